Source: an optimization exercise on an open RTL-to-GDS flow (aim: small area, a short achievable clock period and few clock cycles). Production flows keep margins and buffers that such runs may drop. Where RTL was checked, it was by simulation tests only, not by an equivalence proof against the original. Order is by start time. A run may have started before the one above it ended, and the first run may already hold edits. The series may have gaps, and a smaller design here may also do less where the tests do not look. Function not checked in runs 4 to 7, 14 to 16, 18, 20 and 21: the RTL went through the layout flow alone. Power and IR drop assume default switching activity.

**flow/constraint.sdc**
```tcl
create_clock -name core_clock -period 13.5 [get_ports {clk}]
set_input_delay 2.7000 -clock core_clock [delete_from_list [all_inputs] [get_ports {clk}]]
set_output_delay 2.7000 -clock core_clock [all_outputs]
set_load 0.01 [all_outputs]
```
**flow/run.sh**
```bash
#!/bin/bash
# synth_recipe.tcl (not shown) runs the flow's synth.tcl, then flattens the netlist and writes it again
# the make line also repeats each setting of config.mk as NAME=value (left out here)
make -C /OpenROAD-flow-scripts/flow DESIGN_CONFIG=/design/flow/config.mk WORK_HOME=/design/flow/orfs CLKGATE_MAP_FILE= SYNTH_SCRIPT=/design/flow/synth_recipe.tcl finish
```
**flow/design.v**
```verilog
module cqsm_divider #(
  parameter WN = 26,    
  parameter WD = 17     
) (
  input               clk,
  input               rst,
  input               start,
  input  [WN-1:0]     dividend,
  input  [WD-1:0]     divisor,
  output reg          done,
  output reg [WN-1:0] quotient
);
  reg [WD:0]       rem;
  reg [WN-1:0]     num;
  reg [WD-1:0]     den;
  reg [5:0]        count;
  reg              busy;
  wire [WD:0] trial = {rem[WD-1:0], num[WN-1]};
  wire [WD:0] diff  = trial - {1'b0, den};
  always @(posedge clk) begin
    if (rst) begin
      busy <= 1'b0;
      done <= 1'b0;
    end else begin
      done <= 1'b0;
      if (start) begin
        busy     <= 1'b1;
        rem      <= {(WD+1){1'b0}};
        num      <= dividend;
        den      <= divisor;
        quotient <= {WN{1'b0}};
        count    <= WN[5:0];
      end else if (busy) begin
        if (!diff[WD]) begin
          rem      <= diff;
          quotient <= {quotient[WN-2:0], 1'b1};
        end else begin
          rem      <= trial;
          quotient <= {quotient[WN-2:0], 1'b0};
        end
        num   <= {num[WN-2:0], 1'b0};
        count <= count - 6'd1;
        if (count == 6'd1) begin
          busy <= 1'b0;
          done <= 1'b1;
        end
      end
    end
  end
endmodule
module cqsm_codec (
  input             clk,
  input             rst,           
  input             cmd_valid,
  output            cmd_ready,
  input      [1:0]  cmd_op,        
  input      [23:0] cmd_arg,
  input      [3:0]  cfg_kh,
  input      [3:0]  cfg_ks,
  input      [3:0]  cfg_kv,
  input      [8:0]  cfg_nh,
  input      [8:0]  cfg_ns,
  input      [8:0]  cfg_nv,
  input      [7:0]  cfg_gmin,
  input             pix_valid,
  output            pix_ready,
  input      [23:0] pix_hsv,
  output reg        res_valid,
  output reg [2:0]  res_err,
  output reg [8:0]  res_info,
  output reg [23:0] res_hsv,
  output reg [7:0]  res_sym,
  output reg [7:0]  res_mg
);
  localparam OP_CONFIG = 2'd0;
  localparam OP_ENC    = 2'd1;
  localparam OP_DEC    = 2'd2;
  localparam OP_CELL   = 2'd3;
  localparam E_OK    = 3'd0;
  localparam E_NOCFG = 3'd2;
  localparam E_QCFG  = 3'd5;
  localparam E_GUARD = 3'd6;
  localparam S_IDLE    = 3'd0;
  localparam S_BUILD   = 3'd1;
  localparam S_VERDICT = 3'd2;
  localparam S_ACC     = 3'd3;
  localparam S_DIV     = 3'd4;
  localparam S_DECODE  = 3'd5;
  reg [2:0] state;
  reg        cfgv;
  reg [11:0] kcfg;             
  reg [26:0] ncfg;             
  reg [7:0]  gmin;
  reg [7:0]  lvl [0:47];
  reg [7:0]  thr [0:47];
  wire [3:0] kh = kcfg[3:0];
  wire [3:0] ks = kcfg[7:4];
  wire [3:0] kv = kcfg[11:8];
  wire [3:0] bits = kh + ks + kv;
  wire [8:0] enc_mask = (9'd1 << bits) - 9'd1;
  wire [7:0] enc_sym  = cmd_arg[7:0] & enc_mask[7:0];
  wire [7:0] enc_iv  = enc_sym & ((8'd1 << kv) - 8'd1);
  wire [7:0] enc_is  = (enc_sym >> kv) & ((8'd1 << ks) - 8'd1);
  wire [7:0] enc_ih  = (enc_sym >> (kv + ks)) & ((8'd1 << kh) - 8'd1);
  wire [5:0] enc_ah  = {2'd0, enc_ih[3:0]};
  wire [5:0] enc_as  = 6'd16 + {2'd0, enc_is[3:0]};
  wire [5:0] enc_av  = 6'd32 + {2'd0, enc_iv[3:0]};
  wire [23:0] enc_hsv = {lvl[enc_av], lvl[enc_as], lvl[enc_ah]};
  reg  [23:0] mean;            
  wire [23:0] dec_in = (state == S_DECODE) ? mean : cmd_arg;
  wire [11:0] dec_idx;         
  function [3:0] popcount15;
    input [15:1] v;
    integer j;
    begin
      popcount15 = 4'd0;
      for (j = 1; j < 16; j = j + 1)
        popcount15 = popcount15 + {3'd0, v[j]};
    end
  endfunction
  genvar g, e;
  generate
    for (g = 0; g < 3; g = g + 1) begin : g_dec
      wire [3:0]  kc = kcfg[4*g +: 4];
      wire [7:0]  x  = dec_in[8*g +: 8];
      wire [15:1] reach;
      for (e = 1; e < 16; e = e + 1) begin : g_cmp
        assign reach[e] = (e < (5'd1 << kc)) && (x >= thr[16*g + e]);
      end
      assign dec_idx[4*g +: 4] = popcount15(reach);
    end
  endgenerate
  wire [7:0] dec_sym = ({4'd0, dec_idx[3:0]} << (ks + kv))
                     | ({4'd0, dec_idx[7:4]} << kv)
                     |  {4'd0, dec_idx[11:8]};
  wire [3:0] cfg_bits = cfg_kh + cfg_ks + cfg_kv;
  reg  [2:0] ck_err;
  reg  [8:0] ck_info;
  always @(*) begin
    ck_err  = E_QCFG;
    ck_info = 9'h000;
    if      (cfg_kh > 4'd4)                    ck_info = 9'h001;
    else if (cfg_ks > 4'd4)                    ck_info = 9'h011;
    else if (cfg_kv > 4'd4)                    ck_info = 9'h021;
    else if (cfg_bits == 4'd0 || cfg_bits > 4'd8) ck_info = 9'h002;
    else if (cfg_nh > 9'd256)                  ck_info = 9'h003;
    else if (cfg_nh < (9'd1 << cfg_kh))        ck_info = 9'h004;
    else if (cfg_ns > 9'd256)                  ck_info = 9'h013;
    else if (cfg_ns < (9'd1 << cfg_ks))        ck_info = 9'h014;
    else if (cfg_nv > 9'd256)                  ck_info = 9'h023;
    else if (cfg_nv < (9'd1 << cfg_kv))        ck_info = 9'h024;
    else                                       ck_err  = E_OK;
  end
  reg [3:0]  bidx;             
  reg [23:0] prev_lvl;         
  reg [7:0]  mg;               
  reg [2:0]  gfail;            
  reg [11:0] gfail_i;          
  wire [23:0] b_lvl;
  wire [23:0] b_thr;
  wire [2:0]  b_bnd;
  wire [2:0]  b_low;           
  wire [7:0]  b_g   [0:2];     
  generate
    for (g = 0; g < 3; g = g + 1) begin : g_build
      wire [3:0]  kc   = kcfg[4*g +: 4];
      wire [8:0]  nc   = ncfg[9*g +: 9];
      wire [7:0]  pl   = prev_lvl[8*g +: 8];
      wire        act  = {1'b0, bidx} < (5'd1 << kc);
      wire [16:0] prod = {8'd0, bidx, 1'b1} * {8'd0, nc};
      wire [16:0] quo  = prod >> (kc + 4'd1);
      wire [7:0]  l    = act ? quo[7:0] : 8'd0;
      wire [8:0]  mid  = ({1'b0, pl} + {1'b0, l} + 9'd1) >> 1;
      wire [7:0]  t    = b_bnd[g] ? mid[7:0] : 8'd0;
      wire [8:0]  gu   = {1'b0, t} - 9'd1 - {1'b0, pl};
      wire [8:0]  gl   = {1'b0, l} - {1'b0, t};
      wire [8:0]  gm   = (gu < gl) ? gu : gl;
      assign b_bnd[g] = act && (bidx != 4'd0);
      assign b_lvl[8*g +: 8] = l;
      assign b_thr[8*g +: 8] = t;
      assign b_low[g] = b_bnd[g] && (gu < {1'b0, gmin} || gl < {1'b0, gmin});
      assign b_g[g]   = !b_bnd[g] ? 8'd255 : (gm > 9'd255) ? 8'd255 : gm[7:0];
    end
  endgenerate
  wire [7:0] b_gmin01 = (b_g[0] < b_g[1]) ? b_g[0] : b_g[1];
  wire [7:0] b_gmin   = (b_gmin01 < b_g[2]) ? b_gmin01 : b_g[2];
  reg  [15:0] cell_n;
  reg  [15:0] remaining;
  reg  [71:0] sum;             
  reg         div_start;
  wire [2:0]  div_done;
  wire [77:0] div_q;
  generate
    for (g = 0; g < 3; g = g + 1) begin : g_div
      cqsm_divider #(.WN(26), .WD(17)) u_div (
        .clk      (clk),
        .rst      (rst),
        .start    (div_start),
        .dividend ({1'b0, sum[24*g +: 24], 1'b0} + {10'd0, cell_n}),
        .divisor  ({cell_n, 1'b0}),
        .done     (div_done[g]),
        .quotient (div_q[26*g +: 26])
      );
    end
  endgenerate
  assign cmd_ready = (state == S_IDLE);
  assign pix_ready = (state == S_ACC);
  wire cmd_fire = cmd_valid && cmd_ready;
  wire pix_fire = pix_valid && pix_ready;
  integer c;
  always @(posedge clk) begin
    if (rst) begin
      state     <= S_IDLE;
      cfgv      <= 1'b0;
      res_valid <= 1'b0;
      div_start <= 1'b0;
    end else begin
      res_valid <= 1'b0;
      div_start <= 1'b0;
      case (state)
        S_IDLE: if (cmd_fire) begin
          res_info <= 9'd0;
          case (cmd_op)
            OP_CONFIG: begin
              cfgv <= 1'b0;
              if (ck_err != E_OK) begin
                res_valid <= 1'b1;
                res_err   <= ck_err;
                res_info  <= ck_info;
              end else begin
                kcfg     <= {cfg_kv, cfg_ks, cfg_kh};
                ncfg     <= {cfg_nv, cfg_ns, cfg_nh};
                gmin     <= (cfg_gmin == 8'd0) ? 8'd1 : cfg_gmin;
                bidx     <= 4'd0;
                prev_lvl <= 24'd0;
                mg       <= 8'd255;
                gfail    <= 3'd0;
                gfail_i  <= 12'd0;
                state    <= S_BUILD;
              end
            end
            OP_ENC, OP_DEC: begin
              res_valid <= 1'b1;
              if (!cfgv) begin
                res_err <= E_NOCFG;
              end else begin
                res_err <= E_OK;
                res_hsv <= enc_hsv;
                res_sym <= dec_sym;
              end
            end
            OP_CELL: begin
              if (!cfgv) begin
                res_valid <= 1'b1;
                res_err   <= E_NOCFG;
              end else begin
                cell_n    <= cmd_arg[15:0];
                remaining <= cmd_arg[15:0];
                sum       <= 72'd0;
                state     <= S_ACC;
              end
            end
            default: ;
          endcase
        end
        S_BUILD: begin
          for (c = 0; c < 3; c = c + 1) begin
            lvl[16*c + bidx] <= b_lvl[8*c +: 8];
            thr[16*c + bidx] <= b_thr[8*c +: 8];
            if (b_low[c] && !gfail[c]) begin
              gfail[c]         <= 1'b1;
              gfail_i[4*c +: 4] <= bidx;
            end
          end
          prev_lvl <= b_lvl;
          if (b_gmin < mg)
            mg <= b_gmin;
          bidx <= bidx + 4'd1;
          if (bidx == 4'd15)
            state <= S_VERDICT;
        end
        S_VERDICT: begin
          res_valid <= 1'b1;
          res_mg    <= mg;
          state     <= S_IDLE;
          if (gfail[0]) begin
            res_err <= E_GUARD; res_info <= {1'b0, gfail_i[3:0], 4'd0};
          end else if (gfail[1]) begin
            res_err <= E_GUARD; res_info <= {1'b0, gfail_i[7:4], 4'd1};
          end else if (gfail[2]) begin
            res_err <= E_GUARD; res_info <= {1'b0, gfail_i[11:8], 4'd2};
          end else begin
            res_err <= E_OK;
            cfgv    <= 1'b1;
          end
        end
        S_ACC: if (pix_fire) begin
          sum[23:0]  <= sum[23:0]  + {16'd0, pix_hsv[7:0]};
          sum[47:24] <= sum[47:24] + {16'd0, pix_hsv[15:8]};
          sum[71:48] <= sum[71:48] + {16'd0, pix_hsv[23:16]};
          remaining  <= remaining - 16'd1;
          if (remaining == 16'd1) begin
            div_start <= 1'b1;
            state     <= S_DIV;
          end
        end
        S_DIV: if (div_done[0]) begin
          mean  <= {div_q[59:52], div_q[33:26], div_q[7:0]};
          state <= S_DECODE;
        end
        S_DECODE: begin
          res_valid <= 1'b1;
          res_err   <= E_OK;
          res_hsv   <= mean;
          res_sym   <= dec_sym;
          state     <= S_IDLE;
        end
        default: state <= S_IDLE;
      endcase
    end
  end
endmodule
```
**flow/config.mk**
```make
export PLATFORM = sky130hd
export DESIGN_NAME = cqsm_codec
export DESIGN_NICKNAME = cqsm_codec
export VERILOG_FILES = /design/flow/design.v
export SDC_FILE = /design/flow/constraint.sdc
export NUM_CORES = 4
export LEC_CHECK = 0
export CAP_MARGIN = 20
export CORE_MARGIN = 2
export CORE_UTILIZATION = 40
export SLEW_MARGIN = 20
```
==> results of run 1 <==
worst max-delay path, delay by kind of cell, from the launching register on:
| family | cells | cell delay [ns] |
|---|---|---|
| adder cells (fa/ha/maj) | 11 | 3.92 |
| AO/OA/AOI/OAI | 24 | 4.48 |
| flip-flops | 1 | 0.39 |
| buffers and inverters | 15 | 1.67 |
| multiplexers | 3 | 0.86 |
| AND/OR/NAND/NOR | 8 | 1.13 |
| XOR/XNOR | 2 | 0.38 |
cells in the mapped netlist, drive strengths merged, types with 22 or more instances:
cell type	number	area share
mux2i	282	0.038
nand2b	159	0.013
nor2	450	0.023
ha	777	0.13
a21boi	56	0.0057
mux2	67	0.010
edfxtp	1207	0.49
buf	58	0.0040
and3	33	0.0028
o21ai	343	0.023
a21o	121	0.012
and2	79	0.0066
a21oi	387	0.026
nor2b	189	0.016
clkbuf	137	0.0069
fa	120	0.032
xor2	65	0.0077
a211oi	32	0.0035
or3	28	0.0024
a31oi	27	0.0024
nand3	67	0.0045
mux4	38	0.012
o211ai	22	0.0023
xnor2	150	0.018
nand2	448	0.023
inv	721	0.036
o31ai	30	0.0032
o22ai	24	0.0020
nor3	84	0.0057
o21a	72	0.0073
o31a	38	0.0045
o21bai	28	0.0028
per-stage QoR:
step | instance area (sq um) | setup TNS, ns | worst slack (ns) | power (W) | util
floorplan | 74380 | 0 | 0.005872 | 0.007767 | -
global placement | 80560 | -1.313 | -0.1642 | 0.009520 | 0.4354
detailed placement | 80560 | -3.313 | -0.4144 | 0.009595 | 0.4354
CTS | 85280 | 0 | 0.004110 | 0.01359 | 0.4609
global route | 86390 | -1.251 | -0.1621 | 0.01498 | 0.4669
finish | 86400 | 0 | 0.4406 | 0.01422 | 0.4669
where the power goes:
group	total (W)	switching (W)	internal, W
clock network	0.00382	0.00161	0.00221
registers	0.00446	0.0000475	0.00441
logic	0.00594	0.00324	0.00270
total	0.0142	0.00490	0.00932
per-layer routing:
layer | wire [um] | share of wire | up-vias
met5 | 0 | 0 | -
met4 | 6406 | 0.031 | 0
met3 | 10170 | 0.050 | 306
met2 | 98180 | 0.48 | 1294
met1 | 88720 | 0.44 | 25050
li1 | - | - | 24280
state kept, by name (all words and copies together), names as in the netlist, 4 cells and up:
register / cells
prev_lvl: 24
mg: 8
res_sym: 8
res_mg: 8
g_div.u_div.count: 18
sum: 72
thr: 360
lvl: 384
ncfg: 27
kcfg: 12
g_div.u_div.quotient: 24
g_div.u_div.rem: 51
cell_n: 16
res_hsv: 24
g_div.u_div.num: 78
g_div.u_div.den: 16
mean: 24
gfail_i: 12
res_info: 7
remaining: 16
gmin: 8
bidx: 4
final timing paths:
check                           slack, ns                        from       end  cells past startpoint
worst min-delay path                 0.43  g_div[1].u_div.quotient[7]  mean[15]                      0
worst max-delay path                 0.44                     bidx[3]     mg[5]                     63
worst max register to register       0.44                     bidx[3]     mg[5]                     63
worst min register to register       0.43  g_div[1].u_div.quotient[7]  mean[15]                      0
cell type report:
type	instances	area (sq um)
clock inverters	77	920.9
repair buffers	469	4004
diodes	4	10.01
fillers	16830	98640
multi-input cells	4415	35500
flip-flops and latches	1217	36450
inverters	725	2723
well taps	2480	3103
clock buffers	175	3686
kinds of logic after synthesis:
logic type               count (synthesis)
multiplexers                           387
flip-flops                            1217
XOR/XNOR                               215
adder cells (fa/ha/maj)                899
AO/OA/AOI/OAI                         1282
AND/OR/NAND/NOR                       1630
other                                    1
buffers and inverters                  920
timing repair:
| item | 4_1_cts | 5_1_grt |
|---|---|---|
| gates cloned | 0 | 1 |
| setup endpoints to repair | 8 | 11 |
| gates resized for setup | 13 | 173 |
| pin swaps | 3 | 92 |
| setup buffers | 6 | 33 |
==> results.ini, run 1 <==
[routing]
firstDrtPassIters=5
drt_iter0_markers=3838
wirelength_um=203500
drc_errors=0
ant_nets=0
vias_per_cell=5.326
wl_per_cell_um=21.28
routed-via-count=50930

[grt]
grt_busiest_layer=met2
grt_max_degree=140
grt_use_met3=0.02841
grt_pass1_vias=50080
antenna_found_initial=5
grtUsageMet2=0.3585
grt_usage=0.2097
grt_overflow=0
grt_pass1_wl_um=304500
grt_use_met1=0.2777

[logic_synthesis]
synth_xor_area_frac=0.02533
synth_fa_ha_area_frac=0.1634
ys_warn_count=2
synth.cell_area_sq_um=74340
ys_ff_latch=1217
synth.avg_cell_area_sq_um=11.35
yosys_most_used_dff=edfxtp_1
synth_cells=6551
async_flop_share=0
synth_cell_types=96
synth-simple-area-share=0.1055
synthMuxAreaShare=0.05978
synth_comb_area_leader=adder cells
synth_seq_area_share=0.4902
synth_compound_area_frac=0.1082
synth-edff-count=1207

[clock_network]
clock_latency_ns=0.79
clkSinkCount=1217
cts-root-buf=clkbuf_16
cts_buffers=141
clockBufferDepth=3
hold_buffers=0
cts_max_level=4
cts.clk_slew.worst_paths_ns=0.06
cts_tree=built

[sta]
fin_crit_sh=0.9674
period_minus_slack_ns=13.06
maxSlewHeadroom=0.2777
hold_viol=0
fin_hold_ws_ns=0.4270
setup-violations-final=0
tightest_slew_ns=1.083
fin_skew_ns=0.04309
slew_violations=0
max_freq_ghz=0.07657

[power]
powerDensity_nw_per_um2=164.5
vdd_drop_max_mv=0.2803
p_leak_nw=35.32

[setup_path]
cp-end-kind=register
crit_path_max_fanout=15
worstPathRequired_ns=14.02
crit_slowest_cell=fa_1
slowest_delay_ns=0.55
critPathArrivalTime_ns=13.58
critPathLaunchType=register
critPathKind=reg2reg

[floorplanning]
die_y_um=435.1
die_x_um=435.1
num_rows=158
core_area_sq_um=185000
io_pins=156
die_area_sq_um=189300
start_util=0.4018

[min_path]
hold_class=reg2reg

[place]
io_buffers=153
dp_cells=9264
routabilityCongestion=0.9003
dpl.hpwl_um=141700

[layout]
nets=7967
stdcell_count=9562
syn2layout_area_growth_pct=16.22
layout_commonest_cell=edfxtp_1
final_cell_mix=edfxtp_1 (1207), ha_1 (754), inv_1 (712), nand2_1 (443), nor2_1 (428)
drive_above_1_share=0.1184

[outcome]
run_status=timing/DRC/antenna clean

[job]
max_cap_violations=0

Testbench counts, summed over its fixed seeds: cycles 135,243.
==> run 2: changes to the inputs <==
==> flow/design.v (replaced) <==
module cqsm_codec (
  input             clk,
  input             rst,           
  input             cmd_valid,
  output reg        cmd_ready,
  input      [1:0]  cmd_op,        
  input      [23:0] cmd_arg,
  input      [3:0]  cfg_kh,
  input      [3:0]  cfg_ks,
  input      [3:0]  cfg_kv,
  input      [8:0]  cfg_nh,
  input      [8:0]  cfg_ns,
  input      [8:0]  cfg_nv,
  input      [7:0]  cfg_gmin,
  input             pix_valid,
  output reg        pix_ready,
  input      [23:0] pix_hsv,
  output reg        res_valid,
  output reg [2:0]  res_err,
  output reg [8:0]  res_info,
  output reg [23:0] res_hsv,
  output reg [7:0]  res_sym,
  output reg [7:0]  res_mg
);
  localparam OP_CONFIG = 2'd0;
  localparam OP_ENC    = 2'd1;
  localparam OP_DEC    = 2'd2;
  localparam OP_CELL   = 2'd3;
  localparam E_OK    = 3'd0;
  localparam E_NOCFG = 3'd2;
  localparam E_QCFG  = 3'd5;
  localparam E_GUARD = 3'd6;
  localparam S_IDLE  = 4'd0;
  localparam S_EXEC  = 4'd1;
  localparam S_ACC   = 4'd2;
  localparam S_ALAST = 4'd3;
  localparam S_DIV   = 4'd4;
  localparam S_XD    = 4'd5;
  localparam S_DLOAD = 4'd6;
  localparam S_DDIV  = 4'd7;
  localparam S_DRES  = 4'd8;
  localparam S_MUL   = 4'd9;
  localparam S_ERES  = 4'd10;
  localparam S_SHIFT = 4'd11;
  localparam S_SCAN  = 4'd12;
  localparam S_VERD  = 4'd13;
  reg [3:0]  state;
  reg [1:0]  opr;
  reg [23:0] p;                
  reg        pv;               
  reg        cfgv;
  reg [11:0] kc;               
  reg [38:0] np;               
  reg [7:0]  gmin;
  reg [15:0] n;
  reg [15:0] rem;
  reg [3:0]  cnt;
  reg [71:0] acc;              
  reg [2:0]  sat;
  reg [1:0]  ch;
  reg [4:0]  frac;
  reg [7:0]  mg;
  reg        gf;
  reg [3:0]  gfi;
  reg [1:0]  gfc;
  wire cmd_fire = cmd_valid && cmd_ready;
  wire pix_fire = pix_valid && pix_ready;
  wire [3:0] kh = kc[3:0];
  wire [3:0] ks = kc[7:4];
  wire [3:0] kv = kc[11:8];
  function [3:0] kmask;
    input [3:0] k;
    case (k[2:0])
      3'd0: kmask = 4'b0000;
      3'd1: kmask = 4'b0001;
      3'd2: kmask = 4'b0011;
      3'd3: kmask = 4'b0111;
      default: kmask = 4'b1111;
    endcase
  endfunction
  wire [7:0]  esym = p[7:0];
  wire [7:0]  e_sv = esym >> kv;
  wire [7:0]  e_sh = esym >> (kv + ks);
  wire [11:0] eidx = {esym[3:0] & kmask(kv), e_sv[3:0] & kmask(ks), e_sh[3:0] & kmask(kh)};
  wire mulmode = (state == S_MUL);
  wire divmean = (state == S_DIV);
  wire do_step = (state == S_DIV) || (state == S_DDIV) || (state == S_MUL);
  wire do_init = (state == S_EXEC) && (opr == OP_CELL || opr == OP_DEC);
  wire do_eload = (state == S_EXEC) && (opr == OP_ENC);
  wire do_dload = (state == S_DLOAD);
  wire [14:0] init_v = (opr == OP_CELL) ? p[15:1] : 15'd0;
  reg  [71:0] acc_nx;
  wire [2:0]  dsat;
  wire [11:0] didx;            
  wire [23:0] elvl;            
  genvar g;
  generate
    for (g = 0; g < 3; g = g + 1) begin : g_ch
      wire [15:0] R    = acc[24*g+8 +: 16];
      wire [7:0]  L    = acc[24*g +: 8];
      wire [12:0] npc  = np[13*g +: 13];
      wire [3:0]  kcc  = kc[4*g +: 4];
      wire        inb  = mulmode ? 1'b1 : L[7];
      wire [15:0] dvs  = divmean ? n : {3'd0, npc};
      wire [17:0] tr   = {1'b0, R, inb} - {2'd0, dvs};
      wire        cmt  = mulmode ? L[7] : ~tr[17];
      wire [23:0] stepv = {cmt ? tr[15:0] : {R[14:0], inb}, L[6:0], cmt};
      wire [23:0] addv  = acc[24*g +: 24] + {16'd0, p[8*g +: 8]};
      wire [3:0]  ei    = eidx[4*g +: 4];
      always @(*) begin
        if (do_init)
          acc_nx[24*g +: 24] = {9'd0, init_v};
        else if (do_eload)
          acc_nx[24*g +: 24] = {16'hFFFF, ei, 1'b1, 3'b000};
        else if (do_dload)
          acc_nx[24*g +: 24] = {8'd0, L, 8'hF0};
        else if (do_step)
          acc_nx[24*g +: 24] = stepv;
        else if (pv)
          acc_nx[24*g +: 24] = addv;
        else
          acc_nx[24*g +: 24] = acc[24*g +: 24];
      end
      assign dsat[g] = ({5'd0, L} >= npc);
      wire [4:0] n5   = npc[4:0];
      wire       rsm  = (R[15:3] == 13'd0);
      wire [4:0] lo   = {1'b0, R[2:0], 1'b0} + 5'd2;
      wire [4:0] hi   = 5'd30 - {1'b0, R[2:0], 1'b0};
      wire       dec  = rsm && (n5 >= lo) && (n5 <= hi);
      wire [3:0] iraw = L[3:0] - {3'd0, dec};
      wire [3:0] mk   = kmask(kcc);
      assign didx[4*g +: 4] = (sat[g] || (iraw & ~mk) != 4'd0) ? mk : iraw;
      assign elvl[8*g +: 8] = ~R[12:5];
    end
  endgenerate
  wire [3:0] ksv = ks + kv;
  wire [7:0] dsym = ({4'd0, didx[3:0]} << ksv) | ({4'd0, didx[7:4]} << kv) | {4'd0, didx[11:8]};
  wire [3:0] cbits = kh + ks + kv;
  wire [8:0] nh0 = np[8:0];
  wire [8:0] ns0 = np[21:13];
  wire [8:0] nv0 = np[34:26];
  reg  [8:0] ck_info;
  reg        ck_bad;
  always @(*) begin
    ck_bad  = 1'b1;
    ck_info = 9'h000;
    if      (kh > 4'd4)                          ck_info = 9'h001;
    else if (ks > 4'd4)                          ck_info = 9'h011;
    else if (kv > 4'd4)                          ck_info = 9'h021;
    else if (cbits == 4'd0 || cbits > 4'd8)      ck_info = 9'h002;
    else if (nh0 > 9'd256)                       ck_info = 9'h003;
    else if (nh0 < (9'd1 << kh[2:0]))            ck_info = 9'h004;
    else if (ns0 > 9'd256)                       ck_info = 9'h013;
    else if (ns0 < (9'd1 << ks[2:0]))            ck_info = 9'h014;
    else if (nv0 > 9'd256)                       ck_info = 9'h023;
    else if (nv0 < (9'd1 << kv[2:0]))            ck_info = 9'h024;
    else                                         ck_bad  = 1'b0;
  end
  wire [3:0]  sk   = (ch == 2'd0) ? kh : (ch == 2'd1) ? ks : kv;
  wire [12:0] snp  = (ch == 2'd0) ? np[12:0] : (ch == 2'd1) ? np[25:13] : np[38:26];
  wire [4:0]  s_pw = 5'd1 << sk[2:0];
  wire        s_act = {1'b0, cnt} < s_pw;
  wire        s_last = ({1'b0, cnt} + 5'd1) >= s_pw;
  wire [4:0]  s_fin = (cnt == 4'd1) ? snp[4:0] : frac;
  wire [5:0]  s_sum = {1'b0, s_fin} + {1'b0, snp[3:0], 1'b0};
  wire [7:0]  s_mgi = snp[12:5] - {7'd0, ~s_sum[5] & ~snp[4]};
  wire [7:0]  geff  = (gmin == 8'd0) ? 8'd1 : gmin;
  integer c;
  always @(posedge clk) begin
    acc <= acc_nx;
    if (rst) begin
      state     <= S_IDLE;
      cmd_ready <= 1'b1;
      pix_ready <= 1'b0;
      pv        <= 1'b0;
      cfgv      <= 1'b0;
      res_valid <= 1'b0;
    end else begin
      res_valid <= 1'b0;
      pv        <= 1'b0;
      case (state)
        S_IDLE: if (cmd_fire) begin
          p         <= cmd_arg;
          opr       <= cmd_op;
          cmd_ready <= 1'b0;
          state     <= S_EXEC;
          if (cmd_op == OP_CONFIG) begin
            cfgv <= 1'b0;
            kc   <= {cfg_kv, cfg_ks, cfg_kh};
            np   <= {4'd0, cfg_nv, 4'd0, cfg_ns, 4'd0, cfg_nh};
            gmin <= cfg_gmin;
          end
        end
        S_EXEC: begin
          res_info <= 9'd0;
          cnt      <= 4'd0;
          if (opr == OP_CONFIG) begin
            if (ck_bad) begin
              res_valid <= 1'b1;
              res_err   <= E_QCFG;
              res_info  <= ck_info;
              cmd_ready <= 1'b1;
              state     <= S_IDLE;
            end else begin
              state <= S_SHIFT;
            end
          end else if (!cfgv) begin
            res_valid <= 1'b1;
            res_err   <= E_NOCFG;
            cmd_ready <= 1'b1;
            state     <= S_IDLE;
          end else begin
            case (opr)
              OP_ENC: state <= S_MUL;
              OP_DEC: begin
                pv    <= 1'b1;
                state <= S_XD;
              end
              default: begin
                n         <= p[15:0];
                rem       <= p[15:0];
                pix_ready <= 1'b1;
                state     <= S_ACC;
              end
            endcase
          end
        end
        S_ACC: if (pix_fire) begin
          p   <= pix_hsv;
          pv  <= 1'b1;
          rem <= rem - 16'd1;
          if (rem == 16'd1) begin
            pix_ready <= 1'b0;
            state     <= S_ALAST;
          end
        end
        S_ALAST: state <= S_DIV;
        S_DIV: begin
          cnt <= cnt + 4'd1;
          if (cnt == 4'd7) state <= S_DLOAD;
        end
        S_XD: state <= S_DLOAD;
        S_DLOAD: begin
          res_hsv <= {acc[55:48], acc[31:24], acc[7:0]};
          sat     <= dsat;
          cnt     <= 4'd0;
          state   <= S_DDIV;
        end
        S_DDIV: begin
          cnt <= cnt + 4'd1;
          if (cnt == 4'd3) state <= S_DRES;
        end
        S_DRES: begin
          res_valid <= 1'b1;
          res_err   <= E_OK;
          res_sym   <= dsym;
          cmd_ready <= 1'b1;
          state     <= S_IDLE;
        end
        S_MUL: begin
          cnt <= cnt + 4'd1;
          if (cnt == 4'd4) state <= S_ERES;
        end
        S_ERES: begin
          res_valid <= 1'b1;
          res_err   <= E_OK;
          res_hsv   <= elvl;
          cmd_ready <= 1'b1;
          state     <= S_IDLE;
        end
        S_SHIFT: begin
          for (c = 0; c < 3; c = c + 1)
            if ({1'b0, cnt[1:0]} + kc[4*c +: 3] < 3'd4)
              np[13*c +: 13] <= {np[13*c +: 12], 1'b0};
          cnt <= cnt + 4'd1;
          if (cnt == 4'd3) begin
            cnt   <= 4'd1;
            ch    <= 2'd0;
            mg    <= 8'd255;
            gf    <= 1'b0;
            state <= S_SCAN;
          end
        end
        S_SCAN: begin
          frac <= s_sum[4:0];
          if (s_act) begin
            if (s_mgi < mg) mg <= s_mgi;
            if (!gf && s_mgi < geff) begin
              gf  <= 1'b1;
              gfi <= cnt;
              gfc <= ch;
            end
          end
          if (s_last) begin
            cnt <= 4'd1;
            ch  <= ch + 2'd1;
            if (ch == 2'd2) state <= S_VERD;
          end else begin
            cnt <= cnt + 4'd1;
          end
        end
        S_VERD: begin
          res_valid <= 1'b1;
          res_mg    <= mg;
          cmd_ready <= 1'b1;
          state     <= S_IDLE;
          if (gf) begin
            res_err  <= E_GUARD;
            res_info <= {1'b0, gfi, 2'b00, gfc};
          end else begin
            res_err <= E_OK;
            cfgv    <= 1'b1;
          end
        end
        default: begin
          cmd_ready <= 1'b1;
          state     <= S_IDLE;
        end
      endcase
    end
  end
endmodule
==> run 2 against run 1 <==
  * Critical endpoint is now gfi[1]
  * Still clean
  * Largest power group is now registers
  * Flip-flop and latch count decreased by 941
  * Largest cell class is now multi-input combinational cells
  * Non-clock buffer count fell by 280
  * Sequential share of layout area fell by 11 points
  * Critical path type unchanged
  * Via count down 61%
==> results.ini, run 2 <==
[grt]
grt_pass1_wl_um=118200
grt_max_degree=54
antenna_found_initial=0
grt_pass1_vias=18970
grt_usage=0.2765
grt_overflow=0

[clock_network]
hold_buffers=0
clkSinkCount=276
cts-root-buf=clkbuf_16
cts_max_level=2
clock_latency_ns=0.58
cts_buffers=35
cts_resized=0
post_cts_buffers=0
clockBufferDepth=3
cts_tree=built
cts.clk_slew.worst_paths_ns=0.06

[setup_path]
cp-end-kind=register
reg2reg_depth=19
critPathLaunchType=register
path_buf_inv=1
crit_slowest_cell=ha_1
r2r_setup_slack_ns=7.74
cp_common_cell=ha_1
critPathArrivalTime_ns=6.07
worstReg2RegEnd=gfi[1]
slowest_delay_ns=0.77
critPathKind=reg2reg
reg2reg_from=ch[0]
cp-startpoint=ch[0]
path_delay_family=adder cells
path_cells=inv_1 > ha_1 > o21ai_0 > mux2_2 > ha_1 > fa_1 > a21o_1 > a211oi_1 > ha_1 > ha_1 > xnor2_1 > ha_1 > nor3_1 > nor2_1 > o41a_1 > a31oi_1 > maj3_1 > maj3_1 > and3_1
worstPathRequired_ns=13.81
crit_path_max_fanout=27

[power]
clock_power_share=0.356
switching_share=0.3306
p_switching_w=0.0009643
p_leak_nw=9.647
sequentialPowerShare=0.383
p_int_w=0.001952
p_comb_frac=0.262
vdd_drop_max_mv=0.1030
powerDensity_nw_per_um2=115.6

[min_path]
min_path_cells=0
holdPathEnd=res_mg[4]
hp-start=mg[4]
hold_class=reg2reg

[place]
dpl.hpwl_um=58200
routabilityCongestion=0.9683
io_buffers=153
dpl-instance-area_sq_um=23990

[outcome]
run_status=timing/DRC/antenna clean

[logic_synthesis]
async_flop_share=0
yosysTopAreaCellShare=0.3312
synth_top_cell_by_area=edfxtp_1
ys_warn_count=1
synth_cells=2420
synth.area.top_cells=edfxtp_1 (33%), ha_1 (11%), nand2_1 (5.2%)
synth-edff-count=240
synth_seq_area_share=0.3643
synth_cell_types=104
synth.cell_area_sq_um=21760
synth.most_common_cell=nand2_1
ys_ff_latch=276
yosys_most_used_dff=edfxtp_1
ys_top_cells_by_count=nand2_1 (301), edfxtp_1 (240), a21oi_1 (213)
synth.avg_cell_area_sq_um=8.993

[floorplanning]
core_area_sq_um=53810
die_y_um=237.3
die_x_um=237.3
num_rows=85
start_util=0.4044
die_area_sq_um=56290
io_pins=156

[sta]
tightest_slew_ns=1.060
period_minus_slack_ns=5.764
fin_skew_ns=0.03471
tns_ns=0
max_freq_ghz=0.1735
maxSlewHeadroom=0.2841
slew_violations=0
hold_viol=0
grt_setup_unrepaired=false
fin_crit_sh=0.4270
setup-violations-final=0

[routing]
firstDrtPassIters=5
ant_nets=0
vias_per_cell=6.168
wirelength_um=79570
routed-via-count=20070
wl_per_cell_um=24.46
drc_errors=0
drt_iter0_markers=2459

[job]
max_cap_violations=0

[layout]
top_regs=acc x72, np x39
nets=2835
layout_commonest_cell=nand2_1
final_cell_mix=nand2_1 (301), edfxtp_1 (240), a21oi_1 (211), o21ai_0 (195), ha_1 (192)
drive_above_1_share=0.06688
largest-register=acc
syn2layout_area_growth_pct=15.97
stdcell_area_sq_um=25240
largest_register_ffs=72
diodes=0

run 2: changes by cell type after synthesis, sizes merged, moves of 144 or more:
cell and change:
a21oi -173, edfxtp -967, ha -585, inv -629
mux2i -238, nand2 -144, nor2 -268, nor2b -155
run 2: routing by layer:
layer  vias to the layer above  global-route usage  wire (um)
met2                      1070              0.4303      35120
met3                       181             0.04610       7328
met4                         0              0.1256       3712
met5                         -                   0          0
met1                      9616              0.3772      33410
li1                       9199                   -          -
run 2: cell type report:
cell class,instances,area [sq um]
Timing Repair Buffer,189,1802
Inverter,93,349.1
Clock buffer,41,929.6
Sequential cell,276,7928
Clock inverter,23,321.6
Multi-Input combinational cell,1935,13040
Fill cell,5137,28580
Tap cell,696,870.8
run 2: worst max path at each step:
stage,end,slack (ns),cells past startpoint
floorplan,gfc[0],8.45,23
global placement,gfi[0],7.87,19
detailed placement,gfi[1],7.71,19
CTS,gfi[1],7.70,19
global route,gfi[1],7.25,19
finish,gfi[1],7.74,19
run 2: cells by family (layout without fill, tap and decap cells):
logic type | count (synthesis) | after routing | share of synthesized area
flops | 276 | 276 | 0.3643
simple gates | 818 | 818 | 0.1810
fa+ha+maj | 207 | 207 | 0.1228
xor+xnor | 127 | 127 | 0.05111
other cells | 1 | 2 | 0.0001723
mux | 65 | 65 | 0.03369
compound gates | 716 | 716 | 0.2078
buf+inv | 210 | 346 | 0.03915
run 2: power groups by stage:
stage / Sequential [W] / Combinational [W] / Clock [W]
CTS: 0.00111 / 0.000752 / 0.00105
floorplan: 0.00106 / 0.000580 / 0
global route: 0.00112 / 0.000844 / 0.00108
detailed placement: 0.00113 / 0.000746 / 0
global placement: 0.00113 / 0.000735 / 0
finish: 0.00112 / 0.000763 / 0.00104
run 2: through the flow:
stage / setup slack (ns) / utilization / total power (W) / hold WS (ns) / std cells
finish: 7.736 / 0.4690 / 0.002917 / 0.4556 / 3253
global route: 7.246 / 0.4690 / 0.003044 / 0.4668 / 3253
CTS: 7.699 / 0.4690 / 0.002911 / 0.4585 / 3253
detailed placement: 7.714 / 0.4457 / 0.001874 / 0.4433 / 3189
global placement: 7.874 / 0.4457 / 0.001863 / 0.4344 / 3189
floorplan: 8.446 / - / 0.001644 / 0.4204 / 2421
Testbench counts for the RTL of run 2, summed over its fixed seeds: cycles 124,556.
==> run 3: changes to the inputs <==
==> flow/design.v (replaced) <==
module cqsm_codec (
  input             clk,
  input             rst,           
  input             cmd_valid,
  output reg        cmd_ready,
  input      [1:0]  cmd_op,        
  input      [23:0] cmd_arg,
  input      [3:0]  cfg_kh,
  input      [3:0]  cfg_ks,
  input      [3:0]  cfg_kv,
  input      [8:0]  cfg_nh,
  input      [8:0]  cfg_ns,
  input      [8:0]  cfg_nv,
  input      [7:0]  cfg_gmin,
  input             pix_valid,
  output reg        pix_ready,
  input      [23:0] pix_hsv,
  output reg        res_valid,
  output reg [2:0]  res_err,
  output reg [8:0]  res_info,
  output reg [23:0] res_hsv,
  output reg [7:0]  res_sym,
  output reg [7:0]  res_mg
);
  localparam OP_CONFIG = 2'd0;
  localparam OP_ENC    = 2'd1;
  localparam OP_DEC    = 2'd2;
  localparam OP_CELL   = 2'd3;
  localparam E_OK    = 3'd0;
  localparam E_NOCFG = 3'd2;
  localparam E_QCFG  = 3'd5;
  localparam E_GUARD = 3'd6;
  localparam S_IDLE  = 4'd0;
  localparam S_EXEC  = 4'd1;
  localparam S_ACC   = 4'd2;
  localparam S_ALAST = 4'd3;
  localparam S_DIV   = 4'd4;
  localparam S_XD    = 4'd5;
  localparam S_DLOAD = 4'd6;
  localparam S_DDIV  = 4'd7;
  localparam S_DRES  = 4'd8;
  localparam S_MUL   = 4'd9;
  localparam S_ERES  = 4'd10;
  localparam S_SHIFT = 4'd11;
  localparam S_CST   = 4'd12;
  localparam S_CSTEP = 4'd13;
  localparam S_CEND  = 4'd14;
  localparam S_VERD  = 4'd15;
  reg [3:0]  state;
  reg [1:0]  opr;
  reg [23:0] p;                
  reg        pv;               
  reg        cfgv;
  reg [11:0] kc;               
  reg [38:0] np;               
  reg [15:0] n;
  reg [15:0] rem;
  reg [3:0]  cnt;
  reg [71:0] acc;              
  reg [2:0]  sat;
  reg f_ini, f_eld, f_dld, f_stp, f_mul, f_dvm, f_dvl, f_dd0;
  reg [1:0]  ch;
  reg [4:0]  frac;
  reg [3:0]  m4;
  reg [3:0]  km;
  reg        fa, fb, anyz;
  wire cmd_fire = cmd_valid && cmd_ready;
  wire pix_fire = pix_valid && pix_ready;
  wire [3:0] kh = kc[3:0];
  wire [3:0] ks = kc[7:4];
  wire [3:0] kv = kc[11:8];
  function [3:0] kmask;
    input [3:0] k;
    case (k[2:0])
      3'd0: kmask = 4'b0000;
      3'd1: kmask = 4'b0001;
      3'd2: kmask = 4'b0011;
      3'd3: kmask = 4'b0111;
      default: kmask = 4'b1111;
    endcase
  endfunction
  wire [7:0]  esym = p[7:0];
  wire [7:0]  e_sv = esym >> kv;
  wire [7:0]  e_sh = esym >> (kv + ks);
  wire [11:0] eidx = {esym[3:0] & kmask(kv), e_sv[3:0] & kmask(ks), e_sh[3:0] & kmask(kh)};
  wire [14:0] init_v = (opr == OP_CELL) ? p[15:1] : 15'd0;
  reg  [71:0] acc_nx;
  wire [2:0]  dsat;
  wire [11:0] didx;            
  wire [23:0] elvl;            
  wire [23:0] mean_nx;         
  genvar g;
  generate
    for (g = 0; g < 3; g = g + 1) begin : g_ch
      wire [15:0] R    = acc[24*g+8 +: 16];
      wire [7:0]  L    = acc[24*g +: 8];
      wire [12:0] npc  = np[13*g +: 13];
      wire [3:0]  kcc  = kc[4*g +: 4];
      wire        inb  = f_mul | L[7];
      wire [15:0] dvs  = f_dvm ? n : {3'd0, npc};
      wire [17:0] tr   = {1'b0, R, inb} - {2'd0, dvs};
      wire        cmt  = f_mul ? L[7] : ~tr[17];
      wire [7:0]  lnx  = {L[6:0], cmt};
      wire [15:0] rnx  = cmt ? tr[15:0] : {R[14:0], inb};
      wire [23:0] addv = acc[24*g +: 24] + {16'd0, p[8*g +: 8]};
      wire [3:0]  ei   = eidx[4*g +: 4];
      always @(*) begin
        if (f_ini)
          acc_nx[24*g +: 24] = {9'd0, init_v};
        else if (f_eld)
          acc_nx[24*g +: 24] = {16'hFFFF, ei, 1'b1, 3'b000};
        else if (f_dld)
          acc_nx[24*g +: 24] = {8'd0, L, 8'hF0};
        else if (f_dvl)
          acc_nx[24*g +: 24] = {8'd0, lnx, 8'hF0};
        else if (f_stp)
          acc_nx[24*g +: 24] = {rnx, lnx};
        else if (pv)
          acc_nx[24*g +: 24] = addv;
        else
          acc_nx[24*g +: 24] = acc[24*g +: 24];
      end
      assign mean_nx[8*g +: 8] = lnx;
      assign dsat[g] = ({5'd0, R[7:0]} >= npc);
      wire [4:0] n5   = npc[4:0];
      wire       rsm  = (R[15:3] == 13'd0);
      wire [4:0] lo   = {1'b0, R[2:0], 1'b0} + 5'd2;
      wire [4:0] hi   = 5'd30 - {1'b0, R[2:0], 1'b0};
      wire       dec  = rsm && (n5 >= lo) && (n5 <= hi);
      wire [3:0] iraw = L[3:0] - {3'd0, dec};
      wire [3:0] mk   = kmask(kcc);
      assign didx[4*g +: 4] = (sat[g] || (iraw & ~mk) != 4'd0) ? mk : iraw;
      assign elvl[8*g +: 8] = ~R[12:5];
    end
  endgenerate
  wire [3:0] ksv = ks + kv;
  wire [7:0] dsym = ({4'd0, didx[3:0]} << ksv) | ({4'd0, didx[7:4]} << kv) | {4'd0, didx[11:8]};
  wire [3:0] cbits = kh + ks + kv;
  wire [8:0] nh0 = np[8:0];
  wire [8:0] ns0 = np[21:13];
  wire [8:0] nv0 = np[34:26];
  reg  [8:0] ck_info;
  reg        ck_bad;
  always @(*) begin
    ck_bad  = 1'b1;
    ck_info = 9'h000;
    if      (kh > 4'd4)                          ck_info = 9'h001;
    else if (ks > 4'd4)                          ck_info = 9'h011;
    else if (kv > 4'd4)                          ck_info = 9'h021;
    else if (cbits == 4'd0 || cbits > 4'd8)      ck_info = 9'h002;
    else if (nh0 > 9'd256)                       ck_info = 9'h003;
    else if (nh0 < (9'd1 << kh[2:0]))            ck_info = 9'h004;
    else if (ns0 > 9'd256)                       ck_info = 9'h013;
    else if (ns0 < (9'd1 << ks[2:0]))            ck_info = 9'h014;
    else if (nv0 > 9'd256)                       ck_info = 9'h023;
    else if (nv0 < (9'd1 << kv[2:0]))            ck_info = 9'h024;
    else                                         ck_bad  = 1'b0;
  end
  wire [3:0]  sk   = (ch == 2'd0) ? kh : (ch == 2'd1) ? ks : kv;
  wire [12:0] snp  = (ch == 2'd0) ? np[12:0] : (ch == 2'd1) ? np[25:13] : np[38:26];
  wire [7:0]  s_mb = snp[12:5];
  wire [7:0]  s_ma = snp[12:5] - {7'd0, ~snp[4]};
  wire [7:0]  geff = (res_sym == 8'd0) ? 8'd1 : res_sym;
  wire [7:0]  s_cm = anyz ? s_ma : s_mb;
  wire [5:0]  s_sum = {1'b0, frac} + {1'b0, m4, 1'b0};
  wire        s_fail = s_sum[5] ? fb : fa;
  reg [3:0] state_nx;
  always @(*) begin
    state_nx = state;
    case (state)
      S_IDLE:  if (cmd_fire) state_nx = S_EXEC;
      S_EXEC:  begin
        if (opr == OP_CONFIG)      state_nx = ck_bad ? S_IDLE : S_SHIFT;
        else if (!cfgv)            state_nx = S_IDLE;
        else if (opr == OP_ENC)    state_nx = S_MUL;
        else if (opr == OP_DEC)    state_nx = S_XD;
        else                       state_nx = S_ACC;
      end
      S_ACC:   if (pix_fire && rem == 16'd1) state_nx = S_ALAST;
      S_ALAST: state_nx = S_DIV;
      S_DIV:   if (cnt == 4'd7) state_nx = S_DDIV;
      S_XD:    state_nx = S_DLOAD;
      S_DLOAD: state_nx = S_DDIV;
      S_DDIV:  if (cnt == 4'd3) state_nx = S_DRES;
      S_DRES:  state_nx = S_IDLE;
      S_MUL:   if (cnt == 4'd4) state_nx = S_ERES;
      S_ERES:  state_nx = S_IDLE;
      S_SHIFT: if (cnt == 4'd3) state_nx = S_CST;
      S_CST:   state_nx = (kmask(sk) == 4'd0) ? S_CEND : S_CSTEP;
      S_CSTEP: if (cnt == km) state_nx = S_CEND;
      S_CEND:  state_nx = (ch == 2'd2) ? S_VERD : S_CST;
      S_VERD:  state_nx = S_IDLE;
      default: state_nx = S_IDLE;
    endcase
  end
  always @(posedge clk) begin
    if (rst) begin
      state     <= S_IDLE;
      cmd_ready <= 1'b1;
      pix_ready <= 1'b0;
      pv        <= 1'b0;
      res_valid <= 1'b0;
      cfgv      <= 1'b0;
      f_ini <= 1'b0; f_eld <= 1'b0; f_dld <= 1'b0; f_stp <= 1'b0;
      f_mul <= 1'b0; f_dvm <= 1'b0; f_dvl <= 1'b0; f_dd0 <= 1'b0;
    end else begin
      state     <= state_nx;
      cmd_ready <= (state_nx == S_IDLE);
      pix_ready <= (state_nx == S_ACC);
      pv        <= pix_fire || (state == S_EXEC && opr == OP_DEC);
      res_valid <= (state_nx == S_IDLE) && (state != S_IDLE);
      f_ini <= cmd_fire && cmd_op[1];
      f_eld <= cmd_fire && (cmd_op == OP_ENC);
      f_dld <= (state_nx == S_DLOAD);
      f_stp <= (state_nx == S_DIV) || (state_nx == S_DDIV) || (state_nx == S_MUL);
      f_mul <= (state_nx == S_MUL);
      f_dvm <= (state_nx == S_DIV);
      f_dvl <= (state == S_DIV && cnt == 4'd6);
      f_dd0 <= (state_nx == S_DDIV && state != S_DDIV);
      if (state == S_EXEC && opr == OP_CONFIG)
        cfgv <= 1'b0;
      if (state == S_VERD && res_err == E_OK)
        cfgv <= 1'b1;
    end
  end
  integer c;
  always @(posedge clk) begin
    acc <= acc_nx;
    if (pix_ready)
      p <= pix_hsv;
    else if (cmd_ready)
      p <= cmd_arg;
    if (cmd_ready)
      opr <= cmd_op;
    if (cmd_fire && cmd_op == OP_CONFIG) begin
      kc      <= {cfg_kv, cfg_ks, cfg_kh};
      np      <= {4'd0, cfg_nv, 4'd0, cfg_ns, 4'd0, cfg_nh};
      res_sym <= cfg_gmin;
    end
    if (f_dd0)
      sat <= dsat;
    if (f_dvl)
      res_hsv <= mean_nx;
    case (state)
      S_EXEC: begin
        cnt      <= 4'd0;
        res_info <= 9'd0;
        res_err  <= E_OK;
        res_mg   <= 8'd255;
        if (opr == OP_CONFIG) begin
          if (ck_bad) begin
            res_err  <= E_QCFG;
            res_info <= ck_info;
          end
        end else if (!cfgv) begin
          res_err <= E_NOCFG;
        end
        n   <= p[15:0];
        rem <= p[15:0];
      end
      S_ACC: if (pix_fire) rem <= rem - 16'd1;
      S_DIV: cnt <= (cnt == 4'd7) ? 4'd0 : cnt + 4'd1;
      S_DLOAD: cnt <= 4'd0;
      S_DDIV: cnt <= cnt + 4'd1;
      S_DRES: res_sym <= dsym;
      S_MUL: cnt <= cnt + 4'd1;
      S_ERES: res_hsv <= elvl;
      S_SHIFT: begin
        for (c = 0; c < 3; c = c + 1)
          if ({1'b0, cnt[1:0]} + kc[4*c +: 3] < 3'd4)
            np[13*c +: 13] <= {np[13*c +: 12], 1'b0};
        cnt <= cnt + 4'd1;
        if (cnt == 4'd3)
          ch <= 2'd0;
      end
      S_CST: begin
        frac <= snp[4:0];
        m4   <= snp[3:0];
        km   <= kmask(sk);
        fa   <= (s_ma < geff);
        fb   <= (s_mb < geff);
        anyz <= 1'b0;
        cnt  <= 4'd1;
      end
      S_CSTEP: begin
        frac <= s_sum[4:0];
        if (!s_sum[5]) anyz <= 1'b1;
        if (s_fail && res_err == E_OK) begin
          res_err  <= E_GUARD;
          res_info <= {1'b0, cnt, 2'b00, ch};
        end
        cnt <= cnt + 4'd1;
      end
      S_CEND: begin
        if (km != 4'd0 && s_cm < res_mg)
          res_mg <= s_cm;
        ch <= ch + 2'd1;
      end
      default: ;
    endcase
  end
endmodule
==> run 3 against run 2 <==
  * Still clean
  * Clock-buffer cell count is 5 higher
  * Power is 7.7% higher
  * Synthesized cell count is 5.0% higher
  * Routed wire length is 0.17% higher
  * Final area is 1.9% higher
  * Clock skew is 0.0090 ns lower
  * Worst hold slack better by 0.051 ns
  * Non-clock buffer count is 5 lower
  * Flip-flop and latch count is 4 lower
  * Utilization is 0.33 points lower
==> results.ini, run 3 <==
[logic_synthesis]
synth.most_common_cell=nand2_1
synth_comb_area_leader=compound AO/OA/AOI/OAI gates
synthMuxAreaShare=0.07709
synth_fa_ha_area_frac=0.1171
ys_warn_count=1
synth_seq_area_share=0.3283
yosys_most_used_dff=edfxtp_1
synth.cell_area_sq_um=22350
synth_xor_area_frac=0.05369
ys_ff_latch=272
ys_top_cells_by_count=nand2_1 (280), nor2_1 (194), ha_1 (190), o21ai_0 (190), edfxtp_1 (189)
async_flop_share=0
synth_compound_area_frac=0.2035
synth_cell_types=104
synth_cells=2541
synth-simple-area-share=0.1736
synth.avg_cell_area_sq_um=8.795
synth.area.top_cells=edfxtp_1 (25%), ha_1 (11%), dfxtp_1 (7.4%)
synth_top_cell_by_area=edfxtp_1
synth-edff-count=189
yosysTopAreaCellShare=0.2539

[routing]
firstDrtPassIters=8
routed-via-count=20420
wirelength_um=79710
drt_iter0_markers=2052
drc_errors=0
wl_per_cell_um=23.41
ant_nets=0
vias_per_cell=5.996

[sta]
maxSlewHeadroom=0.2672
period_minus_slack_ns=4.837
fin_crit_sh=0.3583
tns_ns=0
max_freq_ghz=0.2068
setup-violations-final=0
hold_viol=0
tightest_slew_ns=1.095
fin_skew_ns=0.02568
grt_setup_unrepaired=false
slew_violations=0

[clock_network]
clkSinkCount=272
cts_buffers=36
cts_tree=built
hold_buffers=0
cts.clk_slew.worst_paths_ns=0.06
post_cts_buffers=0
cts_resized=0
cts-root-buf=clkbuf_16
clockBufferDepth=3
cts_max_level=2
clock_latency_ns=0.57

[grt]
grt_pass1_wl_um=119500
antenna_found_initial=0
grt_overflow=0
grt_usage=0.2732
grt_max_degree=63
grt_pass1_vias=19510

[layout]
drive_above_1_share=0.06398
syn2layout_area_growth_pct=15.03
diodes=0
stdcell_area_sq_um=25710
top_regs=acc x72, np x39
fillCellCount=5277
largest_register_ffs=72
largest-register=acc
nets=2932
final_cell_mix=nand2_1 (279), nor2_1 (194), ha_1 (190), o21ai_0 (189), edfxtp_1 (189)
fin_util=0.4657
stdcell_count=3405
layout_commonest_cell=nand2_1

[setup_path]
critPathArrivalTime_ns=5.26
path_delay_family=buffers and inverters
path_cells=clkdlybuf4s50_1 > nand2_1 > or3_1 > inv_2 > mux2i_1 > o21ai_0
path_buf_inv=2
critPathLaunchType=primary input
slowest_delay_ns=0.87
crit_slowest_cell=inv_2
cp-end-kind=register
critPathKind=in2reg
worstPathRequired_ns=13.92
crit_path_max_fanout=39

[power]
power.total_w=0.003142
vdd_drop_max_mv=0.07721
powerDensity_nw_per_um2=122.2
p_leak_nw=10.00

[floorplanning]
num_rows=86
start_util=0.4049
die_y_um=240.4
core_area_sq_um=55200
die_area_sq_um=57780
die_x_um=240.4
io_pins=156

[place]
io_buffers=153
dpl.hpwl_um=59460
dp_cells=3339
routabilityCongestion=0.9329
dpl-instance-area_sq_um=24500

[outcome]
run_status=timing/DRC/antenna clean

[min_path]
hold_class=reg2reg

[job]
max_cap_violations=0

run 3: cell count changes in the layout (fill, tap and decap cells not counted), moves of 20 or more:
| cell | previous run | this run |
|---|---|---|
| mux2_2 | 16 | 36 |
| edfxtp_1 | 240 | 189 |
| mux2i_1 | 44 | 117 |
| dfxtp_1 | 36 | 80 |
| and2_1 | 30 | 10 |
| nand2_1 | 301 | 279 |
| a21oi_1 | 211 | 172 |
| inv_1 | 91 | 124 |
run 3: final timing paths:
check                  from          to  slack (ns)  cells past startpoint
setup / recovery  cmd_valid      np[17]        8.66                      6
hold / removal         cfgv        cfgv        0.51                      2
setup reg to reg     acc[8]  res_sym[4]        8.78                     16
hold reg to reg        cfgv        cfgv        0.51                      2
run 3: power by group:
part           leakage [nW]  internal, W  switching, W
clock                 0.584     0.000598      0.000400
combinational          6.99     0.000455      0.000549
sequential             2.43     0.000973      0.000167
run 3: worst min-delay path, stage by stage, from the launching register on:
cell and delay [ns]:
dfxtp_1 0.34, nand2_1 0.07, a21oi_1 0.05
run 3: routing by layer:
metal	vias to the layer above	track usage	routed length [um]	share of wire
met4	0	0.1077	3208	0.040
met3	154	0.04168	6005	0.075
met5	-	0	0	0
li1	9519	-	-	-
met2	900	0.4387	36500	0.46
met1	9842	0.3689	34000	0.43
run 3: cells by family (layout without fill, tap and decap cells):
| group | Yosys count | after routing |
|---|---|---|
| simple gates | 809 | 809 |
| compound gates | 700 | 700 |
| flops | 272 | 272 |
| buf+inv | 262 | 377 |
| fa+ha+maj | 202 | 202 |
| mux | 162 | 162 |
| xor+xnor | 133 | 133 |
| other cells | 1 | 2 |
run 3: stage by stage:
stage	hold slack [ns]	setup WS (ns)
6_report	0.5064	8.663
5_1_grt	0.5432	8.403
4_1_cts	0.5029	8.667
3_5_place_dp	0.4950	8.098
3_3_place_gp	0.4857	8.229
2_1_floorplan	0.4500	8.938
run 3: area by class of cell:
class | instances | area (sq um) | area share
Multi-Input combinational cell | 2008 | 13980 | 0.5440
Clock inverter | 20 | 214.0 | 0.008323
Tap cell | 748 | 935.9 | 0.03641
Timing Repair Buffer | 184 | 1764 | 0.06863
Sequential cell | 272 | 7341 | 0.2856
Inverter | 127 | 476.7 | 0.01854
Clock buffer | 46 | 991.0 | 0.03855
Testbench counts for the RTL of run 3, summed over its fixed seeds: cycles 123,610.
==> run 4: changes to the inputs <==
--- a/flow/design.v
+++ b/flow/design.v
@@ -57,8 +57,7 @@
   reg [15:0] rem;
   reg [3:0]  cnt;
   reg [71:0] acc;              
-  reg [2:0]  sat;
-  reg f_ini, f_eld, f_dld, f_stp, f_mul, f_dvm, f_dvl, f_dd0;
+  reg f_ini, f_eld, f_dld, f_stp, f_mul, f_dvm, f_dvl;
   reg [1:0]  ch;
   reg [4:0]  frac;
   reg [3:0]  m4;
@@ -85,7 +84,6 @@
   wire [11:0] eidx = {esym[3:0] & kmask(kv), e_sv[3:0] & kmask(ks), e_sh[3:0] & kmask(kh)};
   wire [14:0] init_v = (opr == OP_CELL) ? p[15:1] : 15'd0;
   reg  [71:0] acc_nx;
-  wire [2:0]  dsat;
   wire [11:0] didx;            
   wire [23:0] elvl;            
   wire [23:0] mean_nx;         
@@ -110,9 +108,9 @@
         else if (f_eld)
           acc_nx[24*g +: 24] = {16'hFFFF, ei, 1'b1, 3'b000};
         else if (f_dld)
-          acc_nx[24*g +: 24] = {8'd0, L, 8'hF0};
+          acc_nx[24*g +: 24] = {9'd0, L, 4'hF, 3'd0};
         else if (f_dvl)
-          acc_nx[24*g +: 24] = {8'd0, lnx, 8'hF0};
+          acc_nx[24*g +: 24] = {9'd0, lnx, 4'hF, 3'd0};
         else if (f_stp)
           acc_nx[24*g +: 24] = {rnx, lnx};
         else if (pv)
@@ -121,7 +119,6 @@
           acc_nx[24*g +: 24] = acc[24*g +: 24];
       end
       assign mean_nx[8*g +: 8] = lnx;
-      assign dsat[g] = ({5'd0, R[7:0]} >= npc);
       wire [4:0] n5   = npc[4:0];
       wire       rsm  = (R[15:3] == 13'd0);
       wire [4:0] lo   = {1'b0, R[2:0], 1'b0} + 5'd2;
@@ -129,7 +126,7 @@
       wire       dec  = rsm && (n5 >= lo) && (n5 <= hi);
       wire [3:0] iraw = L[3:0] - {3'd0, dec};
       wire [3:0] mk   = kmask(kcc);
-      assign didx[4*g +: 4] = (sat[g] || (iraw & ~mk) != 4'd0) ? mk : iraw;
+      assign didx[4*g +: 4] = (L[4] || (iraw & ~mk) != 4'd0) ? mk : iraw;
       assign elvl[8*g +: 8] = ~R[12:5];
     end
   endgenerate
@@ -181,7 +178,7 @@
       S_DIV:   if (cnt == 4'd7) state_nx = S_DDIV;
       S_XD:    state_nx = S_DLOAD;
       S_DLOAD: state_nx = S_DDIV;
-      S_DDIV:  if (cnt == 4'd3) state_nx = S_DRES;
+      S_DDIV:  if (cnt == 4'd4) state_nx = S_DRES;
       S_DRES:  state_nx = S_IDLE;
       S_MUL:   if (cnt == 4'd4) state_nx = S_ERES;
       S_ERES:  state_nx = S_IDLE;
@@ -202,7 +199,7 @@
       res_valid <= 1'b0;
       cfgv      <= 1'b0;
       f_ini <= 1'b0; f_eld <= 1'b0; f_dld <= 1'b0; f_stp <= 1'b0;
-      f_mul <= 1'b0; f_dvm <= 1'b0; f_dvl <= 1'b0; f_dd0 <= 1'b0;
+      f_mul <= 1'b0; f_dvm <= 1'b0; f_dvl <= 1'b0;
     end else begin
       state     <= state_nx;
       cmd_ready <= (state_nx == S_IDLE);
@@ -216,7 +213,6 @@
       f_mul <= (state_nx == S_MUL);
       f_dvm <= (state_nx == S_DIV);
       f_dvl <= (state == S_DIV && cnt == 4'd6);
-      f_dd0 <= (state_nx == S_DDIV && state != S_DDIV);
       if (state == S_EXEC && opr == OP_CONFIG)
         cfgv <= 1'b0;
       if (state == S_VERD && res_err == E_OK)
@@ -237,8 +233,6 @@
       np      <= {4'd0, cfg_nv, 4'd0, cfg_ns, 4'd0, cfg_nh};
       res_sym <= cfg_gmin;
     end
-    if (f_dd0)
-      sat <= dsat;
     if (f_dvl)
       res_hsv <= mean_nx;
     case (state)
==> flow/flow/run.sh (new file) <==
#!/bin/bash
set -euo pipefail
bash standard.sh SETUP_SLACK_MARGIN=8.5 finish > make_finish.log 2>&1
==> flow/standard.sh (new file) <==
#!/bin/bash
# synth_recipe.tcl (not shown) runs the flow's synth.tcl, then flattens the netlist and writes it again
# the make line also repeats each setting of config.mk as NAME=value (left out here)
make -C /OpenROAD-flow-scripts/flow DESIGN_CONFIG=/design/flow/config.mk WORK_HOME=/design/flow/orfs CLKGATE_MAP_FILE= SYNTH_SCRIPT=/design/flow/synth_recipe.tcl "${@:-finish}"
removed: flow/run.sh
==> run 4 against run 3 <==
  * Still clean
  * Routed wire length decreased by 1.6%
  * Sequential share of layout area is 0.40 points higher
  * Clock-buffer cell count decreased by 3
  * Synthesized cell count fell by 3.1%
  * Power up 49%
  * Non-clock buffer count down 4
  * Worst hold slack got worse by 0.0077 ns
  * Die area is 3.3% lower
  * Area after synthesis fell by 3.3%
  * Fmax increased by 2.2%
  * Clock skew is 0.015 ns higher
  * Critical path type is now reg2reg
  * Largest cell class unchanged
==> results.ini, run 4 <==
[outcome]
run_status=timing/DRC/antenna clean

[routing]
ant_nets=0
drc_errors=0
routed-via-count=20100
vias_per_cell=6.130
drt_iter0_markers=2212
wirelength_um=78430
wl_per_cell_um=23.92
firstDrtPassIters=6

[setup_path]
slowest_delay_ns=0.88
crit_path_max_fanout=16
critPathKind=reg2reg
cp.depth=13
cp_common_cell=ha_1
path_cells=inv_1 > ha_1 > mux2_2 > mux2i_1 > ha_1 > and3_1 > and3_1 > nand4_1 > xnor2_1 > ha_1 > a2111oi_0 > o21ai_0 > nand2_1
r2r_setup_slack_ns=8.77
path_buf_inv=1
reg2reg_from=ch[1]
endpoint=res_mg[0]
path_delay_family=adder cells
crit_slowest_cell=ha_1
critPathLaunchType=register
cp-startpoint=ch[1]
worstReg2RegEnd=res_mg[0]
worstPathRequired_ns=13.71
reg2reg_depth=13
critPathArrivalTime_ns=4.95
cp-end-kind=register

[sta]
hold_viol=0
maxSlewHeadroom=0.2742
setup-violations-final=0
max_freq_ghz=0.2112
grt_setup_unrepaired=false
fin_skew_ns=0.04052
tightest_slew_ns=1.085
slew_violations=0
fin_crit_sh=0.3507
tns_ns=0
period_minus_slack_ns=4.735

[logic_synthesis]
synth-edff-count=186
synth.most_common_cell=nand2_1
synth.area.top_cells=edfxtp_1 (26%), ha_1 (9.6%), dfxtp_1 (7.6%)
yosysTopAreaCellShare=0.2585
yosys_most_used_dff=edfxtp_1
ys_ff_latch=268
synth_top_cell_by_area=edfxtp_1
synth.avg_cell_area_sq_um=8.778
ys_top_cells_by_count=nand2_1 (273), o21ai_0 (218), nor2_1 (194)
synth.cell_area_sq_um=21610
ys_warn_count=1
async_flop_share=0
synth_cell_types=102
synth_seq_area_share=0.3344
synth_cells=2462

[place]
dpl-instance-area_sq_um=23740
routabilityCongestion=0.9403
dp_cells=3217
io_buffers=153
dpl.hpwl_um=58110

[layout]
diodes=0
top_regs=acc x72, np x39
drive_above_1_share=0.07123
stdcell_count=3279
layout_commonest_cell=nand2_1
syn2layout_area_growth_pct=15.56
largest-register=acc
nets=2838
stdcell_area_sq_um=24970
final_cell_mix=nand2_1 (273), o21ai_0 (218), nor2_1 (193), edfxtp_1 (186), ha_1 (166)
largest_register_ffs=72

[power]
p_switching_w=0.002021
powerDensity_nw_per_um2=187.2
sequentialPowerShare=0.320
clock_power_share=0.218
p_int_w=0.002654
p_leak_nw=9.348
vdd_drop_max_mv=0.08520
switching_share=0.4322
p_comb_frac=0.463

[grt]
grt_usage=0.2735
grt_overflow=0
grt_max_degree=54
grt_pass1_wl_um=117500
grt_pass1_vias=19180
antenna_found_initial=1

[floorplanning]
die_x_um=236.4
io_pins=156
num_rows=85
die_area_sq_um=55900
start_util=0.4032
die_y_um=236.4
core_area_sq_um=53600

[clock_network]
cts_tree=built
post_cts_buffers=0
hold_buffers=0
cts_max_level=2
clock_latency_ns=0.58
cts_buffers=36
cts.clk_slew.worst_paths_ns=0.06
clkSinkCount=268
clockBufferDepth=3
cts_resized=0
cts-root-buf=clkbuf_16

[job]
max_cap_violations=0

[min_path]
hold_class=reg2reg

-- run 4: cell count changes after synthesis, sizes merged, moves of 8 or more --
| cell | previous run | this run |
|---|---|---|
| xnor2 | 80 | 91 |
| and3 | 35 | 21 |
| ha | 190 | 166 |
| o21ai | 201 | 225 |
| a21o | 40 | 28 |
| a211oi | 22 | 30 |
| xor2 | 51 | 38 |
| o211ai | 36 | 12 |
| mux2i | 117 | 109 |
| nand3 | 55 | 47 |
| inv | 125 | 108 |
| clkbuf | 101 | 93 |
| a21oi | 174 | 162 |
-- run 4: worst min path at each step --
stage,startpoint,to,depth (start not counted)
floorplan,np[38],np[38],2
global placement,np[38],np[38],2
detailed placement,np[25],np[25],2
CTS,np[38],np[38],2
global route,np[38],np[38],2
finish,np[12],np[12],2
-- run 4: through the flow --
step / hold WS [ns] / total power (W) / utilization / setup WS (ns)
4_1_cts: 0.4988 / 0.004635 / 0.4656 / 8.599
5_1_grt: 0.5309 / 0.004950 / 0.4659 / 8.553
3_3_place_gp: 0.4750 / 0.003557 / 0.4428 / 8.158
2_1_floorplan: 0.4477 / 0.002926 / - / 8.922
6_report: 0.4987 / 0.004675 / 0.4659 / 8.765
3_5_place_dp: 0.4853 / 0.003613 / 0.4428 / 8.052
-- run 4: kinds of logic (layout without fill, tap and decap cells) --
kind of cell / after synthesis / after routing / synth area share
XOR/XNOR: 131 / 131 / 0.05471
adder cells (fa/ha/maj): 178 / 178 / 0.1072
AND/OR/NAND/NOR: 797 / 797 / 0.1751
AO/OA/AOI/OAI: 703 / 703 / 0.2095
buffers and inverters: 230 / 350 / 0.04174
other: 1 / 2 / 0.0001735
multiplexers: 154 / 154 / 0.07706
flip-flops: 268 / 268 / 0.3344
-- run 4: power by group through the flow --
stage	Sequential [W]	Clock [W]	Combinational (W)
global route	0.00151	0.00106	0.00239
detailed placement	0.00149	0	0.00212
global placement	0.00149	0	0.00207
CTS	0.00148	0.00102	0.00213
finish	0.00149	0.00102	0.00216
floorplan	0.00130	0	0.00163
-- run 4: metal layers --
| metal | vias to the layer above | track usage | wire length (um) | share of wire |
|---|---|---|---|---|
| met5 | - | 0 | 0 | 0 |
| met4 | 0 | 0.1174 | 3191 | 0.041 |
| met3 | 167 | 0.03675 | 6243 | 0.080 |
| met2 | 942 | 0.4333 | 35460 | 0.45 |
| met1 | 9658 | 0.3740 | 33540 | 0.43 |
| li1 | 9332 | - | - | - |
-- run 4: layout make-up --
class	instances	area (sq um)
timing repair buffer	180	1734
sequential	268	7231
tap	696	870.8
fill	5241	28630
multi-input combinational	1965	13510
clock inverter	19	231.5
clock buffer	43	989.7
inverter	108	407.9
-- run 4: worst reg2reg max path, stage by stage (launching register included) --
cell       delay (ns)
edfxtp_1         0.39
inv_1            0.12
ha_1             0.89
mux2_2           0.43
mux2i_1          0.32
ha_1             0.23
and3_1           0.20
and3_1           0.25
nand4_1          0.14
xnor2_1          0.22
ha_1             0.28
a2111oi_0        0.46
o21ai_0          0.16
nand2_1          0.31
==> run 5: changes to the inputs <==
==> flow/flow/run.sh (replaced) <==
#!/bin/bash
set -euo pipefail
bash standard.sh SETUP_SLACK_MARGIN=9.5 finish > make_finish.log 2>&1
==> run 5 against run 4 <==
  * Still clean
  * Flip-flop and latch count stayed put
  * Area after synthesis stayed put
  * Non-clock buffer count increased by 35
  * Final area increased by 1.7%
  * Clock power fell by 9%
  * Clock skew down 0.011 ns
  * Largest cell class unchanged
  * Largest power group unchanged
==> results.ini, run 5 <==
[power]
sequentialPowerShare=0.320
powerDensity_nw_per_um2=182.3
switching_share=0.4342
vdd_drop_max_mv=0.1185
p_switching_w=0.002010
p_leak_nw=9.556
p_int_w=0.002619
power.total_w=0.004629
clock_power_share=0.201
p_comb_frac=0.479

[setup_path]
critPathArrivalTime_ns=4.29
r2r_setup_slack_ns=9.51
reg2reg_depth=15
worstReg2RegEnd=res_sym[7]
crit_path_max_fanout=3
worstPathRequired_ns=13.81
reg2reg_from=acc[33]
cp-end-kind=register
critPathLaunchType=register
critPathKind=reg2reg
cp-startpoint=acc[33]

[min_path]
hp-start=np[38]
holdPathEnd=np[38]
min_path_cells=2
hold_class=reg2reg

[routing]
vias_per_cell=6.114
wirelength_um=78810
firstDrtPassIters=6
routed-via-count=20250
drc_errors=0
drt_iter0_markers=2178
ant_nets=0
wl_per_cell_um=23.79

[sta]
layout_setup_ws_ns=9.512
period_minus_slack_ns=3.988
fin_crit_sh=0.2954
slew_violations=0
grt_setup_unrepaired=true
maxSlewHeadroom=0.2687
setup-violations-final=0
tightest_slew_ns=1.093
max_freq_ghz=0.2507
hold_viol=0
fin_skew_ns=0.02931
tns_ns=0

[layout]
diodes=0
largest-register=acc
syn2layout_area_growth_pct=17.47
largest_register_ffs=72
fillCellCount=5178
layout_commonest_cell=nand2_1
stdcell_count=3312
final_cell_mix=nand2_1 (270), o21ai_0 (207), nor2_1 (193), edfxtp_1 (186), ha_1 (161)
stdcell_area_sq_um=25390
nets=2872
drive_above_1_share=0.1017
top_regs=acc x72, np x39

[logic_synthesis]
yosys_most_used_dff=edfxtp_1
synth_seq_area_share=0.3344
synth.avg_cell_area_sq_um=8.778
ys_top_cells_by_count=nand2_1 (273), o21ai_0 (218), nor2_1 (194)
ys_ff_latch=268
synth_cells=2462
synth.area.top_cells=edfxtp_1 (26%), ha_1 (9.6%), dfxtp_1 (7.6%)
ys_warn_count=1
synth_top_cell_by_area=edfxtp_1
synth-edff-count=186
synth.most_common_cell=nand2_1
async_flop_share=0
yosysTopAreaCellShare=0.2585
synth_cell_types=102
synth.cell_area_sq_um=21610

[grt]
antenna_found_initial=1
grt_pass1_wl_um=117000
grt_max_degree=75
grt_pass1_vias=19040
grt_overflow=0
grt_usage=0.2736

[floorplanning]
core_area_sq_um=53600
die_area_sq_um=55900
start_util=0.4032
die_x_um=236.4
num_rows=85
die_y_um=236.4
io_pins=156

[clock_network]
cts_buffers=35
hold_buffers=0
cts.clk_slew.worst_paths_ns=0.06
cts_tree=built
cts_max_level=2
clock_latency_ns=0.56
clockBufferDepth=3
clkSinkCount=268
cts-root-buf=clkbuf_16

[job]
max_cap_violations=0

[place]
routabilityCongestion=0.9496
dpl.hpwl_um=58280
io_buffers=153
dpl-instance-area_sq_um=23730
pre_cts_slack_ns=8.361
dp_cells=3215

[outcome]
run_status=timing/DRC/antenna clean

## run 5: what timing repair did
action | CTS | global route
pin swaps | 4 | 33
resized for setup | 91 | 51
endpoints found under the setup margin | 135 | 36
setup buffers | 14 | 23
## run 5: cell type report
class | instances | area, sq um | area share
clock buffers | 48 | 964.7 | 0.03800
clock inverters | 12 | 136.4 | 0.005372
inverters | 108 | 431.7 | 0.01700
multi-input cells | 1965 | 13780 | 0.5429
flip-flops and latches | 268 | 7236 | 0.2850
well taps | 696 | 870.8 | 0.03430
repair buffers | 215 | 1966 | 0.07743
## run 5: stage by stage
stage | hold slack (ns) | util
floorplan | 0.4477 | -
global placement | 0.4926 | 0.4426
detailed placement | 0.4865 | 0.4426
CTS | 0.4976 | 0.4663
global route | 0.5203 | 0.4736
finish | 0.5096 | 0.4736
## run 5: cells by family after synthesis
group | share of synthesized area
adders and majority gates | 0.1072
xor gates and xnor gates | 0.05471
and+or+nand+nor | 0.1751
DFF | 0.3344
AOI/OAI and AO/OA | 0.2095
muxes | 0.07706
other | 0.0001735
buffers and inverters | 0.04174
## run 5: routing by layer
layer	part of all wire	track usage	routed length, um
met2	0.46	0.4384	36020
met3	0.081	0.04073	6385
met4	0.044	0.1195	3454
met1	0.42	0.3665	32930
met5	0.00016	0	13
## run 5: how the worst max path moves through the flow
stage / cells after the start / slack [ns] / end
after CTS: 17 / 9.50 / res_sym[4]
after detailed placement: 6 / 8.36 / np[31]
after global placement: 6 / 8.41 / np[7]
after global routing: 15 / 9.38 / res_sym[2]
after floorplan: 7 / 9.51 / np[3]
final: 15 / 9.51 / res_sym[7]
## run 5: power by group through the flow
stage,Clock (W),Sequential (W),Combinational [W]
final,0.000931,0.00148,0.00222
after global placement,0,0.00148,0.00207
after CTS,0.000949,0.00147,0.00215
after global routing,0.000976,0.00150,0.00244
after detailed placement,0,0.00149,0.00212
after floorplan,0,0.00130,0.00163
## run 5: worst max-delay path, cell delays in order, from the launching register on
cell and delay [ns]:
edfxtp_1 0.43, buf_4 0.18, ha_1 0.30, nor2b_1 0.13, o21ai_0 0.13, nand2b_1 0.10
a311oi_2 0.35, ha_2 0.24, or3b_4 0.40, o32a_1 0.44, a21oi_2 0.17, a31oi_2 0.06
a221oi_4 0.34, mux2i_2 0.15, a32oi_2 0.24, o21ai_1 0.08
==> run 6: changes to the inputs <==
==> flow/flow/run.sh (replaced) <==
#!/bin/bash
set -euo pipefail
bash standard.sh SETUP_SLACK_MARGIN=10.0 finish > make_finish.log 2>&1
==> run 6 against run 5 <==
  * Area after synthesis unchanged
  * Final area up 3.3%
  * Die area stayed put
  * Utilization up 1.6 points
  * Register-to-register slack lost 0.14 ns
  * Cell count grew 1.5%
  * Sequential power about the same
  * Via count grew 1.2%
  * Power up 4.5%
  * Sequential share of layout area decreased by 0.88 points
  * Worst hold slack better by 0.010 ns
  * Synthesized cell count stayed put
  * Critical path type unchanged
  * Largest cell class unchanged
==> results.ini, run 6 <==
[place]
pre_cts_slack_ns=8.565
io_buffers=153
dpl.hpwl_um=57920
routabilityCongestion=0.9474

[power]
vdd_drop_max_mv=0.08625
p_leak_nw=9.912
powerDensity_nw_per_um2=184.4

[layout]
drive_above_1_share=0.1657
syn2layout_area_growth_pct=21.37
nets=2921
layout_commonest_cell=nand2_1
top_regs=acc x72, np x39
fillCellCount=5108
largest_register_ffs=72
final_cell_mix=nand2_1 (265), nor2_1 (191), o21ai_0 (187), edfxtp_1 (186), a21oi_1 (149)
diodes=0
largest-register=acc

[clock_network]
clkSinkCount=268
cts.clk_slew.worst_paths_ns=0.06
hold_buffers=0
clock_latency_ns=0.56
clockBufferDepth=3
cts-root-buf=clkbuf_16
cts_buffers=36
cts_tree=built
cts_max_level=2

[sta]
period_minus_slack_ns=4.125
max_freq_ghz=0.2424
tightest_slew_ns=1.231
setup-violations-final=0
slew_violations=0
fin_crit_sh=0.3056
tns_ns=0
grt_setup_unrepaired=true
layout_setup_ws_ns=9.375
fin_skew_ns=0.02246
maxSlewHeadroom=0.1719
hold_viol=0

[routing]
drc_errors=0
ant_nets=0
routed-via-count=20490
firstDrtPassIters=6
drt_iter0_markers=2235
wl_per_cell_um=23.91
wirelength_um=80400
vias_per_cell=6.092

[logic_synthesis]
yosys_most_used_dff=edfxtp_1
synth.avg_cell_area_sq_um=8.778
synth_cells=2462
synth.area.top_cells=edfxtp_1 (26%), ha_1 (9.6%), dfxtp_1 (7.6%)
ys_top_cells_by_count=nand2_1 (273), o21ai_0 (218), nor2_1 (194)
ys_ff_latch=268
synth_cell_types=102
synth.most_common_cell=nand2_1
ys_warn_count=1
synth-edff-count=186
yosysTopAreaCellShare=0.2585
synth_seq_area_share=0.3344
synth.cell_area_sq_um=21610
async_flop_share=0
synth_top_cell_by_area=edfxtp_1

[setup_path]
path_cells=ha_1 > inv_2 > ha_4 > a21o_1 > a21o_1 > a21oi_2 > a311oi_2 > ha_2 > or3b_4 > o32a_1 > a21oi_2 > a31oi_2 > a221oi_4 > mux2i_1 > a32oi_1 > o21ai_0
crit_slowest_cell=edfxtp_1
worstReg2RegEnd=res_sym[7]
crit_path_max_fanout=4
reg2reg_from=acc[33]
reg2reg_depth=16
slowest_delay_ns=0.46
critPathLaunchType=register
worstPathRequired_ns=13.78
path_buf_inv=1
cp-end-kind=register
critPathKind=reg2reg
cp.depth=16
cp-startpoint=acc[33]
critPathArrivalTime_ns=4.41
r2r_setup_slack_ns=9.37
endpoint=res_sym[7]
path_delay_family=compound AO/OA/AOI/OAI gates

[floorplanning]
num_rows=85
die_x_um=236.4
start_util=0.4032
io_pins=156
core_area_sq_um=53600
die_y_um=236.4
die_area_sq_um=55900

[grt]
grt_max_degree=54
grt_overflow=0
antenna_found_initial=1
grt_pass1_wl_um=120000
grt_pass1_vias=19620
grt_usage=0.2804

[min_path]
min_path_cells=2
hold_class=reg2reg

[outcome]
run_status=timing/DRC/antenna clean

[job]
max_cap_violations=0

==> run 6: cell counts after synthesis <==
Identical to the previous run, type by type.
==> run 6: timing repair <==
item                       4_1_cts  5_1_grt
setup endpoints to repair      208      137
pin swaps                       26       29
setup buffers                   45       29
hold endpoints to repair         0        0
resized for setup              301      105
cloned                           6        1
==> run 6: per-layer routing <==
layer	global-route usage	up-vias	wire, um
met2	0.4440	999	36850
met1	0.3730	9811	32690
met5	0	-	13
met3	0.04985	196	7169
li1	-	9480	-
met4	0.1275	2	3677
==> run 6: worst min path at each step <==
stage                start     end  slack, ns
floorplan           np[38]  np[38]       0.45
global placement    np[38]  np[38]       0.47
detailed placement  np[25]  np[25]       0.50
CTS                 np[36]  np[36]       0.51
global route        np[12]  np[12]       0.54
finish              np[22]  np[22]       0.52
==> run 6: tightest hold or removal path, delay by kind of cell (launching register included) <==
kind            cells  cell delay, ns
compound gates      1            0.06
flops               1            0.35
simple gates        1            0.07
==> run 6: final cells by class <==
cell class / count / area (sq um) / area share
Clock buffer: 48 / 1051 / 0.04007
Clock inverter: 15 / 106.4 / 0.004055
Inverter: 108 / 421.7 / 0.01608
Multi-Input combinational cell: 1965 / 14220 / 0.5423
Sequential cell: 268 / 7246 / 0.2762
Tap cell: 696 / 870.8 / 0.03320
Timing Repair Buffer: 260 / 2282 / 0.08701
Timing Repair inverter: 3 / 26.28 / 0.001002
==> run 6: logic make-up after synthesis <==
logic type,share of synthesized area
adders and majority gates,0.1072
DFF,0.3344
other,0.0001735
AOI/OAI and AO/OA,0.2095
and+or+nand+nor,0.1751
buffers and inverters,0.04174
muxes,0.07706
xor gates and xnor gates,0.05471
==> run 6: metrics by stage <==
stage	util	hold slack, ns	instance area, sq um	std cells	power [W]
finish	0.4893	0.5198	26230	3363	0.004837
global route	0.4893	0.5440	26230	3363	0.005128
CTS	0.4766	0.5097	25540	3333	0.004665
detailed placement	0.4442	0.4979	23810	3219	0.003612
global placement	0.4441	0.4727	23800	3219	0.003559
floorplan	-	0.4477	21720	2463	0.002933
==> run 6: report_power, final <==
part           leakage, nW  internal (W)  switching (W)  total, W
Clock                0.559      0.000566       0.000393  0.000959
Sequential            2.38       0.00112       0.000372   0.00149
Combinational         6.97       0.00105        0.00133   0.00239
==> run 7: changes to the inputs <==
==> flow/flow/run.sh (replaced) <==
#!/bin/bash
set -euo pipefail
bash standard.sh SETUP_SLACK_MARGIN=10.5 finish > make_finish.log 2>&1
==> run 7 against run 6 <==
  * Combinational power is 28% higher
  * Sequential share of layout area is 2.9 points lower
  * Power is 15% higher
  * Largest power group unchanged
==> results.ini, run 7 <==
[floorplanning]
die_x_um=236.4
start_util=0.4032
core_area_sq_um=53600
die_area_sq_um=55900
num_rows=85
die_y_um=236.4
io_pins=156

[power]
p_switching_w=0.002387
p_int_w=0.003175
p_leak_nw=11.23
clock_power_share=0.178
switching_share=0.4292
sequentialPowerShare=0.271
vdd_drop_max_mv=0.1053
p_comb_frac=0.551
powerDensity_nw_per_um2=189.7

[logic_synthesis]
yosys_most_used_dff=edfxtp_1
ys_warn_count=1
ys_ff_latch=268
synth_cell_types=102
synth_cells=2462
synth-edff-count=186
async_flop_share=0
synth_seq_area_share=0.3344
synth.area.top_cells=edfxtp_1 (26%), ha_1 (9.6%), dfxtp_1 (7.6%)
synth.cell_area_sq_um=21610
synth.avg_cell_area_sq_um=8.778
synth_top_cell_by_area=edfxtp_1
yosysTopAreaCellShare=0.2585
ys_top_cells_by_count=nand2_1 (273), o21ai_0 (218), nor2_1 (194)
synth.most_common_cell=nand2_1

[setup_path]
cp-end-kind=register
r2r_setup_slack_ns=9.38
critPathArrivalTime_ns=4.37
endpoint=res_sym[3]
worstPathRequired_ns=13.75
crit_path_max_fanout=8
cp-startpoint=acc[34]
critPathKind=reg2reg
reg2reg_from=acc[34]
worstReg2RegEnd=res_sym[3]
reg2reg_depth=14
critPathLaunchType=register

[routing]
wl_per_cell_um=24.49
drt_iter0_markers=2284
vias_per_cell=6.189
firstDrtPassIters=7
routed-via-count=21680
ant_nets=0
drc_errors=0
wirelength_um=85800

[sta]
setup-violations-final=0
fin_crit_sh=0.3050
fin_skew_ns=0.04310
max_freq_ghz=0.2429
grt_setup_unrepaired=true
hold_viol=0
period_minus_slack_ns=4.117
slew_violations=0
tightest_slew_ns=1.218
maxSlewHeadroom=0.1850
tns_ns=0

[layout]
layout_commonest_cell=nand2_1
largest_register_ffs=72
largest-register=acc
syn2layout_area_growth_pct=35.72
nets=3061
final_cell_mix=nand2_1 (242), edfxtp_1 (186), nor2_1 (184), buf_4 (162), o21ai_0 (148)
drive_above_1_share=0.2711
stdcell_area_sq_um=29330
diodes=0
top_regs=acc x72, np x39

[clock_network]
cts-root-buf=clkbuf_16
clkSinkCount=268
hold_buffers=0
cts.clk_slew.worst_paths_ns=0.06
cts_max_level=2
cts_tree=built
cts_buffers=35
clockBufferDepth=3
clock_latency_ns=0.58

[place]
io_buffers=153
routabilityCongestion=0.9616
dpl-instance-area_sq_um=23900
dpl.hpwl_um=57820

[grt]
grt_pass1_vias=20410
antenna_found_initial=1
grt_max_degree=54
grt_pass1_wl_um=124600
grt_overflow=0
grt_usage=0.2909

[outcome]
run_status=timing/DRC/antenna clean

[min_path]
hold_class=reg2reg
min_path_cells=2
hp-start=np[38]

[job]
max_cap_violations=0

==> run 7: cell counts after synthesis <==
No cell type changed its count.
==> run 7: worst min-delay path by stage <==
stage | end | slack [ns]
floorplan | np[38] | 0.45
global placement | np[38] | 0.47
detailed placement | np[25] | 0.48
CTS | np[38] | 0.50
global route | np[38] | 0.55
finish | np[38] | 0.52
==> run 7: worst max-delay path, cell delays in order (launching register included) <==
cell      delay, ns
edfxtp_1       0.59
and3_1         0.35
inv_1          0.08
ha_1           0.29
a21oi_2        0.05
a311oi_2       0.29
ha_2           0.27
or3b_4         0.41
o32a_1         0.37
a21oi_2        0.18
a31oi_1        0.07
a221oi_2       0.38
mux2i_1        0.19
nand2_1        0.12
a41oi_2        0.15
==> run 7: cell type report <==
class	instances	area, sq um
fill	4694	24270
multi-input combinational	1965	15690
sequential	268	7247
timing repair buffer	399	3825
clock buffer	43	945.9
tap	696	870.8
inverter	108	427.9
clock inverter	19	237.7
timing repair inverter	5	85.08
==> run 7: per-stage QoR <==
| step | power, W | hold slack [ns] | std cells | utilization | worst slack, ns |
|---|---|---|---|---|---|
| 3_5_place_dp | 0.003623 | 0.4816 | 3217 | 0.4458 | 8.561 |
| 3_3_place_gp | 0.003566 | 0.4703 | 3217 | 0.4458 | 8.603 |
| 5_1_grt | 0.005836 | 0.5481 | 3503 | 0.5472 | 9.380 |
| 2_1_floorplan | 0.002946 | 0.4477 | 2463 | - | 9.623 |
| 4_1_cts | 0.005157 | 0.5024 | 3423 | 0.5167 | 9.546 |
| 6_report | 0.005563 | 0.5218 | 3503 | 0.5472 | 9.383 |
==> run 7: logic make-up after synthesis <==
logic type,Yosys count,synth area share
buffers and inverters,230,0.04174
AND/OR/NAND/NOR,797,0.1751
flip-flops,268,0.3344
adder cells (fa/ha/maj),178,0.1072
multiplexers,154,0.07706
XOR/XNOR,131,0.05471
AO/OA/AOI/OAI,703,0.2095
other,1,0.0001735
==> run 7: per-layer routing <==
layer	part of all wire	global-route usage	wire length, um	vias up
met1	0.40	0.3843	34380	10490
met5	0	0	0	-
met4	0.052	0.1256	4438	0
met2	0.46	0.4650	39340	1146
li1	-	-	-	9803
met3	0.089	0.05453	7642	242
==> run 7: power by group through the flow <==
| stage | combinational (W) | clock (W) | sequential [W] |
|---|---|---|---|
| 3_5_place_dp | 0.00213 | 0 | 0.00149 |
| 4_1_cts | 0.00268 | 0.000998 | 0.00148 |
| 2_1_floorplan | 0.00165 | 0 | 0.00130 |
| 5_1_grt | 0.00328 | 0.00103 | 0.00152 |
| 3_3_place_gp | 0.00208 | 0 | 0.00149 |
| 6_report | 0.00307 | 0.000989 | 0.00151 |
==> run 7: timing repair <==
item	CTS	global route
setup buffers	128	79
resized for setup	635	190
cloned	16	1
pin swaps	91	113
setup endpoints to repair	321	235
==> run 8: changes to the inputs <==
--- a/flow/design.v
+++ b/flow/design.v
@@ -60,8 +60,6 @@
   reg f_ini, f_eld, f_dld, f_stp, f_mul, f_dvm, f_dvl;
   reg [1:0]  ch;
   reg [4:0]  frac;
-  reg [3:0]  m4;
-  reg [3:0]  km;
   reg        fa, fb, anyz;
   wire cmd_fire = cmd_valid && cmd_ready;
   wire pix_fire = pix_valid && pix_ready;
@@ -77,6 +75,14 @@
       3'd3: kmask = 4'b0111;
       default: kmask = 4'b1111;
     endcase
+  endfunction
+  function [3:0] dec_c4;
+    input [4:0] n5;
+    reg   [5:0] m;
+    begin
+      m = n5[4] ? (6'd32 - {1'b0, n5}) : {1'b0, n5};
+      dec_c4 = 4'd15 - m[4:1];
+    end
   endfunction
   wire [7:0]  esym = p[7:0];
   wire [7:0]  e_sv = esym >> kv;
@@ -100,33 +106,26 @@
       wire        cmt  = f_mul ? L[7] : ~tr[17];
       wire [7:0]  lnx  = {L[6:0], cmt};
       wire [15:0] rnx  = cmt ? tr[15:0] : {R[14:0], inb};
-      wire [23:0] addv = acc[24*g +: 24] + {16'd0, p[8*g +: 8]};
+      wire [23:0] addv = acc[24*g +: 24] + {16'd0, p[8*g +: 8] & {8{pv}}};
       wire [3:0]  ei   = eidx[4*g +: 4];
+      wire [3:0]  c4   = dec_c4(npc[4:0]);
       always @(*) begin
         if (f_ini)
           acc_nx[24*g +: 24] = {9'd0, init_v};
         else if (f_eld)
           acc_nx[24*g +: 24] = {16'hFFFF, ei, 1'b1, 3'b000};
         else if (f_dld)
-          acc_nx[24*g +: 24] = {9'd0, L, 4'hF, 3'd0};
+          acc_nx[24*g +: 24] = {9'd0, L, c4, 3'd0};
         else if (f_dvl)
-          acc_nx[24*g +: 24] = {9'd0, lnx, 4'hF, 3'd0};
+          acc_nx[24*g +: 24] = {9'd0, lnx, c4, 3'd0};
         else if (f_stp)
           acc_nx[24*g +: 24] = {rnx, lnx};
-        else if (pv)
+        else
           acc_nx[24*g +: 24] = addv;
-        else
-          acc_nx[24*g +: 24] = acc[24*g +: 24];
       end
       assign mean_nx[8*g +: 8] = lnx;
-      wire [4:0] n5   = npc[4:0];
-      wire       rsm  = (R[15:3] == 13'd0);
-      wire [4:0] lo   = {1'b0, R[2:0], 1'b0} + 5'd2;
-      wire [4:0] hi   = 5'd30 - {1'b0, R[2:0], 1'b0};
-      wire       dec  = rsm && (n5 >= lo) && (n5 <= hi);
-      wire [3:0] iraw = L[3:0] - {3'd0, dec};
       wire [3:0] mk   = kmask(kcc);
-      assign didx[4*g +: 4] = (L[4] || (iraw & ~mk) != 4'd0) ? mk : iraw;
+      assign didx[4*g +: 4] = (L[4] || (L[3:0] & ~mk) != 4'd0) ? mk : L[3:0];
       assign elvl[8*g +: 8] = ~R[12:5];
     end
   endgenerate
@@ -159,6 +158,8 @@
   wire [7:0]  s_ma = snp[12:5] - {7'd0, ~snp[4]};
   wire [7:0]  geff = (res_sym == 8'd0) ? 8'd1 : res_sym;
   wire [7:0]  s_cm = anyz ? s_ma : s_mb;
+  wire [3:0]  m4   = snp[3:0];
+  wire [3:0]  km   = kmask(sk);
   wire [5:0]  s_sum = {1'b0, frac} + {1'b0, m4, 1'b0};
   wire        s_fail = s_sum[5] ? fb : fa;
   reg [3:0] state_nx;
@@ -269,8 +270,6 @@
       end
       S_CST: begin
         frac <= snp[4:0];
-        m4   <= snp[3:0];
-        km   <= kmask(sk);
         fa   <= (s_ma < geff);
         fb   <= (s_mb < geff);
         anyz <= 1'b0;
==> flow/flow/run.sh (replaced) <==
#!/bin/bash
set -euo pipefail
bash standard.sh SETUP_SLACK_MARGIN=9.5 finish > make_finish.log 2>&1
==> run 8 against run 7 <==
  * Still clean on timing, DRC and antenna
  * Routed wire length down 14%
  * Flip-flop and latch count down 8
  * Setup slack better by 0.14 ns
  * Critical path type is now reg2out
  * Critical endpoint is now res_mg[0]
  * Largest cell class unchanged
==> results.ini, run 8 <==
[setup_path]
critPathArrivalTime_ns=1.27
crit_slowest_cell=edfxtp_1
slowest_delay_ns=0.42
crit_path_max_fanout=2
worstPathRequired_ns=10.80
critPathKind=reg2out
cp-end-kind=output pin
critPathLaunchType=register
path_buf_inv=1
path_cells=dlygate4sd2_1
path_delay_family=flip-flops

[clock_network]
cts_buffers=35
cts_tree=built
clockBufferDepth=3
hold_buffers=0
clock_latency_ns=0.56
cts-root-buf=clkbuf_16
clkSinkCount=260
cts_max_level=2
cts.clk_slew.worst_paths_ns=0.06

[sta]
fin_crit_sh=0.2943
setup-violations-final=0
grt_setup_unrepaired=true
slew_violations=0
hold_viol=0
maxSlewHeadroom=0.2139
max_freq_ghz=0.2517
layout_setup_ws_ns=9.527
tns_ns=0
period_minus_slack_ns=3.973
tightest_slew_ns=1.175
fin_skew_ns=0.01920

[logic_synthesis]
yosysTopAreaCellShare=0.2001
synth_fa_ha_area_frac=0.1011
ys_warn_count=1
synth-simple-area-share=0.1776
synth.most_common_cell=nand2_1
synth_compound_area_frac=0.2035
yosys_most_used_dff=edfxtp_1
async_flop_share=0
synth.avg_cell_area_sq_um=8.642
synth_comb_area_leader=compound AO/OA/AOI/OAI gates
ys_ff_latch=260
synth_cell_types=91
ys_top_cells_by_count=nand2_1 (250), o21ai_0 (185), nor2_1 (179)
synth-edff-count=133
synth_seq_area_share=0.3275
synth_cells=2309
synth_xor_area_frac=0.06019
synth.area.top_cells=edfxtp_1 (20%), dfxtp_1 (13%), ha_1 (8.9%)
synthMuxAreaShare=0.08722
synth.cell_area_sq_um=19960
synth_top_cell_by_area=edfxtp_1

[floorplanning]
io_pins=156
start_util=0.4068
die_area_sq_um=51690
num_rows=81
die_x_um=227.4
die_y_um=227.4
core_area_sq_um=49050

[outcome]
run_status=timing/DRC/antenna clean

[place]
dpl.hpwl_um=54030
pre_cts_slack_ns=8.348
dp_cells=3037
routabilityCongestion=0.9786
io_buffers=153

[power]
p_leak_nw=9.070
power.total_w=0.003491
switching_share=0.3843
clock_power_share=0.286
p_comb_frac=0.370
p_int_w=0.002149
sequentialPowerShare=0.344
powerDensity_nw_per_um2=146.7
vdd_drop_max_mv=0.07609
p_switching_w=0.001341

[layout]
largest_register_ffs=72
seq_area_sq_um=6545
diodes=0
largest-register=acc
drive_above_1_share=0.09458
top_regs=acc x72, np x39
final_cell_mix=nand2_1 (249), o21ai_0 (182), nor2_1 (177), a21oi_1 (148), ha_1 (141)
stdcell_count=3138
nets=2703
multi_input_area_sq_um=12700
syn2layout_area_growth_pct=19.22
layout_commonest_cell=nand2_1
fin_util=0.4850
fillCellCount=4735

[job]
max_cap_violations=0

[routing]
wirelength_um=73540
wl_per_cell_um=23.44
routed-via-count=18760
drt_iter0_markers=1803
ant_nets=0
vias_per_cell=5.978
firstDrtPassIters=7
drc_errors=0

[grt]
grt_max_degree=48
antenna_found_initial=4
grt_pass1_wl_um=110100
grt_overflow=0
grt_usage=0.2824
grt_pass1_vias=18000

[min_path]
hold_class=reg2reg

run 8: changes by cell type after synthesis, moves of 23 or more:
cell	delta
and2_1	+24
dfxtp_1	+45
ha_1	-24
nand2_1	-23
o21ai_0	-33
edfxtp_1	-53
run 8: stage by stage:
| stage | hold WS, ns | area, sq um |
|---|---|---|
| floorplan | 0.4244 | 19990 |
| global placement | 0.4959 | 22130 |
| detailed placement | 0.5034 | 22130 |
| CTS | 0.5133 | 23530 |
| global route | 0.5313 | 23790 |
| finish | 0.5151 | 23790 |
run 8: routing by layer:
layer,vias to the layer above,wire length (um),GRT usage
li1,8741,-,-
met1,9001,31140,0.3834
met2,872,33490,0.4499
met3,146,5971,0.04375
met4,0,2941,0.1130
met5,-,0,0
run 8: power by group through the flow:
stage / clock network, W / registers, W / logic, W
floorplan: 0 / 0.00107 / 0.000965
global placement: 0 / 0.00121 / 0.00122
detailed placement: 0 / 0.00121 / 0.00124
CTS: 0.00101 / 0.00119 / 0.00126
global route: 0.00104 / 0.00121 / 0.00143
finish: 0.00100 / 0.00120 / 0.00129
run 8: cell type report:
type	count	share of cell area
Multi-Input combinational cell	1829	0.5340
Sequential cell	260	0.2751
Timing Repair Buffer	228	0.08846
Clock buffer	44	0.04086
Tap cell	664	0.03492
Inverter	94	0.01620
Clock inverter	19	0.01047
run 8: cells by family after synthesis:
group / count (synthesis)
fa+ha+maj: 154
mux: 166
flops: 260
buf+inv: 221
simple gates: 743
other cells: 1
xor+xnor: 134
compound gates: 630
run 8: path summary, 6_finish.rpt:
| path | startpoint | to | slack [ns] | cells after the start |
|---|---|---|---|---|
| setup / recovery | res_mg[0] | res_mg[0] | 9.53 | 1 |
| hold / removal | cmd_ready | opr[1] | 0.52 | 0 |
| hold reg to reg | cmd_ready | opr[1] | 0.52 | 0 |
| setup reg to reg | kc[2] | f_stp | 9.65 | 11 |
run 8: repair_timing:
action | 4_1_cts | 5_1_grt
pin swaps | 1 | 6
gates cloned | 1 | 0
resized for setup | 91 | 24
setup endpoints to repair | 130 | 68
setup buffers | 13 | 24
Testbench counts for the RTL of run 8, summed over its fixed seeds: cycles 124,971.
==> run 9: changes to the inputs <==
==> flow/flow/run.sh (replaced) <==
#!/bin/bash
set -euo pipefail
bash standard.sh SETUP_SLACK_MARGIN=9.7 finish > make_finish.log 2>&1
==> run 9 against run 8 <==
  * Worst hold slack worse by 0.030 ns
  * Flip-flop and latch count stayed put
  * Synthesized cell count unchanged
  * Fmax grew 2.8%
  * Non-clock buffer count is 6 higher
  * Critical endpoint is now res_sym[7]
  * Sequential power barely moved
  * Die area unchanged
  * Final area shrank 0.46%
  * Critical path type unchanged
==> results.ini, run 9 <==
[logic_synthesis]
synth_seq_area_share=0.3275
synth.avg_cell_area_sq_um=8.642
synth_cells=2309
synth.area.top_cells=edfxtp_1 (20%), dfxtp_1 (13%), ha_1 (8.9%)
synth.cell_area_sq_um=19960
synth_cell_types=91
async_flop_share=0
yosys_most_used_dff=edfxtp_1
ys_warn_count=1
ys_top_cells_by_count=nand2_1 (250), o21ai_0 (185), nor2_1 (179)
ys_ff_latch=260
yosysTopAreaCellShare=0.2001
synth.most_common_cell=nand2_1
synth-edff-count=133
synth_top_cell_by_area=edfxtp_1

[clock_network]
clkSinkCount=260
clock_latency_ns=0.56
clockBufferDepth=3
cts_max_level=2
cts-root-buf=clkbuf_16
cts_buffers=34
hold_buffers=0
cts.clk_slew.worst_paths_ns=0.06
cts_tree=built

[floorplanning]
die_area_sq_um=51690
start_util=0.4068
num_rows=81
die_x_um=227.4
io_pins=156
die_y_um=227.4
core_area_sq_um=49050

[sta]
fin_crit_sh=0.2863
max_freq_ghz=0.2587
setup-violations-final=0
tightest_slew_ns=1.111
tns_ns=0
slew_violations=0
fin_skew_ns=0.02395
maxSlewHeadroom=0.2535
period_minus_slack_ns=3.866
hold_viol=0
fin_hold_ws_ns=0.4850
grt_setup_unrepaired=true

[layout]
largest-register=acc
nets=2711
diodes=0
layout_commonest_cell=nand2_1
drive_above_1_share=0.1205
top_regs=acc x72, np x39
largest_register_ffs=72
syn2layout_area_growth_pct=18.67
final_cell_mix=nand2_1 (248), nor2_1 (178), o21ai_0 (175), a21oi_1 (148), ha_1 (140)
stdcell_area_sq_um=23680

[routing]
wirelength_um=71450
routed-via-count=18810
drt_iter0_markers=2011
firstDrtPassIters=5
wl_per_cell_um=22.72
ant_nets=0
drc_errors=0
vias_per_cell=5.981

[setup_path]
path_delay_family=flip-flops
critPathArrivalTime_ns=1.17
crit_slowest_cell=edfxtp_1
slowest_delay_ns=0.43
cp-end-kind=output pin
critPathLaunchType=register
cp-startpoint=res_sym[7]
path_buf_inv=1
reg2reg_from=ch[1]
path_cells=buf_2
r2r_setup_slack_ns=9.77
crit_path_max_fanout=2
critPathKind=reg2out
worstPathRequired_ns=10.80

[place]
dpl.hpwl_um=52590
dpl-instance-area_sq_um=22110
io_buffers=153
routabilityCongestion=0.9735

[grt]
grt_pass1_vias=17780
grt_pass1_wl_um=106500
grt_usage=0.2716
antenna_found_initial=0
grt_overflow=0
grt_max_degree=65

[power]
p_int_w=0.002068
powerDensity_nw_per_um2=143.6
p_switching_w=0.001332
p_comb_frac=0.376
clock_power_share=0.271
sequentialPowerShare=0.353
vdd_drop_max_mv=0.09837
p_leak_nw=9.041
switching_share=0.3918

[job]
max_cap_violations=0

[min_path]
hold_class=reg2reg
hp-start=np[38]

[outcome]
run_status=timing/DRC/antenna clean

-- run 9: cell types whose count changed in the layout (fill, tap and decap cells not counted), moves of 4 or more --
cell	previous run	this run
buf_2	1	48
dlygate4sd2_1	43	0
clkdlybuf4s15_1	7	0
buf_4	67	71
o21ai_0	182	175
buf_12	2	6
buf_6	4	8
o21ai_1	4	11
-- run 9: timing repair --
| action | in CTS | in global routing |
|---|---|---|
| endpoints found under the hold margin | 0 | 0 |
| endpoints found under the setup margin | 172 | 83 |
| resized for setup | 248 | 32 |
| gates cloned | 2 | 2 |
| setup buffers | 32 | 16 |
| pin swaps | 4 | 13 |
-- run 9: power groups by stage --
stage	registers [W]	clock network (W)	logic, W
2_1_floorplan	0.00107	0	0.000966
6_report	0.00120	0.000920	0.00128
3_3_place_gp	0.00120	0	0.00120
5_1_grt	0.00121	0.000967	0.00141
3_5_place_dp	0.00120	0	0.00123
4_1_cts	0.00119	0.000937	0.00125
-- run 9: logic make-up after synthesis --
kind of cell / synth area share
compound gates: 0.2035
xor+xnor: 0.06019
fa+ha+maj: 0.1011
buf+inv: 0.04264
flops: 0.3275
mux: 0.08722
other cells: 0.0001879
simple gates: 0.1776
-- run 9: final timing paths --
path	end	cells past startpoint
max reg2reg	res_mg[0]	14
max	res_sym[7]	1
min	np[38]	2
min reg2reg	np[38]	2
-- run 9: final cells by class --
| class | count | area, sq um |
|---|---|---|
| inverter | 94 | 371.6 |
| fill | 4724 | 25370 |
| sequential | 260 | 6549 |
| timing repair inverter | 3 | 36.28 |
| clock inverter | 21 | 197.7 |
| multi-input combinational | 1829 | 12760 |
| clock buffer | 40 | 914.6 |
| timing repair buffer | 234 | 2019 |
| tap | 664 | 830.8 |
-- run 9: metal layers --
metal | share of wire | vias to the layer above | GRT usage
li1 | - | 8753 | -
met2 | 0.44 | 914 | 0.4268
met1 | 0.41 | 8986 | 0.3620
met4 | 0.046 | 0 | 0.1206
met3 | 0.096 | 156 | 0.05318
met5 | 0 | - | 0
-- run 9: per-stage QoR --
| step | setup slack, ns | utilization | std cells | total power [W] |
|---|---|---|---|---|
| after global routing | 9.610 | 0.4828 | 3145 | 0.003587 |
| after detailed placement | 8.499 | 0.4507 | 3032 | 0.002434 |
| after CTS | 9.601 | 0.4772 | 3127 | 0.003374 |
| after global placement | 8.621 | 0.4505 | 3032 | 0.002405 |
| after floorplan | 9.625 | - | 2310 | 0.002032 |
| final | 9.634 | 0.4828 | 3145 | 0.003400 |
==> run 10: changes to the inputs <==
--- a/flow/design.v
+++ b/flow/design.v
@@ -53,11 +53,11 @@
   reg        cfgv;
   reg [11:0] kc;               
   reg [38:0] np;               
-  reg [15:0] n;
-  reg [15:0] rem;
   reg [3:0]  cnt;
   reg [71:0] acc;              
-  reg f_ini, f_eld, f_dld, f_stp, f_mul, f_dvm, f_dvl;
+  reg f_eld, f_dld, f_stp, f_mul, f_dvm, f_dvl;
+  wire [15:0] n   = res_hsv[15:0];
+  wire [15:0] rem = {res_info[7:0], res_mg};
   reg [1:0]  ch;
   reg [4:0]  frac;
   reg        fa, fb, anyz;
@@ -88,7 +88,8 @@
   wire [7:0]  e_sv = esym >> kv;
   wire [7:0]  e_sh = esym >> (kv + ks);
   wire [11:0] eidx = {esym[3:0] & kmask(kv), e_sv[3:0] & kmask(ks), e_sh[3:0] & kmask(kh)};
-  wire [14:0] init_v = (opr == OP_CELL) ? p[15:1] : 15'd0;
+  wire        f_ini  = cmd_fire && cmd_op[1];
+  wire [14:0] init_v = cmd_op[0] ? cmd_arg[15:1] : 15'd0;
   reg  [71:0] acc_nx;
   wire [11:0] didx;            
   wire [23:0] elvl;            
@@ -100,13 +101,15 @@
       wire [7:0]  L    = acc[24*g +: 8];
       wire [12:0] npc  = np[13*g +: 13];
       wire [3:0]  kcc  = kc[4*g +: 4];
-      wire        inb  = f_mul | L[7];
       wire [15:0] dvs  = f_dvm ? n : {3'd0, npc};
-      wire [17:0] tr   = {1'b0, R, inb} - {2'd0, dvs};
-      wire        cmt  = f_mul ? L[7] : ~tr[17];
+      wire [7:0]  pg   = p[8*g +: 8] & {8{pv}};
+      wire [7:0]  lo   = {1'b0, acc[24*g +: 7]} + {1'b0, pg[6:0]};
+      wire [17:0] bhi  = f_stp ? ~{2'd0, dvs} : {17'd0, pg[7]};
+      wire [17:0] hi   = {1'b0, acc[24*g+7 +: 17]} + bhi + {17'd0, f_stp | lo[7]};
+      wire        cmt  = f_mul ? L[7] : ~hi[17];
       wire [7:0]  lnx  = {L[6:0], cmt};
-      wire [15:0] rnx  = cmt ? tr[15:0] : {R[14:0], inb};
-      wire [23:0] addv = acc[24*g +: 24] + {16'd0, p[8*g +: 8] & {8{pv}}};
+      wire [15:0] rnx  = cmt ? hi[15:0] : {R[14:0], f_mul | L[7]};
+      wire [23:0] addv = {hi[16:0], lo[6:0]};
       wire [3:0]  ei   = eidx[4*g +: 4];
       wire [3:0]  c4   = dec_c4(npc[4:0]);
       always @(*) begin
@@ -131,7 +134,20 @@
   endgenerate
   wire [3:0] ksv = ks + kv;
   wire [7:0] dsym = ({4'd0, didx[3:0]} << ksv) | ({4'd0, didx[7:4]} << kv) | {4'd0, didx[11:8]};
-  wire [3:0] cbits = kh + ks + kv;
+  function kbig;                
+    input [3:0] k;
+    kbig = k[3] | (k[2] & (k[1] | k[0]));
+  endfunction
+  function nbig;                
+    input [8:0] nn;
+    nbig = nn[8] & (nn[7:0] != 8'd0);
+  endfunction
+  function nsmall;              
+    input [8:0] nn;
+    input [3:0] k;
+    nsmall = (nn[8:4] == 5'd0) && ((nn[3:0] & ~kmask(k)) == 4'd0);
+  endfunction
+  wire [3:0] cbits = {1'b0, kh[2:0]} + {1'b0, ks[2:0]} + {1'b0, kv[2:0]};
   wire [8:0] nh0 = np[8:0];
   wire [8:0] ns0 = np[21:13];
   wire [8:0] nv0 = np[34:26];
@@ -140,16 +156,16 @@
   always @(*) begin
     ck_bad  = 1'b1;
     ck_info = 9'h000;
-    if      (kh > 4'd4)                          ck_info = 9'h001;
-    else if (ks > 4'd4)                          ck_info = 9'h011;
-    else if (kv > 4'd4)                          ck_info = 9'h021;
+    if      (kbig(kh))                           ck_info = 9'h001;
+    else if (kbig(ks))                           ck_info = 9'h011;
+    else if (kbig(kv))                           ck_info = 9'h021;
     else if (cbits == 4'd0 || cbits > 4'd8)      ck_info = 9'h002;
-    else if (nh0 > 9'd256)                       ck_info = 9'h003;
-    else if (nh0 < (9'd1 << kh[2:0]))            ck_info = 9'h004;
-    else if (ns0 > 9'd256)                       ck_info = 9'h013;
-    else if (ns0 < (9'd1 << ks[2:0]))            ck_info = 9'h014;
-    else if (nv0 > 9'd256)                       ck_info = 9'h023;
-    else if (nv0 < (9'd1 << kv[2:0]))            ck_info = 9'h024;
+    else if (nbig(nh0))                          ck_info = 9'h003;
+    else if (nsmall(nh0, kh))                    ck_info = 9'h004;
+    else if (nbig(ns0))                          ck_info = 9'h013;
+    else if (nsmall(ns0, ks))                    ck_info = 9'h014;
+    else if (nbig(nv0))                          ck_info = 9'h023;
+    else if (nsmall(nv0, kv))                    ck_info = 9'h024;
     else                                         ck_bad  = 1'b0;
   end
   wire [3:0]  sk   = (ch == 2'd0) ? kh : (ch == 2'd1) ? ks : kv;
@@ -166,14 +182,17 @@
   always @(*) begin
     state_nx = state;
     case (state)
-      S_IDLE:  if (cmd_fire) state_nx = S_EXEC;
-      S_EXEC:  begin
-        if (opr == OP_CONFIG)      state_nx = ck_bad ? S_IDLE : S_SHIFT;
+      S_IDLE:  if (cmd_fire) begin
+        if (cmd_op == OP_CONFIG)   state_nx = S_EXEC;
         else if (!cfgv)            state_nx = S_IDLE;
-        else if (opr == OP_ENC)    state_nx = S_MUL;
-        else if (opr == OP_DEC)    state_nx = S_XD;
+        else if (cmd_op == OP_ENC) state_nx = S_EXEC;
+        else if (cmd_op == OP_DEC) state_nx = S_XD;
         else                       state_nx = S_ACC;
       end
+      S_EXEC:  begin
+        if (opr == OP_CONFIG)      state_nx = ck_bad ? S_IDLE : S_SHIFT;
+        else                       state_nx = S_MUL;
+      end
       S_ACC:   if (pix_fire && rem == 16'd1) state_nx = S_ALAST;
       S_ALAST: state_nx = S_DIV;
       S_DIV:   if (cnt == 4'd7) state_nx = S_DDIV;
@@ -199,15 +218,15 @@
       pv        <= 1'b0;
       res_valid <= 1'b0;
       cfgv      <= 1'b0;
-      f_ini <= 1'b0; f_eld <= 1'b0; f_dld <= 1'b0; f_stp <= 1'b0;
+      f_eld <= 1'b0; f_dld <= 1'b0; f_stp <= 1'b0;
       f_mul <= 1'b0; f_dvm <= 1'b0; f_dvl <= 1'b0;
     end else begin
       state     <= state_nx;
       cmd_ready <= (state_nx == S_IDLE);
       pix_ready <= (state_nx == S_ACC);
-      pv        <= pix_fire || (state == S_EXEC && opr == OP_DEC);
-      res_valid <= (state_nx == S_IDLE) && (state != S_IDLE);
-      f_ini <= cmd_fire && cmd_op[1];
+      pv        <= pix_fire || (cmd_fire && cmd_op == OP_DEC);
+      res_valid <= ((state_nx == S_IDLE) && (state != S_IDLE)) ||
+                   (cmd_fire && cmd_op != OP_CONFIG && !cfgv);
       f_eld <= cmd_fire && (cmd_op == OP_ENC);
       f_dld <= (state_nx == S_DLOAD);
       f_stp <= (state_nx == S_DIV) || (state_nx == S_DDIV) || (state_nx == S_MUL);
@@ -237,23 +256,23 @@
     if (f_dvl)
       res_hsv <= mean_nx;
     case (state)
+      S_IDLE: if (cmd_fire) begin
+        res_info      <= 9'd0;
+        res_err       <= (cmd_op != OP_CONFIG && !cfgv) ? E_NOCFG : E_OK;
+        res_hsv[15:0] <= cmd_arg[15:0];
+        if (cmd_op == OP_CELL && cfgv)
+          {res_info[7:0], res_mg} <= cmd_arg[15:0];
+      end
       S_EXEC: begin
-        cnt      <= 4'd0;
-        res_info <= 9'd0;
-        res_err  <= E_OK;
-        res_mg   <= 8'd255;
-        if (opr == OP_CONFIG) begin
-          if (ck_bad) begin
-            res_err  <= E_QCFG;
-            res_info <= ck_info;
-          end
-        end else if (!cfgv) begin
-          res_err <= E_NOCFG;
+        cnt    <= 4'd0;
+        res_mg <= 8'd255;
+        if (opr == OP_CONFIG && ck_bad) begin
+          res_err  <= E_QCFG;
+          res_info <= ck_info;
         end
-        n   <= p[15:0];
-        rem <= p[15:0];
       end
-      S_ACC: if (pix_fire) rem <= rem - 16'd1;
+      S_ALAST: cnt <= 4'd0;
+      S_ACC: if (pix_fire) {res_info[7:0], res_mg} <= rem - 16'd1;
       S_DIV: cnt <= (cnt == 4'd7) ? 4'd0 : cnt + 4'd1;
       S_DLOAD: cnt <= 4'd0;
       S_DDIV: cnt <= cnt + 4'd1;
==> run 10 against run 9 <==
  * Global-route usage rose by 4.0 points
  * Utilization rose by 4.4 points
  * Register-to-register slack got worse by 0.46 ns
  * Synthesized cell count fell by 6.8%
  * Sequential share of layout area fell by 4.0 points
  * Largest cell class unchanged
  * Critical path type is now reg2reg
==> results.ini, run 10 <==
[outcome]
run_status=timing/DRC/antenna clean

[setup_path]
r2r_setup_slack_ns=9.31
endpoint=acc[23]
critPathArrivalTime_ns=4.66
crit_path_max_fanout=3
worstPathRequired_ns=13.97
critPathKind=reg2reg
cp_common_cell=a21oi_2
slowest_delay_ns=0.44
critPathLaunchType=register
cp-end-kind=register
reg2reg_depth=22
reg2reg_from=p[1]
cp-startpoint=p[1]
path_cells=and2_4 > ha_4 > a21o_1 > a21oi_4 > o21bai_1 > a21oi_2 > nor2b_1 > o21ai_1 > nand2_1 > fa_2 > inv_2 > fa_2 > nor2b_2 > o211ai_1 > a21oi_2 > a211oi_2 > buf_4 > o21ai_4 > a21o_1 > a21oi_2 > xnor2_1 > a211o_1
crit_slowest_cell=edfxtp_1
worstReg2RegEnd=acc[23]

[layout]
largest-register=acc
nets=2647
drive_above_1_share=0.2326
top_regs=acc x72, np x39
syn2layout_area_growth_pct=30.47
largest_register_ffs=72
final_cell_mix=nand2_1 (240), a21oi_1 (186), o21ai_0 (154), buf_4 (151), nor2_1 (149)
diodes=0
layout_commonest_cell=nand2_1
stdcell_count=3025

[floorplanning]
die_y_um=214.9
die_area_sq_um=46170
start_util=0.4040
die_x_um=214.9
core_area_sq_um=44030
io_pins=156
num_rows=77

[sta]
hold_viol=0
max_freq_ghz=0.2386
tightest_slew_ns=1.115
maxSlewHeadroom=0.2554
slew_violations=0
fin_crit_sh=0.3104
fin_skew_ns=0.01503
grt_setup_unrepaired=true
tns_ns=0
period_minus_slack_ns=4.190
setup-violations-final=0

[grt]
grt_use_met1=0.4290
grt_usage=0.3112
antenna_found_initial=1
grt_overflow=0
grt_pass1_vias=17270
grt_busiest_layer=met2
grtUsageMet2=0.4713
grt_pass1_wl_um=109300
grt_max_degree=53
grt_use_met3=0.04756

[job]
max_cap_violations=0

[routing]
vias_per_cell=6.046
firstDrtPassIters=6
ant_nets=0
wirelength_um=74290
wl_per_cell_um=24.56
routed-via-count=18290
drc_errors=0
drt_iter0_markers=2220

[place]
dpl.hpwl_um=53120
io_buffers=154
dp_cells=2802
routabilityCongestion=0.9802

[logic_synthesis]
synth.area.top_cells=dfxtp_1 (16%), edfxtp_1 (15%), ha_1 (8.3%)
synthMuxAreaShare=0.08667
async_flop_share=0
synth_cells=2152
ys_ff_latch=228
synth_cell_types=97
yosysTopAreaCellShare=0.1598
synth_seq_area_share=0.3050
synth_top_cell_by_area=dfxtp_1
synth.cell_area_sq_um=17790
synth_compound_area_frac=0.2414
synth-simple-area-share=0.1715
ys_warn_count=1
ys_top_cells_by_count=nand2_1 (253), a21oi_1 (219), o21ai_0 (179)
synth.most_common_cell=nand2_1
synth.avg_cell_area_sq_um=8.265
synth_fa_ha_area_frac=0.09989
synth_xor_area_frac=0.04974
yosys_most_used_dff=dfxtp_1
synth_comb_area_leader=compound AO/OA/AOI/OAI gates
synth-edff-count=86

[clock_network]
cts_max_level=1
hold_buffers=0
clock_latency_ns=0.59
clockBufferDepth=3
cts-root-buf=clkbuf_16
clkSinkCount=228
cts.clk_slew.worst_paths_ns=0.06
cts_buffers=29
cts_tree=built

[power]
power.total_w=0.002868
p_leak_nw=9.427
vdd_drop_max_mv=0.1089
powerDensity_nw_per_um2=123.6

[min_path]
hold_class=reg2reg

run 10: area by class of cell:
class | count | area [sq um]
clock buffer | 44 | 884.6
clock inverter | 7 | 41.29
fill | 4078 | 20820
inverter | 89 | 374.1
multi-input combinational | 1719 | 12710
sequential | 228 | 5494
tap | 592 | 740.7
timing repair buffer | 345 | 2954
timing repair inverter | 1 | 8.758
run 10: cells by family after synthesis:
family | Yosys count
compound gates | 690
xor+xnor | 101
fa+ha+maj | 133
buf+inv | 205
flops | 228
mux | 144
other cells | 1
simple gates | 650
run 10: routing by layer:
| metal | routed length, um | vias up | part of all wire |
|---|---|---|---|
| met1 | 30990 | 8736 | 0.42 |
| li1 | - | 8374 | - |
| met4 | 4723 | 0 | 0.064 |
| met2 | 31590 | 958 | 0.43 |
| met5 | 0 | - | 0 |
| met3 | 6992 | 222 | 0.094 |
run 10: timing repair:
action	CTS	global route
setup endpoints to repair	240	115
gates cloned	1	0
resized for setup	450	77
setup buffers	124	47
pin swaps	106	66
run 10: worst max-delay path: cells and delay by family (launching register included):
family | cells | cell delay [ns]
fa+ha+maj | 3 | 0.85
compound gates | 12 | 2.03
xor+xnor | 1 | 0.09
simple gates | 4 | 0.41
buf+inv | 2 | 0.24
flops | 1 | 0.44
run 10: metrics by stage:
| stage | worst slack [ns] | hold WS [ns] | instance area (sq um) | util |
|---|---|---|---|---|
| floorplan | 9.295 | 0.4484 | 18210 | - |
| finish | 9.310 | 0.4875 | 23200 | 0.5270 |
| CTS | 9.310 | 0.4901 | 22500 | 0.5111 |
| detailed placement | 7.924 | 0.4802 | 20010 | 0.4545 |
| global placement | 8.015 | 0.4723 | 20000 | 0.4543 |
| global route | 9.145 | 0.5111 | 23200 | 0.5270 |
run 10: worst min-delay path by stage:
| stage | from | to | slack (ns) | cells after the start |
|---|---|---|---|---|
| 6_report | np[38] | np[38] | 0.49 | 2 |
| 5_1_grt | np[25] | np[25] | 0.51 | 2 |
| 4_1_cts | np[38] | np[38] | 0.49 | 2 |
| 3_5_place_dp | np[38] | np[38] | 0.48 | 2 |
| 3_3_place_gp | np[38] | np[38] | 0.47 | 2 |
| 2_1_floorplan | np[38] | np[38] | 0.45 | 2 |
run 10: where the power goes:
group | leakage (nW) | switching [W] | total, W | internal, W
logic | 6.95 | 0.000549 | 0.00101 | 0.000459
clock network | 0.458 | 0.000330 | 0.000778 | 0.000448
registers | 2.02 | 0.000227 | 0.00108 | 0.000856
Testbench counts for the RTL of run 10, summed over its fixed seeds: cycles 123,610.
==> run 11: changes to the inputs <==
==> flow/flow/run.sh (replaced) <==
#!/bin/bash
set -euo pipefail
bash standard.sh SETUP_SLACK_MARGIN=9.9 finish > make_finish.log 2>&1
==> run 11 against run 10 <==
  * Still clean on timing, DRC and antenna
  * Final area increased by 1.6%
  * Combinational power about the same
  * Worst hold slack worse by 0.0071 ns
  * Sequential power hardly changed
  * Global-route usage rose by 0.29 points
  * Fmax decreased by 0.96%
  * Critical path depth fell by 1
  * Register-to-register slack got worse by 0.04 ns
  * Clock skew is 0.0093 ns higher
  * Critical path type unchanged
  * Largest power group unchanged
==> results.ini, run 11 <==
[power]
sequentialPowerShare=0.361
vdd_drop_max_mv=0.08642
p_int_w=0.001867
powerDensity_nw_per_um2=126.3
p_switching_w=0.001113
switching_share=0.3735
p_leak_nw=9.641
p_comb_frac=0.346
clock_power_share=0.293

[sta]
tightest_slew_ns=1.084
setup-violations-final=0
max_freq_ghz=0.2364
slew_violations=0
grt_setup_unrepaired=true
maxSlewHeadroom=0.2746
hold_viol=0
fin_crit_sh=0.3134
fin_skew_ns=0.02433
period_minus_slack_ns=4.231
tns_ns=0

[setup_path]
cp-startpoint=pv
critPathKind=reg2reg
cp-end-kind=register
r2r_setup_slack_ns=9.27
worstPathRequired_ns=13.99
crit_path_max_fanout=5
critPathLaunchType=register
reg2reg_depth=21
reg2reg_from=pv
critPathArrivalTime_ns=4.72
endpoint=acc[70]
worstReg2RegEnd=acc[70]

[floorplanning]
num_rows=77
die_y_um=214.9
die_area_sq_um=46170
core_area_sq_um=44030
io_pins=156
start_util=0.4040
die_x_um=214.9

[routing]
routed-via-count=18350
ant_nets=0
wl_per_cell_um=24.78
firstDrtPassIters=6
vias_per_cell=6.023
wirelength_um=75490
drt_iter0_markers=1869
drc_errors=0

[clock_network]
clkSinkCount=228
cts_buffers=29
cts_tree=built
cts-root-buf=clkbuf_16
clockBufferDepth=3
cts_max_level=1
clock_latency_ns=0.59
hold_buffers=0
cts.clk_slew.worst_paths_ns=0.07

[logic_synthesis]
synthMuxAreaShare=0.08667
synth_seq_area_share=0.3050
synth_cell_types=97
synth_xor_area_frac=0.04974
synth_comb_area_leader=compound AO/OA/AOI/OAI gates
async_flop_share=0
yosysTopAreaCellShare=0.1598
synth.area.top_cells=dfxtp_1 (16%), edfxtp_1 (15%), ha_1 (8.3%)
synth.avg_cell_area_sq_um=8.265
synth_cells=2152
ys_top_cells_by_count=nand2_1 (253), a21oi_1 (219), o21ai_0 (179)
synth-edff-count=86
synth_top_cell_by_area=dfxtp_1
synth_fa_ha_area_frac=0.09989
synth_compound_area_frac=0.2414
ys_warn_count=1
yosys_most_used_dff=dfxtp_1
synth-simple-area-share=0.1715
synth.most_common_cell=nand2_1
synth.cell_area_sq_um=17790
ys_ff_latch=228

[layout]
diodes=0
top_regs=acc x72, np x39
syn2layout_area_growth_pct=32.62
largest_register_ffs=72
final_cell_mix=nand2_1 (241), a21oi_1 (190), buf_4 (157), o21ai_0 (151), nor2_1 (150)
layout_commonest_cell=nand2_1
fin_util=0.5357
nets=2666
drive_above_1_share=0.2359
largest-register=acc

[outcome]
run_status=timing/DRC/antenna clean

[min_path]
hold_class=reg2reg
min_path_cells=2

[job]
max_cap_violations=0

[place]
routabilityCongestion=0.9398
io_buffers=154
dpl.hpwl_um=53530

[grt]
grt_max_degree=76
grt_pass1_vias=17570
grt_usage=0.3141
antenna_found_initial=2
grt_pass1_wl_um=110400
grt_overflow=0

run 11: cell counts after synthesis:
Identical to the previous run, type by type.
run 11: what timing repair did:
item / in CTS / in global routing
pin swaps: 99 / 67
cloned: 5 / 0
setup buffers: 141 / 41
setup endpoints to repair: 247 / 147
resized for setup: 440 / 86
run 11: final cells by class:
type / instances / area, sq um
Multi-Input combinational cell: 1719 / 12590
Clock buffer: 38 / 852.1
Clock inverter: 15 / 206.4
Timing Repair inverter: 2 / 17.52
Sequential cell: 228 / 5495
Inverter: 89 / 377.9
Tap cell: 592 / 740.7
Fill cell: 4050 / 20440
Timing Repair Buffer: 363 / 3303
run 11: metrics by stage:
step	hold slack (ns)	worst slack (ns)	area, sq um	power [W]	cells
CTS	0.4791	9.240	22950	0.002916	3005
finish	0.4804	9.269	23590	0.002980	3046
global placement	0.4673	8.115	20100	0.001936	2805
detailed placement	0.4708	8.002	20120	0.001953	2806
floorplan	0.4484	9.295	18300	0.001590	2152
global route	0.4979	9.076	23590	0.003104	3046
run 11: cell families after synthesis:
family | count (synthesis)
muxes | 144
and+or+nand+nor | 650
xor gates and xnor gates | 101
AOI/OAI and AO/OA | 690
adders and majority gates | 133
other | 1
buffers and inverters | 205
DFF | 228
run 11: power by group through the flow:
stage	registers [W]	logic, W	clock network, W
6_report	0.00108	0.00103	0.000872
4_1_cts	0.00107	0.000972	0.000878
2_1_floorplan	0.000966	0.000624	0
5_1_grt	0.00108	0.00112	0.000904
3_5_place_dp	0.00108	0.000873	0
3_3_place_gp	0.00108	0.000857	0
run 11: critical path, cell delays in order, from the launching register on:
cell and delay, ns:
dfxtp_4 0.37, buf_6 0.13, and2_4 0.14, ha_4 0.15, a21o_1 0.18, a21oi_2 0.17, o21bai_1 0.11, a21oi_2 0.14
o21bai_1 0.11, a211oi_2 0.34, fa_2 0.30, inv_2 0.04, fa_2 0.39, a21oi_4 0.17, o2111ai_2 0.16, o211ai_1 0.29
a21o_1 0.16, nand2_1 0.09, a21oi_4 0.20, xnor2_2 0.17, nor2_1 0.06, a221oi_1 0.25
run 11: worst min path at each step:
stage / from / to / slack (ns)
3_3_place_gp: np[38] / np[38] / 0.47
4_1_cts: np[38] / np[38] / 0.48
2_1_floorplan: np[38] / np[38] / 0.45
6_report: np[38] / np[38] / 0.48
3_5_place_dp: np[38] / np[38] / 0.47
5_1_grt: np[12] / np[12] / 0.50
run 11: layer usage:
layer,global-route usage,part of all wire
met1,0.4126,0.41
met2,0.4839,0.44
met3,0.05690,0.086
met4,0.1822,0.071
met5,0,0
==> run 12: changes to the inputs <==
--- a/flow/design.v
+++ b/flow/design.v
@@ -35,8 +35,6 @@
   localparam S_ACC   = 4'd2;
   localparam S_ALAST = 4'd3;
   localparam S_DIV   = 4'd4;
-  localparam S_XD    = 4'd5;
-  localparam S_DLOAD = 4'd6;
   localparam S_DDIV  = 4'd7;
   localparam S_DRES  = 4'd8;
   localparam S_MUL   = 4'd9;
@@ -49,13 +47,12 @@
   reg [3:0]  state;
   reg [1:0]  opr;
   reg [23:0] p;                
-  reg        pv;               
   reg        cfgv;
   reg [11:0] kc;               
   reg [38:0] np;               
   reg [3:0]  cnt;
   reg [71:0] acc;              
-  reg f_eld, f_dld, f_stp, f_mul, f_dvm, f_dvl;
+  reg f_eld, f_stp, f_mul, f_dvm, f_dvl;
   wire [15:0] n   = res_hsv[15:0];
   wire [15:0] rem = {res_info[7:0], res_mg};
   reg [1:0]  ch;
@@ -89,7 +86,6 @@
   wire [7:0]  e_sh = esym >> (kv + ks);
   wire [11:0] eidx = {esym[3:0] & kmask(kv), e_sv[3:0] & kmask(ks), e_sh[3:0] & kmask(kh)};
   wire        f_ini  = cmd_fire && cmd_op[1];
-  wire [14:0] init_v = cmd_op[0] ? cmd_arg[15:1] : 15'd0;
   reg  [71:0] acc_nx;
   wire [11:0] didx;            
   wire [23:0] elvl;            
@@ -102,7 +98,7 @@
       wire [12:0] npc  = np[13*g +: 13];
       wire [3:0]  kcc  = kc[4*g +: 4];
       wire [15:0] dvs  = f_dvm ? n : {3'd0, npc};
-      wire [7:0]  pg   = p[8*g +: 8] & {8{pv}};
+      wire [7:0]  pg   = p[8*g +: 8];
       wire [7:0]  lo   = {1'b0, acc[24*g +: 7]} + {1'b0, pg[6:0]};
       wire [17:0] bhi  = f_stp ? ~{2'd0, dvs} : {17'd0, pg[7]};
       wire [17:0] hi   = {1'b0, acc[24*g+7 +: 17]} + bhi + {17'd0, f_stp | lo[7]};
@@ -114,11 +110,9 @@
       wire [3:0]  c4   = dec_c4(npc[4:0]);
       always @(*) begin
         if (f_ini)
-          acc_nx[24*g +: 24] = {9'd0, init_v};
+          acc_nx[24*g +: 24] = {9'd0, cmd_op[0] ? cmd_arg[15:1] : {cmd_arg[8*g +: 8], c4, 3'd0}};
         else if (f_eld)
           acc_nx[24*g +: 24] = {16'hFFFF, ei, 1'b1, 3'b000};
-        else if (f_dld)
-          acc_nx[24*g +: 24] = {9'd0, L, c4, 3'd0};
         else if (f_dvl)
           acc_nx[24*g +: 24] = {9'd0, lnx, c4, 3'd0};
         else if (f_stp)
@@ -172,7 +166,7 @@
   wire [12:0] snp  = (ch == 2'd0) ? np[12:0] : (ch == 2'd1) ? np[25:13] : np[38:26];
   wire [7:0]  s_mb = snp[12:5];
   wire [7:0]  s_ma = snp[12:5] - {7'd0, ~snp[4]};
-  wire [7:0]  geff = (res_sym == 8'd0) ? 8'd1 : res_sym;
+  wire [7:0]  geff = (res_hsv[7:0] == 8'd0) ? 8'd1 : res_hsv[7:0];
   wire [7:0]  s_cm = anyz ? s_ma : s_mb;
   wire [3:0]  m4   = snp[3:0];
   wire [3:0]  km   = kmask(sk);
@@ -186,7 +180,7 @@
         if (cmd_op == OP_CONFIG)   state_nx = S_EXEC;
         else if (!cfgv)            state_nx = S_IDLE;
         else if (cmd_op == OP_ENC) state_nx = S_EXEC;
-        else if (cmd_op == OP_DEC) state_nx = S_XD;
+        else if (cmd_op == OP_DEC) state_nx = S_DDIV;
         else                       state_nx = S_ACC;
       end
       S_EXEC:  begin
@@ -196,8 +190,6 @@
       S_ACC:   if (pix_fire && rem == 16'd1) state_nx = S_ALAST;
       S_ALAST: state_nx = S_DIV;
       S_DIV:   if (cnt == 4'd7) state_nx = S_DDIV;
-      S_XD:    state_nx = S_DLOAD;
-      S_DLOAD: state_nx = S_DDIV;
       S_DDIV:  if (cnt == 4'd4) state_nx = S_DRES;
       S_DRES:  state_nx = S_IDLE;
       S_MUL:   if (cnt == 4'd4) state_nx = S_ERES;
@@ -215,20 +207,17 @@
       state     <= S_IDLE;
       cmd_ready <= 1'b1;
       pix_ready <= 1'b0;
-      pv        <= 1'b0;
       res_valid <= 1'b0;
       cfgv      <= 1'b0;
-      f_eld <= 1'b0; f_dld <= 1'b0; f_stp <= 1'b0;
+      f_eld <= 1'b0; f_stp <= 1'b0;
       f_mul <= 1'b0; f_dvm <= 1'b0; f_dvl <= 1'b0;
     end else begin
       state     <= state_nx;
       cmd_ready <= (state_nx == S_IDLE);
       pix_ready <= (state_nx == S_ACC);
-      pv        <= pix_fire || (cmd_fire && cmd_op == OP_DEC);
       res_valid <= ((state_nx == S_IDLE) && (state != S_IDLE)) ||
                    (cmd_fire && cmd_op != OP_CONFIG && !cfgv);
       f_eld <= cmd_fire && (cmd_op == OP_ENC);
-      f_dld <= (state_nx == S_DLOAD);
       f_stp <= (state_nx == S_DIV) || (state_nx == S_DDIV) || (state_nx == S_MUL);
       f_mul <= (state_nx == S_MUL);
       f_dvm <= (state_nx == S_DIV);
@@ -241,17 +230,19 @@
   end
   integer c;
   always @(posedge clk) begin
-    acc <= acc_nx;
+    acc     <= acc_nx;
+    res_sym <= dsym;
     if (pix_ready)
-      p <= pix_hsv;
-    else if (cmd_ready)
+      p <= pix_valid ? pix_hsv : 24'd0;
+    else if (cmd_fire && cmd_op == OP_ENC)
       p <= cmd_arg;
+    else
+      p <= 24'd0;
     if (cmd_ready)
       opr <= cmd_op;
     if (cmd_fire && cmd_op == OP_CONFIG) begin
       kc      <= {cfg_kv, cfg_ks, cfg_kh};
       np      <= {4'd0, cfg_nv, 4'd0, cfg_ns, 4'd0, cfg_nh};
-      res_sym <= cfg_gmin;
     end
     if (f_dvl)
       res_hsv <= mean_nx;
@@ -259,7 +250,8 @@
       S_IDLE: if (cmd_fire) begin
         res_info      <= 9'd0;
         res_err       <= (cmd_op != OP_CONFIG && !cfgv) ? E_NOCFG : E_OK;
-        res_hsv[15:0] <= cmd_arg[15:0];
+        res_hsv[15:0] <= (cmd_op == OP_CONFIG) ? {8'd0, cfg_gmin} : cmd_arg[15:0];
+        cnt           <= 4'd0;
         if (cmd_op == OP_CELL && cfgv)
           {res_info[7:0], res_mg} <= cmd_arg[15:0];
       end
@@ -274,9 +266,7 @@
       S_ALAST: cnt <= 4'd0;
       S_ACC: if (pix_fire) {res_info[7:0], res_mg} <= rem - 16'd1;
       S_DIV: cnt <= (cnt == 4'd7) ? 4'd0 : cnt + 4'd1;
-      S_DLOAD: cnt <= 4'd0;
       S_DDIV: cnt <= cnt + 4'd1;
-      S_DRES: res_sym <= dsym;
       S_MUL: cnt <= cnt + 4'd1;
       S_ERES: res_hsv <= elvl;
       S_SHIFT: begin
==> flow/flow/run.sh (replaced) <==
#!/bin/bash
set -euo pipefail
bash standard.sh SETUP_SLACK_MARGIN=9.5 finish > make_finish.log 2>&1
==> run 12 against run 11 <==
  * Die area fell by 1.8%
  * Final area is 6.8% lower
  * Highest routed layer is now met5
  * Largest cell class unchanged
  * Fmax grew 4.4%
  * Routed wire length shrank 5.9%
  * Critical path depth shrank 10
  * Clock power is 5.0% lower
==> results.ini, run 12 <==
[setup_path]
worstPathRequired_ns=13.97
path_buf_inv=3
path_cells=buf_8 > buf_12 > inv_16 > ha_4 > nor3_4 > and3b_2 > a2111oi_4 > o41ai_2 > a21oi_2 > nor3_1 > a211o_1
cp-end-kind=register
crit_path_max_fanout=8
critPathLaunchType=primary input
critPathArrivalTime_ns=4.52
path_delay_family=compound AO/OA/AOI/OAI gates
crit_slowest_cell=a2111oi_4
slowest_delay_ns=0.31
critPathKind=in2reg

[clock_network]
clockBufferDepth=3
clock_latency_ns=0.58
cts_tree=built
hold_buffers=0
cts-root-buf=clkbuf_16
clkSinkCount=226
cts_buffers=28
cts.clk_slew.worst_paths_ns=0.06
cts_max_level=1

[routing]
wl_per_cell_um=24.51
wirelength_um=71020
firstDrtPassIters=6
routed-via-count=17810
ant_nets=0
drt_iter0_markers=1774
drc_errors=0
vias_per_cell=6.145

[logic_synthesis]
async_flop_share=0
ys_top_cells_by_count=nand2_1 (213), a21oi_1 (208), dfxtp_1 (172)
synth_cell_types=105
ys_ff_latch=226
yosys_most_used_dff=dfxtp_1
synth.area.top_cells=dfxtp_1 (20%), edfxtp_1 (9.3%), ha_1 (8.5%)
synth-edff-count=54
synth.cell_area_sq_um=17460
synth_top_cell_by_area=dfxtp_1
synth.most_common_cell=nand2_1
ys_warn_count=1
synth_cells=2108
yosysTopAreaCellShare=0.1972
synth.avg_cell_area_sq_um=8.284
synth_seq_area_share=0.2900

[layout]
layout_commonest_cell=nand2_1
syn2layout_area_growth_pct=25.95
stdcell_count=2898
largest_register_ffs=72
largest-register=acc
final_cell_mix=nand2_1 (211), a21oi_1 (186), nor2_1 (141), dfxtp_1 (135), o21ai_0 (134)
fillCellCount=4045
top_regs=acc x72, np x39
nets=2523
drive_above_1_share=0.1592

[sta]
grt_setup_unrepaired=true
period_minus_slack_ns=4.053
tightest_slew_ns=1.191
setup-violations-final=0
slew_violations=0
tns_ns=0
maxSlewHeadroom=0.1999
fin_skew_ns=0.01934
fin_crit_sh=0.3002
max_freq_ghz=0.2468
hold_viol=0

[grt]
grt_pass1_wl_um=103700
grt_pass1_vias=16900
grt_overflow=0
grt_usage=0.3026
antenna_found_initial=3
grt_max_degree=58

[job]
max_cap_violations=0

[power]
p_leak_nw=8.863
powerDensity_nw_per_um2=123.7
vdd_drop_max_mv=0.09364

[min_path]
hold_class=reg2reg

[place]
dpl.hpwl_um=51180
dp_cells=2741
io_buffers=154
routabilityCongestion=0.9686

[floorplanning]
core_area_sq_um=43080
die_area_sq_um=45350
die_x_um=212.9
start_util=0.4054
io_pins=156
die_y_um=212.9
num_rows=76

[outcome]
run_status=timing/DRC/antenna clean

## run 12: path summary, 6_finish.rpt
path              cells after the start       from  endpoint  slack (ns)
setup / recovery                     11  cmd_op[0]     f_stp        9.45
hold / removal                        2     np[25]    np[25]        0.49
setup reg to reg                     13      f_stp   acc[63]        9.49
hold reg to reg                       2     np[25]    np[25]        0.49
## run 12: layout make-up
type,instances,area (sq um),share of cell area
well taps,585,732.0,0.03328
clock buffers,45,917.1,0.04170
clock inverters,7,93.84,0.004266
diodes,2,5.005,0.0002275
inverters,92,396.6,0.01803
multi-input cells,1665,12110,0.5506
flip-flops and latches,226,5144,0.2339
repair inverters,2,15.01,0.0006826
repair buffers,274,2581,0.1174
## run 12: repair_timing
| action | 4_1_cts | 5_1_grt |
|---|---|---|
| gates resized for setup | 193 | 88 |
| setup endpoints to repair | 203 | 101 |
| cloned | 4 | 1 |
| setup buffers | 49 | 49 |
| pin swaps | 31 | 65 |
## run 12: layer usage
metal,GRT usage,vias to the layer above,share of wire,wire [um]
li1,-,8153,-,-
met1,0.4010,8485,0.41,28980
met2,0.4808,963,0.45,31800
met3,0.05368,204,0.096,6836
met4,0.1350,4,0.048,3385
met5,0,-,0.00031,22
## run 12: cells by family after synthesis
group	after synthesis	synth area share
buffers and inverters	217	0.05030
muxes	129	0.07810
xor gates and xnor gates	96	0.04815
adders and majority gates	134	0.1023
and+or+nand+nor	578	0.1552
AOI/OAI and AO/OA	727	0.2757
other	1	0.0002147
DFF	226	0.2900
## run 12: worst reg2reg max path: stages (launching register included)
cell	delay (ns)
dfxtp_4	0.54
buf_12	0.32
o21ai_1	0.19
a21oi_1	0.40
ha_1	0.39
o21a_1	0.22
o31a_1	0.17
o21ai_2	0.27
a21oi_4	0.14
o21a_1	0.20
o31ai_2	0.32
buf_4	0.29
mux2_2	0.35
o21ai_0	0.13
## run 12: where the power goes
group / internal, W / total, W / switching [W]
logic: 0.000394 / 0.000880 / 0.000486
clock network: 0.000501 / 0.000828 / 0.000327
registers: 0.000815 / 0.00101 / 0.000199
## run 12: metrics by stage
step | power (W) | setup slack [ns] | util | hold WS (ns) | cell area (sq um)
final | 0.002721 | 9.447 | 0.5106 | 0.4949 | 21990
after floorplan | 0.001483 | 9.402 | - | 0.4484 | 17540
after detailed placement | 0.001819 | 7.938 | 0.4506 | 0.4886 | 19410
after CTS | 0.002659 | 9.317 | 0.4931 | 0.4980 | 21240
after global routing | 0.002833 | 9.321 | 0.5105 | 0.5485 | 21990
after global placement | 0.001803 | 8.077 | 0.4506 | 0.4780 | 19410
Testbench counts for the RTL of run 12, summed over its fixed seeds: cycles 123,116.
==> run 13: changes to the inputs <==
==> flow/flow/run.sh (replaced) <==
#!/bin/bash
set -euo pipefail
bash standard.sh SETUP_SLACK_MARGIN=9.7 finish > make_finish.log 2>&1
==> run 13 against run 12 <==
  * Still clean
  * Worst hold slack barely moved
  * Highest routed layer unchanged
  * Critical path depth fell by 1
  * Register-to-register slack improved by 0.13 ns
  * Power rose by 2.2%
  * Combinational power rose by 7.0%
  * Critical endpoint unchanged
  * Die area did not move
  * Sequential power barely moved
  * Sequential share of layout area fell by 0.43 points
==> results.ini, run 13 <==
[floorplanning]
core_area_sq_um=43080
die_x_um=212.9
die_y_um=212.9
die_area_sq_um=45350
num_rows=76
io_pins=156
start_util=0.4054

[grt]
grt_pass1_wl_um=104900
grt_overflow=0
grt_pass1_vias=17020
grt_usage=0.3077
antenna_found_initial=2
grt_max_degree=58

[sta]
fin_crit_sh=0.2927
tightest_slew_ns=1.084
maxSlewHeadroom=0.2704
max_freq_ghz=0.2531
setup-violations-final=0
grt_setup_unrepaired=true
period_minus_slack_ns=3.952
fin_skew_ns=0.02177
hold_viol=0
slew_violations=0
tns_ns=0

[logic_synthesis]
ys_warn_count=1
ys_ff_latch=226
yosys_most_used_dff=dfxtp_1
synth_cell_types=105
synth-edff-count=54
synth.most_common_cell=nand2_1
yosysTopAreaCellShare=0.1972
ys_top_cells_by_count=nand2_1 (213), a21oi_1 (208), dfxtp_1 (172)
synth.cell_area_sq_um=17460
synth.area.top_cells=dfxtp_1 (20%), edfxtp_1 (9.3%), ha_1 (8.5%)
synth.avg_cell_area_sq_um=8.284
synth_top_cell_by_area=dfxtp_1
async_flop_share=0
synth_seq_area_share=0.2900
synth_cells=2108

[layout]
fillCellCount=4024
seq_area_sq_um=5189
drive_above_1_share=0.2159
fin_util=0.5247
multi_input_area_sq_um=12490
nets=2570
largest-register=acc
layout_commonest_cell=nand2_1
largest_register_ffs=72
final_cell_mix=nand2_1 (209), a21oi_1 (182), nor2_1 (138), buf_4 (133), dfxtp_1 (131)
syn2layout_area_growth_pct=29.43
top_regs=acc x72, np x39

[setup_path]
critPathArrivalTime_ns=4.42
r2r_setup_slack_ns=9.62
cp-end-kind=register
crit_path_max_fanout=6
path_cells=buf_2 > inv_6 > ha_4 > buf_4 > a21oi_2 > o21ai_1 > a211oi_2 > o2111a_2 > nor4b_4 > a211o_1
crit_slowest_cell=o2111a_2
slowest_delay_ns=0.37
worstPathRequired_ns=13.97
cp-startpoint=cmd_op[1]
critPathKind=in2reg
reg2reg_from=acc[1]
critPathLaunchType=primary input

[power]
powerDensity_nw_per_um2=123.1
clock_power_share=0.299
p_switching_w=0.001040
sequentialPowerShare=0.363
p_int_w=0.001742
vdd_drop_max_mv=0.07885
p_comb_frac=0.338
switching_share=0.3738
p_leak_nw=9.164

[clock_network]
cts.clk_slew.worst_paths_ns=0.07
hold_buffers=0
clkSinkCount=226
clockBufferDepth=3
cts_max_level=1
cts_buffers=28
cts-root-buf=clkbuf_16
clock_latency_ns=0.58
cts_tree=built

[routing]
wirelength_um=72610
vias_per_cell=6.147
routed-via-count=18100
drc_errors=0
ant_nets=0
firstDrtPassIters=6
wl_per_cell_um=24.66
drt_iter0_markers=1825

[place]
dpl.hpwl_um=51360
routabilityCongestion=0.9640
io_buffers=154

[outcome]
run_status=timing/DRC/antenna clean

[job]
max_cap_violations=0

[min_path]
hp-start=np[12]
hold_class=reg2reg

run 13: routing by layer:
| metal | part of all wire | vias up | track usage |
|---|---|---|---|
| met5 | 0.000096 | - | 0 |
| met4 | 0.060 | 2 | 0.1579 |
| met3 | 0.093 | 213 | 0.05545 |
| met2 | 0.45 | 1040 | 0.4898 |
| met1 | 0.40 | 8591 | 0.3986 |
| li1 | - | 8251 | - |
run 13: final timing paths:
| check | end | depth (start not counted) |
|---|---|---|
| worst max register to register | acc[17] | 19 |
| worst min-delay path | np[12] | 2 |
| worst max-delay path | f_stp | 10 |
| worst min register to register | np[12] | 2 |
run 13: layout make-up:
class	count	share of cell area
diodes	1	0.0001107
flip-flops and latches	226	0.2296
repair inverters	2	0.0006643
well taps	585	0.03238
multi-input cells	1668	0.5526
repair buffers	318	0.1231
inverters	92	0.01694
clock inverters	17	0.008414
clock buffers	35	0.03631
run 13: metrics by stage:
stage	power, W	cells	worst slack (ns)	hold WS, ns	instance area, sq um
after floorplan	0.001489	2108	9.403	0.4484	17680
after global placement	0.001810	2742	8.134	0.4754	19510
after detailed placement	0.001823	2742	7.948	0.4830	19510
after CTS	0.002708	2896	9.447	0.4931	21680
after global routing	0.002894	2943	9.432	0.5118	22600
final	0.002782	2944	9.548	0.4949	22600
run 13: logic make-up after synthesis:
logic type,synth area share
and+or+nand+nor,0.1552
AOI/OAI and AO/OA,0.2757
xor gates and xnor gates,0.04815
muxes,0.07810
adders and majority gates,0.1023
other,0.0002147
buffers and inverters,0.05030
DFF,0.2900
run 13: worst max-delay path, delay by kind of cell:
kind / cells / cell delay, ns
buf+inv: 3 / 0.39
simple gates: 1 / 0.08
compound gates: 5 / 1.06
fa+ha+maj: 1 / 0.17
run 13: what timing repair did:
action / 4_1_cts / 5_1_grt
setup endpoints to repair: 251 / 112
resized for setup: 395 / 124
gates cloned: 4 / 5
setup buffers: 98 / 42
pin swaps: 66 / 98
run 13: power by group through the flow:
stage	Sequential, W	Clock [W]	Combinational, W
after global placement	0.00102	0	0.000790
after global routing	0.00101	0.000863	0.00102
after detailed placement	0.00102	0	0.000804
after CTS	0.000999	0.000837	0.000872
final	0.00101	0.000832	0.000942
after floorplan	0.000908	0	0.000580
==> run 14: changes to the inputs <==
--- a/flow/design.v
+++ b/flow/design.v
@@ -172,36 +172,36 @@
   wire [3:0]  km   = kmask(sk);
   wire [5:0]  s_sum = {1'b0, frac} + {1'b0, m4, 1'b0};
   wire        s_fail = s_sum[5] ? fb : fa;
-  reg [3:0] state_nx;
+  reg [3:0] state_nb;          
   always @(*) begin
-    state_nx = state;
+    state_nb = state;
     case (state)
-      S_IDLE:  if (cmd_fire) begin
-        if (cmd_op == OP_CONFIG)   state_nx = S_EXEC;
-        else if (!cfgv)            state_nx = S_IDLE;
-        else if (cmd_op == OP_ENC) state_nx = S_EXEC;
-        else if (cmd_op == OP_DEC) state_nx = S_DDIV;
-        else                       state_nx = S_ACC;
-      end
       S_EXEC:  begin
-        if (opr == OP_CONFIG)      state_nx = ck_bad ? S_IDLE : S_SHIFT;
-        else                       state_nx = S_MUL;
+        if (opr == OP_CONFIG)      state_nb = ck_bad ? S_IDLE : S_SHIFT;
+        else                       state_nb = S_MUL;
       end
-      S_ACC:   if (pix_fire && rem == 16'd1) state_nx = S_ALAST;
-      S_ALAST: state_nx = S_DIV;
-      S_DIV:   if (cnt == 4'd7) state_nx = S_DDIV;
-      S_DDIV:  if (cnt == 4'd4) state_nx = S_DRES;
-      S_DRES:  state_nx = S_IDLE;
-      S_MUL:   if (cnt == 4'd4) state_nx = S_ERES;
-      S_ERES:  state_nx = S_IDLE;
-      S_SHIFT: if (cnt == 4'd3) state_nx = S_CST;
-      S_CST:   state_nx = (kmask(sk) == 4'd0) ? S_CEND : S_CSTEP;
-      S_CSTEP: if (cnt == km) state_nx = S_CEND;
-      S_CEND:  state_nx = (ch == 2'd2) ? S_VERD : S_CST;
-      S_VERD:  state_nx = S_IDLE;
-      default: state_nx = S_IDLE;
+      S_ACC:   if (pix_valid && rem == 16'd1) state_nb = S_ALAST;
+      S_ALAST: state_nb = S_DIV;
+      S_DIV:   if (cnt == 4'd7) state_nb = S_DDIV;
+      S_DDIV:  if (cnt == 4'd4) state_nb = S_DRES;
+      S_DRES:  state_nb = S_IDLE;
+      S_MUL:   if (cnt == 4'd4) state_nb = S_ERES;
+      S_ERES:  state_nb = S_IDLE;
+      S_SHIFT: if (cnt == 4'd3) state_nb = S_CST;
+      S_CST:   state_nb = (kmask(sk) == 4'd0) ? S_CEND : S_CSTEP;
+      S_CSTEP: if (cnt == km) state_nb = S_CEND;
+      S_CEND:  state_nb = (ch == 2'd2) ? S_VERD : S_CST;
+      S_VERD:  state_nb = S_IDLE;
+      default: state_nb = S_IDLE;
     endcase
   end
+  wire a_cfg   = cmd_valid && (cmd_op == OP_CONFIG);
+  wire a_nocfg = cmd_valid && (cmd_op != OP_CONFIG) && !cfgv;
+  wire a_enc   = cmd_valid && (cmd_op == OP_ENC) && cfgv;
+  wire a_dec   = cmd_valid && (cmd_op == OP_DEC) && cfgv;
+  wire a_cell  = cmd_valid && (cmd_op == OP_CELL) && cfgv;
+  wire [3:0] state_ni = (a_cfg || a_enc) ? S_EXEC : a_dec ? S_DDIV : a_cell ? S_ACC : S_IDLE;
+  wire nb_idle = (state_nb == S_IDLE);
   always @(posedge clk) begin
     if (rst) begin
       state     <= S_IDLE;
@@ -212,15 +212,24 @@
       f_eld <= 1'b0; f_stp <= 1'b0;
       f_mul <= 1'b0; f_dvm <= 1'b0; f_dvl <= 1'b0;
     end else begin
-      state     <= state_nx;
-      cmd_ready <= (state_nx == S_IDLE);
-      pix_ready <= (state_nx == S_ACC);
-      res_valid <= ((state_nx == S_IDLE) && (state != S_IDLE)) ||
-                   (cmd_fire && cmd_op != OP_CONFIG && !cfgv);
+      if (cmd_ready) begin
+        state     <= state_ni;
+        cmd_ready <= !cmd_valid || a_nocfg;
+        pix_ready <= a_cell;
+        res_valid <= a_nocfg;
+        f_stp     <= a_dec;
+        f_mul     <= 1'b0;
+        f_dvm     <= 1'b0;
+      end else begin
+        state     <= state_nb;
+        cmd_ready <= nb_idle;
+        pix_ready <= (state_nb == S_ACC);
+        res_valid <= nb_idle;
+        f_stp     <= (state_nb == S_DIV) || (state_nb == S_DDIV) || (state_nb == S_MUL);
+        f_mul     <= (state_nb == S_MUL);
+        f_dvm     <= (state_nb == S_DIV);
+      end
       f_eld <= cmd_fire && (cmd_op == OP_ENC);
-      f_stp <= (state_nx == S_DIV) || (state_nx == S_DDIV) || (state_nx == S_MUL);
-      f_mul <= (state_nx == S_MUL);
-      f_dvm <= (state_nx == S_DIV);
       f_dvl <= (state == S_DIV && cnt == 4'd6);
       if (state == S_EXEC && opr == OP_CONFIG)
         cfgv <= 1'b0;
==> run 14 against run 13 <==
  * Non-clock buffer count rose by 7
  * Setup slack got worse by 0.23 ns
  * Sequential power barely moved
  * Global-route usage rose by 1.5 points
  * Die area fell by 1.8%
  * Sequential share of layout area rose by 0.25 points
  * Register-to-register slack got worse by 0.30 ns
  * Clock skew fell by 0.0054 ns
  * Critical path type is now reg2reg
  * Critical endpoint is now acc[22]
==> results.ini, run 14 <==
[logic_synthesis]
synth_compound_area_frac=0.2759
synth.most_common_cell=nand2_1
ys_warn_count=1
synth_cell_types=87
synth-edff-count=54
yosysTopAreaCellShare=0.2008
ys_top_cells_by_count=nand2_1 (206), o21ai_0 (205), a21oi_1 (197)
synth_comb_area_leader=compound AO/OA/AOI/OAI gates
synth_seq_area_share=0.2954
async_flop_share=0
synth_xor_area_frac=0.04598
yosys_most_used_dff=dfxtp_1
ys_ff_latch=226
synth_fa_ha_area_frac=0.1007
synth.cell_area_sq_um=17140
synth_cells=2090
synth_top_cell_by_area=dfxtp_1
synth-simple-area-share=0.1541
synth.area.top_cells=dfxtp_1 (20%), edfxtp_1 (9.5%), ha_1 (8.3%)
synth.avg_cell_area_sq_um=8.203
synthMuxAreaShare=0.08203

[clock_network]
clock_latency_ns=0.58
cts.clk_slew.worst_paths_ns=0.06
hold_buffers=0
clkSinkCount=226
cts_buffers=29
cts_tree=built
cts_max_level=1
clockBufferDepth=3
cts-root-buf=clkbuf_16

[setup_path]
critPathKind=reg2reg
cp-end-kind=register
crit_path_max_fanout=3
critPathArrivalTime_ns=4.63
worstPathRequired_ns=13.94
critPathLaunchType=register

[sta]
fin_hold_ws_ns=0.4889
grt_setup_unrepaired=true
slew_violations=0
fin_crit_sh=0.3100
tightest_slew_ns=1.044
setup-violations-final=0
max_freq_ghz=0.2390
hold_viol=0
tns_ns=0
maxSlewHeadroom=0.2994
period_minus_slack_ns=4.184
fin_skew_ns=0.01638

[floorplanning]
die_y_um=211.0
start_util=0.4069
num_rows=75
io_pins=156
die_area_sq_um=44530
die_x_um=211.0
core_area_sq_um=42130

[power]
p_comb_frac=0.309
p_int_w=0.001607
vdd_drop_max_mv=0.08274
sequentialPowerShare=0.385
switching_share=0.3682
clock_power_share=0.306
p_switching_w=0.0009365
p_leak_nw=9.106
powerDensity_nw_per_um2=113.8

[grt]
grt_pass1_wl_um=108600
grt_pass1_vias=17400
grt_usage=0.3229
grt_max_degree=61
antenna_found_initial=0
grt_overflow=0

[job]
max_cap_violations=0

[outcome]
run_status=timing/DRC/antenna clean

[routing]
firstDrtPassIters=7
drc_errors=0
vias_per_cell=6.281
routed-via-count=18190
wirelength_um=73740
wl_per_cell_um=25.46
ant_nets=0
drt_iter0_markers=2145

[place]
routabilityCongestion=0.9762
io_buffers=154
dpl.hpwl_um=51930

[layout]
diodes=0
largest-register=acc
final_cell_mix=nand2_1 (195), o21ai_0 (174), a21oi_1 (170), nor2_1 (144), dfxtp_1 (133)
layout_commonest_cell=nand2_1
drive_above_1_share=0.2130
syn2layout_area_growth_pct=30.37
nets=2565
fillCellCount=3919
largest_register_ffs=72
top_regs=acc x72, np x39

[min_path]
hold_class=reg2reg

run 14: changes by cell type in the layout (fill, tap and decap cells not counted), moves of 9 or more:
cell / previous run / this run
o21ai_0: 129 / 174
buf_6: 25 / 41
nand2_1: 209 / 195
o211ai_1: 31 / 17
a21oi_1: 182 / 170
a31oi_1: 14 / 23
buf_2: 49 / 40
mux2i_1: 103 / 112
run 14: power by group through the flow:
stage          combinational [W]  clock, W  sequential (W)
2_1_floorplan           0.000474         0        0.000886
3_3_place_gp            0.000663         0        0.000986
3_5_place_dp            0.000676         0        0.000987
4_1_cts                 0.000734  0.000783        0.000968
5_1_grt                 0.000857  0.000811        0.000984
6_report                0.000787  0.000777        0.000980
run 14: through the flow:
stage | setup WS (ns) | power (W) | area [sq um] | util | cells
2_1_floorplan | 9.365 | 0.001361 | 17270 | - | 2090
3_3_place_gp | 7.507 | 0.001650 | 19180 | 0.4552 | 2692
3_5_place_dp | 7.428 | 0.001664 | 19190 | 0.4554 | 2693
4_1_cts | 9.314 | 0.002485 | 21580 | 0.5121 | 2859
5_1_grt | 9.141 | 0.002652 | 22350 | 0.5305 | 2896
6_report | 9.316 | 0.002543 | 22350 | 0.5305 | 2896
run 14: layout make-up:
| class | instances | area, sq um | area share |
|---|---|---|---|
| Clock buffer | 42 | 834.6 | 0.03734 |
| Clock inverter | 11 | 87.58 | 0.003919 |
| Inverter | 86 | 346.6 | 0.01551 |
| Multi-Input combinational cell | 1664 | 12290 | 0.5500 |
| Sequential cell | 226 | 5186 | 0.2320 |
| Tap cell | 539 | 674.4 | 0.03017 |
| Timing Repair Buffer | 325 | 2905 | 0.1300 |
| Timing Repair inverter | 3 | 23.77 | 0.001064 |
run 14: worst max-delay path, cell delays in order (launching register included):
cell and delay (ns):
dfxtp_4 0.35, ha_4 0.22, a21o_1 0.18, a21oi_2 0.16
o21bai_1 0.09, a21oi_2 0.17, nor2b_2 0.07, o21a_1 0.20
nor3_4 0.17, fa_2 0.27, inv_2 0.04, fa_2 0.34
a211o_1 0.27, o211ai_1 0.23, a211oi_2 0.15, o31a_1 0.33
o41ai_2 0.26, xor2_1 0.23, nor2_1 0.06, a21oi_1 0.12
o221ai_1 0.12
run 14: cells by family after synthesis:
group                      count (synthesis)
muxes                                    134
and+or+nand+nor                          572
buffers and inverters                    202
adders and majority gates                129
DFF                                      226
other                                      1
xor gates and xnor gates                  90
AOI/OAI and AO/OA                        736
run 14: final timing paths:
kind | from | to | slack (ns) | cells past startpoint
max | acc[1] | acc[22] | 9.32 | 20
min reg2reg | np[25] | np[25] | 0.49 | 2
max reg2reg | acc[1] | acc[22] | 9.32 | 20
min | np[25] | np[25] | 0.49 | 2
run 14: routing by layer:
| layer | share of wire | GRT usage | routed length (um) | up-vias |
|---|---|---|---|---|
| li1 | - | - | - | 8227 |
| met1 | 0.41 | 0.4343 | 30220 | 8683 |
| met2 | 0.44 | 0.5075 | 32080 | 1046 |
| met3 | 0.097 | 0.04832 | 7187 | 235 |
| met4 | 0.058 | 0.1559 | 4251 | 0 |
| met5 | 0 | 0 | 0 | - |
run 14: timing repair:
item / in CTS / in global routing
gates resized for setup: 448 / 112
setup buffers: 107 / 36
endpoints found under the setup margin: 255 / 135
hold endpoints to repair: 0 / 0
pin swaps: 78 / 81
gates cloned: 6 / 1
==> run 15: changes to the inputs <==
--- a/flow/design.v
+++ b/flow/design.v
@@ -36,9 +36,7 @@
   localparam S_ALAST = 4'd3;
   localparam S_DIV   = 4'd4;
   localparam S_DDIV  = 4'd7;
-  localparam S_DRES  = 4'd8;
   localparam S_MUL   = 4'd9;
-  localparam S_ERES  = 4'd10;
   localparam S_SHIFT = 4'd11;
   localparam S_CST   = 4'd12;
   localparam S_CSTEP = 4'd13;
@@ -122,8 +120,9 @@
       end
       assign mean_nx[8*g +: 8] = lnx;
       wire [3:0] mk   = kmask(kcc);
-      assign didx[4*g +: 4] = (L[4] || (L[3:0] & ~mk) != 4'd0) ? mk : L[3:0];
-      assign elvl[8*g +: 8] = ~R[12:5];
+      wire       sat  = lnx[4] || ((lnx[3:1] & ~mk[3:1]) != 3'd0);
+      assign didx[4*g +: 4] = {sat ? mk[3:1] : lnx[3:1], mk[0] & (sat | lnx[0])};
+      assign elvl[8*g +: 8] = ~rnx[12:5];
     end
   endgenerate
   wire [3:0] ksv = ks + kv;
@@ -183,10 +182,8 @@
       S_ACC:   if (pix_valid && rem == 16'd1) state_nb = S_ALAST;
       S_ALAST: state_nb = S_DIV;
       S_DIV:   if (cnt == 4'd7) state_nb = S_DDIV;
-      S_DDIV:  if (cnt == 4'd4) state_nb = S_DRES;
-      S_DRES:  state_nb = S_IDLE;
-      S_MUL:   if (cnt == 4'd4) state_nb = S_ERES;
-      S_ERES:  state_nb = S_IDLE;
+      S_DDIV:  if (cnt == 4'd4) state_nb = S_IDLE;
+      S_MUL:   if (cnt == 4'd4) state_nb = S_IDLE;
       S_SHIFT: if (cnt == 4'd3) state_nb = S_CST;
       S_CST:   state_nb = (kmask(sk) == 4'd0) ? S_CEND : S_CSTEP;
       S_CSTEP: if (cnt == km) state_nb = S_CEND;
@@ -276,8 +273,10 @@
       S_ACC: if (pix_fire) {res_info[7:0], res_mg} <= rem - 16'd1;
       S_DIV: cnt <= (cnt == 4'd7) ? 4'd0 : cnt + 4'd1;
       S_DDIV: cnt <= cnt + 4'd1;
-      S_MUL: cnt <= cnt + 4'd1;
-      S_ERES: res_hsv <= elvl;
+      S_MUL: begin
+        cnt <= cnt + 4'd1;
+        if (cnt == 4'd4) res_hsv <= elvl;
+      end
       S_SHIFT: begin
         for (c = 0; c < 3; c = c + 1)
           if ({1'b0, cnt[1:0]} + kc[4*c +: 3] < 3'd4)
==> run 15 against run 14 <==
  * Highest routed layer is now met5
  * Worst hold slack better by 0.0029 ns
  * Synthesized cell count is 1.8% higher
  * Critical path depth shrank 1
  * Clock-buffer cell count grew 3
  * Register-to-register slack improved by 0.18 ns
  * Critical path type unchanged
  * Clock skew increased by 0.0076 ns
==> results.ini, run 15 <==
[routing]
ant_nets=0
drt_iter0_markers=2139
wl_per_cell_um=24.94
drc_errors=0
routed-via-count=18730
wirelength_um=74530
firstDrtPassIters=6
vias_per_cell=6.265

[floorplanning]
io_pins=156
die_area_sq_um=44910
die_y_um=211.9
start_util=0.4032
core_area_sq_um=42890
die_x_um=211.9
num_rows=76

[power]
power.total_w=0.002554
p_leak_nw=9.353
powerDensity_nw_per_um2=110.8
vdd_drop_max_mv=0.1083

[layout]
layout_commonest_cell=nand2_1
nets=2610
syn2layout_area_growth_pct=33.34
largest_register_ffs=72
final_cell_mix=nand2_1 (223), a21oi_1 (164), o21ai_0 (141), buf_4 (141), dfxtp_1 (140)
drive_above_1_share=0.2419
largest-register=acc
top_regs=acc x72, np x39

[clock_network]
cts_tree=built
hold_buffers=0
cts_buffers=28
clockBufferDepth=3
clkSinkCount=226
cts.clk_slew.worst_paths_ns=0.06
clock_latency_ns=0.59
cts-root-buf=clkbuf_16
cts_max_level=1

[setup_path]
crit_path_max_fanout=4
path_delay_family=compound AO/OA/AOI/OAI gates
worstPathRequired_ns=13.96
critPathKind=reg2reg
critPathArrivalTime_ns=4.46
cp-end-kind=register
path_cells=ha_4 > a21o_1 > a21oi_2 > o21bai_1 > a21oi_2 > o21bai_1 > a211oi_2 > fa_2 > nand2b_4 > a21o_1 > a21o_1 > a211oi_4 > buf_6 > o21a_4 > nor3_4 > buf_6 > buf_16 > mux2_4 > a221o_1
slowest_delay_ns=0.35
path_buf_inv=3
critPathLaunchType=register
crit_slowest_cell=dfxtp_4
cp_common_cell=a21o_1

[logic_synthesis]
synth_top_cell_by_area=dfxtp_1
yosys_most_used_dff=dfxtp_1
ys_ff_latch=226
ys_top_cells_by_count=nand2_1 (232), a21oi_1 (199), o21ai_0 (181)
synth-edff-count=46
synth.most_common_cell=nand2_1
synth_cell_types=97
synth_seq_area_share=0.2883
ys_warn_count=1
async_flop_share=0
synth.area.top_cells=dfxtp_1 (21%), ha_1 (8.2%), edfxtp_1 (8.0%)
synth_cells=2127
synth.avg_cell_area_sq_um=8.130
synth.cell_area_sq_um=17290
yosysTopAreaCellShare=0.2084

[sta]
grt_setup_unrepaired=true
maxSlewHeadroom=0.04637
setup-violations-final=0
fin_crit_sh=0.2968
hold_viol=0
tightest_slew_ns=1.391
tns_ns=0
fin_skew_ns=0.02402
max_freq_ghz=0.2496
period_minus_slack_ns=4.006
slew_violations=0

[grt]
grt_pass1_vias=17500
grt_overflow=0
antenna_found_initial=5
grt_max_degree=58
grt_usage=0.3175
grt_pass1_wl_um=108000

[min_path]
hold_class=reg2reg

[outcome]
run_status=timing/DRC/antenna clean

[place]
dpl.hpwl_um=51470
routabilityCongestion=0.9522
io_buffers=154

[job]
max_cap_violations=0

-- run 15: cell count changes after synthesis, moves of 10 or more --
cell      delta
o221ai_1    -11
nor2b_1     -11
a211oi_1    +10
o21ai_1     +10
a221o_1     +12
o21ai_0     -24
mux2i_1     -45
nor2_1      -12
nand2_1     +26
mux2_2      +18
-- run 15: worst min-delay path, stage by stage (launching register included) --
cell and delay, ns:
dfxtp_1 0.33, nand2_1 0.06, o21ai_0 0.06
-- run 15: layout make-up --
type                            instances  area (sq um)
Clock buffer                           45         869.6
Timing Repair inverter                  2         22.52
Sequential cell                       226          5110
Tap cell                              585         732.0
Antenna cell                            2         5.005
Timing Repair Buffer                  340          3030
Multi-Input combinational cell       1695         12840
Clock inverter                          7         98.84
Fill cell                            3918         19830
Inverter                               87         347.8
-- run 15: per-stage QoR --
| stage | instance area (sq um) | instances | hold slack, ns | util | worst slack, ns |
|---|---|---|---|---|---|
| floorplan | 17510 | 2127 | 0.4484 | - | 9.634 |
| global placement | 19340 | 2762 | 0.4624 | 0.4511 | 7.870 |
| detailed placement | 19340 | 2762 | 0.4827 | 0.4511 | 7.762 |
| CTS | 21880 | 2931 | 0.4922 | 0.5103 | 9.524 |
| global route | 23050 | 2987 | 0.5174 | 0.5375 | 9.328 |
| finish | 23060 | 2989 | 0.4918 | 0.5377 | 9.494 |
-- run 15: final timing paths --
kind                              from  endpoint  cells past startpoint  slack (ns)
worst min register to register  np[38]    np[38]                      2        0.49
worst min-delay path            np[38]    np[38]                      2        0.49
worst max-delay path            acc[1]   acc[20]                     19        9.49
worst max register to register  acc[1]   acc[20]                     19        9.49
-- run 15: repair_timing --
action | CTS | global route
hold endpoints to repair | 0 | 0
endpoints found under the setup margin | 269 | 131
cloned | 8 | 2
pin swaps | 70 | 99
resized for setup | 458 | 166
setup buffers | 109 | 54
-- run 15: routing by layer --
layer | global-route usage | up-vias | share of wire
li1 | - | 8401 | -
met4 | 0.1379 | 6 | 0.048
met1 | 0.4307 | 8987 | 0.41
met2 | 0.4873 | 1105 | 0.43
met3 | 0.06498 | 227 | 0.11
met5 | 0 | - | 0.00040
-- run 15: power by group --
group | internal (W) | switching, W | leakage, nW
clock | 0.000477 | 0.000321 | 0.475
combinational | 0.000371 | 0.000437 | 6.93
sequential | 0.000791 | 0.000157 | 1.95
-- run 15: kinds of logic after synthesis --
group | after synthesis | share of synthesized area
AND/OR/NAND/NOR | 596 | 0.1602
other | 1 | 0.0002169
buffers and inverters | 210 | 0.04732
adder cells (fa/ha/maj) | 130 | 0.1004
flip-flops | 226 | 0.2883
AO/OA/AOI/OAI | 756 | 0.2857
XOR/XNOR | 97 | 0.04913
multiplexers | 111 | 0.06874
==> run 16: changes to the inputs <==
--- a/flow/design.v
+++ b/flow/design.v
@@ -36,7 +36,9 @@
   localparam S_ALAST = 4'd3;
   localparam S_DIV   = 4'd4;
   localparam S_DDIV  = 4'd7;
+  localparam S_DRES  = 4'd8;
   localparam S_MUL   = 4'd9;
+  localparam S_ERES  = 4'd10;
   localparam S_SHIFT = 4'd11;
   localparam S_CST   = 4'd12;
   localparam S_CSTEP = 4'd13;
@@ -120,9 +122,8 @@
       end
       assign mean_nx[8*g +: 8] = lnx;
       wire [3:0] mk   = kmask(kcc);
-      wire       sat  = lnx[4] || ((lnx[3:1] & ~mk[3:1]) != 3'd0);
-      assign didx[4*g +: 4] = {sat ? mk[3:1] : lnx[3:1], mk[0] & (sat | lnx[0])};
-      assign elvl[8*g +: 8] = ~rnx[12:5];
+      assign didx[4*g +: 4] = (L[4] || (L[3:0] & ~mk) != 4'd0) ? mk : L[3:0];
+      assign elvl[8*g +: 8] = ~R[12:5];
     end
   endgenerate
   wire [3:0] ksv = ks + kv;
@@ -182,8 +183,10 @@
       S_ACC:   if (pix_valid && rem == 16'd1) state_nb = S_ALAST;
       S_ALAST: state_nb = S_DIV;
       S_DIV:   if (cnt == 4'd7) state_nb = S_DDIV;
-      S_DDIV:  if (cnt == 4'd4) state_nb = S_IDLE;
-      S_MUL:   if (cnt == 4'd4) state_nb = S_IDLE;
+      S_DDIV:  if (cnt == 4'd4) state_nb = S_DRES;
+      S_DRES:  state_nb = S_IDLE;
+      S_MUL:   if (cnt == 4'd4) state_nb = S_ERES;
+      S_ERES:  state_nb = S_IDLE;
       S_SHIFT: if (cnt == 4'd3) state_nb = S_CST;
       S_CST:   state_nb = (kmask(sk) == 4'd0) ? S_CEND : S_CSTEP;
       S_CSTEP: if (cnt == km) state_nb = S_CEND;
@@ -273,10 +276,8 @@
       S_ACC: if (pix_fire) {res_info[7:0], res_mg} <= rem - 16'd1;
       S_DIV: cnt <= (cnt == 4'd7) ? 4'd0 : cnt + 4'd1;
       S_DDIV: cnt <= cnt + 4'd1;
-      S_MUL: begin
-        cnt <= cnt + 4'd1;
-        if (cnt == 4'd4) res_hsv <= elvl;
-      end
+      S_MUL: cnt <= cnt + 4'd1;
+      S_ERES: res_hsv <= elvl;
       S_SHIFT: begin
         for (c = 0; c < 3; c = c + 1)
           if ({1'b0, cnt[1:0]} + kc[4*c +: 3] < 3'd4)
--- a/flow/config.mk
+++ b/flow/config.mk
@@ -7,5 +7,5 @@
 export LEC_CHECK = 0
 export CAP_MARGIN = 20
 export CORE_MARGIN = 2
-export CORE_UTILIZATION = 40
+export CORE_UTILIZATION = 60
 export SLEW_MARGIN = 20
==> run 16 against run 15 <==
  * Cell count fell by 7.9%
  * Power rose by 0.71%
  * Die area fell by 33%
  * Area after synthesis fell by 0.86%
  * Synthesized cell count fell by 1.7%
  * Clock-buffer cell count fell by 9
  * Register-to-register slack got worse by 0.19 ns
  * Fmax fell by 4.6%
  * Non-clock buffer count rose by 4
  * Critical path depth rose by 9
  * Critical path type unchanged
  * Critical endpoint is now acc[5]
==> results.ini, run 16 <==
[sta]
fin_crit_sh=0.3110
maxSlewHeadroom=0.2763
tns_ns=0
setup-violations-final=0
fin_hold_ws_ns=0.4953
tightest_slew_ns=1.078
max_freq_ghz=0.2382
grt_setup_unrepaired=true
hold_viol=0
slew_violations=0
period_minus_slack_ns=4.198
fin_skew_ns=0.01656

[setup_path]
r2r_setup_slack_ns=9.30
worstReg2RegEnd=acc[5]
slowest_delay_ns=0.35
reg2reg_depth=28
crit_path_max_fanout=2
critPathLaunchType=register
worstPathRequired_ns=13.99
path_delay_family=buffers and inverters
crit_slowest_cell=dfxtp_4
cp_common_cell=buf_6
reg2reg_from=acc[1]
critPathArrivalTime_ns=4.68
cp-end-kind=register
critPathKind=reg2reg
path_buf_inv=19

[place]
dpl.hpwl_um=47800
routabilityCongestion=1.017
io_buffers=154

[power]
switching_share=0.3699
p_comb_frac=0.318
sequentialPowerShare=0.378
p_switching_w=0.0009515
vdd_drop_max_mv=0.1188
powerDensity_nw_per_um2=115.2
p_int_w=0.001621
clock_power_share=0.304
p_leak_nw=9.246

[grt]
grt_overflow=0
grt_pass1_vias=17860
grtUsageMet2=0.6968
grt_busiest_layer=met2
grt_max_degree=60
grt_use_met1=0.5838
grt_use_met3=0.1086
antenna_found_initial=3
grt_pass1_wl_um=106100
grt_usage=0.4556

[logic_synthesis]
synth.cell_area_sq_um=17140
ys_ff_latch=226
synth-edff-count=54
synth_cells=2090
ys_top_cells_by_count=nand2_1 (206), o21ai_0 (205), a21oi_1 (197)
yosysTopAreaCellShare=0.2008
synth_top_cell_by_area=dfxtp_1
yosys_most_used_dff=dfxtp_1
ys_warn_count=1
synth_seq_area_share=0.2954
synth.most_common_cell=nand2_1
synth.area.top_cells=dfxtp_1 (20%), edfxtp_1 (9.5%), ha_1 (8.3%)
synth_cell_types=87
async_flop_share=0
synth.avg_cell_area_sq_um=8.203

[outcome]
run_status=timing/DRC/antenna clean

[layout]
fin_util=0.7996
syn2layout_area_growth_pct=30.28
layout_commonest_cell=nand2_1
nets=2582
final_cell_mix=nand2_1 (197), o21ai_0 (175), a21oi_1 (168), nor2_1 (147), buf_4 (142)
largest_register_ffs=72
top_regs=acc x72, np x39
largest-register=acc
drive_above_1_share=0.2188

[clock_network]
cts-root-buf=clkbuf_16
clkSinkCount=226
clock_latency_ns=0.56
cts_buffers=27
cts.clk_slew.worst_paths_ns=0.06
cts_max_level=1
clockBufferDepth=3
cts_tree=built

[min_path]
hold_class=reg2reg
min_path_cells=2
hp-start=np[12]
holdPathEnd=np[12]

[floorplanning]
io_pins=156
core_area_sq_um=27930
die_y_um=173.0
start_util=0.6137
die_x_um=173.0
num_rows=61
die_area_sq_um=29940

[routing]
firstDrtPassIters=7
wl_per_cell_um=26.54
routed-via-count=19480
wirelength_um=73030
vias_per_cell=7.077
ant_nets=0
drc_errors=0
drt_iter0_markers=2850

[job]
max_cap_violations=0

[run 16: cell type report]
type | count | area [sq um]
antenna | 2 | 5.005
timing repair buffer | 344 | 3030
multi-input combinational | 1663 | 12360
inverter | 86 | 346.6
clock inverter | 13 | 141.4
timing repair inverter | 4 | 35.03
sequential | 226 | 5175
fill | 1853 | 5599
tap | 378 | 473.0
clock buffer | 36 | 773.2
[run 16: power groups by stage]
stage	combinational (W)	clock, W	sequential (W)
final	0.000818	0.000782	0.000972
after global routing	0.000876	0.000802	0.000972
after CTS	0.000734	0.000771	0.000955
after detailed placement	0.000671	0	0.000974
after global placement	0.000651	0	0.000974
after floorplan	0.000474	0	0.000886
[run 16: metal layers]
| metal | vias up | wire length (um) |
|---|---|---|
| li1 | 8253 | - |
| met5 | - | 0 |
| met2 | 1743 | 30960 |
| met4 | 0 | 5843 |
| met3 | 463 | 9979 |
| met1 | 9016 | 26250 |
[run 16: worst max path at each step]
stage	depth (start not counted)	to	slack, ns	from
2_1_floorplan	6	res_mg[0]	9.36	cmd_valid
3_3_place_gp	7	acc[56]	7.81	cmd_valid
3_5_place_dp	6	acc[71]	7.76	cmd_valid
4_1_cts	20	acc[22]	9.41	acc[1]
5_1_grt	20	acc[22]	9.19	acc[1]
6_report	28	acc[5]	9.30	acc[1]
[run 16: through the flow]
| step | cells | worst slack [ns] | total power (W) | area (sq um) |
|---|---|---|---|---|
| after floorplan | 2090 | 9.365 | 0.001361 | 17270 |
| after global placement | 2530 | 7.812 | 0.001625 | 18970 |
| after detailed placement | 2530 | 7.759 | 0.001645 | 18970 |
| after CTS | 2709 | 9.408 | 0.002459 | 21490 |
| after global routing | 2751 | 9.192 | 0.002650 | 22330 |
| final | 2752 | 9.302 | 0.002572 | 22340 |
[run 16: repair_timing]
action,CTS,global route
setup buffers,123,41
pin swaps,74,78
hold buffers,0,0
hold endpoints to repair,0,0
endpoints found under the setup margin,255,142
resized for setup,407,140
gates cloned,7,0
[run 16: cells by family (layout without fill, tap and decap cells)]
kind of cell               Yosys count  count (layout)  share of synthesized area
xor gates and xnor gates            90              90                    0.04598
muxes                              134             134                    0.08203
buffers and inverters              202             483                    0.04569
adders and majority gates          129             129                     0.1007
other                                1               3                  0.0002187
and+or+nand+nor                    572             573                     0.1541
DFF                                226             226                     0.2954
AOI/OAI and AO/OA                  736             736                     0.2759
[run 16: tightest hold or removal path, cell delays in order (launching register included)]
cell and delay (ns):
dfxtp_1 0.33, nand2_1 0.06, o21ai_0 0.06
==> run 17: changes to the inputs <==
==> flow/design.v: back to that of run 12 <==
==> flow/flow/run.sh (replaced) <==
#!/bin/bash
set -euo pipefail
bash standard.sh SETUP_SLACK_MARGIN=9.7 "BUFFER_PORTS_ARGS=-buffer_cell sky130_fd_sc_hd__buf_2" finish > make_finish.log 2>&1
--- a/flow/config.mk
+++ b/flow/config.mk
@@ -7,5 +7,5 @@
 export LEC_CHECK = 0
 export CAP_MARGIN = 20
 export CORE_MARGIN = 2
-export CORE_UTILIZATION = 60
+export CORE_UTILIZATION = 40
 export SLEW_MARGIN = 20
==> run 17 against run 16 <==
  * First-iteration DRC count decreased by 34%
  * Clock skew decreased by 0.00088 ns
  * Sequential power increased by 4%
  * Utilization decreased by 29 points
  * Setup slack improved by 0.22 ns
  * Critical path depth decreased by 10
  * Flip-flop and latch count unchanged
  * Synthesized cell count increased by 0.86%
  * Final area decreased by 2.5%
  * Largest power group unchanged
==> results.ini, run 17 <==
[clock_network]
cts_max_level=1
clock_latency_ns=0.59
clockBufferDepth=3
cts-root-buf=clkbuf_16
cts_tree=built
cts_buffers=29
hold_buffers=0
cts.clk_slew.worst_paths_ns=0.06
clkSinkCount=226

[power]
vdd_drop_max_mv=0.1008
clock_power_share=0.287
p_leak_nw=8.977
p_switching_w=0.001025
p_int_w=0.001667
powerDensity_nw_per_um2=123.6
switching_share=0.3808
p_comb_frac=0.338
sequentialPowerShare=0.375

[layout]
stdcell_count=2933
fillCellCount=4141
largest_register_ffs=72
drive_above_1_share=0.2436
diodes=0
final_cell_mix=nand2_1 (208), a21oi_1 (185), buf_2 (143), nor2_1 (139), buf_4 (134)
nets=2559
layout_commonest_cell=nand2_1
top_regs=acc x72, np x39
largest-register=acc
syn2layout_area_growth_pct=24.67

[sta]
layout_setup_ws_ns=9.518
fin_skew_ns=0.01567
maxSlewHeadroom=0.2244
period_minus_slack_ns=3.982
fin_crit_sh=0.2949
max_freq_ghz=0.2512
grt_setup_unrepaired=true
setup-violations-final=0
tns_ns=0
slew_violations=0
tightest_slew_ns=1.153
hold_viol=0

[setup_path]
critPathArrivalTime_ns=4.50
critPathKind=reg2reg
crit_path_max_fanout=2
cp-end-kind=register
critPathLaunchType=register
worstPathRequired_ns=14.02

[logic_synthesis]
ys_warn_count=1
synth.most_common_cell=nand2_1
synth-edff-count=54
synth_top_cell_by_area=dfxtp_1
synth.area.top_cells=dfxtp_1 (20%), edfxtp_1 (9.3%), ha_1 (8.5%)
synth.avg_cell_area_sq_um=8.284
ys_ff_latch=226
synth_cell_types=105
synth_seq_area_share=0.2900
async_flop_share=0
synth.cell_area_sq_um=17460
ys_top_cells_by_count=nand2_1 (213), a21oi_1 (208), dfxtp_1 (172)
yosys_most_used_dff=dfxtp_1
yosysTopAreaCellShare=0.1972
synth_cells=2108

[grt]
grt_max_degree=58
grt_usage=0.3065
antenna_found_initial=2
grt_pass1_wl_um=104500
grt_pass1_vias=16860
grt_overflow=0

[min_path]
hold_class=reg2reg

[routing]
wl_per_cell_um=24.67
firstDrtPassIters=8
ant_nets=0
routed-via-count=18070
drc_errors=0
wirelength_um=72360
vias_per_cell=6.161
drt_iter0_markers=1869

[place]
dp_cells=2744
routabilityCongestion=0.9421
io_buffers=154
pre_cts_slack_ns=8.075
dpl.hpwl_um=51830

[floorplanning]
core_area_sq_um=43080
io_pins=156
num_rows=76
die_area_sq_um=45350
start_util=0.4054
die_x_um=212.9
die_y_um=212.9

[job]
max_cap_violations=0

[outcome]
run_status=timing/DRC/antenna clean

==> run 17: logic make-up (layout without fill, tap and decap cells) <==
group,after synthesis,after routing,share of synthesized area
other,1,1,0.0002147
DFF,226,226,0.2900
buffers and inverters,217,456,0.05030
and+or+nand+nor,578,579,0.1552
xor gates and xnor gates,96,96,0.04815
adders and majority gates,134,134,0.1023
muxes,129,129,0.07810
AOI/OAI and AO/OA,727,727,0.2757
==> run 17: routing by layer <==
metal,wire [um],share of wire,track usage,up-vias
met5,9,0.00012,0,-
met4,3392,0.047,0.1264,2
met3,6636,0.092,0.04339,199
met2,32900,0.45,0.4987,992
met1,29430,0.41,0.4073,8643
li1,-,-,-,8235
==> run 17: through the flow <==
stage               utilization  total power [W]  area (sq um)  hold WS (ns)
floorplan                     -         0.001489         17680        0.4484
global placement         0.4355         0.001770         18760        0.4648
detailed placement       0.4355         0.001784         18760        0.4854
CTS                      0.4852         0.002621         20900        0.4942
global route             0.5054         0.002806         21770        0.5294
finish                   0.5054         0.002692         21770        0.4946
==> run 17: power groups by stage <==
stage | clock network, W | logic, W | registers, W
2_1_floorplan | 0 | 0.000580 | 0.000908
5_1_grt | 0.000800 | 0.000993 | 0.00101
3_3_place_gp | 0 | 0.000753 | 0.00102
3_5_place_dp | 0 | 0.000767 | 0.00102
6_report | 0.000773 | 0.000910 | 0.00101
4_1_cts | 0.000775 | 0.000844 | 0.00100
==> run 17: worst paths after layout <==
path | cells past startpoint | slack, ns | to | from
setup / recovery | 18 | 9.52 | acc[70] | p[17]
hold / removal | 2 | 0.49 | np[25] | np[25]
setup reg to reg | 18 | 9.52 | acc[70] | p[17]
hold reg to reg | 2 | 0.49 | np[25] | np[25]
==> run 17: timing repair <==
item / CTS / global route
resized for setup: 157 / 103
gates cloned: 4 / 2
endpoints found under the setup margin: 226 / 128
pin swaps: 59 / 80
setup buffers: 76 / 52
==> run 17: critical path: stages (launching register included) <==
cell      delay (ns)
dfxtp_2         0.34
ha_4            0.23
a21o_1          0.16
a21oi_2         0.17
o21ai_1         0.11
a21oi_2         0.17
o21bai_1        0.11
a211oi_2        0.26
fa_2            0.27
inv_2           0.04
fa_2            0.36
a211oi_4        0.26
o21ai_2         0.09
a31o_2          0.25
a221o_1         0.33
a31oi_1         0.21
xor2_1          0.11
or3_1           0.37
nand3_1         0.08
==> run 17: area by class of cell <==
type | count | area (sq um) | share of cell area
multi-input combinational | 1666 | 12370 | 0.5682
timing repair inverter | 2 | 15.01 | 0.0006897
clock inverter | 11 | 81.33 | 0.003736
inverter | 92 | 382.9 | 0.01759
tap | 585 | 732.0 | 0.03362
clock buffer | 43 | 838.3 | 0.03851
sequential | 226 | 5189 | 0.2383
timing repair buffer | 308 | 2163 | 0.09937
Testbench counts for the RTL of run 17, summed over its fixed seeds: cycles 123,116.
==> run 18: changes to the inputs <==
==> flow/design.v: back to that of run 15 <==
==> flow/flow/run.sh (replaced) <==
#!/bin/bash
set -euo pipefail
bash standard.sh SETUP_SLACK_MARGIN=9.7 CAP_MARGIN=30 "BUFFER_PORTS_ARGS=-buffer_cell sky130_fd_sc_hd__buf_2" finish > make_finish.log 2>&1
==> run 18 against run 17 <==
  * Power shrank 8.0%
  * Fmax decreased by 0.50%
  * Critical endpoint is now acc[20]
  * Sequential power down 6%
  * Synthesized cell count up 0.90%
  * Sequential share of layout area decreased by 0.93 points
==> results.ini, run 18 <==
[job]
max_cap_violations=0

[sta]
hold_viol=0
grt_setup_unrepaired=true
fin_skew_ns=0.02144
maxSlewHeadroom=0.3507
slew_violations=0
max_freq_ghz=0.2499
tightest_slew_ns=0.9665
fin_hold_ws_ns=0.4978
period_minus_slack_ns=4.002
tns_ns=0
setup-violations-final=0
fin_crit_sh=0.2964

[routing]
vias_per_cell=6.212
routed-via-count=18610
wl_per_cell_um=24.59
wirelength_um=73660
firstDrtPassIters=6
drc_errors=0
drt_iter0_markers=2269
ant_nets=0

[setup_path]
critPathLaunchType=register
worstPathRequired_ns=13.97
r2r_setup_slack_ns=9.50
worstReg2RegEnd=acc[20]
critPathArrivalTime_ns=4.47
crit_path_max_fanout=6
reg2reg_depth=19
critPathKind=reg2reg
reg2reg_from=acc[1]
cp-end-kind=register

[layout]
top_regs=acc x72, np x39
multi_input_area_sq_um=12660
final_cell_mix=nand2_1 (224), a21oi_1 (169), buf_4 (153), buf_2 (147), o21ai_0 (143)
nets=2618
fillCellCount=4016
drive_above_1_share=0.2739
layout_commonest_cell=nand2_1
seq_area_sq_um=5106
largest-register=acc
stdcell_count=2996
syn2layout_area_growth_pct=28.91
largest_register_ffs=72

[grt]
antenna_found_initial=4
grt_usage=0.3158
grt_max_degree=51
grtUsageMet2=0.4937
grt_overflow=0
grt_use_met1=0.4350
grt_pass1_vias=17580
grt_pass1_wl_um=107600
grt_busiest_layer=met2
grt_use_met3=0.05548

[floorplanning]
die_y_um=211.9
die_area_sq_um=44910
io_pins=156
num_rows=76
core_area_sq_um=42890
die_x_um=211.9
start_util=0.4032

[clock_network]
cts_tree=built
cts_buffers=29
clockBufferDepth=3
cts_max_level=1
cts.clk_slew.worst_paths_ns=0.06
clock_latency_ns=0.59
cts-root-buf=clkbuf_16
clkSinkCount=226

[logic_synthesis]
async_flop_share=0
synth-edff-count=46
synth_cell_types=97
synth.area.top_cells=dfxtp_1 (21%), ha_1 (8.2%), edfxtp_1 (8.0%)
yosys_most_used_dff=dfxtp_1
ys_ff_latch=226
synth.most_common_cell=nand2_1
synth.avg_cell_area_sq_um=8.130
synth_top_cell_by_area=dfxtp_1
ys_warn_count=1
synth.cell_area_sq_um=17290
synth_cells=2127
yosysTopAreaCellShare=0.2084
synth_seq_area_share=0.2883
ys_top_cells_by_count=nand2_1 (232), a21oi_1 (199), o21ai_0 (181)

[place]
io_buffers=154
dpl.hpwl_um=50890
routabilityCongestion=0.9690
dp_cells=2763

[power]
powerDensity_nw_per_um2=111.1
vdd_drop_max_mv=0.09848
power.total_w=0.002477
p_leak_nw=9.252

[outcome]
run_status=timing/DRC/antenna clean

[min_path]
min_path_cells=2
hold_class=reg2reg
holdPathEnd=np[12]
hp-start=np[12]

-- run 18: changes by cell type after synthesis, moves of 14 or more --
cell,delta
clkbuf_1,+14
nand2_1,+19
buf_2,-18
a31oi_1,+14
a221o_1,+15
mux2_2,+15
o21ai_0,+35
mux2i_1,-36
-- run 18: where the power goes --
part | switching (W) | total, W | internal, W
Sequential | 0.000156 | 0.000947 | 0.000791
Combinational | 0.000433 | 0.000785 | 0.000353
Clock | 0.000328 | 0.000744 | 0.000416
-- run 18: cells by family after synthesis --
kind of cell,count (synthesis),share of synthesized area
xor+xnor,97,0.04913
flops,226,0.2883
buf+inv,210,0.04732
simple gates,596,0.1602
compound gates,756,0.2857
other cells,1,0.0002169
mux,111,0.06874
fa+ha+maj,130,0.1004
-- run 18: layer usage --
layer / routed length, um / share of wire
met2: 31770 / 0.43
met5: 11 / 0.00015
met3: 8080 / 0.11
met1: 30680 / 0.42
met4: 3112 / 0.042
-- run 18: final cells by class --
cell class,instances,area share
Tap cell,585,0.03284
Multi-Input combinational cell,1694,0.5680
Clock buffer,40,0.03620
Sequential cell,226,0.2291
Antenna cell,1,0.0001123
Clock inverter,13,0.003480
Timing Repair Buffer,350,0.1150
Inverter,87,0.01532
-- run 18: per-stage QoR --
stage               area [sq um]  setup WS, ns    util
floorplan                  17510         9.634       -
finish                     22290         9.498  0.5198
CTS                        21230         9.567  0.4950
detailed placement         18600         8.136  0.4337
global route               22290         9.358  0.5197
global placement           18570         8.125  0.4329
-- run 18: worst max-delay path by stage --
stage / from / end / slack, ns / depth (start not counted)
2_1_floorplan: ch[0] / res_mg[0] / 9.63 / 18
3_3_place_gp: cmd_op[0] / np[5] / 8.12 / 6
3_5_place_dp: cmd_op[0] / np[30] / 8.14 / 7
4_1_cts: p[9] / acc[46] / 9.57 / 18
5_1_grt: acc[1] / acc[20] / 9.36 / 19
6_report: acc[1] / acc[20] / 9.50 / 19
-- run 18: timing repair --
action                                  4_1_cts  5_1_grt
gates cloned                                  3        1
endpoints found under the setup margin      211      148
setup buffers                               117       57
gates resized for setup                     196      143
hold buffers                                  0        0
pin swaps                                    72       84
-- run 18: critical path, cell delays in order (launching register included) --
cell,delay (ns)
dfxtp_4,0.35
ha_4,0.22
a21o_1,0.16
a21oi_2,0.16
o21bai_1,0.10
a21oi_2,0.17
o21bai_1,0.10
a211oi_2,0.27
fa_2,0.26
nand2b_4,0.13
a21o_1,0.15
a21o_1,0.20
a211oi_4,0.08
buf_6,0.14
o21a_4,0.21
nor3_4,0.25
buf_12,0.16
buf_8,0.14
mux2_4,0.31
a221o_1,0.30
==> run 19: changes to the inputs <==
--- a/flow/design.v
+++ b/flow/design.v
@@ -31,7 +31,8 @@
   localparam E_QCFG  = 3'd5;
   localparam E_GUARD = 3'd6;
   localparam S_IDLE  = 4'd0;
-  localparam S_EXEC  = 4'd1;
+  localparam S_CEXEC = 4'd1;     
+  localparam S_EEXEC = 4'd5;     
   localparam S_ACC   = 4'd2;
   localparam S_ALAST = 4'd3;
   localparam S_DIV   = 4'd4;
@@ -43,7 +44,6 @@
   localparam S_CEND  = 4'd14;
   localparam S_VERD  = 4'd15;
   reg [3:0]  state;
-  reg [1:0]  opr;
   reg [23:0] p;                
   reg        cfgv;
   reg [11:0] kc;               
@@ -79,7 +79,7 @@
       dec_c4 = 4'd15 - m[4:1];
     end
   endfunction
-  wire [7:0]  esym = p[7:0];
+  wire [7:0]  esym = res_hsv[7:0];    
   wire [7:0]  e_sv = esym >> kv;
   wire [7:0]  e_sh = esym >> (kv + ks);
   wire [11:0] eidx = {esym[3:0] & kmask(kv), e_sv[3:0] & kmask(ks), e_sh[3:0] & kmask(kh)};
@@ -175,10 +175,8 @@
   always @(*) begin
     state_nb = state;
     case (state)
-      S_EXEC:  begin
-        if (opr == OP_CONFIG)      state_nb = ck_bad ? S_IDLE : S_SHIFT;
-        else                       state_nb = S_MUL;
-      end
+      S_CEXEC: state_nb = ck_bad ? S_IDLE : S_SHIFT;
+      S_EEXEC: state_nb = S_MUL;
       S_ACC:   if (pix_valid && rem == 16'd1) state_nb = S_ALAST;
       S_ALAST: state_nb = S_DIV;
       S_DIV:   if (cnt == 4'd7) state_nb = S_DDIV;
@@ -197,7 +195,7 @@
   wire a_enc   = cmd_valid && (cmd_op == OP_ENC) && cfgv;
   wire a_dec   = cmd_valid && (cmd_op == OP_DEC) && cfgv;
   wire a_cell  = cmd_valid && (cmd_op == OP_CELL) && cfgv;
-  wire [3:0] state_ni = (a_cfg || a_enc) ? S_EXEC : a_dec ? S_DDIV : a_cell ? S_ACC : S_IDLE;
+  wire [3:0] state_ni = a_cfg ? S_CEXEC : a_enc ? S_EEXEC : a_dec ? S_DDIV : a_cell ? S_ACC : S_IDLE;
   wire nb_idle = (state_nb == S_IDLE);
   always @(posedge clk) begin
     if (rst) begin
@@ -228,7 +226,7 @@
       end
       f_eld <= cmd_fire && (cmd_op == OP_ENC);
       f_dvl <= (state == S_DIV && cnt == 4'd6);
-      if (state == S_EXEC && opr == OP_CONFIG)
+      if (state == S_CEXEC)
         cfgv <= 1'b0;
       if (state == S_VERD && res_err == E_OK)
         cfgv <= 1'b1;
@@ -240,12 +238,8 @@
     res_sym <= dsym;
     if (pix_ready)
       p <= pix_valid ? pix_hsv : 24'd0;
-    else if (cmd_fire && cmd_op == OP_ENC)
-      p <= cmd_arg;
     else
       p <= 24'd0;
-    if (cmd_ready)
-      opr <= cmd_op;
     if (cmd_fire && cmd_op == OP_CONFIG) begin
       kc      <= {cfg_kv, cfg_ks, cfg_kh};
       np      <= {4'd0, cfg_nv, 4'd0, cfg_ns, 4'd0, cfg_nh};
@@ -261,10 +255,11 @@
         if (cmd_op == OP_CELL && cfgv)
           {res_info[7:0], res_mg} <= cmd_arg[15:0];
       end
-      S_EXEC: begin
+      S_EEXEC: cnt <= 4'd0;
+      S_CEXEC: begin
         cnt    <= 4'd0;
         res_mg <= 8'd255;
-        if (opr == OP_CONFIG && ck_bad) begin
+        if (ck_bad) begin
           res_err  <= E_QCFG;
           res_info <= ck_info;
         end
==> run 19 against run 18 <==
  * Still clean on timing, DRC and antenna
  * Clock skew is 0.0069 ns lower
  * Critical path depth is 2 higher
  * Synthesized cell count is 1.9% lower
  * Final area is 2.7% lower
  * Register-to-register slack worse by 0.07 ns
  * Critical endpoint is now res_hsv[3]
  * Largest cell class unchanged
  * Highest routed layer unchanged
==> results.ini, run 19 <==
[clock_network]
clkSinkCount=224
cts_tree=built
clock_latency_ns=0.60
cts-root-buf=clkbuf_16
clockBufferDepth=3
cts_max_level=1
cts.clk_slew.worst_paths_ns=0.07
cts_buffers=29
hold_buffers=0

[logic_synthesis]
synth.area.top_cells=dfxtp_1 (21%), ha_1 (8.4%), edfxtp_1 (7.8%)
yosysTopAreaCellShare=0.2132
synth_seq_area_share=0.2914
ys_ff_latch=224
synth.cell_area_sq_um=16900
synth.avg_cell_area_sq_um=8.098
ys_warn_count=1
synth.most_common_cell=nand2_1
synth_top_cell_by_area=dfxtp_1
async_flop_share=0
synth_cell_types=86
synth-edff-count=44
ys_top_cells_by_count=nand2_1 (229), o21ai_0 (205), a21oi_1 (202)
synth_cells=2087
yosys_most_used_dff=dfxtp_1

[layout]
diodes=0
largest-register=acc
syn2layout_area_growth_pct=28.30
largest_register_ffs=72
stdcell_area_sq_um=21680
fillCellCount=3922
drive_above_1_share=0.2571
layout_commonest_cell=nand2_1
final_cell_mix=nand2_1 (217), a21oi_1 (179), o21ai_0 (165), dfxtp_1 (142), buf_2 (139)
nets=2560
top_regs=acc x72, np x39

[setup_path]
reg2reg_depth=21
critPathArrivalTime_ns=4.59
worstReg2RegEnd=res_hsv[3]
reg2reg_from=acc[1]
critPathKind=reg2reg
crit_path_max_fanout=7
cp-end-kind=register
worstPathRequired_ns=14.01
r2r_setup_slack_ns=9.42
critPathLaunchType=register

[floorplanning]
die_area_sq_um=43910
start_util=0.4038
num_rows=75
io_pins=156
core_area_sq_um=41850
die_x_um=209.6
die_y_um=209.6

[routing]
vias_per_cell=6.166
routed-via-count=17830
drt_iter0_markers=1925
ant_nets=0
firstDrtPassIters=6
wl_per_cell_um=24.66
wirelength_um=71330
drc_errors=0

[sta]
layout_setup_ws_ns=9.424
fin_hold_ws_ns=0.4952
grt_setup_unrepaired=true
period_minus_slack_ns=4.076
hold_viol=0
setup-violations-final=0
max_freq_ghz=0.2454
tightest_slew_ns=0.9109
fin_skew_ns=0.01455
tns_ns=0
fin_crit_sh=0.3019
maxSlewHeadroom=0.3928
slew_violations=0

[min_path]
hold_class=reg2reg
holdPathEnd=np[38]
min_path_cells=2
hp-start=np[38]

[grt]
grt_max_degree=66
antenna_found_initial=1
grt_usage=0.3123
grt_pass1_vias=16670
grt_pass1_wl_um=103700
grt_overflow=0

[place]
dpl-instance-area_sq_um=18160
routabilityCongestion=0.9600
pre_cts_slack_ns=7.954
io_buffers=154
dpl.hpwl_um=49940

[power]
p_leak_nw=9.332
powerDensity_nw_per_um2=128.0
vdd_drop_max_mv=0.09107

[job]
max_cap_violations=0

[outcome]
run_status=timing/DRC/antenna clean

[run 19: changes by cell type after synthesis, moves of 14 or more]
cell      change
mux2i_1      +41
and3_1       +27
a211oi_1     -14
a22o_1       -27
nor2_1       -14
o21ai_0      +24
[run 19: report_power, final]
part | internal [W] | switching, W | leakage, nW | total (W)
logic | 0.000439 | 0.000553 | 6.92 | 0.000992
registers | 0.000800 | 0.000157 | 1.93 | 0.000957
clock network | 0.000482 | 0.000344 | 0.487 | 0.000826
[run 19: kinds of logic (layout without fill, tap and decap cells)]
group / count (synthesis) / count (layout) / synth area share
AO/OA/AOI/OAI: 694 / 695 / 0.2569
XOR/XNOR: 101 / 101 / 0.05234
adder cells (fa/ha/maj): 129 / 129 / 0.1022
buffers and inverters: 213 / 478 / 0.04893
flip-flops: 224 / 224 / 0.2914
multiplexers: 138 / 138 / 0.08684
other: 1 / 1 / 0.0002219
AND/OR/NAND/NOR: 587 / 587 / 0.1612
[run 19: layout make-up]
class	count	area, sq um	area share
Clock buffer	37	807.0	0.03722
Clock inverter	17	191.4	0.008828
Inverter	94	370.4	0.01708
Multi-Input combinational cell	1651	12130	0.5595
Sequential cell	224	5030	0.2320
Tap cell	539	674.4	0.03110
Timing Repair Buffer	330	2480	0.1144
[run 19: metal layers]
| metal | vias to the layer above | wire (um) | track usage |
|---|---|---|---|
| met5 | - | 11 | 0 |
| met4 | 2 | 3628 | 0.1455 |
| met3 | 209 | 7361 | 0.05342 |
| met2 | 1000 | 31580 | 0.4902 |
| met1 | 8503 | 28740 | 0.4199 |
| li1 | 8117 | - | - |
[run 19: worst max-delay path: stages, from the launching register on]
cell and delay, ns:
dfxtp_4 0.35, ha_4 0.25, a21o_1 0.12, a21oi_2 0.07, o21bai_1 0.15, a21oi_2 0.08
o21bai_1 0.17, a211oi_2 0.12, fa_2 0.38, buf_6 0.13, nand2b_4 0.14, a21oi_4 0.17
o2111a_2 0.28, o21ai_4 0.10, or4_4 0.54, nand3_2 0.08, buf_6 0.13, buf_12 0.15
buf_12 0.12, mux2i_4 0.22, nand2_2 0.12, o221ai_2 0.10
[run 19: worst max path at each step]
stage / from / to / slack, ns / depth (start not counted)
after CTS: acc[25] / acc[46] / 9.53 / 19
final: acc[1] / res_hsv[3] / 9.42 / 21
after global placement: cmd_op[0] / np[21] / 8.09 / 7
after detailed placement: cmd_op[0] / np[28] / 7.95 / 7
after floorplan: cmd_op[1] / acc[59] / 9.53 / 8
after global routing: p[1] / acc[12] / 9.29 / 21
[run 19: through the flow]
step	utilization	power, W	instances
after floorplan	-	0.001488	2087
after global placement	0.4331	0.001744	2682
after detailed placement	0.4338	0.001758	2684
after CTS	0.4935	0.002673	2835
after global routing	0.5181	0.002897	2892
final	0.5181	0.002775	2892
[run 19: what timing repair did]
item	in CTS	in global routing
gates cloned	1	2
setup buffers	96	53
setup endpoints to repair	208	151
pin swaps	83	75
resized for setup	190	133
Testbench counts for the RTL of run 19, summed over its fixed seeds: cycles 121,516.
==> run 20: changes to the inputs <==
--- a/flow/design.v
+++ b/flow/design.v
@@ -44,7 +44,7 @@
   localparam S_CEND  = 4'd14;
   localparam S_VERD  = 4'd15;
   reg [3:0]  state;
-  reg [23:0] p;                
+  reg [2:0]  cr;               
   reg        cfgv;
   reg [11:0] kc;               
   reg [38:0] np;               
@@ -85,6 +85,7 @@
   wire [11:0] eidx = {esym[3:0] & kmask(kv), e_sv[3:0] & kmask(ks), e_sh[3:0] & kmask(kh)};
   wire        f_ini  = cmd_fire && cmd_op[1];
   reg  [71:0] acc_nx;
+  wire [2:0]  lo_c;            
   wire [11:0] didx;            
   wire [23:0] elvl;            
   wire [23:0] mean_nx;         
@@ -96,14 +97,15 @@
       wire [12:0] npc  = np[13*g +: 13];
       wire [3:0]  kcc  = kc[4*g +: 4];
       wire [15:0] dvs  = f_dvm ? n : {3'd0, npc};
-      wire [7:0]  pg   = p[8*g +: 8];
+      wire [7:0]  pg   = pix_hsv[8*g +: 8] & {8{pix_fire}};
       wire [7:0]  lo   = {1'b0, acc[24*g +: 7]} + {1'b0, pg[6:0]};
       wire [17:0] bhi  = f_stp ? ~{2'd0, dvs} : {17'd0, pg[7]};
-      wire [17:0] hi   = {1'b0, acc[24*g+7 +: 17]} + bhi + {17'd0, f_stp | lo[7]};
+      wire [17:0] hi   = {1'b0, acc[24*g+7 +: 17]} + bhi + {17'd0, f_stp | cr[g]};
       wire        cmt  = f_mul ? L[7] : ~hi[17];
       wire [7:0]  lnx  = {L[6:0], cmt};
       wire [15:0] rnx  = cmt ? hi[15:0] : {R[14:0], f_mul | L[7]};
       wire [23:0] addv = {hi[16:0], lo[6:0]};
+      assign lo_c[g] = lo[7];
       wire [3:0]  ei   = eidx[4*g +: 4];
       wire [3:0]  c4   = dec_c4(npc[4:0]);
       always @(*) begin
@@ -236,10 +238,7 @@
   always @(posedge clk) begin
     acc     <= acc_nx;
     res_sym <= dsym;
-    if (pix_ready)
-      p <= pix_valid ? pix_hsv : 24'd0;
-    else
-      p <= 24'd0;
+    cr <= (f_ini || f_eld || f_stp) ? 3'd0 : lo_c;
     if (cmd_fire && cmd_op == OP_CONFIG) begin
       kc      <= {cfg_kv, cfg_ks, cfg_kh};
       np      <= {4'd0, cfg_nv, 4'd0, cfg_ns, 4'd0, cfg_nh};
==> run 20 against run 19 <==
  * Clock power decreased by 11%
  * Non-clock buffer count increased by 33
  * Clock-buffer cell count decreased by 1
  * Sequential share of layout area decreased by 2.2 points
==> results.ini, run 20 <==
[outcome]
run_status=timing/DRC/antenna clean

[routing]
wirelength_um=72320
drt_iter0_markers=1955
ant_nets=0
wl_per_cell_um=25.26
vias_per_cell=6.243
firstDrtPassIters=8
routed-via-count=17870
drc_errors=0

[power]
p_int_w=0.001612
p_leak_nw=9.221
p_switching_w=0.001049
clock_power_share=0.275
powerDensity_nw_per_um2=122.7
p_comb_frac=0.383
sequentialPowerShare=0.341
vdd_drop_max_mv=0.07769
switching_share=0.3943

[sta]
fin_skew_ns=0.02234
hold_viol=0
maxSlewHeadroom=0.3168
tns_ns=0
setup-violations-final=0
grt_setup_unrepaired=true
max_freq_ghz=0.1879
period_minus_slack_ns=5.323
slew_violations=0
tightest_slew_ns=1.021
fin_crit_sh=0.3943
fin_hold_ws_ns=0.4868

[place]
dpl-instance-area_sq_um=17980
dpl.hpwl_um=52200
routabilityCongestion=0.9742
io_buffers=154

[floorplanning]
start_util=0.4037
die_y_um=206.5
die_area_sq_um=42650
io_pins=156
core_area_sq_um=40650
die_x_um=206.5
num_rows=74

[layout]
seq_area_sq_um=4562
multi_input_area_sq_um=12390
fillCellCount=3726
syn2layout_area_growth_pct=32.14
final_cell_mix=nand2_1 (195), a21oi_1 (164), o21ai_0 (152), buf_4 (150), buf_2 (149)
largest_register_ffs=72
stdcell_area_sq_um=21680
largest-register=acc
layout_commonest_cell=nand2_1
fin_util=0.5334
drive_above_1_share=0.2784
top_regs=acc x72, np x39, res_hsv x24
nets=2541
diodes=0

[logic_synthesis]
synth_cells=2035
synth.cell_area_sq_um=16410
synth.avg_cell_area_sq_um=8.062
ys_ff_latch=203
async_flop_share=0
synth_seq_area_share=0.2745
synth_cell_types=85
ys_warn_count=1
synth.area.top_cells=dfxtp_1 (19%), ha_1 (8.7%), edfxtp_1 (8.1%)
synth-edff-count=44
synth.most_common_cell=nand2_1
yosys_most_used_dff=dfxtp_1
ys_top_cells_by_count=nand2_1 (203), o21ai_0 (196), a21oi_1 (195)
synth_top_cell_by_area=dfxtp_1
yosysTopAreaCellShare=0.1940

[setup_path]
path_cells=buf_8 > buf_12 > nand2_8 > buf_6 > nor3b_4 > a31oi_2 > fa_2 > nor2b_4 > o31ai_4 > a211oi_4 > nor2_4 > a211o_1 > o311ai_4 > buf_12 > buf_12 > mux2i_4 > a21o_1 > nand2_1
critPathArrivalTime_ns=5.74
path_buf_inv=5
slowest_delay_ns=0.44
crit_path_max_fanout=6
worstPathRequired_ns=13.92
cp-end-kind=register
crit_slowest_cell=fa_2
path_delay_family=compound AO/OA/AOI/OAI gates
critPathLaunchType=primary input
critPathKind=in2reg
cp_common_cell=buf_12

[grt]
grt_pass1_vias=16650
grt_overflow=0
grt_pass1_wl_um=105300
antenna_found_initial=1
grt_max_degree=55
grt_usage=0.3283

[clock_network]
hold_buffers=0
cts_buffers=26
cts-root-buf=clkbuf_16
clockBufferDepth=3
cts_tree=built
clock_latency_ns=0.57
cts_max_level=1
cts.clk_slew.worst_paths_ns=0.06
clkSinkCount=203

[min_path]
hold_class=reg2reg

[job]
max_cap_violations=0

run 20: final timing paths:
kind | start | to | slack (ns) | cells past startpoint
worst max register to register | f_stp | acc[60] | 8.64 | 15
worst min-delay path | np[38] | np[38] | 0.49 | 2
worst max-delay path | pix_valid | acc[17] | 8.18 | 18
worst min register to register | np[38] | np[38] | 0.49 | 2
run 20: through the flow:
stage | instances | total power (W) | setup WS, ns
2_1_floorplan | 2035 | 0.001416 | 8.135
3_3_place_gp | 2636 | 0.001699 | 6.951
3_5_place_dp | 2640 | 0.001719 | 7.055
4_1_cts | 2788 | 0.002537 | 8.169
5_1_grt | 2863 | 0.002771 | 8.075
6_report | 2863 | 0.002661 | 8.177
run 20: logic make-up after synthesis:
kind of cell	Yosys count	share of synthesized area
AND/OR/NAND/NOR	553	0.1574
XOR/XNOR	100	0.05338
adder cells (fa/ha/maj)	130	0.1058
flip-flops	203	0.2745
other	1	0.0002286
buffers and inverters	199	0.04781
AO/OA/AOI/OAI	707	0.2712
multiplexers	142	0.08961
run 20: worst min-delay path, cell delays in order, from the launching register on:
cell and delay, ns:
dfxtp_1 0.32, nand2_1 0.05, o21ai_0 0.06
run 20: final cells by class:
class	count	area share
clock buffer	36	0.03751
tap	532	0.03070
timing repair inverter	1	0.0004040
timing repair buffer	363	0.1307
multi-input combinational	1633	0.5715
sequential	203	0.2104
clock inverter	12	0.003463
inverter	83	0.01529
run 20: what timing repair did:
item,in CTS,in global routing
endpoints found under the hold margin,0,0
setup buffers,96,71
resized for setup,169,146
gates cloned,4,1
endpoints found under the setup margin,214,174
pin swaps,75,121
run 20: power groups by stage:
stage,Combinational [W],Sequential (W),Clock [W]
2_1_floorplan,0.000595,0.000822,0
3_3_place_gp,0.000786,0.000913,0
3_5_place_dp,0.000808,0.000911,0
4_1_cts,0.000909,0.000893,0.000735
5_1_grt,0.00110,0.000910,0.000762
6_report,0.00102,0.000908,0.000733
run 20: layer usage:
metal,global-route usage,vias up,routed length [um]
met5,0,-,0
met4,0.1972,0,5222
met3,0.05992,267,6981
met2,0.4873,1018,30410
met1,0.4423,8524,29710
li1,-,8064,-
==> run 21: changes to the inputs <==
--- a/flow/design.v
+++ b/flow/design.v
@@ -44,12 +44,12 @@
   localparam S_CEND  = 4'd14;
   localparam S_VERD  = 4'd15;
   reg [3:0]  state;
-  reg [2:0]  cr;               
+  reg [23:0] p;                
   reg        cfgv;
   reg [11:0] kc;               
   reg [38:0] np;               
   reg [3:0]  cnt;
-  reg [71:0] acc;              
+  reg [74:0] acc;              
   reg f_eld, f_stp, f_mul, f_dvm, f_dvl;
   wire [15:0] n   = res_hsv[15:0];
   wire [15:0] rem = {res_info[7:0], res_mg};
@@ -84,41 +84,42 @@
   wire [7:0]  e_sh = esym >> (kv + ks);
   wire [11:0] eidx = {esym[3:0] & kmask(kv), e_sv[3:0] & kmask(ks), e_sh[3:0] & kmask(kh)};
   wire        f_ini  = cmd_fire && cmd_op[1];
-  reg  [71:0] acc_nx;
-  wire [2:0]  lo_c;            
+  reg  [74:0] acc_nx;
   wire [11:0] didx;            
   wire [23:0] elvl;            
   wire [23:0] mean_nx;         
   genvar g;
   generate
     for (g = 0; g < 3; g = g + 1) begin : g_ch
-      wire [15:0] R    = acc[24*g+8 +: 16];
-      wire [7:0]  L    = acc[24*g +: 8];
+      wire [24:0] A    = acc[25*g +: 25];
+      wire [7:0]  L    = A[7:0];
       wire [12:0] npc  = np[13*g +: 13];
       wire [3:0]  kcc  = kc[4*g +: 4];
       wire [15:0] dvs  = f_dvm ? n : {3'd0, npc};
-      wire [7:0]  pg   = pix_hsv[8*g +: 8] & {8{pix_fire}};
-      wire [7:0]  lo   = {1'b0, acc[24*g +: 7]} + {1'b0, pg[6:0]};
-      wire [17:0] bhi  = f_stp ? ~{2'd0, dvs} : {17'd0, pg[7]};
-      wire [17:0] hi   = {1'b0, acc[24*g+7 +: 17]} + bhi + {17'd0, f_stp | cr[g]};
-      wire        cmt  = f_mul ? L[7] : ~hi[17];
-      wire [7:0]  lnx  = {L[6:0], cmt};
-      wire [15:0] rnx  = cmt ? hi[15:0] : {R[14:0], f_mul | L[7]};
-      wire [23:0] addv = {hi[16:0], lo[6:0]};
-      assign lo_c[g] = lo[7];
+      wire [7:0]  pg   = p[8*g +: 8];
+      wire [7:0]  lo   = {1'b0, A[6:0]} + {1'b0, pg[6:0]};
+      wire        inv  = f_mul ? L[7] : ~A[24];
+      wire        used = ~f_mul | L[7];
+      wire [17:0] bhi  = f_stp ? ({18{inv}} ^ ({2'd0, dvs} & {18{used}})) : {17'd0, pg[7]};
+      wire        cin  = f_stp ? (f_mul | inv) : lo[7];
+      wire [17:0] hi   = A[24:7] + bhi + {17'd0, cin};
+      wire        q    = ~hi[16];
+      wire [7:0]  lnx  = {L[6:0], q};
+      wire [16:0] rnx  = hi[16:0];
+      wire [24:0] addv = {hi, lo[6:0]};
       wire [3:0]  ei   = eidx[4*g +: 4];
       wire [3:0]  c4   = dec_c4(npc[4:0]);
       always @(*) begin
         if (f_ini)
-          acc_nx[24*g +: 24] = {9'd0, cmd_op[0] ? cmd_arg[15:1] : {cmd_arg[8*g +: 8], c4, 3'd0}};
+          acc_nx[25*g +: 25] = {10'd0, cmd_op[0] ? cmd_arg[15:1] : {cmd_arg[8*g +: 8], c4, 3'd0}};
         else if (f_eld)
-          acc_nx[24*g +: 24] = {16'hFFFF, ei, 1'b1, 3'b000};
+          acc_nx[25*g +: 25] = {17'h1FFFF, ei, 1'b1, 3'b000};
         else if (f_dvl)
-          acc_nx[24*g +: 24] = {9'd0, lnx, c4, 3'd0};
+          acc_nx[25*g +: 25] = {10'd0, lnx, c4, 3'd0};
         else if (f_stp)
-          acc_nx[24*g +: 24] = {rnx, lnx};
+          acc_nx[25*g +: 25] = {rnx, lnx};
         else
-          acc_nx[24*g +: 24] = addv;
+          acc_nx[25*g +: 25] = addv;
       end
       assign mean_nx[8*g +: 8] = lnx;
       wire [3:0] mk   = kmask(kcc);
@@ -238,7 +239,10 @@
   always @(posedge clk) begin
     acc     <= acc_nx;
     res_sym <= dsym;
-    cr <= (f_ini || f_eld || f_stp) ? 3'd0 : lo_c;
+    if (pix_ready)
+      p <= pix_valid ? pix_hsv : 24'd0;
+    else
+      p <= 24'd0;
     if (cmd_fire && cmd_op == OP_CONFIG) begin
       kc      <= {cfg_kv, cfg_ks, cfg_kh};
       np      <= {4'd0, cfg_nv, 4'd0, cfg_ns, 4'd0, cfg_nh};
==> run 21 against run 20 <==
  * Still clean on timing, DRC and antenna
  * Sequential share of layout area grew 2.0 points
  * Area after synthesis increased by 5.9%
  * Cell count is 3.8% higher
  * Synthesized cell count rose by 5.6%
  * First-iteration DRC count is essentially flat
  * Clock power grew 15%
  * Final area rose by 1.9%
  * Clock-buffer cell count is 4 higher
  * Combinational power is 11% higher
  * Largest cell class unchanged
  * Largest power group unchanged
==> results.ini, run 21 <==
[outcome]
run_status=timing/DRC/antenna clean

[logic_synthesis]
ys_ff_latch=227
synth-edff-count=44
synth_cell_types=82
ys_warn_count=1
synth_top_cell_by_area=dfxtp_1
synth.cell_area_sq_um=17370
synth.area.top_cells=dfxtp_1 (21%), ha_1 (8.2%), edfxtp_1 (7.6%)
synth.most_common_cell=nand2_1
async_flop_share=0
synth_cells=2148
synth_seq_area_share=0.2870
synth.avg_cell_area_sq_um=8.086
ys_top_cells_by_count=nand2_1 (226), nor2_1 (194), dfxtp_1 (183)
yosys_most_used_dff=dfxtp_1
yosysTopAreaCellShare=0.2109

[place]
io_buffers=154
dpl.hpwl_um=50670
routabilityCongestion=0.9512

[floorplanning]
io_pins=156
core_area_sq_um=42980
die_x_um=212.4
num_rows=76
start_util=0.4041
die_area_sq_um=45100
die_y_um=212.4

[setup_path]
critPathArrivalTime_ns=4.63
critPathLaunchType=register
crit_path_max_fanout=5
critPathKind=reg2reg
worstPathRequired_ns=13.97
cp-end-kind=register

[layout]
final_cell_mix=nand2_1 (220), nor2_1 (188), o21ai_0 (155), dfxtp_1 (145), buf_2 (144)
largest-register=acc
seq_area_sq_um=5090
layout_commonest_cell=nand2_1
syn2layout_area_growth_pct=27.14
top_regs=acc x75, np x39
multi_input_area_sq_um=12610
largest_register_ffs=75
drive_above_1_share=0.2421
nets=2592
fillCellCount=4098

[routing]
ant_nets=0
vias_per_cell=6.041
firstDrtPassIters=6
wirelength_um=71250
wl_per_cell_um=23.98
routed-via-count=17950
drc_errors=0
drt_iter0_markers=1954

[clock_network]
clock_latency_ns=0.58
cts-root-buf=clkbuf_16
hold_buffers=0
clockBufferDepth=3
clkSinkCount=227
cts_max_level=1
cts_buffers=28
cts_tree=built
cts.clk_slew.worst_paths_ns=0.06

[grt]
grt_usage=0.3050
antenna_found_initial=0
grt_max_degree=84
grt_overflow=0
grt_pass1_wl_um=104400
grt_pass1_vias=16990

[sta]
fin_hold_ws_ns=0.5263
period_minus_slack_ns=4.160
tns_ns=0
hold_viol=0
maxSlewHeadroom=0.4042
tightest_slew_ns=0.8869
grt_setup_unrepaired=true
fin_crit_sh=0.3081
fin_skew_ns=0.01688
setup-violations-final=0
slew_violations=0
max_freq_ghz=0.2404

[job]
max_cap_violations=0

[min_path]
hold_class=reg2reg

[power]
power.total_w=0.002936
powerDensity_nw_per_um2=133.0
vdd_drop_max_mv=0.09734
p_leak_nw=9.267

run 21: critical path, cell delays in order, from the launching register on:
cell and delay, ns:
dfxtp_4 0.35, ha_4 0.23, a21o_1 0.18, a21oi_2 0.14, o21bai_1 0.09, a21oi_2 0.14, nor2b_1 0.07, o21ai_1 0.11
a22o_1 0.17, fa_2 0.22, inv_2 0.04, fa_2 0.35, a211o_1 0.32, a2111oi_4 0.36, nor2_2 0.08, o21a_1 0.21
a41o_1 0.24, xor2_4 0.36, a2bb2oi_2 0.10, a221o_1 0.26
run 21: timing repair:
item	4_1_cts	5_1_grt
setup buffers	96	32
pin swaps	68	76
gates resized for setup	191	78
endpoints found under the setup margin	221	120
cloned	3	3
run 21: stage by stage:
step	util	setup WS [ns]	instance area, sq um	instances
3_5_place_dp	0.4368	8.022	18780	2783
4_1_cts	0.4980	9.292	21410	2933
5_1_grt	0.5136	9.157	22070	2968
2_1_floorplan	-	9.500	17640	2148
6_report	0.5137	9.340	22080	2971
3_3_place_gp	0.4367	8.128	18770	2782
run 21: cell type report:
class / count / share of cell area
multi-input cells: 1714 / 0.5709
well taps: 585 / 0.03315
diodes: 3 / 0.0003400
clock buffers: 40 / 0.03910
clock inverters: 11 / 0.007140
inverters: 79 / 0.01417
repair buffers: 312 / 0.1047
flip-flops and latches: 227 / 0.2305
run 21: worst paths after layout:
path                               from         end  slack, ns  cells after the start
worst min-delay path            acc[49]     acc[49]       0.53                      2
worst min register to register  acc[49]     acc[49]       0.53                      2
worst max-delay path            acc[51]  res_sym[0]       9.34                     19
worst max register to register  acc[51]  res_sym[0]       9.34                     19
run 21: cell families after synthesis:
| group | count (synthesis) | synth area share |
|---|---|---|
| adder cells (fa/ha/maj) | 130 | 0.09999 |
| XOR/XNOR | 148 | 0.07463 |
| AND/OR/NAND/NOR | 672 | 0.1784 |
| multiplexers | 142 | 0.08595 |
| flip-flops | 227 | 0.2870 |
| other | 1 | 0.0002159 |
| AO/OA/AOI/OAI | 619 | 0.2284 |
| buffers and inverters | 209 | 0.04546 |
run 21: power breakdown:
| part | leakage [nW] | switching, W | internal, W |
|---|---|---|---|
| logic | 6.81 | 0.000648 | 0.000482 |
| clock network | 0.506 | 0.000324 | 0.000518 |
| registers | 1.95 | 0.000147 | 0.000817 |
| total | 9.27 | 0.00112 | 0.00182 |
run 21: metal layers:
| layer | global-route usage | vias up | routed length [um] | part of all wire |
|---|---|---|---|---|
| met1 | 0.3983 | 8599 | 29070 | 0.41 |
| met5 | 0 | - | 0 | 0 |
| met4 | 0.1461 | 0 | 3552 | 0.050 |
| met2 | 0.4834 | 959 | 32160 | 0.45 |
| met3 | 0.05923 | 205 | 6468 | 0.091 |
| li1 | - | 8186 | - | - |
==> run 22: changes to the inputs <==
==> flow/design.v: back to that of run 19 <==
==> flow/flow/run.sh (replaced) <==
#!/bin/bash
set -euo pipefail
bash standard.sh SETUP_SLACK_MARGIN=9.5 CAP_MARGIN=30 "BUFFER_PORTS_ARGS=-buffer_cell sky130_fd_sc_hd__buf_2" finish > make_finish.log 2>&1
==> run 22 against run 21 <==
  * Still clean
  * Fmax up 0.49%
  * Area after synthesis down 2.7%
  * Non-clock buffer count down 39
  * Routed wire length down 0.72%
  * Combinational power down 16%
  * Flip-flop and latch count down 3
  * Die area down 2.6%
==> results.ini, run 22 <==
[outcome]
run_status=timing/DRC/antenna clean

[setup_path]
worstPathRequired_ns=13.95
path_cells=ha_4 > a21o_1 > a21oi_2 > o21bai_2 > a21oi_2 > o21bai_2 > a211oi_2 > fa_2 > fa_2 > nor2b_4 > o31a_1 > or4_4 > a21oi_4 > buf_6 > o21ba_4 > xnor2_4 > mux2i_4 > a21o_1 > nand2_1
path_buf_inv=1
critPathKind=reg2reg
critPathArrivalTime_ns=4.59
cp-end-kind=register
slowest_delay_ns=0.44
crit_path_max_fanout=3
crit_slowest_cell=or4_4
path_delay_family=compound AO/OA/AOI/OAI gates
critPathLaunchType=register

[clock_network]
clockBufferDepth=3
cts_buffers=28
clkSinkCount=224
hold_buffers=0
cts-root-buf=clkbuf_16
cts_max_level=1
cts.clk_slew.worst_paths_ns=0.07
cts_tree=built
clock_latency_ns=0.58

[sta]
hold_viol=0
max_freq_ghz=0.2416
tightest_slew_ns=1.013
fin_skew_ns=0.01410
setup-violations-final=0
period_minus_slack_ns=4.139
slew_violations=0
maxSlewHeadroom=0.3246
tns_ns=0
fin_crit_sh=0.3066
grt_setup_unrepaired=true

[floorplanning]
io_pins=156
core_area_sq_um=41850
die_x_um=209.6
die_area_sq_um=43910
die_y_um=209.6
start_util=0.4038
num_rows=75

[power]
vdd_drop_max_mv=0.09178
p_comb_frac=0.348
p_leak_nw=9.026
powerDensity_nw_per_um2=129.7
p_int_w=0.001688
clock_power_share=0.295
sequentialPowerShare=0.358
switching_share=0.3798
p_switching_w=0.001034

[layout]
drive_above_1_share=0.2188
fillCellCount=3989
nets=2502
final_cell_mix=nand2_1 (222), a21oi_1 (185), o21ai_0 (174), dfxtp_1 (154), buf_2 (154)
fin_util=0.5016
layout_commonest_cell=nand2_1
largest_register_ffs=72
syn2layout_area_growth_pct=24.20
largest-register=acc
top_regs=acc x72, np x39

[job]
max_cap_violations=0

[logic_synthesis]
async_flop_share=0
synth.avg_cell_area_sq_um=8.098
ys_warn_count=1
synth.cell_area_sq_um=16900
synth_cells=2087
synth.area.top_cells=dfxtp_1 (21%), ha_1 (8.4%), edfxtp_1 (7.8%)
synth.most_common_cell=nand2_1
synth_top_cell_by_area=dfxtp_1
ys_top_cells_by_count=nand2_1 (229), o21ai_0 (205), a21oi_1 (202)
synth_cell_types=86
synth-edff-count=44
ys_ff_latch=224
synth_seq_area_share=0.2914
yosysTopAreaCellShare=0.2132
yosys_most_used_dff=dfxtp_1

[grt]
grt_overflow=0
grt_usage=0.3117
grt_pass1_vias=16710
antenna_found_initial=1
grt_max_degree=69
grt_pass1_wl_um=103600

[place]
io_buffers=154
dpl.hpwl_um=51790
routabilityCongestion=0.9820

[routing]
drt_iter0_markers=1677
vias_per_cell=6.166
wl_per_cell_um=24.95
ant_nets=0
wirelength_um=70730
routed-via-count=17480
firstDrtPassIters=6
drc_errors=0

[min_path]
hold_class=reg2reg

run 22: changes by cell type after synthesis, moves of 9 or more:
cell	previous run	this run
o21ai_0	171	205
xnor2_1	116	74
mux2i_1	130	114
a31oi_1	21	32
mux2_2	7	19
nor2_1	194	130
a21oi_1	156	202
inv_1	77	88
clkbuf_1	105	95
a21boi_0	4	13
nor2b_1	29	19
nand3_1	54	42
run 22: what timing repair did:
action / in CTS / in global routing
setup buffers: 46 / 41
gates cloned: 2 / 2
pin swaps: 42 / 97
gates resized for setup: 132 / 133
endpoints found under the setup margin: 157 / 121
run 22: through the flow:
stage | power (W) | cell area [sq um] | hold slack (ns) | worst slack [ns] | instances
floorplan | 0.001485 | 16970 | 0.4484 | 9.470 | 2087
global placement | 0.001761 | 18090 | 0.4701 | 8.331 | 2684
detailed placement | 0.001770 | 18190 | 0.4891 | 8.321 | 2689
CTS | 0.002621 | 20060 | 0.4982 | 9.413 | 2789
global route | 0.002843 | 20990 | 0.5238 | 9.228 | 2833
finish | 0.002722 | 20990 | 0.4986 | 9.361 | 2835
run 22: area by class of cell:
| cell class | instances | area, sq um | share of cell area |
|---|---|---|---|
| Multi-Input combinational cell | 1651 | 12060 | 0.5747 |
| Sequential cell | 224 | 4992 | 0.2378 |
| Timing Repair Buffer | 273 | 1934 | 0.09215 |
| Clock buffer | 38 | 810.8 | 0.03862 |
| Tap cell | 539 | 674.4 | 0.03213 |
| Inverter | 94 | 361.6 | 0.01723 |
| Clock inverter | 14 | 148.9 | 0.007093 |
| Antenna cell | 2 | 5.005 | 0.0002384 |
run 22: power groups by stage:
stage	registers, W	logic (W)	clock network (W)
after CTS	0.000962	0.000852	0.000807
after global routing	0.000979	0.00103	0.000832
after floorplan	0.000885	0.000600	0
after global placement	0.000978	0.000783	0
after detailed placement	0.000976	0.000794	0
final	0.000974	0.000946	0.000802
run 22: path summary, 6_finish.rpt:
kind / to / start / depth (start not counted) / slack (ns)
worst max-delay path: acc[18] / acc[1] / 19 / 9.36
worst min-delay path: np[25] / np[25] / 2 / 0.50
worst max register to register: acc[18] / acc[1] / 19 / 9.36
worst min register to register: np[25] / np[25] / 2 / 0.50
run 22: layer usage:
layer	global-route usage	wire, um	vias to the layer above
met5	0	0	-
met4	0.1335	3645	0
met3	0.05761	6754	211
met2	0.5005	31410	942
met1	0.4113	28930	8335
li1	-	-	7993
run 22: worst reg2reg max path: stages (launching register included):
cell and delay [ns]:
dfxtp_4 0.35, ha_4 0.23, a21o_1 0.19, a21oi_2 0.18, o21bai_2 0.10, a21oi_2 0.20, o21bai_2 0.09, a211oi_2 0.33
fa_2 0.33, fa_2 0.26, nor2b_4 0.05, o31a_1 0.26, or4_4 0.44, a21oi_4 0.21, buf_6 0.12, o21ba_4 0.15
xnor2_4 0.09, mux2i_4 0.23, a21o_1 0.16, nand2_1 0.06
run 22: logic make-up after synthesis:
kind of cell | after synthesis | synth area share
other | 1 | 0.0002219
flip-flops | 224 | 0.2914
buffers and inverters | 213 | 0.04893
XOR/XNOR | 101 | 0.05234
AO/OA/AOI/OAI | 694 | 0.2569
AND/OR/NAND/NOR | 587 | 0.1612
adder cells (fa/ha/maj) | 129 | 0.1022
multiplexers | 138 | 0.08684
Testbench counts for the RTL of run 22, summed over its fixed seeds: cycles 121,516.

-- separate check: timing with driven ports --
How much do the figures lean on ideal ports? The routed layouts below were timed once more, with nothing changed but the port constraints. Step 1 assumes that a clkbuf_16 drives the clock port and a buf_2 every other input. Step 2 moves the port delays by t, midway between the first and last clock arrival at a register: inputs arrive t later, outputs are due t later. That takes back most of the time a late clock gives input paths. a / b / c = ideal ports / drivers / drivers and shift; a / b = the first two.
run	t (ns)	setup WS [ns]	cell pins on the clock port's net
run 1	0.856	0.441 / 0.441 / 0.441	1
run 2	0.623	7.736 / 7.736 / 7.736	1
run 3	0.610	8.663 / 8.697 / 8.087	1
run 4	0.619	8.765 / 8.765 / 8.279	1
run 5	0.605	9.512 / 9.470 / 8.991	1
run 6	0.603	9.375 / 9.375 / 9.375	1
run 7	0.611	9.383 / 9.383 / 9.383	1
run 8	0.607	9.527 / 9.469 / 9.060	1
run 9	0.606	9.634 / 9.576 / 9.133	1
run 10	0.638	9.310 / 9.310 / 8.807	1
run 11	0.641	9.269 / 9.269 / 8.923	1
run 12	0.633	9.447 / 9.445 / 8.832	1
run 13	0.628	9.548 / 9.532 / 8.904	1
run 14	0.627	9.316 / 9.316 / 8.841	1
run 15	0.635	9.494 / 9.494 / 9.052	1
run 16	0.611	9.302 / 9.302 / 8.963	1
run 17	0.642	9.518 / 9.518 / 8.881	1
run 18	0.640	9.498 / 9.498 / 8.940	1
run 19	0.650	9.424 / 9.424 / 8.973	1
run 20	0.619	8.177 / 8.185 / 7.566	1
run 21	0.629	9.340 / 9.340 / 9.113	1
run 22	0.625	9.361 / 9.361 / 8.899	1
After both steps setup and hold are still met in every run listed. For run 13, which loses most, drivers alone change the setup slack by -0.016 ns; drivers and shift together by -0.644 ns.
